Source: an optimization exercise on an open RTL-to-GDS flow (aim: small area, a short achievable clock period and few clock cycles). Production flows keep margins and buffers that such runs may drop.
At most, simulation tests tie the RTL to the original design; equivalence was not proved.
The runs stand in the order in which they began. Some may have run side by side, so a run need not build on the results above it, and the first need not be the original design.
Some runs may be left out. An edit can pass the tests and still lose a function that they never use.
No functional check of the RTL was part of runs 2, 5 and 8.
No activity file was given, so power comes from the tool's default toggle rates.

==> design.v <==
module h1_crc8 (
    input  wire [31:0] crc_in,
    input  wire [7:0]  data,
    output wire [31:0] crc_out
);
    wire [31:0] s0 = crc_in ^ {24'd0, data};
    wire [31:0] s1 = s0[0] ? ((s0 >> 1) ^ 32'hEDB88320) : (s0 >> 1);
    wire [31:0] s2 = s1[0] ? ((s1 >> 1) ^ 32'hEDB88320) : (s1 >> 1);
    wire [31:0] s3 = s2[0] ? ((s2 >> 1) ^ 32'hEDB88320) : (s2 >> 1);
    wire [31:0] s4 = s3[0] ? ((s3 >> 1) ^ 32'hEDB88320) : (s3 >> 1);
    wire [31:0] s5 = s4[0] ? ((s4 >> 1) ^ 32'hEDB88320) : (s4 >> 1);
    wire [31:0] s6 = s5[0] ? ((s5 >> 1) ^ 32'hEDB88320) : (s5 >> 1);
    wire [31:0] s7 = s6[0] ? ((s6 >> 1) ^ 32'hEDB88320) : (s6 >> 1);
    wire [31:0] s8 = s7[0] ? ((s7 >> 1) ^ 32'hEDB88320) : (s7 >> 1);
    assign crc_out = s8;
endmodule
module h1_parser (
    input  wire        clk,
    input  wire        rst,
    input  wire        cmd_valid,
    output wire        cmd_ready,
    input  wire [15:0] cmd_len,
    input  wire [31:0] cmd_seed,
    input  wire [2:0]  cmd_crc_len,
    input  wire        din_valid,
    output wire        din_ready,
    input  wire [31:0] din_data,
    output wire        rsp_valid,
    input  wire        rsp_ready,
    output reg  [2:0]  rsp_status,
    output reg  [2:0]  rsp_kind,
    output reg  [31:0] rsp_w0,
    output reg  [31:0] rsp_w1,
    output reg  [31:0] rsp_w2,
    output reg  [31:0] rsp_w3,
    output reg  [15:0] rsp_h,
    output reg  [7:0]  rsp_b0,
    output reg  [7:0]  rsp_b1
);
    localparam [2:0] ST_OK = 3'd0, ST_UNKNOWN = 3'd1, ST_TRUNCATED = 3'd2,
                     ST_CRC = 3'd3, ST_TRAILING = 3'd4, ST_MALFORMED = 3'd5;
    localparam [2:0] K_SREQ = 3'd0, K_SREP = 3'd1, K_PING = 3'd2, K_OOO = 3'd3,
                     K_ACK = 3'd4, K_DATA = 3'd5, K_FRAG = 3'd6, K_MULTI = 3'd7;
    localparam [1:0] S_IDLE = 2'd0, S_SEED = 2'd1, S_DATA = 2'd2, S_RESP = 2'd3;
    localparam [1:0] M_PFX0 = 2'd0, M_PFX2 = 2'd1, M_PFX4 = 2'd2, M_SUB = 2'd3;
    reg [1:0]  state;
    reg [15:0] len;
    reg [2:0]  crc_len;
    reg [15:0] load_left;    
    reg [31:0] buf_data;     
    reg [2:0]  buf_cnt;
    reg [31:0] crc;
    reg [31:0] seed_sr;
    reg [1:0]  seed_cnt;
    reg [31:0] trl;          
    reg [15:0] p;            
    reg [7:0]  op_hi;
    reg [2:0]  kind;
    reg [2:0]  n_eff;        
    reg [15:0] body_end;     
    reg [2:0]  early_err;    
    reg [2:0]  body_err;     
    reg [7:0]  hdr [0:19];   
    reg        zero_found;   
    reg [1:0]  m_state;
    reg [2:0]  m_cnt;        
    reg [31:0] m_val;
    reg [15:0] sub_len;
    reg [15:0] sub_j;
    reg [7:0]  sub_op_hi;
    reg [2:0]  sub_kind;
    reg        sub_zero;
    reg [15:0] m_count;
    integer i;
    assign cmd_ready = (state == S_IDLE);
    assign rsp_valid = (state == S_RESP);
    wire consume = (state == S_DATA) && (buf_cnt != 3'd0);
    assign din_ready = ((state == S_SEED) || (state == S_DATA)) && (load_left != 16'd0) &&
                       ((buf_cnt == 3'd0) || ((buf_cnt == 3'd1) && consume));
    wire din_fire = din_valid && din_ready;
    wire [7:0]  b = buf_data[7:0];
    wire [7:0]  crc_byte = (state == S_SEED) ? seed_sr[7:0] : b;
    wire [31:0] crc_next;
    h1_crc8 u_crc8 (.crc_in(crc), .data(crc_byte), .crc_out(crc_next));
    reg [3:0] o_cls, s_cls;
    always @(*) begin
        case ({op_hi, b})
            16'h0001: o_cls = {1'b1, K_SREQ};
            16'h0002: o_cls = {1'b1, K_SREP};
            16'h0006: o_cls = {1'b1, K_PING};
            16'h0011: o_cls = {1'b1, K_OOO};
            16'h0015: o_cls = {1'b1, K_ACK};
            16'h0009: o_cls = {1'b1, K_DATA};
            16'h000D: o_cls = {1'b1, K_FRAG};
            16'h0003: o_cls = {1'b1, K_MULTI};
            default:  o_cls = {1'b0, 3'd0};
        endcase
        case ({sub_op_hi, b})
            16'h0001: s_cls = {1'b1, K_SREQ};
            16'h0002: s_cls = {1'b1, K_SREP};
            16'h0006: s_cls = {1'b1, K_PING};
            16'h0011: s_cls = {1'b1, K_OOO};
            16'h0015: s_cls = {1'b1, K_ACK};
            16'h0009: s_cls = {1'b1, K_DATA};
            16'h000D: s_cls = {1'b1, K_FRAG};
            16'h0003: s_cls = {1'b1, K_MULTI};
            default:  s_cls = {1'b0, 3'd0};
        endcase
    end
    reg [4:0] o_min, o_exact, s_min, s_exact;
    always @(*) begin
        case (o_cls[2:0])
            K_SREQ:       begin o_min = 5'd18; o_exact = 5'd0;  end
            K_SREP:       begin o_min = 5'd22; o_exact = 5'd22; end
            K_PING:       begin o_min = 5'd2;  o_exact = 5'd2;  end
            K_OOO, K_ACK: begin o_min = 5'd4;  o_exact = 5'd4;  end
            K_MULTI:      begin o_min = 5'd2;  o_exact = 5'd0;  end
            default:      begin o_min = 5'd4;  o_exact = 5'd0;  end
        endcase
        case (s_cls[2:0])
            K_SREQ:       begin s_min = 5'd18; s_exact = 5'd0;  end
            K_SREP:       begin s_min = 5'd22; s_exact = 5'd22; end
            K_PING:       begin s_min = 5'd2;  s_exact = 5'd2;  end
            K_OOO, K_ACK: begin s_min = 5'd4;  s_exact = 5'd4;  end
            K_MULTI:      begin s_min = 5'd2;  s_exact = 5'd0;  end
            default:      begin s_min = 5'd4;  s_exact = 5'd0;  end
        endcase
    end
    wire [2:0]  o_kind   = o_cls[2:0];
    wire        o_bear   = (o_kind == K_OOO) || (o_kind == K_ACK) || (o_kind == K_DATA) ||
                           (o_kind == K_FRAG) || (o_kind == K_MULTI);
    wire [2:0]  o_n      = o_bear ? crc_len : 3'd0;
    wire [15:0] o_e      = len - {13'd0, o_n};
    wire [16:0] o_need   = {12'd0, o_min} + {14'd0, o_n};
    wire        in_body  = (p >= 16'd2) && (p < body_end) && (early_err == ST_OK) && (body_err == ST_OK);
    wire [15:0] rem_after = body_end - p - 16'd1;    
    wire        s_zero_now = (sub_kind == K_SREQ) && (b == 8'd0) && (sub_j >= 16'd18) && !sub_zero;
    reg  [31:0] trl_mask;
    always @(*) begin
        case (n_eff)
            3'd0:    trl_mask = 32'h00000000;
            3'd1:    trl_mask = 32'h000000FF;
            3'd2:    trl_mask = 32'h0000FFFF;
            3'd3:    trl_mask = 32'h00FFFFFF;
            default: trl_mask = 32'hFFFFFFFF;
        endcase
    end
    wire        crc_ok   = (((trl ^ ~crc) & trl_mask) == 32'd0);
    wire        sreq_bad = (kind == K_SREQ) && !zero_found;
    wire [2:0]  final_status = (early_err != ST_OK) ? early_err :
                               !crc_ok              ? ST_CRC :
                               (body_err != ST_OK)  ? body_err :
                               sreq_bad             ? ST_TRUNCATED : ST_OK;
    reg        ent_valid;
    reg [31:0] ent_l;
    always @(*) begin
        ent_valid = 1'b0;
        ent_l     = 32'd0;
        case (m_state)
            M_PFX0: begin
                ent_valid = (b != 8'hFF);
                ent_l     = {24'd0, b};
            end
            M_PFX2: begin
                ent_valid = (m_cnt == 3'd1) && ({m_val[7:0], b} != 16'hFFFF);
                ent_l     = {16'd0, m_val[7:0], b};
            end
            M_PFX4: begin
                ent_valid = (m_cnt == 3'd3);
                ent_l     = {m_val[23:0], b};
            end
            default: ;
        endcase
    end
    always @(posedge clk) begin
        if (rst) begin
            state      <= S_IDLE;
            len        <= 16'd0;
            crc_len    <= 3'd0;
            load_left  <= 16'd0;
            buf_data   <= 32'd0;
            buf_cnt    <= 3'd0;
            crc        <= 32'd0;
            seed_sr    <= 32'd0;
            seed_cnt   <= 2'd0;
            trl        <= 32'd0;
            p          <= 16'd0;
            op_hi      <= 8'd0;
            kind       <= 3'd0;
            n_eff      <= 3'd0;
            body_end   <= 16'd0;
            early_err  <= ST_OK;
            body_err   <= ST_OK;
            zero_found <= 1'b0;
            m_state    <= M_PFX0;
            m_cnt      <= 3'd0;
            m_val      <= 32'd0;
            sub_len    <= 16'd0;
            sub_j      <= 16'd0;
            sub_op_hi  <= 8'd0;
            sub_kind   <= 3'd0;
            sub_zero   <= 1'b0;
            m_count    <= 16'd0;
            for (i = 0; i < 20; i = i + 1) hdr[i] <= 8'd0;
            rsp_status <= 3'd0;
            rsp_kind   <= 3'd0;
            rsp_w0     <= 32'd0;
            rsp_w1     <= 32'd0;
            rsp_w2     <= 32'd0;
            rsp_w3     <= 32'd0;
            rsp_h      <= 16'd0;
            rsp_b0     <= 8'd0;
            rsp_b1     <= 8'd0;
        end else begin
            if (din_fire) begin
                buf_data <= din_data;
                if (load_left >= 16'd4) begin
                    buf_cnt   <= 3'd4;
                    load_left <= load_left - 16'd4;
                end else begin
                    buf_cnt   <= load_left[2:0];
                    load_left <= 16'd0;
                end
            end else if (consume) begin
                buf_data <= buf_data >> 8;
                buf_cnt  <= buf_cnt - 3'd1;
            end
            case (state)
                S_IDLE: begin
                    if (cmd_valid) begin
                        len        <= cmd_len;
                        crc_len    <= cmd_crc_len;
                        load_left  <= cmd_len;
                        buf_cnt    <= 3'd0;
                        crc        <= 32'hFFFFFFFF;
                        seed_sr    <= cmd_seed;
                        seed_cnt   <= 2'd0;
                        trl        <= 32'd0;
                        p          <= 16'd0;
                        kind       <= 3'd0;
                        n_eff      <= 3'd0;
                        body_end   <= 16'd0;
                        early_err  <= (cmd_len < 16'd2) ? ST_TRUNCATED : ST_OK;
                        body_err   <= ST_OK;
                        zero_found <= 1'b0;
                        m_state    <= M_PFX0;
                        m_count    <= 16'd0;
                        state      <= S_SEED;
                    end
                end
                S_SEED: begin
                    crc      <= crc_next;
                    seed_sr  <= seed_sr >> 8;
                    seed_cnt <= seed_cnt + 2'd1;
                    if (seed_cnt == 2'd3)
                        state <= S_DATA;
                end
                S_DATA: begin
                    if (p == len) begin
                        state      <= S_RESP;
                        rsp_status <= final_status;
                        rsp_kind   <= 3'd0;
                        rsp_w0     <= 32'd0;
                        rsp_w1     <= 32'd0;
                        rsp_w2     <= 32'd0;
                        rsp_w3     <= 32'd0;
                        rsp_h      <= 16'd0;
                        rsp_b0     <= 8'd0;
                        rsp_b1     <= 8'd0;
                        if (final_status == ST_OK) begin
                            rsp_kind <= kind;
                            case (kind)
                                K_SREQ: begin
                                    rsp_w0 <= {hdr[0],  hdr[1],  hdr[2],  hdr[3]};
                                    rsp_w1 <= {hdr[4],  hdr[5],  hdr[6],  hdr[7]};
                                    rsp_w2 <= {hdr[8],  hdr[9],  hdr[10], hdr[11]};
                                    rsp_w3 <= {hdr[12], hdr[13], hdr[14], hdr[15]};
                                    rsp_h  <= len - 16'd19;
                                end
                                K_SREP: begin
                                    rsp_w0 <= {hdr[0],  hdr[1],  hdr[2],  hdr[3]};
                                    rsp_w1 <= {hdr[4],  hdr[5],  hdr[6],  hdr[7]};
                                    rsp_b0 <= hdr[8];
                                    rsp_b1 <= hdr[9];
                                    rsp_h  <= {hdr[10], hdr[11]};
                                    rsp_w2 <= {hdr[12], hdr[13], hdr[14], hdr[15]};
                                    rsp_w3 <= {hdr[16], hdr[17], hdr[18], hdr[19]};
                                end
                                K_OOO, K_ACK: begin
                                    rsp_h  <= {hdr[0], hdr[1]};
                                end
                                K_DATA, K_FRAG: begin
                                    rsp_h  <= {hdr[0], hdr[1]};
                                    rsp_w0 <= {16'd0, body_end - 16'd4};
                                end
                                K_MULTI: begin
                                    rsp_w0 <= {16'd0, m_count};
                                end
                                default: ;
                            endcase
                        end
                    end else if (consume) begin
                        p <= p + 16'd1;
                        if (p < 16'd2 || p < body_end)
                            crc <= crc_next;
                        else
                            trl <= {trl[23:0], b};
                        if (p == 16'd0)
                            op_hi <= b;
                        if (p == 16'd1) begin
                            kind     <= o_kind;
                            n_eff    <= o_n;
                            body_end <= o_e;
                            if (early_err == ST_OK) begin
                                if (!o_cls[3])
                                    early_err <= ST_UNKNOWN;
                                else if ({1'b0, len} < o_need)
                                    early_err <= ST_TRUNCATED;
                                else if ((o_exact != 5'd0) && (o_e > {11'd0, o_exact}))
                                    body_err <= ST_TRAILING;
                            end
                        end
                        if (p >= 16'd2 && p < 16'd22)
                            hdr[p[4:0] - 5'd2] <= b;
                        if (in_body && kind == K_SREQ && p >= 16'd18 && b == 8'd0 && !zero_found) begin
                            zero_found <= 1'b1;
                            if (p != len - 16'd1)
                                body_err <= ST_TRAILING;
                        end
                        if (in_body && kind == K_MULTI) begin
                            if (ent_valid) begin
                                if (ent_l > {16'd0, rem_after} || ent_l < 32'd2) begin
                                    body_err <= ST_TRUNCATED;
                                end else begin
                                    sub_len  <= ent_l[15:0];
                                    sub_j    <= 16'd0;
                                    sub_zero <= 1'b0;
                                    m_state  <= M_SUB;
                                end
                            end
                            case (m_state)
                                M_PFX0: begin
                                    if (b == 8'hFF) begin
                                        m_val   <= 32'd0;
                                        m_cnt   <= 3'd0;
                                        m_state <= M_PFX2;
                                        if (rem_after == 16'd0) body_err <= ST_MALFORMED;
                                    end
                                end
                                M_PFX2: begin
                                    m_val <= {m_val[23:0], b};
                                    m_cnt <= m_cnt + 3'd1;
                                    if (m_cnt == 3'd1 && !ent_valid) begin
                                        m_cnt   <= 3'd0;
                                        m_state <= M_PFX4;
                                    end
                                    if (!ent_valid && rem_after == 16'd0) body_err <= ST_MALFORMED;
                                end
                                M_PFX4: begin
                                    m_val <= {m_val[23:0], b};
                                    m_cnt <= m_cnt + 3'd1;
                                    if (!ent_valid && rem_after == 16'd0) body_err <= ST_MALFORMED;
                                end
                                M_SUB: begin
                                    sub_j <= sub_j + 16'd1;
                                    if (sub_j == 16'd0)
                                        sub_op_hi <= b;
                                    if (sub_j == 16'd1) begin
                                        sub_kind <= s_cls[2:0];
                                        if (!s_cls[3])
                                            body_err <= ST_UNKNOWN;
                                        else if (s_cls[2:0] == K_MULTI)
                                            body_err <= ST_MALFORMED;
                                        else if ({11'd0, s_min} > sub_len)
                                            body_err <= ST_TRUNCATED;
                                        else if ((s_exact != 5'd0) && (sub_len > {11'd0, s_exact}))
                                            body_err <= ST_TRAILING;
                                    end
                                    if (s_zero_now) begin
                                        sub_zero <= 1'b1;
                                        if (sub_j != sub_len - 16'd1)
                                            body_err <= ST_TRAILING;
                                    end
                                    if (sub_j == sub_len - 16'd1) begin
                                        if (sub_j >= 16'd2 && sub_kind == K_SREQ && !sub_zero && !s_zero_now)
                                            body_err <= ST_TRUNCATED;
                                        m_count <= m_count + 16'd1;
                                        m_state <= M_PFX0;
                                    end
                                end
                            endcase
                        end
                    end
                end
                S_RESP: begin
                    if (rsp_ready)
                        state <= S_IDLE;
                end
            endcase
        end
    end
endmodule
==> run.sh <==
#!/bin/bash
# synth_recipe.tcl (not shown) runs the flow's synth.tcl, then flattens the netlist and writes it again
# the make line also repeats each setting of config.mk as NAME=value (left out here)
make -C /OpenROAD-flow-scripts/flow DESIGN_CONFIG=/design/flow/config.mk WORK_HOME=/design/flow/orfs CLKGATE_MAP_FILE= SYNTH_SCRIPT=/design/flow/synth_recipe.tcl finish
==> config.mk <==
export PLATFORM = sky130hd
export DESIGN_NAME = h1_parser
export DESIGN_NICKNAME = h1_parser
export VERILOG_FILES = /design/flow/design.v
export SDC_FILE = /design/flow/constraint.sdc
export NUM_CORES = 4
export LEC_CHECK = 0
export CAP_MARGIN = 20
export CORE_MARGIN = 2
export CORE_UTILIZATION = 40
export PLACE_DENSITY = 0.6
export SLEW_MARGIN = 20
==> constraint.sdc <==
create_clock -name core_clock -period 5.5 [get_ports {clk}]
set_input_delay 1.1000 -clock core_clock [delete_from_list [all_inputs] [get_ports {clk}]]
set_output_delay 1.1000 -clock core_clock [all_outputs]
set_load 0.01 [all_outputs]
==> key figures, run 1 <==
Status
  – Status: complete, no violations

Global route
  – GRT met1 Usage: 34.1%
  – Remaining global-route overflow: 0
  – Initial antenna violation count: 2
  – Gr busiest metal: met2
  – Met2 Use GR: 39.3%
  – First-pass GRT wire length: 164000 um
  – Met3 Use GR: 4.04%
  – Gr usage total: 24.9%
  – Largest net degree at the start of global routing: 139
  – Vias in the first global route: 26.3k

CTS
  – Clock Root Buffer: clkbuf_16
  – Worst-path clk slew: 60 ps
  – TritonCTS clock tree: done
  – Clock buffer depth: 3
  – Clk latency of the worst-skew pair: 650 ps
  – CTS sink cnt: 641
  – CTS H-tree depth: 3
  – TritonCTS Buffers: 74
  – CTS Hold Buffers Added: 0

Logic synthesis
  – Seq/Total Area, Yosys: 44.1%
  – Main flop type after synthesis: dfxtp_1
  – Unique cell type count in the Yosys netlist: 85
  – Post-synth ARST share: 0%
  – Synth warn: 1
  – Synth Instances: 3652
  – Post-synthesis mux area share: 4.59%
  – Number of flops mapped to enable cells by yosys: 160
  – Mapped Nets: 3844
  – Simple-gate area share of the yosys netlist: 20.9%
  – Post-synthesis cell area: 32700 um2
  – Xor and xnor fraction of the mapped netlist area: 6.56%
  – Compound-Gate Fraction of Synth Area: 15.8%
  – Syn Area/Cell: 8.96 um2
  – Synth Register Bits: 641
  – Main combinational cell family by area after synthesis: simple AND/OR/NAND/NOR gates
  – Adder-cell share of the synthesized area: 4.05%

Detailed routing
  – DRT Pass-1 Iters: 6
  – Vias per cell: 5.58
  – Drt total wl: 107000 um
  – DRC Markers: 0
  – Final ANT Viol Nets: 0
  – DR WL/cell: 21.7 um
  – Vias: 27.5k
  – Initial detailed-routing violation count: 2438

Min path
  – HP Class: register to register
  – Hold path endpoint: buf_data[13]$_SDFFE_PP0N_
  – Hold_sp: buf_data[21]$_SDFFE_PP0N_
  – Hold depth: 2

STA
  – Final period util: 93.2%
  – Setup repair after global routing missed its margin: false
  – Final setup fails: 0
  – Setup slack after layout: 376 ps
  – Slew headroom: 23.3%
  – Max Slew Vio Count: 0
  – Final hold violation count: 0
  – Final Critical Period: 5120 ps
  – Worst Skew: 44.6 ps
  – Max Clock Freq: 195 MHz
  – Worst-margin pin slew: 1150 ps
  – Setup TNS: 0 ps

Final layout
  – Final core utilization: 48.1%
  – Share of cells above drive strength 1: 8.72%
  – Ant diodes: 0
  – Multi-input logic area: 17000 um2
  – Final std cells w/o fill: 4934
  – Fillcell total: 7747
  – Area growth from synthesis to layout: 18.7%
  – Final net count: 4004
  – Storage cell area: 14400 um2

Floorplanning
  – Initial Util: 40.5%
  – Row count: 104
  – Die span in y: 290 um
  – DIE WIDTH: 290 um
  – Core Box Area: 80800 um2
  – Die area: 84100 um2
  – I/O pin count: 257

Flow run
  – Max Cap Viol: 0

Power
  – VDD IR max: 372 uV
  – Power consumption: 16900 uW
  – LEAKAGE: 0.0145 uW
  – Pwr/cell area: 435 nW/um2

Place
  – DP Cell Count: 4794
  – Post-DP HPWL: 75000 um
  – Buffers on Ports: 256
  – Worst slack, placed: 147 ps
  – RD Place Congestion: 0.956

Setup path
  – Worst-path maximum fanout: 7
  – Worst setup EP type: register
  – FF-to-FF End: sub_j[14]$_SDFFE_PP0P_
  – Worst r2r src: p[5]$_SDFFE_PP0P_
  – Worst R2R Setup Slack: 380 ps
  – Worst path slowest cell: dfxtp_1
  – Req. time, crit path: 6030 ps
  – Critical Path, Cell by Cell: inv_1 -> ha_1 -> or2_2 -> a21oi_1 -> a211oi_1 -> o31ai_2 -> buf_4 -> nand3_1 -> o311ai_2 -> inv_1 -> ha_1 -> and4_1 -> nand3_1 -> a211oi_1 -> nor4_1 -> o211ai_1 -> nor4b_4 -> nor2_1 -> buf_4 -> nor2_1 -> and3_1 -> mux2_2
  – Crit path arrival time: 5660 ps
  – Startpoint types: register
  – R2R depth: 22
  – Crit-path max cell delay: 450 ps
  – WS Path Type: register to register
-- cells in the final DEF, fill, tap and decap left out, types with 27 or more instances in the layout --
| master | netlist | routed |
|---|---|---|
| clkbuf_16 | 0 | 75 |
| edfxtp_1 | 160 | 160 |
| o21ai_0 | 77 | 76 |
| xor2_1 | 84 | 84 |
| a211oi_1 | 40 | 40 |
| buf_4 | 0 | 78 |
| mux2i_1 | 70 | 70 |
| xnor2_1 | 159 | 159 |
| a21oi_1 | 207 | 207 |
| nor4_1 | 54 | 54 |
| or2_2 | 27 | 27 |
| nor3_1 | 69 | 68 |
| a22oi_1 | 189 | 189 |
| dfxtp_1 | 481 | 472 |
| ha_1 | 101 | 100 |
| inv_1 | 87 | 87 |
| and2_1 | 188 | 188 |
| nand4_1 | 42 | 42 |
| mux2_2 | 71 | 71 |
| a21o_1 | 43 | 43 |
| clkdlybuf4s50_1 | 0 | 255 |
| nand2_1 | 328 | 326 |
| nor2_1 | 476 | 475 |
| nand3_1 | 117 | 117 |
-- cell usage after synthesis, types with 54 or more instances --
master	instances	share of area (%)
a21oi_1	207	3.2
a22oi_1	189	4.3
and2_1	188	3.6
clkbuf_1	230	2.6
dfxtp_1	481	29
edfxtp_1	160	15
ha_1	101	3.9
inv_1	87	1.0
mux2_2	71	2.4
mux2i_1	70	2.1
nand2_1	328	3.8
nand3_1	117	1.8
nor2_1	476	5.5
nor3_1	69	1.1
nor4_1	54	1.0
o21ai_0	77	1.2
xnor2_1	159	4.3
xor2_1	84	2.2
-- registers in the layout, summed over array words and instances, names as in the netlist, 24 cells and up, named ones only --
name / cells
m_val: 24
seed_sr: 32
rsp_w0: 32
rsp_w1: 32
hdr: 160
buf_data: 32
rsp_w2: 32
trl: 32
rsp_w3: 32
crc: 32
-- cell type report --
cell class,count,area share (%)
Timing Repair Buffer,337,8.29
Clock inverter,36,0.973
Multi-Input combinational cell,2669,43.8
Clock buffer,102,5.45
Sequential cell,641,37.2
Inverter,89,0.860
Tap cell,1060,3.41
-- stage by stage --
stage          cell area [um2]  hold WS, ps
6_report                 38800          451
5_1_grt                  38800          483
4_1_cts                  38800          453
3_5_place_dp             36300          444
3_3_place_gp             36300          438
2_1_floorplan            32700          426
-- layer usage --
layer / part of all wire (%) / routed length (um)
met3: 6.1 / 6570
met2: 45 / 48300
met5: 0 / 0
met4: 3.9 / 4200
met1: 45 / 47900
-- timing repair --
action,CTS,global route
setup buffers,0,1
gates resized for setup,0,4
endpoints found under the hold margin,0,0
endpoints found under the setup margin,0,32
-- critical path: cells and delay by family, from the launching register on --
family / cells / cell delay (ps)
DFF: 1 / 450
AOI/OAI and AO/OA: 6 / 1170
buffers and inverters: 4 / 590
and+or+nand+nor: 9 / 1870
adders and majority gates: 2 / 630
muxes: 1 / 320
-- power by group --
| part | internal, uW | switching, uW | total, uW |
|---|---|---|---|
| sequential | 5250 | 434 | 5680 |
| clock | 2880 | 2160 | 5040 |
| combinational | 2330 | 3830 | 6160 |
-- cells by family after synthesis --
logic type | after synthesis
xor gates and xnor gates | 244
DFF | 641
buffers and inverters | 342
muxes | 141
AOI/OAI and AO/OA | 754
and+or+nand+nor | 1426
adders and majority gates | 104
-- how the worst max path moves through the flow --
stage | startpoint | to | slack (ps) | depth (start not counted)
floorplan | p[3]$_SDFFE_PP0P_ | sub_j[10]$_SDFFE_PP0P_ | 220 | 20
global placement | p[3]$_SDFFE_PP0P_ | sub_j[15]$_SDFFE_PP0P_ | 260 | 18
detailed placement | p[3]$_SDFFE_PP0P_ | sub_j[4]$_SDFFE_PP0P_ | 150 | 19
CTS | p[3]$_SDFFE_PP0P_ | sub_j[14]$_SDFFE_PP0P_ | 120 | 18
global route | p[5]$_SDFFE_PP0P_ | sub_j[14]$_SDFFE_PP0P_ | 20 | 22
finish | p[5]$_SDFFE_PP0P_ | sub_j[14]$_SDFFE_PP0P_ | 380 | 22
Testbench counts, summed over its fixed seeds: cycles 241,546.
==> run 2: changes to the inputs <==
==> design.v (replaced) <==
module h1_crc8 (
    input  wire [31:0] x,
    output wire [31:0] y
);
    assign y[0] = ^(x & 32'h04D101DF);
    assign y[1] = ^(x & 32'h09A203BE);
    assign y[2] = ^(x & 32'h1344077D);
    assign y[3] = ^(x & 32'h26880EFA);
    assign y[4] = ^(x & 32'h4D101DF4);
    assign y[5] = ^(x & 32'h9A203BE9);
    assign y[6] = ^(x & 32'h3091760D);
    assign y[7] = ^(x & 32'h6122EC1A);
    assign y[8] = ^(x & 32'hC245D835);
    assign y[9] = ^(x & 32'h805AB1B5);
    assign y[10] = ^(x & 32'h046462B5);
    assign y[11] = ^(x & 32'h08C8C56A);
    assign y[12] = ^(x & 32'h11918AD4);
    assign y[13] = ^(x & 32'h232315A9);
    assign y[14] = ^(x & 32'h46462B53);
    assign y[15] = ^(x & 32'h8C8C56A6);
    assign y[16] = ^(x & 32'h1DC9AC92);
    assign y[17] = ^(x & 32'h3B935924);
    assign y[18] = ^(x & 32'h7726B249);
    assign y[19] = ^(x & 32'hEE4D6493);
    assign y[20] = ^(x & 32'hD84BC8F9);
    assign y[21] = ^(x & 32'hB446902D);
    assign y[22] = ^(x & 32'h6C5C2184);
    assign y[23] = ^(x & 32'hD8B84309);
    assign y[24] = ^(x & 32'hB5A187CC);
    assign y[25] = ^(x & 32'h6F920E46);
    assign y[26] = ^(x & 32'hDF241C8C);
    assign y[27] = ^(x & 32'hBA9938C7);
    assign y[28] = ^(x & 32'h71E37051);
    assign y[29] = ^(x & 32'hE3C6E0A3);
    assign y[30] = ^(x & 32'hC35CC098);
    assign y[31] = ^(x & 32'h826880EF);
endmodule
module h1_parser (
    input  wire        clk,
    input  wire        rst,
    input  wire        cmd_valid,
    output wire        cmd_ready,
    input  wire [15:0] cmd_len,
    input  wire [31:0] cmd_seed,
    input  wire [2:0]  cmd_crc_len,
    input  wire        din_valid,
    output wire        din_ready,
    input  wire [31:0] din_data,
    output wire        rsp_valid,
    input  wire        rsp_ready,
    output wire [2:0]  rsp_status,
    output wire [2:0]  rsp_kind,
    output wire [31:0] rsp_w0,
    output wire [31:0] rsp_w1,
    output wire [31:0] rsp_w2,
    output wire [31:0] rsp_w3,
    output wire [15:0] rsp_h,
    output wire [7:0]  rsp_b0,
    output wire [7:0]  rsp_b1
);
    localparam [2:0] ST_OK = 3'd0, ST_UNKNOWN = 3'd1, ST_TRUNCATED = 3'd2,
                     ST_CRC = 3'd3, ST_TRAILING = 3'd4, ST_MALFORMED = 3'd5;
    localparam [2:0] K_SREQ = 3'd0, K_SREP = 3'd1, K_PING = 3'd2, K_OOO = 3'd3,
                     K_ACK = 3'd4, K_DATA = 3'd5, K_FRAG = 3'd6, K_MULTI = 3'd7;
    localparam [1:0] M_PFX = 2'd0, M_OPC = 2'd1, M_L4 = 2'd2, M_L4B = 2'd3;
    reg         hv;          
    reg  [31:0] H;           
    reg  [23:0] Q;           
    reg         active;      
    reg         endst;       
    reg         zl;          
    reg  [13:0] jb;          
    reg  [13:0] lbi;         
    reg         lastb;       
    reg  [5:0]  bi;          
    reg  [4:0]  lsm;         
    reg         lbig;        
    reg  [2:0]  cl;          
    reg  [1:0]  pp;          
    reg  [1:0]  uu;          
    reg         tonly;       
    reg         applied;     
    reg         need_q;      
    reg  [31:0] r;           
    reg         rv;
    reg  [2:0]  kind;
    reg  [2:0]  st_early;    
    reg         crc_bad;
    reg  [2:0]  st_body;     
    reg  [31:0] w0, w1, w2, w3;
    reg  [15:0] hh;
    reg  [7:0]  bb0, bb1;
    reg         wen;
    reg  [1:0]  wm;
    reg  [17:0] v;           
    reg  [15:0] dd;          
    reg  [16:0] lsq;         
    reg         armed;       
    reg  [4:0]  zs;          
    function [18:0] addc(input [17:0] a, input [17:0] b, input ci);
        reg [17:0] g, p, gk, pk;
        integer d, i;
        begin
            g = a & b;
            p = a ^ b;
            gk = g;
            pk = p;
            for (d = 1; d < 18; d = d * 2)
                for (i = 17; i >= d; i = i - 1) begin
                    gk[i] = gk[i] | (pk[i] & gk[i - d]);
                    pk[i] = pk[i] & pk[i - d];
                end
            addc[0] = p[0] ^ ci;
            for (i = 1; i < 18; i = i + 1)
                addc[i] = p[i] ^ (gk[i - 1] | (pk[i - 1] & ci));
            addc[18] = gk[17] | (pk[17] & ci);
        end
    endfunction
    function [3:0] classify(input [15:0] op);    
        case (op)
            16'h0001: classify = {1'b1, K_SREQ};
            16'h0002: classify = {1'b1, K_SREP};
            16'h0006: classify = {1'b1, K_PING};
            16'h0011: classify = {1'b1, K_OOO};
            16'h0015: classify = {1'b1, K_ACK};
            16'h0009: classify = {1'b1, K_DATA};
            16'h000D: classify = {1'b1, K_FRAG};
            16'h0003: classify = {1'b1, K_MULTI};
            default:  classify = {1'b0, 3'd0};
        endcase
    endfunction
    function [4:0] min_len(input [2:0] k);
        case (k)
            K_SREQ:  min_len = 5'd18;
            K_SREP:  min_len = 5'd22;
            K_PING:  min_len = 5'd2;
            K_MULTI: min_len = 5'd2;
            default: min_len = 5'd4;
        endcase
    endfunction
    function bearing(input [2:0] k);
        bearing = (k == K_OOO) || (k == K_ACK) || (k == K_DATA) || (k == K_FRAG) || (k == K_MULTI);
    endfunction
    wire freeze = rv && !rsp_ready;
    wire fb     = active && !endst && hv;      
    wire fbw    = fb && !freeze;
    wire [7:0] wb [0:6];
    assign wb[0] = Q[7:0];   assign wb[1] = Q[15:8];  assign wb[2] = Q[23:16];
    assign wb[3] = H[7:0];   assign wb[4] = H[15:8];  assign wb[5] = H[23:16];
    assign wb[6] = H[31:24];
    wire [3:0]  o_cls   = classify({H[7:0], H[15:8]});
    wire [2:0]  o_kind  = o_cls[2:0];
    wire        o_bear  = bearing(o_kind);
    wire        o_multi = (H[15:0] == 16'h0300);
    wire [2:0]  o_n     = o_bear ? cl : 3'd0;
    wire [5:0]  o_need  = {1'b0, min_len(o_kind)} + {3'd0, o_n};
    wire [2:0]  o_early = (!lbig && (lsm < 5'd2))          ? ST_TRUNCATED :
                          !o_cls[3]                         ? ST_UNKNOWN :
                          (!lbig && ({1'b0, lsm} < o_need)) ? ST_TRUNCATED : ST_OK;
    wire        o_trail = ((o_kind == K_SREP) && (lbig || (lsm > 5'd22))) ||
                          ((o_kind == K_PING) && (lbig || (lsm > 5'd2))) ||
                          (((o_kind == K_OOO) || (o_kind == K_ACK)) &&
                           (lbig || ({1'b0, lsm} > {3'd0, o_n} + 6'd4)));
    wire        is_sreq0 = (o_kind == K_SREQ) && o_cls[3];
    wire        need_now = bi[0] ? (o_bear && (cl != 3'd0)) : need_q;
    wire [31:0] t4;
    h1_crc8 u_t4 (.x(r), .y(t4));
    reg  [31:0] chunk;
    always @(*) begin
        case (pp)
            2'd0: chunk = {wb[6], wb[5], wb[4], wb[3]};
            2'd1: chunk = {wb[5], wb[4], wb[3], wb[2]};
            2'd2: chunk = {wb[4], wb[3], wb[2], wb[1]};
            default: chunk = {wb[3], wb[2], wb[1], wb[0]};
        endcase
    end
    wire [31:0] crc_res = ~t4;
    reg  [7:0]  tb0, tb1, tb2, tb3;
    always @(*) begin
        case (uu)
            2'd0: begin tb0 = wb[3]; tb1 = wb[2]; tb2 = wb[1]; tb3 = wb[0]; end
            2'd1: begin tb0 = wb[4]; tb1 = wb[3]; tb2 = wb[2]; tb3 = wb[1]; end
            2'd2: begin tb0 = wb[5]; tb1 = wb[4]; tb2 = wb[3]; tb3 = wb[2]; end
            default: begin tb0 = wb[6]; tb1 = wb[5]; tb2 = wb[4]; tb3 = wb[3]; end
        endcase
    end
    wire crc_mis = ((tb0 != crc_res[7:0])   && (cl > 3'd0)) ||
                   ((tb1 != crc_res[15:8])  && (cl > 3'd1)) ||
                   ((tb2 != crc_res[23:16]) && (cl > 3'd2)) ||
                   ((tb3 != crc_res[31:24]) && (cl > 3'd3));
    wire crc_beat  = !(lastb && tonly);
    wire apply     = fbw && crc_beat && !applied;
    wire crc_stall = lastb && !tonly && need_now && !applied;
    wire        at_j   = (v[17:2] == {2'b00, jb});
    wire        won    = wen && (st_body == ST_OK) && !((wm == M_PFX) && (dd == 16'd0));
    wire        wstep  = won && !freeze && at_j && (endst ? (v[1:0] != 2'b11) : fb);
    reg  [7:0]  s0, s1, s2;
    always @(*) begin
        case (v[1:0])
            2'd0:    begin s0 = wb[0]; s1 = wb[1]; s2 = wb[2]; end
            2'd1:    begin s0 = wb[1]; s1 = wb[2]; s2 = wb[3]; end
            2'd2:    begin s0 = wb[2]; s1 = wb[3]; s2 = wb[4]; end
            default: begin s0 = wb[3]; s1 = wb[4]; s2 = wb[5]; end
        endcase
    end
    wire        s0_ff   = &s0;
    wire        l16_ff  = &{s1, s2};
    wire        d_le2   = (dd[15:2] == 14'd0) && (dd[1:0] != 2'b11);
    wire        d_lt7   = (dd[15:3] == 13'd0) && (dd[2:0] != 3'b111);
    wire        d_hi0   = (dd[15:8] == 8'd0);
    wire        m_pfx  = (wm == M_PFX);
    wire        k_dir  = m_pfx && !d_le2 && !s0_ff;           
    wire        k_long = m_pfx && !d_le2 && s0_ff && l16_ff;
    wire        k_3    = (m_pfx && !d_le2 && s0_ff && !(l16_ff && d_lt7)) || (wm == M_L4);
    wire        k_opc  = (wm == M_OPC);
    wire        ent    = k_dir || k_opc;
    wire [2:0]  w_err  = (m_pfx && d_le2) ? (s0_ff ? ST_MALFORMED : ST_TRUNCATED) :
                         (k_long && d_lt7) ? ST_MALFORMED : ST_OK;
    wire [1:0]  wm_n   = k_dir ? M_PFX :
                         (m_pfx && !l16_ff) ? M_OPC :
                         m_pfx ? M_L4 :
                         (wm == M_L4) ? M_L4B :
                         (wm == M_L4B) ? M_OPC : M_PFX;
    wire [15:0] tsel = k_dir ? {8'd0, s0} : k_3 ? 16'd2 : k_opc ? lsq[15:0] : 16'd0;
    wire        tci  = !k_opc;
    wire [18:0] v_add  = addc(v, {2'b00, tsel}, tci);
    wire [18:0] dd_sub = addc({2'b00, dd}, {2'b11, ~tsel}, !tci);
    wire [15:0] ent_op = k_opc ? {s0, s1} : {s1, s2};
    wire [16:0] ent_ls = k_opc ? lsq : {9'd0, s0};
    wire [18:0] s0_cmp = addc({10'd0, s0}, {10'd0, ~dd[7:0]}, 1'b1);       
    wire [18:0] ls_cmp = addc({2'b00, lsq[15:0]}, {2'b00, ~dd}, 1'b0);     
    wire        e_over = k_opc ? (lsq[16] || ls_cmp[16]) : (d_hi0 && s0_cmp[8]);
    wire [3:0]  e_cls   = classify(ent_op);
    wire [2:0]  e_kind  = e_cls[2:0];
    wire        e_short = e_over || (ent_ls[15:0] < 16'd2);
    wire        e_lt    = (ent_ls[15:5] == 11'd0) && (ent_ls[4:0] < min_len(e_kind));
    wire        e_trail = ((e_kind == K_SREP) && (ent_ls[15:0] > 16'd22)) ||
                          ((e_kind == K_PING) && (ent_ls[15:0] > 16'd2)) ||
                          (((e_kind == K_OOO) || (e_kind == K_ACK)) && (ent_ls[15:0] > 16'd4));
    wire [2:0]  e_err   = e_short            ? ST_TRUNCATED :
                          !e_cls[3]          ? ST_UNKNOWN :
                          (e_kind == K_MULTI) ? ST_MALFORMED :
                          e_lt               ? ST_TRUNCATED :
                          e_trail            ? ST_TRAILING : ST_OK;
    wire [2:0]  step_err = ent ? e_err : w_err;
    wire        e_sreq  = ent && (e_err == ST_OK) && (e_kind == K_SREQ);
    wire        w_stall = won && fb && at_j && (
                   (m_pfx          && (v[1:0] == 2'd0) && ((wb[0] == 8'd2) || (wb[0] == 8'hFF))) ||
                   ((wm == M_L4)   && (v[1:0] == 2'd0)) ||
                   ((wm == M_L4B)  && (v[1:0] != 2'd3)) ||
                   (k_opc          && (lsq[16:2] == 15'd0) && ({1'b0, lsq[1:0]} + {1'b0, v[1:0]} <= 3'd3)));
    wire [18:0] jb_inc = addc({4'd0, jb}, 18'd0, 1'b1);
    wire        z_end  = (v[17:2] == {2'b00, jb_inc[13:0]});
    wire [3:0]  zb;
    assign zb[0] = (H[7:0] == 8'd0);
    assign zb[1] = (H[15:8] == 8'd0);
    assign zb[2] = (H[23:16] == 8'd0);
    assign zb[3] = (H[31:24] == 8'd0);
    reg        z_trail, z_endok;
    integer k;
    always @(*) begin
        z_trail = 1'b0;
        z_endok = 1'b0;
        for (k = 0; k < 4; k = k + 1) begin
            if (zb[k] && (zs <= k) && (!z_end || (v[1:0] > k)))
                z_trail = 1'b1;
            if (zb[k] && (zs <= k) && (v[1:0] == k))
                z_endok = 1'b1;
        end
    end
    wire [2:0] z_err = !armed ? ST_OK :
                       z_trail ? ST_TRAILING :
                       (z_end && !z_endok) ? ST_TRUNCATED : ST_OK;
    wire adv     = fb && !w_stall && !crc_stall && !freeze;
    wire w_busy  = won || (bi[0] && o_multi);
    wire comp_a  = adv && lastb && !w_busy;
    wire comp_b  = active && endst && !freeze && !(won && at_j && (v[1:0] != 2'b11));
    wire completing = comp_a || comp_b;
    assign cmd_ready = !active || completing;
    assign din_ready = !hv || adv;
    wire   cmd_take  = cmd_valid && cmd_ready;
    wire [1:0] c_p = cmd_crc_len[1:0] - cmd_len[1:0];
    reg  [31:0] r_init;
    always @(*) begin
        case (c_p)
            2'd0: r_init = 32'hFFFFFFFF ^ cmd_seed;
            2'd1: r_init = 32'hF0958FD9 ^ {cmd_seed[23:0], 8'd0};
            2'd2: r_init = 32'h9A1C9D90 ^ {cmd_seed[15:0], 16'd0};
            default: r_init = 32'hA32E2681 ^ {cmd_seed[7:0], 24'd0};
        endcase
    end
    wire [18:0] c_lbi = addc({4'd0, cmd_len[15:2]}, 18'h3FFFF, cmd_len[1:0] != 2'd0);
    wire [18:0] c_dd  = addc({2'b00, cmd_len}, {13'h1FFF, ~({2'b00, cmd_crc_len} + 5'd2)}, 1'b1);
    wire [18:0] c_v   = addc({2'b00, cmd_len}, 18'd3, 1'b0);
    wire c_tonly = ((cmd_len[1:0] != 2'd0) && ({1'b0, cmd_len[1:0]} <= cmd_crc_len)) ||
                   ((cmd_len[1:0] == 2'd0) && (cmd_crc_len == 3'd4));
    wire [18:0] dd_m2  = addc({2'b00, dd}, 18'h3FFFD, 1'b1);      
    wire [18:0] v_m22  = addc(v, 18'h3FFE9, 1'b1);                
    wire [18:0] cnt_inc = addc({2'b00, w0[15:0]}, 18'd0, 1'b1);
    wire [2:0] status = (st_early != ST_OK) ? st_early : crc_bad ? ST_CRC : st_body;
    wire       ok     = (st_early == ST_OK) && !crc_bad && (st_body == ST_OK);
    wire       g_w0   = ok && (kind != K_PING) && (kind != K_OOO) && (kind != K_ACK);
    wire       g_w    = ok && ((kind == K_SREQ) || (kind == K_SREP));
    wire       g_h    = ok && (kind != K_PING) && (kind != K_MULTI);
    wire       g_b    = ok && (kind == K_SREP);
    assign rsp_valid  = rv;
    assign rsp_status = status;
    assign rsp_kind   = ok ? kind : 3'd0;
    assign rsp_w0     = g_w0 ? w0 : 32'd0;
    assign rsp_w1     = g_w ? w1 : 32'd0;
    assign rsp_w2     = g_w ? w2 : 32'd0;
    assign rsp_w3     = g_w ? w3 : 32'd0;
    assign rsp_h      = g_h ? hh : 16'd0;
    assign rsp_b0     = g_b ? bb0 : 8'd0;
    assign rsp_b1     = g_b ? bb1 : 8'd0;
    wire [15:0] lanes01 = {H[7:0], H[15:8]};
    wire [15:0] lanes23 = {H[23:16], H[31:24]};
    wire        k_srep  = (kind == K_SREP);
    wire        k_sreq  = (kind == K_SREQ);
    always @(posedge clk) begin
        if (rst) begin
            hv      <= 1'b0;
            active  <= 1'b0;
            endst   <= 1'b0;
            rv      <= 1'b0;
            wen     <= 1'b0;
            armed   <= 1'b0;
            applied <= 1'b0;
        end else begin
            if (din_valid && din_ready) hv <= 1'b1;
            else if (adv)               hv <= 1'b0;
            if (completing)            rv <= 1'b1;
            else if (rv && rsp_ready)  rv <= 1'b0;
            if (cmd_take) begin
                active  <= 1'b1;
                endst   <= (cmd_len == 16'd0);
                wen     <= 1'b0;
                armed   <= 1'b0;
                applied <= 1'b0;
            end else begin
                if (completing) active <= 1'b0;
                if (adv && lastb) endst <= 1'b1;
                if (adv) applied <= 1'b0;
                else if (apply) applied <= 1'b1;
                if (fbw && bi[0]) begin
                    wen   <= o_multi && (o_early == ST_OK);
                    armed <= is_sreq0;
                end else begin
                    if (e_sreq && wstep) armed <= 1'b1;
                    else if (fbw && armed && (z_end || z_err != ST_OK)) armed <= 1'b0;
                end
            end
        end
    end
    always @(posedge clk) begin
        if (din_valid && din_ready) H <= din_data;
        if (cmd_take) begin
            Q     <= cmd_seed[31:8];
            r     <= r_init;
            lsm   <= cmd_len[4:0];
            lbig  <= (cmd_len[15:5] != 11'd0);
            cl    <= cmd_crc_len;
            pp    <= c_p;
            uu    <= cmd_len[1:0] - 2'd1;
            tonly <= c_tonly;
            jb    <= 14'd0;
            lbi   <= c_lbi[13:0];
            lastb <= (cmd_len[15:2] == 14'd0) || (cmd_len == 16'd4);
            bi    <= 6'b000001;
            zl    <= (cmd_len == 16'd0);
            dd    <= c_dd[15:0];
            v     <= c_v[17:0];
        end else begin
            if (adv) begin
                Q     <= H[31:8];
                jb    <= jb_inc[13:0];
                lastb <= (jb_inc[13:0] == lbi);
                bi    <= {bi[4:0], 1'b0};
            end
            if (apply) r <= t4 ^ chunk;
            if (fbw && bi[0] && o_multi)
                v <= 18'd5;
            else if (wstep)
                v <= v_add[17:0];
            if (wstep)
                dd <= dd_sub[15:0];
        end
        if (comp_b && zl) begin
            st_early <= ST_TRUNCATED;
            kind     <= 3'd0;
        end
        if (fbw && bi[0]) begin
            kind     <= o_kind;
            st_early <= o_early;
            need_q   <= o_bear && (cl != 3'd0);
            w0[31:16] <= ((o_kind == K_SREQ) || (o_kind == K_SREP)) ? lanes23 : 16'd0;
            w0[15:0]  <= ((o_kind == K_DATA) || (o_kind == K_FRAG)) ? dd_m2[15:0] : 16'd0;
            hh        <= (o_kind == K_SREQ) ? v_m22[15:0] : lanes23;
            wm        <= M_PFX;
        end
        if (fbw && bi[0])
            st_body <= o_trail ? ST_TRAILING : ST_OK;
        else if (st_body == ST_OK) begin
            if (fbw && z_err != ST_OK)
                st_body <= z_err;
            else if (wstep && step_err != ST_OK)
                st_body <= step_err;
        end
        if (fbw && lastb)
            crc_bad <= need_now && crc_mis;
        if (fbw) begin
            if (bi[1]) begin
                if (k_sreq || k_srep) w0[15:0] <= lanes01;
                w1[31:16] <= lanes23;
            end
            if (bi[2]) begin
                w1[15:0]  <= lanes01;
                bb0       <= H[23:16];
                bb1       <= H[31:24];
            end
            if (bi[2] || (bi[3] && k_srep)) w2[31:16] <= lanes23;
            if (bi[3] && k_srep)            hh        <= lanes01;
            if ((bi[3] && !k_srep) || (bi[4] && k_srep)) w2[15:0] <= lanes01;
            if ((bi[3] && !k_srep) || (bi[4] && k_srep)) w3[31:16] <= lanes23;
            if ((bi[4] && !k_srep) || (bi[5] && k_srep)) w3[15:0] <= lanes01;
        end
        if (wstep) begin
            wm <= wm_n;
            if (ent)
                w0[15:0] <= cnt_inc[15:0];
            if (m_pfx && !l16_ff)
                lsq <= {1'b0, s1, s2};
            if (wm == M_L4)
                lsq <= {(s0 != 8'd0) || (s1 != 8'd0), s2, 8'd0};
            if (wm == M_L4B)
                lsq[7:0] <= s0;
        end
        if (wstep && e_sreq)
            zs <= {3'd0, v[1:0]} + (k_opc ? 5'd15 : 5'd16) - (adv ? 5'd4 : 5'd0);
        else if (adv && bi[0])
            zs <= 5'd14;
        else if (adv)
            zs <= (zs >= 5'd4) ? zs - 5'd4 : 5'd0;
    end
endmodule
==> key figures, run 2 <==
Status
  – Status: complete, no violations

Setup path
  – Crit path arrival time: 4050 ps (-1610 ps)
  – CP startpoint: H[4]$_DFFE_PP_
  – Worst r2r src: dd[13]$_DFFE_PP_
  – Worst-path maximum fanout: 17 (+10)
  – WS Path Type: register to output port
  – FF-to-FF End: dd[15]$_DFFE_PP_
  – R2R depth: 16 (-27%)
  – Worst R2R Setup Slack: 490 ps (+110 ps)
  – Worst setup EP type: output port
  – Req. time, crit path: 4400 ps (-1630 ps)
  – Startpoint types: register

Place
  – Post-DP HPWL: 78500 um (+4.7%)
  – RD Place Congestion: 0.969 (+1.4%)
  – DP Cell Count: 3711 (-23%)
  – Buffers on Ports: 256 (unchanged)

Final layout
  – Final net count: 3069 (-23%)
  – Final std cells w/o fill: 3798 (-23%)
  – Fillcell total: 6202 (-20%)
  – Most frequent cells in the layout: 313 x edfxtp_1, 311 x xnor2_1, 256 x clkdlybuf4s50_1
  – Commonest non-fill, non-tap cell in the layout: edfxtp_1
  – Share of cells above drive strength 1: 11.2% (+2.5 points)
  – Area growth from synthesis to layout: 19.4%

Logic synthesis
  – Adder-cell share of the synthesized area: 4.56% (+0.52 points)
  – Main flop type after synthesis: edfxtp_1
  – Syn Area/Cell: 10.1 um2 (+13%)
  – Synth Register Bits: 377 (-41%)
  – Post-synthesis cell area: 27100 um2 (-17%)
  – Compound-Gate Fraction of Synth Area: 10.4% (-5.4 points)
  – Most common cell in the synthesized netlist: edfxtp_1
  – Synth top cells by count: 313 x edfxtp_1, 311 x xnor2_1, 213 x nand2_1
  – Simple-gate area share of the yosys netlist: 16.7% (-4.2 points)
  – Synth Instances: 2680 (-27%)
  – Synth warn: 1 (unchanged)
  – Xor and xnor fraction of the mapped netlist area: 15.0% (+8.4 points)
  – Largest cells by area after synthesis: edfxtp_1 35%, xnor2_1 10%, mux4_2 7.4%, dfxtp_1 4.7%, ha_1 4.2%
  – Main combinational cell family by area after synthesis: simple AND/OR/NAND/NOR gates
  – Unique cell type count in the Yosys netlist: 95 (+12%)
  – Cell taking the most area after synthesis: edfxtp_1
  – Mapped Nets: 2864 (-25%)
  – Number of flops mapped to enable cells by yosys: 313 (+96%)
  – Post-synth ARST share: 0% (unchanged)
  – Synth top area share: 34.6% (+5.2 points)
  – Post-synthesis mux area share: 9.82% (+5.2 points)
  – Seq/Total Area, Yosys: 39.4% (-4.8 points)

CTS
  – Clock buffer depth: 3 (unchanged)
  – CTS sink cnt: 377 (-41%)
  – Clock Root Buffer: clkbuf_16
  – TritonCTS clock tree: done
  – CTS Hold Buffers Added: 0 (unchanged)
  – # Post-CTS Setup Buffers: 0 (unchanged)
  – Clk latency of the worst-skew pair: 620 ps (-30 ps)
  – CTS H-tree depth: 2 (-1)
  – TritonCTS Buffers: 45 (-39%)
  – Worst-path clk slew: 60 ps (about the same)

Floorplanning
  – DIE WIDTH: 264 um (-8.8%)
  – Core Box Area: 67200 um2 (-17%)
  – Die area: 70000 um2 (-17%)
  – Row count: 95 (-8.7%)
  – Die span in y: 264 um (-8.8%)
  – I/O pin count: 257 (unchanged)
  – Initial Util: 40.4% (-0.064 points)

Global route
  – First-pass GRT wire length: 151000 um (-7.9%)
  – Initial antenna violation count: 2 (unchanged)
  – Remaining global-route overflow: 0 (unchanged)
  – Vias in the first global route: 21.8k (-17%)
  – Largest net degree at the start of global routing: 113 (-19%)
  – Gr usage total: 29.2% (+4.3 points)

Detailed routing
  – Vias per cell: 5.88 (+5.3%)
  – DRC Markers: 0 (unchanged)
  – Drt total wl: 104000 um (-2.8%)
  – DR WL/cell: 27.4 um (+26%)
  – Final ANT Viol Nets: 0 (unchanged)
  – Vias: 22.3k (-19%)
  – Initial detailed-routing violation count: 2643 (+8.4%)
  – DRT Pass-1 Iters: 6 (unchanged)

STA
  – Final Critical Period: 5150 ps (+27.3 ps)
  – Setup repair after global routing missed its margin: false
  – Worst Skew: 51.3 ps (+6.70 ps)
  – Max Clock Freq: 194 MHz (-0.53%)
  – Max Slew Vio Count: 0 (unchanged)
  – Worst-margin pin slew: 1060 ps (-87.1 ps)
  – Worst Hold Slack: 480 ps (+28.7 ps)
  – Final hold violation count: 0 (unchanged)
  – Final period util: 93.7% (+0.50 points)
  – Slew headroom: 29.3% (+6.0 points)
  – Final setup fails: 0 (unchanged)
  – Setup TNS: 0 ps (unchanged)

Power
  – Power consumption: 21900 uW (+30%)
  – Pwr/cell area: 676 nW/um2 (+55%)
  – VDD IR max: 702 uV (+89%)
  – LEAKAGE: 0.0117 uW (-19%)

Flow run
  – Max Cap Viol: 0 (unchanged)

Min path
  – Hold depth: 2 (unchanged)
  – Hold_sp: bi[1]$_SDFFE_PP0P_
  – Hold path endpoint: bi[2]$_SDFFE_PP0P_
  – HP Class: register to register
run 2: cell types whose count changed in the layout (fill, tap and decap cells not counted), sizes merged, moves of 56 or more:
| cell | before | now |
|---|---|---|
| nand3 | 117 | 59 |
| a22oi | 189 | 19 |
| nand2 | 329 | 214 |
| mux2 | 71 | 15 |
| xnor2 | 159 | 312 |
| edfxtp | 160 | 313 |
| dfxtp | 481 | 64 |
| nor2 | 477 | 181 |
| mux4 | 0 | 89 |
run 2: what timing repair did:
item / 4_1_cts / 5_1_grt
resized for setup: 0 / 1
hold endpoints to repair: 0 / 0
endpoints found under the setup margin: 0 / 1
run 2: cell families after synthesis:
family,after synthesis
compound gates,444
xor+xnor,448
flops,377
buf+inv,286
fa+ha+maj,96
mux,147
simple gates,882
run 2: per-stage QoR:
stage / setup slack (ps) / area (um2) / utilization, %
2_1_floorplan: 348 / 27100 / -
3_3_place_gp: 407 / 30800 / 45.9
3_5_place_dp: 373 / 30800 / 45.9
4_1_cts: 321 / 32400 / 48.2
5_1_grt: 120 / 32400 / 48.2
6_report: 349 / 32400 / 48.2
run 2: where the power goes:
part,internal (uW),switching [uW],total [uW]
combinational,5860,8480,14300
sequential,3760,652,4410
clock,1830,1320,3150
total,11400,10500,21900
run 2: layout make-up:
cell class	instances	area, um2	share of cell area [%]
antenna	3	7.51	0.0232
clock buffer	57	1290	4.00
clock inverter	27	283	0.873
inverter	98	370	1.14
multi-input combinational	2017	15400	47.5
sequential	377	10700	33.0
tap	873	1090	3.37
timing repair buffer	346	3290	10.1
run 2: worst max-delay path by stage:
| stage | endpoint | slack, ps |
|---|---|---|
| after floorplan | dd[15]$_DFFE_PP_ | 350 |
| after global placement | dd[15]$_DFFE_PP_ | 410 |
| after detailed placement | dd[15]$_DFFE_PP_ | 370 |
| after CTS | dd[15]$_DFFE_PP_ | 320 |
| after global routing | dd[15]$_DFFE_PP_ | 120 |
| final | din_ready | 350 |
run 2: routing by layer:
| layer | vias to the layer above | track usage, % | share of wire (%) |
|---|---|---|---|
| met5 | - | 0 | 0 |
| met4 | 0 | 12.6 | 4.7 |
| met3 | 225 | 3.75 | 6.4 |
| met2 | 986 | 50.0 | 49 |
| met1 | 11104 | 37.1 | 40 |
| li1 | 10025 | - | - |
run 2: worst max-delay path, stage by stage (launching register included):
cell	delay [ps]
edfxtp_1	580
buf_4	250
nor4_1	410
nand2_1	260
nor3_2	330
a31oi_1	120
or4_1	470
nand3_4	120
buf_4	270
nand2_1	110
clkdlybuf4s50_1	480
==> run 3: changes to the inputs <==
--- a/design.v
+++ b/design.v
@@ -68,2 +68,4 @@
     reg  [23:0] Q;           
+    reg         sv;          
+    reg  [31:0] S;           
     reg         active;      
@@ -85,2 +87,4 @@
     reg         rv;
+    reg         fin;         
+    reg  [2:0]  o_status, o_kind_q;
     reg  [2:0]  kind;
@@ -164,3 +168,3 @@
     wire        is_sreq0 = (o_kind == K_SREQ) && o_cls[3];
-    wire        need_now = bi[0] ? (o_bear && (cl != 3'd0)) : need_q;
+    wire        need_now = bi[0] ? (cl != 3'd0) : need_q;
     wire [31:0] t4;
@@ -223,6 +227,11 @@
                          (wm == M_L4B) ? M_OPC : M_PFX;
-    wire [15:0] tsel = k_dir ? {8'd0, s0} : k_3 ? 16'd2 : k_opc ? lsq[15:0] : 16'd0;
-    wire        tci  = !k_opc;
-    wire [18:0] v_add  = addc(v, {2'b00, tsel}, tci);
-    wire [18:0] dd_sub = addc({2'b00, dd}, {2'b11, ~tsel}, !tci);
+    wire        k_pb   = m_pfx && !s0_ff;
+    wire [15:0] tsel   = (m_pfx || (wm == M_L4)) ? 16'd2 : k_opc ? lsq[15:0] : 16'd0;
+    wire        tci    = !k_opc;
+    wire [18:0] v_addb  = addc(v, {2'b00, tsel}, tci);
+    wire [18:0] dd_subb = addc({2'b00, dd}, {2'b11, ~tsel}, !tci);
+    wire [18:0] v_adda  = addc(v, {10'd0, s0}, 1'b1);
+    wire [18:0] dd_suba = addc({2'b00, dd}, {10'h3FF, ~s0}, 1'b0);
+    wire [17:0] v_add   = k_pb ? v_adda[17:0] : v_addb[17:0];
+    wire [15:0] dd_sub  = k_pb ? dd_suba[15:0] : dd_subb[15:0];
     wire [15:0] ent_op = k_opc ? {s0, s1} : {s1, s2};
@@ -278,5 +287,6 @@
     wire completing = comp_a || comp_b;
-    assign cmd_ready = !active || completing;
-    assign din_ready = !hv || adv;
-    wire   cmd_take  = cmd_valid && cmd_ready;
+    assign cmd_ready = !active;
+    assign din_ready = !sv;
+    wire   cmd_take  = cmd_valid && !active;
+    wire   din_fire  = din_valid && !sv;
     wire [1:0] c_p = cmd_crc_len[1:0] - cmd_len[1:0];
@@ -306,11 +316,11 @@
     assign rsp_valid  = rv;
-    assign rsp_status = status;
-    assign rsp_kind   = ok ? kind : 3'd0;
-    assign rsp_w0     = g_w0 ? w0 : 32'd0;
-    assign rsp_w1     = g_w ? w1 : 32'd0;
-    assign rsp_w2     = g_w ? w2 : 32'd0;
-    assign rsp_w3     = g_w ? w3 : 32'd0;
-    assign rsp_h      = g_h ? hh : 16'd0;
-    assign rsp_b0     = g_b ? bb0 : 8'd0;
-    assign rsp_b1     = g_b ? bb1 : 8'd0;
+    assign rsp_status = o_status;
+    assign rsp_kind   = o_kind_q;
+    assign rsp_w0     = w0;
+    assign rsp_w1     = w1;
+    assign rsp_w2     = w2;
+    assign rsp_w3     = w3;
+    assign rsp_h      = hh;
+    assign rsp_b0     = bb0;
+    assign rsp_b1     = bb1;
     wire [15:0] lanes01 = {H[7:0], H[15:8]};
@@ -322,2 +332,4 @@
             hv      <= 1'b0;
+            sv      <= 1'b0;
+            fin     <= 1'b0;
             active  <= 1'b0;
@@ -329,5 +341,11 @@
         end else begin
-            if (din_valid && din_ready) hv <= 1'b1;
-            else if (adv)               hv <= 1'b0;
-            if (completing)            rv <= 1'b1;
+            if (adv) begin
+                hv <= sv || din_fire;
+                sv <= 1'b0;
+            end else if (din_fire) begin
+                hv <= 1'b1;
+                sv <= hv;
+            end
+            fin <= completing;
+            if (fin)                   rv <= 1'b1;
             else if (rv && rsp_ready)  rv <= 1'b0;
@@ -355,3 +373,5 @@
     always @(posedge clk) begin
-        if (din_valid && din_ready) H <= din_data;
+        if (adv ? !sv : !hv) H <= din_data;
+        else if (adv)        H <= S;
+        if (!adv && hv && !sv) S <= din_data;
         if (cmd_take) begin
@@ -383,5 +403,5 @@
             else if (wstep)
-                v <= v_add[17:0];
+                v <= v_add;
             if (wstep)
-                dd <= dd_sub[15:0];
+                dd <= dd_sub;
         end
@@ -409,3 +429,3 @@
         if (fbw && lastb)
-            crc_bad <= need_now && crc_mis;
+            crc_bad <= (bi[0] ? (o_bear && (cl != 3'd0)) : need_q) && crc_mis;
         if (fbw) begin
@@ -426,2 +446,17 @@
         end
+        if (fin) begin
+            o_status <= status;
+            o_kind_q <= ok ? kind : 3'd0;
+            if (!g_w0) w0 <= 32'd0;
+            if (!g_w) begin
+                w1 <= 32'd0;
+                w2 <= 32'd0;
+                w3 <= 32'd0;
+            end
+            if (!g_h) hh <= 16'd0;
+            if (!g_b) begin
+                bb0 <= 8'd0;
+                bb1 <= 8'd0;
+            end
+        end
         if (wstep) begin
==> key figures, run 3 <==
Status
  – Status: complete, no violations

Logic synthesis
  – Cell taking the most area after synthesis: edfxtp_1
  – Seq/Total Area, Yosys: 36.2% (-3.1 points)
  – Number of flops mapped to enable cells by yosys: 223 (-29%)
  – Post-synthesis cell area: 29200 um2 (+7.6%)
  – Synth top area share: 22.9% (-12 points)
  – Synth Instances: 3262 (+22%)
  – Syn Area/Cell: 8.95 um2 (-12%)
  – Largest cells by area after synthesis: edfxtp_1 23%, dfxtp_1 13%, xnor2_1 9.3%, nand2_1 7.1%, mux4_2 4.8%
  – Unique cell type count in the Yosys netlist: 92 (-3.2%)
  – Mapped Nets: 3463 (+21%)
  – Synth top cells by count: 555 x nand2_1, 311 x xnor2_1, 228 x a21oi_1
  – Main flop type after synthesis: edfxtp_1
  – Post-synth ARST share: 0% (unchanged)
  – Synth warn: 1 (unchanged)
  – Synth Register Bits: 417 (+11%)
  – Most common cell in the synthesized netlist: nand2_1

STA
  – Max Slew Vio Count: 0 (unchanged)
  – Worst Skew: 40.7 ps (-10.5 ps)
  – Setup repair after global routing missed its margin: false
  – Final period util: 92.2% (-1.4 points)
  – Final Critical Period: 5070 ps (-79.3 ps)
  – Max Clock Freq: 197 MHz (+1.6%)
  – Setup TNS: 0 ps (unchanged)
  – Worst-margin pin slew: 1090 ps (+25.3 ps)
  – Final setup fails: 0 (unchanged)
  – Final hold violation count: 0 (unchanged)
  – Worst Hold Slack: 451 ps (-28.9 ps)
  – Slew headroom: 27.6% (-1.7 points)

Floorplanning
  – Die span in y: 274 um (+3.7%)
  – DIE WIDTH: 274 um (+3.7%)
  – Initial Util: 40.2% (-0.17 points)
  – Row count: 99 (+4.2%)
  – Die area: 75200 um2 (+7.5%)
  – Core Box Area: 72600 um2 (+8.1%)
  – I/O pin count: 257 (unchanged)

Detailed routing
  – Drt total wl: 109000 um (+4.6%)
  – Final ANT Viol Nets: 0 (unchanged)
  – Initial detailed-routing violation count: 3176 (+20%)
  – Vias per cell: 5.81 (-1.2%)
  – DR WL/cell: 24.7 um (-9.7%)
  – Vias: 25.6k (+14%)
  – DRC Markers: 0 (unchanged)
  – DRT Pass-1 Iters: 6 (unchanged)

Final layout
  – Design area: 34300 um2 (+5.9%)
  – Share of cells above drive strength 1: 8.60% (-2.6 points)
  – Fillcell total: 6991 (+13%)
  – Commonest non-fill, non-tap cell in the layout: nand2_1
  – Ant diodes: 0 (-3)
  – Final core utilization: 47.3% (-0.96 points)
  – Final net count: 3603 (+17%)
  – Area growth from synthesis to layout: 17.5%
  – Most frequent cells in the layout: 553 x nand2_1, 311 x xnor2_1, 256 x clkdlybuf4s50_1

Setup path
  – WS Path Type: register to register
  – Worst-path maximum fanout: 18 (+1)
  – Startpoint types: register
  – Req. time, crit path: 5780 ps (+1380 ps)
  – Worst r2r src: v[1]$_DFFE_PP_
  – CP startpoint: v[1]$_DFFE_PP_
  – Crit path arrival time: 5350 ps (+1300 ps)
  – Worst setup EP type: register

CTS
  – # resized after CTS: 0 (unchanged)
  – Worst-path clk slew: 60 ps (about the same)
  – CTS Hold Buffers Added: 0 (unchanged)
  – TritonCTS Buffers: 47 (+4.4%)
  – Clk latency of the worst-skew pair: 630 ps (about the same)
  – CTS H-tree depth: 2 (unchanged)
  – Clock Root Buffer: clkbuf_16
  – # Post-CTS Setup Buffers: 0 (unchanged)
  – Clock buffer depth: 3 (unchanged)
  – TritonCTS clock tree: done
  – CTS sink cnt: 417 (+11%)

Min path
  – Hold_sp: w2[18]$_DFF_P_
  – HP Class: register to register

Global route
  – First-pass GRT wire length: 159000 um (+5.2%)
  – Vias in the first global route: 23.9k (+10%)
  – Remaining global-route overflow: 0 (unchanged)
  – Largest net degree at the start of global routing: 126 (+12%)
  – Gr usage total: 28.1% (-1.1 points)
  – Initial antenna violation count: 1 (-1)

Place
  – Buffers on Ports: 256 (unchanged)
  – Area after DPL: 32700 um2 (+6.2%)
  – Post-DP HPWL: 81000 um (+3.3%)
  – RD Place Congestion: 0.969 (about the same)

Power
  – VDD IR max: 826 uV (+18%)
  – Power consumption: 23100 uW (+5.5%)
  – LEAKAGE: 0.0128 uW (+9.1%)
  – Pwr/cell area: 673 nW/um2 (-0.45%)

Flow run
  – Max Cap Viol: 0 (unchanged)
run 3: power by group:
| group | switching (uW) | internal, uW | total [uW] |
|---|---|---|---|
| combinational | 8620 | 6390 | 15000 |
| clock | 1420 | 1840 | 3260 |
| sequential | 756 | 4070 | 4820 |
| total | 10800 | 12300 | 23100 |
run 3: final timing paths:
path | endpoint | slack [ps] | cells after the start
max | st_body[0]$_SDFFCE_PP0P_ | 430 | 17
min reg2reg | w2[18]$_DFF_P_ | 450 | 2
min | w2[18]$_DFF_P_ | 450 | 2
max reg2reg | st_body[0]$_SDFFCE_PP0P_ | 430 | 17
run 3: cell families after synthesis:
kind of cell / share of synthesized area (%)
AO/OA/AOI/OAI: 13.7
XOR/XNOR: 14.5
adder cells (fa/ha/maj): 5.06
buffers and inverters: 5.13
flip-flops: 36.2
multiplexers: 8.95
AND/OR/NAND/NOR: 16.4
run 3: worst max-delay path, cell delays in order (launching register included):
cell and delay [ps]:
edfxtp_1 880, buf_4 300, clkinv_1 360, mux4_2 560, and3_1 220, o21ai_1 110, a21oi_1 90, o21ai_1 190
inv_1 70, ha_1 290, nand4_1 110, o31a_1 290, or4_1 520, nand3_1 110, a21oi_2 70, nor3_1 170
o41ai_1 90, a21oi_1 300
run 3: final cells by class:
type                            instances  area, um2  share of cell area (%)
Tap cell                              959       1200                    3.50
Clock buffer                           70       1400                    4.09
Multi-Input combinational cell       2468      17200                    50.1
Clock inverter                         18        185                   0.540
Timing Repair Buffer                  345       3280                    9.56
Inverter                              123        467                    1.36
Sequential cell                       417      10600                    30.8
run 3: per-layer routing:
| metal | vias up | global-route usage [%] | wire length (um) | part of all wire, % |
|---|---|---|---|---|
| li1 | 11787 | - | - | - |
| met1 | 12305 | 39.8 | 47400 | 44 |
| met2 | 1266 | 43.9 | 48400 | 44 |
| met3 | 210 | 5.05 | 9630 | 8.9 |
| met4 | 2 | 7.91 | 3360 | 3.1 |
| met5 | - | 0 | 8 | 0.0074 |
run 3: stage by stage:
stage               std cells  setup WS, ps
global placement         4310           489
detailed placement       4311           409
floorplan                3262           920
CTS                      4399           414
finish                   4400           428
global route             4400          26.0
Testbench counts for the RTL of run 3, summed over its fixed seeds: cycles 59,858.
==> run 4: changes to the inputs <==
--- a/config.mk
+++ b/config.mk
@@ -11,2 +11,3 @@
 export PLACE_DENSITY = 0.6
+export SETUP_SLACK_MARGIN = 2.5
 export SLEW_MARGIN = 20
==> key figures, run 4 <==
Logic synthesis
  – Synth Instances: 3262 (unchanged)
  – Main flop type after synthesis: edfxtp_1
  – Synth Register Bits: 417 (unchanged)
  – Post-synthesis mux area share: 8.95% (unchanged)
  – Xor and xnor fraction of the mapped netlist area: 14.5% (unchanged)
  – Number of flops mapped to enable cells by yosys: 223 (unchanged)
  – Cell taking the most area after synthesis: edfxtp_1
  – Synth top area share: 22.9% (unchanged)
  – Syn Area/Cell: 8.95 um2 (unchanged)
  – Largest cells by area after synthesis: edfxtp_1 23%, dfxtp_1 13%, xnor2_1 9.3%, nand2_1 7.1%, mux4_2 4.8%
  – Unique cell type count in the Yosys netlist: 92 (unchanged)
  – Main combinational cell family by area after synthesis: simple AND/OR/NAND/NOR gates
  – Seq/Total Area, Yosys: 36.2% (unchanged)
  – Post-synthesis cell area: 29200 um2 (unchanged)
  – Synth top cells by count: 555 x nand2_1, 311 x xnor2_1, 228 x a21oi_1
  – Mapped Nets: 3463 (unchanged)
  – Compound-Gate Fraction of Synth Area: 13.7% (unchanged)
  – Most common cell in the synthesized netlist: nand2_1
  – Simple-gate area share of the yosys netlist: 16.4% (unchanged)
  – Synth warn: 1 (unchanged)
  – Post-synth ARST share: 0% (unchanged)
  – Adder-cell share of the synthesized area: 5.06% (unchanged)

Floorplanning
  – I/O pin count: 257 (unchanged)
  – Die area: 75200 um2 (unchanged)
  – DIE WIDTH: 274 um (unchanged)
  – Row count: 99 (unchanged)
  – Core Box Area: 72600 um2 (unchanged)
  – Die span in y: 274 um (unchanged)
  – Initial Util: 40.2% (unchanged)

Setup path
  – Worst path slowest cell: mux4_2
  – Worst r2r src: v[1]$_DFFE_PP_
  – R2R depth: 17 (unchanged)
  – Crit-path max cell delay: 570 ps (-310 ps)
  – CP bufs+invs: 2 (-1)
  – WS Path Type: register to register
  – Critical Path, Cell by Cell: buf_12 -> mux4_2 -> or4_4 -> nor4_4 -> or2_4 -> o21ai_2 -> ha_1 -> inv_1 -> o211ai_1 -> a211oi_2 -> o31a_1 -> or4_4 -> nand3_2 -> a21oi_2 -> nor3_2 -> o41ai_2 -> a21oi_2
  – Worst R2R Setup Slack: 1160 ps (+740 ps)
  – Crit path max-delay family: simple AND/OR/NAND/NOR gates
  – FF-to-FF End: st_body[2]$_DFFE_PP_
  – Crit path to: st_body[2]$_DFFE_PP_
  – Worst-path maximum fanout: 6 (-12)
  – Worst setup EP type: register
  – CP Depth: 17 (unchanged)
  – Crit path arrival time: 4650 ps (-700 ps)
  – Req. time, crit path: 5820 ps (+40 ps)
  – CP startpoint: v[1]$_DFFE_PP_
  – Startpoint types: register

Final layout
  – Commonest non-fill, non-tap cell in the layout: nand2_1
  – Final net count: 3874 (+7.5%)
  – Most frequent cells in the layout: 491 x nand2_1, 258 x xnor2_1, 251 x clkdlybuf4s50_1
  – Final std cells w/o fill: 4673 (+6.2%)
  – Share of cells above drive strength 1: 23.9% (+15 points)
  – Final core utilization: 54.4% (+7.1 points)
  – Area growth from synthesis to layout: 35.1%

Detailed routing
  – DR WL/cell: 25.6 um (+3.4%)
  – Drt total wl: 120000 um (+9.9%)
  – DRC Markers: 0 (unchanged)
  – Initial detailed-routing violation count: 3039 (-4.3%)
  – Vias: 27.6k (+8.0%)
  – Final ANT Viol Nets: 0 (unchanged)
  – DRT Pass-1 Iters: 6 (unchanged)
  – Vias per cell: 5.91 (+1.7%)

Min path
  – HP Class: register to register
  – Hold depth: 2 (unchanged)

Place
  – Buffers on Ports: 256 (unchanged)
  – DP Cell Count: 4304 (-0.16%)
  – Worst slack, placed: 487 ps (+77.8 ps)
  – RD Place Congestion: 0.987 (+1.8%)
  – Post-DP HPWL: 80700 um (-0.44%)

CTS
  – CTS sink cnt: 417 (unchanged)
  – CTS H-tree depth: 2 (unchanged)
  – Worst-path clk slew: 60 ps (about the same)
  – TritonCTS clock tree: done
  – CTS Hold Buffers Added: 0 (unchanged)
  – Clock Root Buffer: clkbuf_16
  – Clk latency of the worst-skew pair: 630 ps (about the same)
  – Clock buffer depth: 3 (unchanged)
  – TritonCTS Buffers: 47 (unchanged)

STA
  – Setup TNS: 0 ps (unchanged)
  – Worst-margin pin slew: 1090 ps (+3.48 ps)
  – Setup repair after global routing missed its margin: true
  – Final setup fails: 0 (unchanged)
  – Max Clock Freq: 231 MHz (+17%)
  – Slew headroom: 27.4% (-0.23 points)
  – Final Critical Period: 4340 ps (-736 ps)
  – Setup slack after layout: 1160 ps (+736 ps)
  – Final hold violation count: 0 (unchanged)
  – Worst Skew: 68.6 ps (+27.9 ps)
  – Final period util: 78.8% (-13 points)
  – Max Slew Vio Count: 0 (unchanged)

Global route
  – Gr usage total: 29.7% (+1.5 points)
  – Largest net degree at the start of global routing: 126 (unchanged)
  – Met2 Use GR: 45.3% (+1.4 points)
  – Remaining global-route overflow: 0 (unchanged)
  – Gr busiest metal: met2
  – Vias in the first global route: 25.0k (+4.5%)
  – Met3 Use GR: 5.32% (+0.27 points)
  – Initial antenna violation count: 3 (+2)
  – First-pass GRT wire length: 167000 um (+5.1%)
  – GRT met1 Usage: 42.0% (+2.1 points)

Power
  – Pwr/cell area: 668 nW/um2 (-0.74%)
  – LEAKAGE: 0.0151 uW (+18%)
  – VDD IR max: 1950 uV (+140%)

Status
  – Status: complete, no violations

Flow run
  – Max Cap Viol: 0 (unchanged)
[run 4: routing by layer]
layer / vias up / routed length (um)
li1: 12346 / -
met4: 4 / 5110
met5: - / 28
met2: 1598 / 52600
met1: 13333 / 50000
met3: 339 / 11800
[run 4: where the power goes]
part	switching, uW	internal [uW]	leakage, uW
clock	1400	1780	0.000741
sequential	586	4060	0.00372
combinational	10200	8320	0.0106
total	12200	14200	0.0151
[run 4: worst min-delay path: cells and delay by family (launching register included)]
kind	cells	cell delay, ps
simple gates	1	50
compound gates	1	50
flops	1	310
[run 4: area by class of cell]
cell class              instances  area (um2)
diodes                          2        5.00
clock buffers                  70        1330
clock inverters                18         203
fillers                      6467       33100
inverters                     123         518
multi-input cells            2479       19600
flip-flops and latches        417       10600
well taps                     959        1200
repair buffers                602        5970
repair inverters                3        41.3
[run 4: worst min path at each step]
stage	from	end	slack, ps
3_5_place_dp	w2[20]$_DFF_P_	w2[20]$_DFF_P_	440
4_1_cts	w2[29]$_DFF_P_	w2[29]$_DFF_P_	450
2_1_floorplan	v[17]$_SDFFE_PP0P_	v[17]$_SDFFE_PP0P_	450
5_1_grt	w2[20]$_DFF_P_	w2[20]$_DFF_P_	470
6_report	w2[29]$_DFF_P_	w2[29]$_DFF_P_	450
3_3_place_gp	w2[29]$_DFF_P_	w2[29]$_DFF_P_	440
[run 4: stage by stage]
| stage | total power [uW] | hold slack [ps] | area [um2] |
|---|---|---|---|
| 6_report | 26400 | 450 | 39500 |
| 5_1_grt | 27300 | 466 | 39500 |
| 4_1_cts | 25000 | 450 | 37400 |
| 3_5_place_dp | 19500 | 444 | 33000 |
| 3_3_place_gp | 19500 | 438 | 33000 |
| 2_1_floorplan | 15200 | 454 | 29700 |
[run 4: logic make-up after synthesis]
group                    count (synthesis)
adder cells (fa/ha/maj)                115
multiplexers                           180
AO/OA/AOI/OAI                          637
buffers and inverters                  377
XOR/XNOR                               469
flip-flops                             417
AND/OR/NAND/NOR                       1067
[run 4: timing repair]
| item | CTS | global route |
|---|---|---|
| setup buffers | 178 | 72 |
| resized for setup | 264 | 277 |
| pin swaps | 89 | 137 |
| setup endpoints to repair | 347 | 265 |
| gates cloned | 11 | 18 |
==> run 5: changes to the inputs <==
--- a/design.v
+++ b/design.v
@@ -73,8 +73,6 @@
     reg         zl;          
-    reg  [13:0] jb;          
-    reg  [13:0] lbi;         
+    reg  [13:0] bl;          
     reg         lastb;       
     reg  [5:0]  bi;          
-    reg  [4:0]  lsm;         
-    reg         lbig;        
+    reg         f_lt2, f_lt18, f_lt22, f_ltm, f_lt4c, f_gt2, f_gt22, f_gt4c;
     reg  [2:0]  cl;          
@@ -98,4 +96,4 @@
     reg  [1:0]  wm;
-    reg  [17:0] v;           
-    reg  [15:0] dd;          
+    reg  [17:0] y;           
+    reg  [2:0]  kk;          
     reg  [16:0] lsq;         
@@ -159,10 +157,18 @@
     wire [2:0]  o_n     = o_bear ? cl : 3'd0;
-    wire [5:0]  o_need  = {1'b0, min_len(o_kind)} + {3'd0, o_n};
-    wire [2:0]  o_early = (!lbig && (lsm < 5'd2))          ? ST_TRUNCATED :
-                          !o_cls[3]                         ? ST_UNKNOWN :
-                          (!lbig && ({1'b0, lsm} < o_need)) ? ST_TRUNCATED : ST_OK;
-    wire        o_trail = ((o_kind == K_SREP) && (lbig || (lsm > 5'd22))) ||
-                          ((o_kind == K_PING) && (lbig || (lsm > 5'd2))) ||
-                          (((o_kind == K_OOO) || (o_kind == K_ACK)) &&
-                           (lbig || ({1'b0, lsm} > {3'd0, o_n} + 6'd4)));
+    reg         o_short;     
+    always @(*) begin
+        case (o_kind)
+            K_SREQ:  o_short = f_lt18;
+            K_SREP:  o_short = f_lt22;
+            K_PING:  o_short = 1'b0;
+            K_MULTI: o_short = f_ltm;
+            default: o_short = f_lt4c;
+        endcase
+    end
+    wire [2:0]  o_early = f_lt2     ? ST_TRUNCATED :
+                          !o_cls[3] ? ST_UNKNOWN :
+                          o_short   ? ST_TRUNCATED : ST_OK;
+    wire        o_trail = ((o_kind == K_SREP) && f_gt22) ||
+                          ((o_kind == K_PING) && f_gt2) ||
+                          (((o_kind == K_OOO) || (o_kind == K_ACK)) && f_gt4c);
     wire        is_sreq0 = (o_kind == K_SREQ) && o_cls[3];
@@ -197,11 +203,13 @@
     wire crc_stall = lastb && !tonly && need_now && !applied;
-    wire        at_j   = (v[17:2] == {2'b00, jb});
-    wire        won    = wen && (st_body == ST_OK) && !((wm == M_PFX) && (dd == 16'd0));
-    wire        wstep  = won && !freeze && at_j && (endst ? (v[1:0] != 2'b11) : fb);
+    wire        at_j   = (y[17:2] == {2'b00, bl});
+    wire        y_lo0  = (y[17:3] == 15'd0);
+    wire        dd0    = y_lo0 && (y[2:0] == kk);                      
+    wire        won    = wen && (st_body == ST_OK) && !((wm == M_PFX) && dd0);
+    wire        wstep  = won && !freeze && at_j && (endst ? (y[1:0] != 2'b00) : fb);
     reg  [7:0]  s0, s1, s2;
     always @(*) begin
-        case (v[1:0])
-            2'd0:    begin s0 = wb[0]; s1 = wb[1]; s2 = wb[2]; end
-            2'd1:    begin s0 = wb[1]; s1 = wb[2]; s2 = wb[3]; end
-            2'd2:    begin s0 = wb[2]; s1 = wb[3]; s2 = wb[4]; end
+        case (y[1:0])
+            2'd3:    begin s0 = wb[0]; s1 = wb[1]; s2 = wb[2]; end
+            2'd2:    begin s0 = wb[1]; s1 = wb[2]; s2 = wb[3]; end
+            2'd1:    begin s0 = wb[2]; s1 = wb[3]; s2 = wb[4]; end
             default: begin s0 = wb[3]; s1 = wb[4]; s2 = wb[5]; end
@@ -211,5 +219,6 @@
     wire        l16_ff  = &{s1, s2};
-    wire        d_le2   = (dd[15:2] == 14'd0) && (dd[1:0] != 2'b11);
-    wire        d_lt7   = (dd[15:3] == 13'd0) && (dd[2:0] != 3'b111);
-    wire        d_hi0   = (dd[15:8] == 8'd0);
+    wire [3:0]  kk2     = {1'b0, kk} + 4'd2;
+    wire [3:0]  kk7     = {1'b0, kk} + 4'd7;
+    wire        d_le2   = (y[17:4] == 14'd0) && (y[3:0] <= kk2);
+    wire        d_lt7   = (y[17:4] == 14'd0) && (y[3:0] < kk7);
     wire        m_pfx  = (wm == M_PFX);
@@ -230,20 +239,35 @@
     wire        tci    = !k_opc;
-    wire [18:0] v_addb  = addc(v, {2'b00, tsel}, tci);
-    wire [18:0] dd_subb = addc({2'b00, dd}, {2'b11, ~tsel}, !tci);
-    wire [18:0] v_adda  = addc(v, {10'd0, s0}, 1'b1);
-    wire [18:0] dd_suba = addc({2'b00, dd}, {10'h3FF, ~s0}, 1'b0);
-    wire [17:0] v_add   = k_pb ? v_adda[17:0] : v_addb[17:0];
-    wire [15:0] dd_sub  = k_pb ? dd_suba[15:0] : dd_subb[15:0];
+    wire [18:0] y_subb  = addc(y, {2'b11, ~tsel}, !tci);
+    wire [18:0] y_lo    = addc({10'd0, y[7:0]}, {10'd0, ~s0}, 1'b0);
+    wire [18:0] y_hdec  = addc({8'd0, y[17:8]}, 18'h3FFFF, 1'b0);
+    wire [17:0] y_suba  = {y_lo[8] ? y[17:8] : y_hdec[9:0], y_lo[7:0]};
+    wire [17:0] y_sub   = k_pb ? y_suba : y_subb[17:0];
     wire [15:0] ent_op = k_opc ? {s0, s1} : {s1, s2};
     wire [16:0] ent_ls = k_opc ? lsq : {9'd0, s0};
-    wire [18:0] s0_cmp = addc({10'd0, s0}, {10'd0, ~dd[7:0]}, 1'b1);       
-    wire [18:0] ls_cmp = addc({2'b00, lsq[15:0]}, {2'b00, ~dd}, 1'b0);     
-    wire        e_over = k_opc ? (lsq[16] || ls_cmp[16]) : (d_hi0 && s0_cmp[8]);
-    wire [3:0]  e_cls   = classify(ent_op);
+    wire [18:0] s0k    = addc({10'd0, s0}, {15'd0, kk}, 1'b0);
+    wire [18:0] s0_cmp = addc({9'd0, s0k[8:0]}, {9'd0, ~y[8:0]}, 1'b1);     
+    wire [18:0] lsk    = addc({2'b00, lsq[15:0]}, {15'd0, kk}, 1'b0);
+    wire [18:0] ls_cmp = addc({1'b0, lsk[16:0]}, ~y, 1'b0);                 
+    wire        e_over = k_opc ? (lsq[16] || ls_cmp[18]) : ((y[17:9] == 9'd0) && s0_cmp[9]);
+    reg         pe_v;
+    reg  [3:0]  pe_cls;      
+    reg         pe_short;    
+    reg         pe_lt4, pe_lt18, pe_lt22, pe_gt2, pe_gt4, pe_gt22;
+    reg  [4:0]  pe_zs;       
+    wire [3:0]  e_cls   = pe_cls;
     wire [2:0]  e_kind  = e_cls[2:0];
-    wire        e_short = e_over || (ent_ls[15:0] < 16'd2);
-    wire        e_lt    = (ent_ls[15:5] == 11'd0) && (ent_ls[4:0] < min_len(e_kind));
-    wire        e_trail = ((e_kind == K_SREP) && (ent_ls[15:0] > 16'd22)) ||
-                          ((e_kind == K_PING) && (ent_ls[15:0] > 16'd2)) ||
-                          (((e_kind == K_OOO) || (e_kind == K_ACK)) && (ent_ls[15:0] > 16'd4));
+    wire        e_short = pe_short;
+    reg         e_lt;
+    always @(*) begin
+        case (e_kind)
+            K_SREQ:  e_lt = pe_lt18;
+            K_SREP:  e_lt = pe_lt22;
+            K_PING:  e_lt = 1'b0;
+            K_MULTI: e_lt = 1'b0;
+            default: e_lt = pe_lt4;
+        endcase
+    end
+    wire        e_trail = ((e_kind == K_SREP) && pe_gt22) ||
+                          ((e_kind == K_PING) && pe_gt2) ||
+                          (((e_kind == K_OOO) || (e_kind == K_ACK)) && pe_gt4);
     wire [2:0]  e_err   = e_short            ? ST_TRUNCATED :
@@ -253,11 +277,11 @@
                           e_trail            ? ST_TRAILING : ST_OK;
-    wire [2:0]  step_err = ent ? e_err : w_err;
-    wire        e_sreq  = ent && (e_err == ST_OK) && (e_kind == K_SREQ);
+    wire        e_sreq  = pe_v && (e_err == ST_OK) && (e_kind == K_SREQ);
     wire        w_stall = won && fb && at_j && (
-                   (m_pfx          && (v[1:0] == 2'd0) && ((wb[0] == 8'd2) || (wb[0] == 8'hFF))) ||
-                   ((wm == M_L4)   && (v[1:0] == 2'd0)) ||
-                   ((wm == M_L4B)  && (v[1:0] != 2'd3)) ||
-                   (k_opc          && (lsq[16:2] == 15'd0) && ({1'b0, lsq[1:0]} + {1'b0, v[1:0]} <= 3'd3)));
-    wire [18:0] jb_inc = addc({4'd0, jb}, 18'd0, 1'b1);
-    wire        z_end  = (v[17:2] == {2'b00, jb_inc[13:0]});
+                   (m_pfx          && (y[1:0] == 2'd3) && ((wb[0] == 8'd2) || (wb[0] == 8'hFF))) ||
+                   ((wm == M_L4)   && (y[1:0] == 2'd3)) ||
+                   ((wm == M_L4B)  && (y[1:0] != 2'd0)) ||
+                   (k_opc          && (lsq[16:2] == 15'd0) && (lsq[1:0] <= y[1:0])));
+    wire [18:0] bl_dec = addc({4'd0, bl}, 18'h3FFFF, 1'b0);
+    wire        z_end  = (y[17:2] == {2'b00, bl_dec[13:0]});
+    wire [1:0]  z_lane = ~y[1:0];
     wire [3:0]  zb;
@@ -273,5 +297,5 @@
         for (k = 0; k < 4; k = k + 1) begin
-            if (zb[k] && (zs <= k) && (!z_end || (v[1:0] > k)))
+            if (zb[k] && (zs <= k) && (!z_end || (z_lane > k)))
                 z_trail = 1'b1;
-            if (zb[k] && (zs <= k) && (v[1:0] == k))
+            if (zb[k] && (zs <= k) && (z_lane == k))
                 z_endok = 1'b1;
@@ -285,3 +309,3 @@
     wire comp_a  = adv && lastb && !w_busy;
-    wire comp_b  = active && endst && !freeze && !(won && at_j && (v[1:0] != 2'b11));
+    wire comp_b  = active && endst && !freeze && !(won && at_j && (y[1:0] != 2'b00));
     wire completing = comp_a || comp_b;
@@ -301,9 +325,8 @@
     end
-    wire [18:0] c_lbi = addc({4'd0, cmd_len[15:2]}, 18'h3FFFF, cmd_len[1:0] != 2'd0);
-    wire [18:0] c_dd  = addc({2'b00, cmd_len}, {13'h1FFF, ~({2'b00, cmd_crc_len} + 5'd2)}, 1'b1);
-    wire [18:0] c_v   = addc({2'b00, cmd_len}, 18'd3, 1'b0);
+    wire [18:0] c_bl  = addc({4'd0, cmd_len[15:2]}, 18'd0, cmd_len[1:0] != 2'd0);
+    wire [1:0]  c_pad = 2'd0 - cmd_len[1:0];
     wire c_tonly = ((cmd_len[1:0] != 2'd0) && ({1'b0, cmd_len[1:0]} <= cmd_crc_len)) ||
                    ((cmd_len[1:0] == 2'd0) && (cmd_crc_len == 3'd4));
-    wire [18:0] dd_m2  = addc({2'b00, dd}, 18'h3FFFD, 1'b1);      
-    wire [18:0] v_m22  = addc(v, 18'h3FFE9, 1'b1);                
+    wire [18:0] e_m4   = addc({2'b00, bl_dec[13:0], 2'b00}, {15'h7FFF, ~kk}, 1'b1);                     
+    wire [18:0] l_m19  = addc({2'b00, bl_dec[13:0], 2'b00}, {13'h1FFF, ~({3'd0, ~uu} + 5'd15)}, 1'b1);   
     wire [18:0] cnt_inc = addc({2'b00, w0[15:0]}, 18'd0, 1'b1);
@@ -333,2 +356,3 @@
             sv      <= 1'b0;
+            pe_v    <= 1'b0;
             fin     <= 1'b0;
@@ -348,2 +372,3 @@
             end
+            pe_v <= wstep && ent;
             fin <= completing;
@@ -366,3 +391,3 @@
                 end else begin
-                    if (e_sreq && wstep) armed <= 1'b1;
+                    if (e_sreq) armed <= 1'b1;
                     else if (fbw && armed && (z_end || z_err != ST_OK)) armed <= 1'b0;
@@ -379,4 +404,10 @@
             r     <= r_init;
-            lsm   <= cmd_len[4:0];
-            lbig  <= (cmd_len[15:5] != 11'd0);
+            f_lt2  <= (cmd_len < 16'd2);
+            f_lt18 <= (cmd_len < 16'd18);
+            f_lt22 <= (cmd_len < 16'd22);
+            f_gt2  <= (cmd_len > 16'd2);
+            f_gt22 <= (cmd_len > 16'd22);
+            f_ltm  <= (cmd_len[15:3] == 13'd0) && ({1'b0, cmd_len[2:0]} < {1'b0, cmd_crc_len} + 4'd2);
+            f_lt4c <= (cmd_len[15:4] == 12'd0) && ({1'b0, cmd_len[3:0]} < {2'b00, cmd_crc_len} + 5'd4);
+            f_gt4c <= (cmd_len[15:4] != 12'd0) || ({1'b0, cmd_len[3:0]} > {2'b00, cmd_crc_len} + 5'd4);
             cl    <= cmd_crc_len;
@@ -385,4 +416,4 @@
             tonly <= c_tonly;
-            jb    <= 14'd0;
-            lbi   <= c_lbi[13:0];
+            bl    <= c_bl[13:0];
+            kk    <= {1'b0, c_pad} + cmd_crc_len;
             lastb <= (cmd_len[15:2] == 14'd0) || (cmd_len == 16'd4);
@@ -390,4 +421,2 @@
             zl    <= (cmd_len == 16'd0);
-            dd    <= c_dd[15:0];
-            v     <= c_v[17:0];
         end else begin
@@ -395,4 +424,4 @@
                 Q     <= H[31:8];
-                jb    <= jb_inc[13:0];
-                lastb <= (jb_inc[13:0] == lbi);
+                bl    <= bl_dec[13:0];
+                lastb <= (bl == 14'd2);
                 bi    <= {bi[4:0], 1'b0};
@@ -400,8 +429,6 @@
             if (apply) r <= t4 ^ chunk;
-            if (fbw && bi[0] && o_multi)
-                v <= 18'd5;
+            if (fbw && bi[0])
+                y <= o_multi ? {2'b00, bl_dec[13:0], 2'b10} : {16'd0, ~uu};
             else if (wstep)
-                v <= v_add;
-            if (wstep)
-                dd <= dd_sub;
+                y <= y_sub;
         end
@@ -416,4 +443,4 @@
             w0[31:16] <= ((o_kind == K_SREQ) || (o_kind == K_SREP)) ? lanes23 : 16'd0;
-            w0[15:0]  <= ((o_kind == K_DATA) || (o_kind == K_FRAG)) ? dd_m2[15:0] : 16'd0;
-            hh        <= (o_kind == K_SREQ) ? v_m22[15:0] : lanes23;
+            w0[15:0]  <= ((o_kind == K_DATA) || (o_kind == K_FRAG)) ? e_m4[15:0] : 16'd0;
+            hh        <= (o_kind == K_SREQ) ? l_m19[15:0] : lanes23;
             wm        <= M_PFX;
@@ -423,6 +450,8 @@
         else if (st_body == ST_OK) begin
-            if (fbw && z_err != ST_OK)
+            if (pe_v && e_err != ST_OK)
+                st_body <= e_err;
+            else if (wstep && w_err != ST_OK)
+                st_body <= w_err;
+            else if (fbw && z_err != ST_OK)
                 st_body <= z_err;
-            else if (wstep && step_err != ST_OK)
-                st_body <= step_err;
         end
@@ -472,4 +501,15 @@
         end
-        if (wstep && e_sreq)
-            zs <= {3'd0, v[1:0]} + (k_opc ? 5'd15 : 5'd16) - (adv ? 5'd4 : 5'd0);
+        if (wstep) begin
+            pe_cls   <= classify(ent_op);
+            pe_short <= e_over || (ent_ls[15:0] < 16'd2);
+            pe_lt4   <= (ent_ls[15:0] < 16'd4);
+            pe_lt18  <= (ent_ls[15:0] < 16'd18);
+            pe_lt22  <= (ent_ls[15:0] < 16'd22);
+            pe_gt2   <= (ent_ls[15:0] > 16'd2);
+            pe_gt4   <= (ent_ls[15:0] > 16'd4);
+            pe_gt22  <= (ent_ls[15:0] > 16'd22);
+            pe_zs   <= (k_opc ? 5'd18 : 5'd19) - {3'd0, y[1:0]} - (adv ? 5'd4 : 5'd0);
+        end
+        if (e_sreq)
+            zs <= pe_zs - (adv ? 5'd4 : 5'd0);
         else if (adv && bi[0])
==> key figures, run 5 <==
Detailed routing
  – Vias: 25.9k (-6.3%)
  – Final ANT Viol Nets: 0 (unchanged)
  – DRC Markers: 0 (unchanged)
  – DR WL/cell: 26.8 um (+4.8%)
  – DRT Pass-1 Iters: 9 (+3)
  – Initial detailed-routing violation count: 3370 (+11%)
  – Vias per cell: 6.03 (+2.1%)
  – Drt total wl: 115000 um (-3.8%)

Logic synthesis
  – Post-synthesis cell area: 27100 um2 (-7.1%)
  – Main flop type after synthesis: edfxtp_1
  – Mapped Nets: 3125 (-9.8%)
  – Syn Area/Cell: 9.27 um2 (+3.5%)
  – Post-synth ARST share: 0% (unchanged)
  – Synth top cells by count: 419 x nand2_1, 307 x xnor2_1, 259 x a21oi_1
  – Simple-gate area share of the yosys netlist: 15.0% (-1.4 points)
  – Unique cell type count in the Yosys netlist: 89 (-3.3%)
  – Number of flops mapped to enable cells by yosys: 228 (+2.2%)
  – Seq/Total Area, Yosys: 38.5% (+2.3 points)
  – Synth Instances: 2928 (-10%)
  – Most common cell in the synthesized netlist: nand2_1
  – Cell taking the most area after synthesis: edfxtp_1
  – Synth top area share: 25.2% (+2.3 points)
  – Largest cells by area after synthesis: edfxtp_1 25%, dfxtp_1 13%, xnor2_1 9.9%, nand2_1 5.8%, a21oi_1 4.8%
  – Main combinational cell family by area after synthesis: simple AND/OR/NAND/NOR gates
  – Adder-cell share of the synthesized area: 5.23% (+0.17 points)
  – Post-synthesis mux area share: 7.72% (-1.2 points)
  – Xor and xnor fraction of the mapped netlist area: 14.4% (-0.18 points)
  – Synth warn: 1 (unchanged)
  – Synth Register Bits: 408 (-2.2%)
  – Compound-Gate Fraction of Synth Area: 14.8% (+1.2 points)

Flow run
  – Max Cap Viol: 0 (unchanged)

CTS
  – TritonCTS clock tree: done
  – CTS sink cnt: 408 (-2.2%)
  – CTS H-tree depth: 2 (unchanged)
  – TritonCTS Buffers: 48 (+2.1%)
  – Clock buffer depth: 3 (unchanged)
  – Clk latency of the worst-skew pair: 620 ps (about the same)
  – Worst-path clk slew: 60 ps (about the same)
  – Clock Root Buffer: clkbuf_16

STA
  – Final period util: 69.9% (-8.9 points)
  – Slew headroom: 26.2% (-1.1 points)
  – Final setup fails: 0 (unchanged)
  – Worst Skew: 25.8 ps (-42.8 ps)
  – Worst-margin pin slew: 1110 ps (+17.2 ps)
  – Setup slack after layout: 1650 ps (+490 ps)
  – Setup repair after global routing missed its margin: true
  – Max Clock Freq: 260 MHz (+13%)
  – Worst Hold Slack: 454 ps (+3.67 ps)
  – Final hold violation count: 0 (unchanged)
  – Final Critical Period: 3850 ps (-490 ps)
  – Max Slew Vio Count: 0 (unchanged)
  – Setup TNS: 0 ps (unchanged)

Setup path
  – CP startpoint: Q[8]$_DFFE_PP_
  – WS Path Type: register to register
  – Crit path max-delay family: compound AO/OA/AOI/OAI gates
  – CP dominant cell by count: o21a_1
  – Crit path to: pe_short$_DFFE_PP_
  – Startpoint types: register
  – Critical Path, Cell by Cell: mux4_2 -> ha_4 -> fa_1 -> ha_1 -> o21a_1 -> o21a_1 -> o21a_1 -> o21a_1 -> o21a_1 -> o21a_1 -> o21ai_2 -> a21oi_2 -> a221oi_2 -> o21ai_1
  – Worst R2R Setup Slack: 1650 ps (+490 ps)
  – Worst-path maximum fanout: 6 (unchanged)
  – Crit-path max cell delay: 600 ps (+30 ps)
  – Req. time, crit path: 5850 ps (+30 ps)
  – Crit path arrival time: 4190 ps (-460 ps)
  – CP bufs+invs: 0 (-2)
  – CP Depth: 14 (-3)
  – Worst path slowest cell: mux4_2
  – Worst setup EP type: register
  – Worst r2r src: Q[8]$_DFFE_PP_
  – FF-to-FF End: pe_short$_DFFE_PP_
  – R2R depth: 14 (-3)

Floorplanning
  – I/O pin count: 257 (unchanged)
  – Initial Util: 40.4% (+0.15 points)
  – DIE WIDTH: 264 um (-3.6%)
  – Die area: 69900 um2 (-7.0%)
  – Core Box Area: 67200 um2 (-7.5%)
  – Die span in y: 264 um (-3.6%)
  – Row count: 95 (-4.0%)

Final layout
  – Fillcell total: 5855 (-9.5%)
  – Storage cell area: 10500 um2 (-1.3%)
  – Final net count: 3567 (-7.9%)
  – Most frequent cells in the layout: 410 x nand2_1, 273 x buf_4, 249 x clkdlybuf4s50_1
  – Commonest non-fill, non-tap cell in the layout: nand2_1
  – Share of cells above drive strength 1: 23.5% (-0.42 points)
  – Area growth from synthesis to layout: 35.4%
  – Multi-input logic area: 17400 um2 (-11%)

Power
  – LEAKAGE: 0.0138 uW (-8.7%)
  – Pwr/cell area: 745 nW/um2 (+12%)
  – VDD IR max: 1360 uV (-30%)
  – Power consumption: 27400 uW (+3.9%)

Min path
  – HP Class: register to register

Global route
  – Initial antenna violation count: 10 (+7)
  – Gr usage total: 31.7% (+2.0 points)
  – Vias in the first global route: 25.5k (+1.9%)
  – First-pass GRT wire length: 166000 um (-0.81%)
  – Largest net degree at the start of global routing: 97 (-23%)
  – Remaining global-route overflow: 0 (unchanged)

Status
  – Status: complete, no violations

Place
  – Buffers on Ports: 256 (unchanged)
  – Worst slack, placed: 1150 ps (+663 ps)
  – Post-DP HPWL: 78900 um (-2.2%)
  – RD Place Congestion: 0.980 (-0.64%)
==> run 5: logic make-up after synthesis <==
logic type	count (synthesis)
buffers and inverters	304
AO/OA/AOI/OAI	628
adder cells (fa/ha/maj)	110
AND/OR/NAND/NOR	903
XOR/XNOR	428
multiplexers	147
flip-flops	408
==> run 5: what timing repair did <==
item	in CTS	in global routing
pin swaps	85	70
resized for setup	270	101
setup buffers	200	49
hold buffers	0	0
gates cloned	13	3
setup endpoints to repair	395	362
==> run 5: layout make-up <==
cell class,instances,share of cell area [%]
Multi-Input combinational cell,2218,47.3
Sequential cell,408,28.4
Timing Repair Buffer,594,15.6
Clock buffer,66,3.73
Tap cell,873,2.97
Inverter,96,1.15
Clock inverter,23,0.657
Timing Repair inverter,4,0.0851
Antenna cell,6,0.0409
==> run 5: how the worst min path moves through the flow <==
stage	startpoint	to	slack, ps	cells past startpoint
final	w1[21]$_DFF_P_	w1[21]$_DFF_P_	450	2
after CTS	w3[25]$_DFF_P_	w3[25]$_DFF_P_	450	2
after floorplan	bi[5]$_SDFFE_PP0P_	bi[5]$_SDFFE_PP0P_	460	2
after global routing	w1[17]$_DFF_P_	w1[17]$_DFF_P_	470	2
after detailed placement	w3[25]$_DFF_P_	w3[25]$_DFF_P_	450	2
after global placement	w2[27]$_DFF_P_	w2[27]$_DFF_P_	440	2
==> run 5: worst register-to-register path, cell delays in order, from the launching register on <==
cell and delay [ps]:
edfxtp_1 570, mux4_2 610, ha_4 200, fa_1 450, ha_1 280, o21a_1 110, o21a_1 170, o21a_1 170
o21a_1 170, o21a_1 180, o21a_1 180, o21ai_2 130, a21oi_2 80, a221oi_2 190, o21ai_1 100
==> run 5: power breakdown <==
group	total, uW	internal (uW)	switching, uW	leakage, uW
registers	4370	3960	404	0.00364
logic	19700	8780	10900	0.00934
clock network	3300	1900	1410	0.000791
total	27400	14600	12700	0.0138
==> run 5: stage by stage <==
stage          utilization [%]  instance area, um2  cells
6_report                  54.7               36700   4288
2_1_floorplan                -               27600   2928
3_5_place_dp              46.1               31000   3928
4_1_cts                   53.4               35800   4230
5_1_grt                   54.7               36700   4287
3_3_place_gp              46.0               30900   3927
==> run 5: per-layer routing <==
metal / routed length [um] / vias up / track usage, % / part of all wire (%)
met5: 56 / - / 0 / 0.049
met1: 43600 / 12659 / 39.1 / 38
met4: 8150 / 8 / 19.1 / 7.1
met3: 10200 / 436 / 6.00 / 8.9
li1: - / 11380 / - / -
met2: 53000 / 1387 / 51.5 / 46
==> run 6: changes to the inputs <==
--- a/design.v
+++ b/design.v
@@ -73,3 +73,4 @@
     reg         zl;          
-    reg  [13:0] bl;          
+    reg  [13:0] jb;          
+    reg  [13:0] lbi;         
     reg         lastb;       
@@ -96,4 +97,4 @@
     reg  [1:0]  wm;
-    reg  [17:0] y;           
-    reg  [2:0]  kk;          
+    reg  [17:0] v;           
+    reg  [15:0] dd;          
     reg  [16:0] lsq;         
@@ -203,13 +204,11 @@
     wire crc_stall = lastb && !tonly && need_now && !applied;
-    wire        at_j   = (y[17:2] == {2'b00, bl});
-    wire        y_lo0  = (y[17:3] == 15'd0);
-    wire        dd0    = y_lo0 && (y[2:0] == kk);                      
-    wire        won    = wen && (st_body == ST_OK) && !((wm == M_PFX) && dd0);
-    wire        wstep  = won && !freeze && at_j && (endst ? (y[1:0] != 2'b00) : fb);
+    wire        at_j   = (v[17:2] == {2'b00, jb});
+    wire        won    = wen && (st_body == ST_OK) && !((wm == M_PFX) && (dd == 16'd0));
+    wire        wstep  = won && !freeze && at_j && (endst ? (v[1:0] != 2'b11) : fb);
     reg  [7:0]  s0, s1, s2;
     always @(*) begin
-        case (y[1:0])
-            2'd3:    begin s0 = wb[0]; s1 = wb[1]; s2 = wb[2]; end
-            2'd2:    begin s0 = wb[1]; s1 = wb[2]; s2 = wb[3]; end
-            2'd1:    begin s0 = wb[2]; s1 = wb[3]; s2 = wb[4]; end
+        case (v[1:0])
+            2'd0:    begin s0 = wb[0]; s1 = wb[1]; s2 = wb[2]; end
+            2'd1:    begin s0 = wb[1]; s1 = wb[2]; s2 = wb[3]; end
+            2'd2:    begin s0 = wb[2]; s1 = wb[3]; s2 = wb[4]; end
             default: begin s0 = wb[3]; s1 = wb[4]; s2 = wb[5]; end
@@ -219,6 +218,5 @@
     wire        l16_ff  = &{s1, s2};
-    wire [3:0]  kk2     = {1'b0, kk} + 4'd2;
-    wire [3:0]  kk7     = {1'b0, kk} + 4'd7;
-    wire        d_le2   = (y[17:4] == 14'd0) && (y[3:0] <= kk2);
-    wire        d_lt7   = (y[17:4] == 14'd0) && (y[3:0] < kk7);
+    wire        d_le2   = (dd[15:2] == 14'd0) && (dd[1:0] != 2'b11);
+    wire        d_lt7   = (dd[15:3] == 13'd0) && (dd[2:0] != 3'b111);
+    wire        d_hi0   = (dd[15:8] == 8'd0);
     wire        m_pfx  = (wm == M_PFX);
@@ -239,35 +237,29 @@
     wire        tci    = !k_opc;
-    wire [18:0] y_subb  = addc(y, {2'b11, ~tsel}, !tci);
-    wire [18:0] y_lo    = addc({10'd0, y[7:0]}, {10'd0, ~s0}, 1'b0);
-    wire [18:0] y_hdec  = addc({8'd0, y[17:8]}, 18'h3FFFF, 1'b0);
-    wire [17:0] y_suba  = {y_lo[8] ? y[17:8] : y_hdec[9:0], y_lo[7:0]};
-    wire [17:0] y_sub   = k_pb ? y_suba : y_subb[17:0];
+    wire [18:0] v_addb  = addc(v, {2'b00, tsel}, tci);
+    wire [18:0] dd_subb = addc({2'b00, dd}, {2'b11, ~tsel}, !tci);
+    wire [18:0] v_lo    = addc({10'd0, v[7:0]}, {10'd0, s0}, 1'b1);
+    wire [18:0] v_hinc  = addc({8'd0, v[17:8]}, 18'd0, 1'b1);
+    wire [18:0] dd_lo   = addc({10'd0, dd[7:0]}, {10'd0, ~s0}, 1'b0);
+    wire [18:0] dd_hdec = addc({10'd0, dd[15:8]}, 18'h3FFFF, 1'b0);
+    wire [17:0] v_adda  = {v_lo[8] ? v_hinc[9:0] : v[17:8], v_lo[7:0]};
+    wire [15:0] dd_suba = {dd_lo[8] ? dd[15:8] : dd_hdec[7:0], dd_lo[7:0]};
+    wire [17:0] v_add   = k_pb ? v_adda : v_addb[17:0];
+    wire [15:0] dd_sub  = k_pb ? dd_suba : dd_subb[15:0];
     wire [15:0] ent_op = k_opc ? {s0, s1} : {s1, s2};
     wire [16:0] ent_ls = k_opc ? lsq : {9'd0, s0};
-    wire [18:0] s0k    = addc({10'd0, s0}, {15'd0, kk}, 1'b0);
-    wire [18:0] s0_cmp = addc({9'd0, s0k[8:0]}, {9'd0, ~y[8:0]}, 1'b1);     
-    wire [18:0] lsk    = addc({2'b00, lsq[15:0]}, {15'd0, kk}, 1'b0);
-    wire [18:0] ls_cmp = addc({1'b0, lsk[16:0]}, ~y, 1'b0);                 
-    wire        e_over = k_opc ? (lsq[16] || ls_cmp[18]) : ((y[17:9] == 9'd0) && s0_cmp[9]);
+    wire [18:0] s0_cmp = addc({10'd0, s0}, {10'd0, ~dd[7:0]}, 1'b1);       
+    wire [18:0] ls_cmp = addc({2'b00, lsq[15:0]}, {2'b00, ~dd}, 1'b0);     
+    wire        e_over = k_opc ? (lsq[16] || ls_cmp[16]) : (d_hi0 && s0_cmp[8]);
     reg         pe_v;
-    reg  [3:0]  pe_cls;      
-    reg         pe_short;    
-    reg         pe_lt4, pe_lt18, pe_lt22, pe_gt2, pe_gt4, pe_gt22;
+    reg  [15:0] pe_op;
+    reg  [16:0] pe_ls;
+    reg         pe_over;
     reg  [4:0]  pe_zs;       
-    wire [3:0]  e_cls   = pe_cls;
+    wire [3:0]  e_cls   = classify(pe_op);
     wire [2:0]  e_kind  = e_cls[2:0];
-    wire        e_short = pe_short;
-    reg         e_lt;
-    always @(*) begin
-        case (e_kind)
-            K_SREQ:  e_lt = pe_lt18;
-            K_SREP:  e_lt = pe_lt22;
-            K_PING:  e_lt = 1'b0;
-            K_MULTI: e_lt = 1'b0;
-            default: e_lt = pe_lt4;
-        endcase
-    end
-    wire        e_trail = ((e_kind == K_SREP) && pe_gt22) ||
-                          ((e_kind == K_PING) && pe_gt2) ||
-                          (((e_kind == K_OOO) || (e_kind == K_ACK)) && pe_gt4);
+    wire        e_short = pe_over || (pe_ls[15:0] < 16'd2);
+    wire        e_lt    = (pe_ls[15:5] == 11'd0) && (pe_ls[4:0] < min_len(e_kind));
+    wire        e_trail = ((e_kind == K_SREP) && (pe_ls[15:0] > 16'd22)) ||
+                          ((e_kind == K_PING) && (pe_ls[15:0] > 16'd2)) ||
+                          (((e_kind == K_OOO) || (e_kind == K_ACK)) && (pe_ls[15:0] > 16'd4));
     wire [2:0]  e_err   = e_short            ? ST_TRUNCATED :
@@ -279,9 +271,8 @@
     wire        w_stall = won && fb && at_j && (
-                   (m_pfx          && (y[1:0] == 2'd3) && ((wb[0] == 8'd2) || (wb[0] == 8'hFF))) ||
-                   ((wm == M_L4)   && (y[1:0] == 2'd3)) ||
-                   ((wm == M_L4B)  && (y[1:0] != 2'd0)) ||
-                   (k_opc          && (lsq[16:2] == 15'd0) && (lsq[1:0] <= y[1:0])));
-    wire [18:0] bl_dec = addc({4'd0, bl}, 18'h3FFFF, 1'b0);
-    wire        z_end  = (y[17:2] == {2'b00, bl_dec[13:0]});
-    wire [1:0]  z_lane = ~y[1:0];
+                   (m_pfx          && (v[1:0] == 2'd0) && ((wb[0] == 8'd2) || (wb[0] == 8'hFF))) ||
+                   ((wm == M_L4)   && (v[1:0] == 2'd0)) ||
+                   ((wm == M_L4B)  && (v[1:0] != 2'd3)) ||
+                   (k_opc          && (lsq[16:2] == 15'd0) && ({1'b0, lsq[1:0]} + {1'b0, v[1:0]} <= 3'd3)));
+    wire [18:0] jb_inc = addc({4'd0, jb}, 18'd0, 1'b1);
+    wire        z_end  = (v[17:2] == {2'b00, jb_inc[13:0]});
     wire [3:0]  zb;
@@ -297,5 +288,5 @@
         for (k = 0; k < 4; k = k + 1) begin
-            if (zb[k] && (zs <= k) && (!z_end || (z_lane > k)))
+            if (zb[k] && (zs <= k) && (!z_end || (v[1:0] > k)))
                 z_trail = 1'b1;
-            if (zb[k] && (zs <= k) && (z_lane == k))
+            if (zb[k] && (zs <= k) && (v[1:0] == k))
                 z_endok = 1'b1;
@@ -309,3 +300,3 @@
     wire comp_a  = adv && lastb && !w_busy;
-    wire comp_b  = active && endst && !freeze && !(won && at_j && (y[1:0] != 2'b00));
+    wire comp_b  = active && endst && !freeze && !(won && at_j && (v[1:0] != 2'b11));
     wire completing = comp_a || comp_b;
@@ -325,8 +316,9 @@
     end
-    wire [18:0] c_bl  = addc({4'd0, cmd_len[15:2]}, 18'd0, cmd_len[1:0] != 2'd0);
-    wire [1:0]  c_pad = 2'd0 - cmd_len[1:0];
+    wire [18:0] c_lbi = addc({4'd0, cmd_len[15:2]}, 18'h3FFFF, cmd_len[1:0] != 2'd0);
+    wire [18:0] c_dd  = addc({2'b00, cmd_len}, {13'h1FFF, ~({2'b00, cmd_crc_len} + 5'd2)}, 1'b1);
+    wire [18:0] c_v   = addc({2'b00, cmd_len}, 18'd3, 1'b0);
     wire c_tonly = ((cmd_len[1:0] != 2'd0) && ({1'b0, cmd_len[1:0]} <= cmd_crc_len)) ||
                    ((cmd_len[1:0] == 2'd0) && (cmd_crc_len == 3'd4));
-    wire [18:0] e_m4   = addc({2'b00, bl_dec[13:0], 2'b00}, {15'h7FFF, ~kk}, 1'b1);                     
-    wire [18:0] l_m19  = addc({2'b00, bl_dec[13:0], 2'b00}, {13'h1FFF, ~({3'd0, ~uu} + 5'd15)}, 1'b1);   
+    wire [18:0] dd_m2  = addc({2'b00, dd}, 18'h3FFFD, 1'b1);      
+    wire [18:0] v_m22  = addc(v, 18'h3FFE9, 1'b1);                
     wire [18:0] cnt_inc = addc({2'b00, w0[15:0]}, 18'd0, 1'b1);
@@ -416,4 +408,4 @@
             tonly <= c_tonly;
-            bl    <= c_bl[13:0];
-            kk    <= {1'b0, c_pad} + cmd_crc_len;
+            jb    <= 14'd0;
+            lbi   <= c_lbi[13:0];
             lastb <= (cmd_len[15:2] == 14'd0) || (cmd_len == 16'd4);
@@ -421,2 +413,4 @@
             zl    <= (cmd_len == 16'd0);
+            dd    <= c_dd[15:0];
+            v     <= c_v[17:0];
         end else begin
@@ -424,4 +418,4 @@
                 Q     <= H[31:8];
-                bl    <= bl_dec[13:0];
-                lastb <= (bl == 14'd2);
+                jb    <= jb_inc[13:0];
+                lastb <= (jb_inc[13:0] == lbi);
                 bi    <= {bi[4:0], 1'b0};
@@ -429,6 +423,8 @@
             if (apply) r <= t4 ^ chunk;
-            if (fbw && bi[0])
-                y <= o_multi ? {2'b00, bl_dec[13:0], 2'b10} : {16'd0, ~uu};
+            if (fbw && bi[0] && o_multi)
+                v <= 18'd5;
             else if (wstep)
-                y <= y_sub;
+                v <= v_add;
+            if (wstep)
+                dd <= dd_sub;
         end
@@ -443,4 +439,4 @@
             w0[31:16] <= ((o_kind == K_SREQ) || (o_kind == K_SREP)) ? lanes23 : 16'd0;
-            w0[15:0]  <= ((o_kind == K_DATA) || (o_kind == K_FRAG)) ? e_m4[15:0] : 16'd0;
-            hh        <= (o_kind == K_SREQ) ? l_m19[15:0] : lanes23;
+            w0[15:0]  <= ((o_kind == K_DATA) || (o_kind == K_FRAG)) ? dd_m2[15:0] : 16'd0;
+            hh        <= (o_kind == K_SREQ) ? v_m22[15:0] : lanes23;
             wm        <= M_PFX;
@@ -502,11 +498,6 @@
         if (wstep) begin
-            pe_cls   <= classify(ent_op);
-            pe_short <= e_over || (ent_ls[15:0] < 16'd2);
-            pe_lt4   <= (ent_ls[15:0] < 16'd4);
-            pe_lt18  <= (ent_ls[15:0] < 16'd18);
-            pe_lt22  <= (ent_ls[15:0] < 16'd22);
-            pe_gt2   <= (ent_ls[15:0] > 16'd2);
-            pe_gt4   <= (ent_ls[15:0] > 16'd4);
-            pe_gt22  <= (ent_ls[15:0] > 16'd22);
-            pe_zs   <= (k_opc ? 5'd18 : 5'd19) - {3'd0, y[1:0]} - (adv ? 5'd4 : 5'd0);
+            pe_op   <= ent_op;
+            pe_ls   <= ent_ls;
+            pe_over <= e_over;
+            pe_zs   <= {3'd0, v[1:0]} + (k_opc ? 5'd15 : 5'd16) - (adv ? 5'd4 : 5'd0);
         end
==> key figures, run 6 <==
Status
  – Status: complete, no violations

CTS
  – TritonCTS Buffers: 51 (+6.3%)
  – CTS sink cnt: 462 (+13%)
  – Worst-path clk slew: 70 ps (about the same)
  – Clock Root Buffer: clkbuf_16
  – Clk latency of the worst-skew pair: 670 ps (+50 ps)
  – Clock buffer depth: 3 (unchanged)
  – CTS H-tree depth: 2 (unchanged)
  – CTS Hold Buffers Added: 0 (unchanged)
  – TritonCTS clock tree: done

Setup path
  – Crit-path max cell delay: 420 ps (-180 ps)
  – Worst-path maximum fanout: 7 (+1)
  – Worst path slowest cell: edfxtp_1
  – Critical Path, Cell by Cell: nand2b_4 -> inv_16 -> nand2_8 -> ha_4 -> and3b_1 -> o21a_1 -> o2111a_2 -> o221a_4 -> o41ai_4 -> o211ai_1 -> o31ai_2 -> mux2i_1 -> o211ai_1 -> o21ai_1
  – Worst R2R Setup Slack: 2060 ps (+400 ps)
  – WS Path Type: register to register
  – CP Depth: 14 (unchanged)
  – Worst r2r src: wm[1]$_SDFFCE_PP0P_
  – Worst setup EP type: register
  – Crit path max-delay family: compound AO/OA/AOI/OAI gates
  – FF-to-FF End: dd[15]$_DFFE_PP_
  – Crit path arrival time: 3800 ps (-390 ps)
  – Req. time, crit path: 5850 ps (about the same)
  – CP bufs+invs: 1 (+1)
  – R2R depth: 14 (unchanged)
  – Startpoint types: register
  – CP dominant cell by count: o211ai_1

Place
  – Buffers on Ports: 256 (unchanged)
  – RD Place Congestion: 0.974 (-0.64%)
  – Post-DP HPWL: 78700 um (-0.25%)

Logic synthesis
  – Cell taking the most area after synthesis: edfxtp_1
  – Post-synthesis cell area: 30000 um2 (+10%)
  – Main flop type after synthesis: edfxtp_1
  – Synth top cells by count: 455 x nand2_1, 294 x xnor2_1, 263 x edfxtp_1
  – Unique cell type count in the Yosys netlist: 84 (-5.6%)
  – Syn Area/Cell: 9.49 um2 (+2.4%)
  – Synth top area share: 26.4% (+1.1 points)
  – Largest cells by area after synthesis: edfxtp_1 26%, dfxtp_1 13%, xnor2_1 8.6%, nand2_1 5.7%, mux4_2 5.5%
  – Synth Register Bits: 462 (+13%)
  – Synth Instances: 3159 (+7.9%)
  – Post-synth ARST share: 0% (unchanged)
  – Number of flops mapped to enable cells by yosys: 263 (+15%)
  – Synth warn: 1 (unchanged)
  – Most common cell in the synthesized netlist: nand2_1
  – Mapped Nets: 3359 (+7.5%)
  – Seq/Total Area, Yosys: 39.6% (+1.1 points)

Floorplanning
  – Die area: 77100 um2 (+10%)
  – I/O pin count: 257 (unchanged)
  – Initial Util: 40.3% (-0.073 points)
  – DIE WIDTH: 278 um (+5.0%)
  – Row count: 100 (+5.3%)
  – Die span in y: 278 um (+5.0%)
  – Core Box Area: 74300 um2 (+11%)

Final layout
  – Multi-input logic area: 19500 um2 (+12%)
  – Final net count: 3840 (+7.7%)
  – Share of cells above drive strength 1: 27.4% (+3.9 points)
  – Most frequent cells in the layout: 431 x nand2_1, 320 x buf_4, 263 x edfxtp_1
  – Commonest non-fill, non-tap cell in the layout: nand2_1
  – Area growth from synthesis to layout: 36.7%
  – Fillcell total: 6375 (+8.9%)
  – Storage cell area: 11900 um2 (+14%)
  – Ant diodes: 0 (-6)

STA
  – Final hold violation count: 0 (unchanged)
  – Slew headroom: 21.2% (-5.0 points)
  – Worst-margin pin slew: 1180 ps (+72.7 ps)
  – Worst Skew: 55.9 ps (+30.1 ps)
  – Max Clock Freq: 290 MHz (+12%)
  – Final period util: 62.6% (-7.3 points)
  – Max Slew Vio Count: 0 (unchanged)
  – Setup repair after global routing missed its margin: true
  – Setup TNS: 0 ps (unchanged)
  – Final Critical Period: 3440 ps (-403 ps)
  – Final setup fails: 0 (unchanged)

Detailed routing
  – Drt total wl: 121000 um (+4.9%)
  – DR WL/cell: 25.9 um (-3.3%)
  – DRT Pass-1 Iters: 14 (+5)
  – Vias: 27.6k (+6.8%)
  – Vias per cell: 5.94 (-1.5%)
  – DRC Markers: 0 (unchanged)
  – Final ANT Viol Nets: 0 (unchanged)
  – Initial detailed-routing violation count: 3201 (-5.0%)

Global route
  – Vias in the first global route: 25.9k (+1.8%)
  – First-pass GRT wire length: 171000 um (+3.2%)
  – Largest net degree at the start of global routing: 97 (unchanged)
  – Gr usage total: 29.6% (-2.0 points)
  – Initial antenna violation count: 4 (-6)
  – Remaining global-route overflow: 0 (unchanged)

Power
  – LEAKAGE: 0.0155 uW (+12%)
  – Pwr/cell area: 741 nW/um2 (-0.54%)
  – VDD IR max: 1030 uV (-24%)
  – Power consumption: 30400 uW (+11%)

Flow run
  – Max Cap Viol: 0 (unchanged)

Min path
  – Hold_sp: w3[19]$_DFF_P_
  – HP Class: register to register
  – Hold depth: 2 (unchanged)
  – Hold path endpoint: w3[19]$_DFF_P_
-- run 6: cell types whose count changed in the layout (fill, tap and decap cells not counted), sizes merged, moves of 20 or more --
cell,previous run,this run
inv,95,123
o211ai,5,42
mux4,45,73
nand2,419,456
xor2,111,157
buf,333,384
a21oi,259,208
nor3,56,76
edfxtp,228,263
o21ai,101,124
a222oi,36,4
-- run 6: stage by stage --
step	setup WS [ps]	area (um2)	hold WS [ps]	util [%]	cells
final	2060	41000	454	55.1	4651
after global routing	1950	41000	470	55.1	4651
after CTS	2200	39200	456	52.8	4543
after detailed placement	1090	33900	444	45.6	4224
after global placement	1130	33800	439	45.5	4223
after floorplan	2090	30600	436	-	3159
-- run 6: what timing repair did --
action | 4_1_cts | 5_1_grt
pin swaps | 108 | 90
setup buffers | 207 | 102
resized for setup | 352 | 178
setup endpoints to repair | 347 | 224
cloned | 17 | 6
-- run 6: routing by layer --
metal / global-route usage [%] / wire (um)
met1: 38.6 / 46900
met2: 45.8 / 54100
met3: 7.36 / 12500
met4: 14.7 / 6990
met5: 0 / 23
-- run 6: how the worst max path moves through the flow --
stage / from / endpoint
6_report: wm[1]$_SDFFCE_PP0P_ / dd[15]$_DFFE_PP_
5_1_grt: wm[1]$_SDFFCE_PP0P_ / dd[15]$_DFFE_PP_
4_1_cts: wm[1]$_SDFFCE_PP0P_ / dd[15]$_DFFE_PP_
3_5_place_dp: cmd_len[0] / r[8]$_DFFE_PP_
3_3_place_gp: cmd_len[0] / r[12]$_DFFE_PP_
2_1_floorplan: wm[1]$_SDFFCE_PP0P_ / dd[15]$_DFFE_PP_
-- run 6: cell type report --
type                       instances  share of cell area, %
tap                              969                   2.96
inverter                         121                   1.29
timing repair inverter             2                 0.0428
clock inverter                    29                  0.843
clock buffer                      66                   3.45
timing repair buffer             645                   14.7
sequential                       462                   29.0
multi-input combinational       2357                   47.7
-- run 6: worst min-delay path: cells and delay by family (launching register included) --
family           cells  cell delay, ps
flip-flops           1             310
AND/OR/NAND/NOR      1              50
AO/OA/AOI/OAI        1              50
-- run 6: power breakdown --
group	switching (uW)	internal, uW	leakage [uW]
Clock	1580	2030	0.000859
Combinational	11500	10300	0.0105
Sequential	558	4420	0.00412
-- run 6: logic make-up (layout without fill, tap and decap cells) --
logic type | count (synthesis) | after routing | share of synthesized area [%]
buf+inv | 351 | 863 | 4.49
simple gates | 967 | 970 | 14.5
flops | 462 | 462 | 39.6
compound gates | 622 | 624 | 13.1
xor+xnor | 463 | 463 | 14.1
mux | 181 | 187 | 9.30
fa+ha+maj | 113 | 113 | 4.88
Testbench counts for the RTL of run 6, summed over its fixed seeds: cycles 59,858.
==> run 7: changes to the inputs <==
--- a/design.v
+++ b/design.v
@@ -73,4 +73,3 @@
     reg         zl;          
-    reg  [13:0] jb;          
-    reg  [13:0] lbi;         
+    reg  [13:0] bl;          
     reg         lastb;       
@@ -97,4 +96,4 @@
     reg  [1:0]  wm;
-    reg  [17:0] v;           
-    reg  [15:0] dd;          
+    reg  [17:0] y;           
+    reg  [2:0]  kk;          
     reg  [16:0] lsq;         
@@ -204,11 +203,13 @@
     wire crc_stall = lastb && !tonly && need_now && !applied;
-    wire        at_j   = (v[17:2] == {2'b00, jb});
-    wire        won    = wen && (st_body == ST_OK) && !((wm == M_PFX) && (dd == 16'd0));
-    wire        wstep  = won && !freeze && at_j && (endst ? (v[1:0] != 2'b11) : fb);
+    wire        at_j   = (y[17:2] == {2'b00, bl});
+    wire        y_lo0  = (y[17:3] == 15'd0);
+    wire        dd0    = y_lo0 && (y[2:0] == kk);                      
+    wire        won    = wen && (st_body == ST_OK) && !((wm == M_PFX) && dd0);
+    wire        wstep  = won && !freeze && at_j && (endst ? (y[1:0] != 2'b00) : fb);
     reg  [7:0]  s0, s1, s2;
     always @(*) begin
-        case (v[1:0])
-            2'd0:    begin s0 = wb[0]; s1 = wb[1]; s2 = wb[2]; end
-            2'd1:    begin s0 = wb[1]; s1 = wb[2]; s2 = wb[3]; end
-            2'd2:    begin s0 = wb[2]; s1 = wb[3]; s2 = wb[4]; end
+        case (y[1:0])
+            2'd3:    begin s0 = wb[0]; s1 = wb[1]; s2 = wb[2]; end
+            2'd2:    begin s0 = wb[1]; s1 = wb[2]; s2 = wb[3]; end
+            2'd1:    begin s0 = wb[2]; s1 = wb[3]; s2 = wb[4]; end
             default: begin s0 = wb[3]; s1 = wb[4]; s2 = wb[5]; end
@@ -218,5 +219,6 @@
     wire        l16_ff  = &{s1, s2};
-    wire        d_le2   = (dd[15:2] == 14'd0) && (dd[1:0] != 2'b11);
-    wire        d_lt7   = (dd[15:3] == 13'd0) && (dd[2:0] != 3'b111);
-    wire        d_hi0   = (dd[15:8] == 8'd0);
+    wire [3:0]  kk2     = {1'b0, kk} + 4'd2;
+    wire [3:0]  kk7     = {1'b0, kk} + 4'd7;
+    wire        d_le2   = (y[17:4] == 14'd0) && (y[3:0] <= kk2);
+    wire        d_lt7   = (y[17:4] == 14'd0) && (y[3:0] < kk7);
     wire        m_pfx  = (wm == M_PFX);
@@ -237,29 +239,33 @@
     wire        tci    = !k_opc;
-    wire [18:0] v_addb  = addc(v, {2'b00, tsel}, tci);
-    wire [18:0] dd_subb = addc({2'b00, dd}, {2'b11, ~tsel}, !tci);
-    wire [18:0] v_lo    = addc({10'd0, v[7:0]}, {10'd0, s0}, 1'b1);
-    wire [18:0] v_hinc  = addc({8'd0, v[17:8]}, 18'd0, 1'b1);
-    wire [18:0] dd_lo   = addc({10'd0, dd[7:0]}, {10'd0, ~s0}, 1'b0);
-    wire [18:0] dd_hdec = addc({10'd0, dd[15:8]}, 18'h3FFFF, 1'b0);
-    wire [17:0] v_adda  = {v_lo[8] ? v_hinc[9:0] : v[17:8], v_lo[7:0]};
-    wire [15:0] dd_suba = {dd_lo[8] ? dd[15:8] : dd_hdec[7:0], dd_lo[7:0]};
-    wire [17:0] v_add   = k_pb ? v_adda : v_addb[17:0];
-    wire [15:0] dd_sub  = k_pb ? dd_suba : dd_subb[15:0];
+    wire [18:0] y_subb  = addc(y, {2'b11, ~tsel}, !tci);
+    wire [17:0] y_suba;
+    h1_ysub8 u_ysub (.y(y), .s(s0), .r(y_suba));
+    wire [17:0] y_sub   = k_pb ? y_suba : y_subb[17:0];
     wire [15:0] ent_op = k_opc ? {s0, s1} : {s1, s2};
     wire [16:0] ent_ls = k_opc ? lsq : {9'd0, s0};
-    wire [18:0] s0_cmp = addc({10'd0, s0}, {10'd0, ~dd[7:0]}, 1'b1);       
-    wire [18:0] ls_cmp = addc({2'b00, lsq[15:0]}, {2'b00, ~dd}, 1'b0);     
-    wire        e_over = k_opc ? (lsq[16] || ls_cmp[16]) : (d_hi0 && s0_cmp[8]);
+    wire        ov_s, ov_l;
+    h1_ovf8  u_ovs (.s(s0), .k(kk), .y(y), .over(ov_s));
+    h1_ovf16 u_ovl (.l(lsq), .k(kk), .y(y), .over(ov_l));
+    wire        e_over = k_opc ? ov_l : ov_s;
     reg         pe_v;
-    reg  [15:0] pe_op;
-    reg  [16:0] pe_ls;
-    reg         pe_over;
+    reg  [3:0]  pe_cls;      
+    reg         pe_short;    
+    reg         pe_lt4, pe_lt18, pe_lt22, pe_gt2, pe_gt4, pe_gt22;
     reg  [4:0]  pe_zs;       
-    wire [3:0]  e_cls   = classify(pe_op);
+    wire [3:0]  e_cls   = pe_cls;
     wire [2:0]  e_kind  = e_cls[2:0];
-    wire        e_short = pe_over || (pe_ls[15:0] < 16'd2);
-    wire        e_lt    = (pe_ls[15:5] == 11'd0) && (pe_ls[4:0] < min_len(e_kind));
-    wire        e_trail = ((e_kind == K_SREP) && (pe_ls[15:0] > 16'd22)) ||
-                          ((e_kind == K_PING) && (pe_ls[15:0] > 16'd2)) ||
-                          (((e_kind == K_OOO) || (e_kind == K_ACK)) && (pe_ls[15:0] > 16'd4));
+    wire        e_short = pe_short;
+    reg         e_lt;
+    always @(*) begin
+        case (e_kind)
+            K_SREQ:  e_lt = pe_lt18;
+            K_SREP:  e_lt = pe_lt22;
+            K_PING:  e_lt = 1'b0;
+            K_MULTI: e_lt = 1'b0;
+            default: e_lt = pe_lt4;
+        endcase
+    end
+    wire        e_trail = ((e_kind == K_SREP) && pe_gt22) ||
+                          ((e_kind == K_PING) && pe_gt2) ||
+                          (((e_kind == K_OOO) || (e_kind == K_ACK)) && pe_gt4);
     wire [2:0]  e_err   = e_short            ? ST_TRUNCATED :
@@ -271,8 +277,9 @@
     wire        w_stall = won && fb && at_j && (
-                   (m_pfx          && (v[1:0] == 2'd0) && ((wb[0] == 8'd2) || (wb[0] == 8'hFF))) ||
-                   ((wm == M_L4)   && (v[1:0] == 2'd0)) ||
-                   ((wm == M_L4B)  && (v[1:0] != 2'd3)) ||
-                   (k_opc          && (lsq[16:2] == 15'd0) && ({1'b0, lsq[1:0]} + {1'b0, v[1:0]} <= 3'd3)));
-    wire [18:0] jb_inc = addc({4'd0, jb}, 18'd0, 1'b1);
-    wire        z_end  = (v[17:2] == {2'b00, jb_inc[13:0]});
+                   (m_pfx          && (y[1:0] == 2'd3) && ((wb[0] == 8'd2) || (wb[0] == 8'hFF))) ||
+                   ((wm == M_L4)   && (y[1:0] == 2'd3)) ||
+                   ((wm == M_L4B)  && (y[1:0] != 2'd0)) ||
+                   (k_opc          && (lsq[16:2] == 15'd0) && (lsq[1:0] <= y[1:0])));
+    wire [18:0] bl_dec = addc({4'd0, bl}, 18'h3FFFF, 1'b0);
+    wire        z_end  = (y[17:2] == {2'b00, bl_dec[13:0]});
+    wire [1:0]  z_lane = ~y[1:0];
     wire [3:0]  zb;
@@ -288,5 +295,5 @@
         for (k = 0; k < 4; k = k + 1) begin
-            if (zb[k] && (zs <= k) && (!z_end || (v[1:0] > k)))
+            if (zb[k] && (zs <= k) && (!z_end || (z_lane > k)))
                 z_trail = 1'b1;
-            if (zb[k] && (zs <= k) && (v[1:0] == k))
+            if (zb[k] && (zs <= k) && (z_lane == k))
                 z_endok = 1'b1;
@@ -300,3 +307,3 @@
     wire comp_a  = adv && lastb && !w_busy;
-    wire comp_b  = active && endst && !freeze && !(won && at_j && (v[1:0] != 2'b11));
+    wire comp_b  = active && endst && !freeze && !(won && at_j && (y[1:0] != 2'b00));
     wire completing = comp_a || comp_b;
@@ -316,9 +323,8 @@
     end
-    wire [18:0] c_lbi = addc({4'd0, cmd_len[15:2]}, 18'h3FFFF, cmd_len[1:0] != 2'd0);
-    wire [18:0] c_dd  = addc({2'b00, cmd_len}, {13'h1FFF, ~({2'b00, cmd_crc_len} + 5'd2)}, 1'b1);
-    wire [18:0] c_v   = addc({2'b00, cmd_len}, 18'd3, 1'b0);
+    wire [18:0] c_bl  = addc({4'd0, cmd_len[15:2]}, 18'd0, cmd_len[1:0] != 2'd0);
+    wire [1:0]  c_pad = 2'd0 - cmd_len[1:0];
     wire c_tonly = ((cmd_len[1:0] != 2'd0) && ({1'b0, cmd_len[1:0]} <= cmd_crc_len)) ||
                    ((cmd_len[1:0] == 2'd0) && (cmd_crc_len == 3'd4));
-    wire [18:0] dd_m2  = addc({2'b00, dd}, 18'h3FFFD, 1'b1);      
-    wire [18:0] v_m22  = addc(v, 18'h3FFE9, 1'b1);                
+    wire [18:0] e_m4   = addc({2'b00, bl_dec[13:0], 2'b00}, {15'h7FFF, ~kk}, 1'b1);                     
+    wire [18:0] l_m19  = addc({2'b00, bl_dec[13:0], 2'b00}, {13'h1FFF, ~({3'd0, ~uu} + 5'd15)}, 1'b1);   
     wire [18:0] cnt_inc = addc({2'b00, w0[15:0]}, 18'd0, 1'b1);
@@ -408,4 +414,4 @@
             tonly <= c_tonly;
-            jb    <= 14'd0;
-            lbi   <= c_lbi[13:0];
+            bl    <= c_bl[13:0];
+            kk    <= {1'b0, c_pad} + cmd_crc_len;
             lastb <= (cmd_len[15:2] == 14'd0) || (cmd_len == 16'd4);
@@ -413,4 +419,2 @@
             zl    <= (cmd_len == 16'd0);
-            dd    <= c_dd[15:0];
-            v     <= c_v[17:0];
         end else begin
@@ -418,4 +422,4 @@
                 Q     <= H[31:8];
-                jb    <= jb_inc[13:0];
-                lastb <= (jb_inc[13:0] == lbi);
+                bl    <= bl_dec[13:0];
+                lastb <= (bl == 14'd2);
                 bi    <= {bi[4:0], 1'b0};
@@ -423,8 +427,6 @@
             if (apply) r <= t4 ^ chunk;
-            if (fbw && bi[0] && o_multi)
-                v <= 18'd5;
+            if (fbw && bi[0])
+                y <= o_multi ? {2'b00, bl_dec[13:0], 2'b10} : {16'd0, ~uu};
             else if (wstep)
-                v <= v_add;
-            if (wstep)
-                dd <= dd_sub;
+                y <= y_sub;
         end
@@ -439,4 +441,4 @@
             w0[31:16] <= ((o_kind == K_SREQ) || (o_kind == K_SREP)) ? lanes23 : 16'd0;
-            w0[15:0]  <= ((o_kind == K_DATA) || (o_kind == K_FRAG)) ? dd_m2[15:0] : 16'd0;
-            hh        <= (o_kind == K_SREQ) ? v_m22[15:0] : lanes23;
+            w0[15:0]  <= ((o_kind == K_DATA) || (o_kind == K_FRAG)) ? e_m4[15:0] : 16'd0;
+            hh        <= (o_kind == K_SREQ) ? l_m19[15:0] : lanes23;
             wm        <= M_PFX;
@@ -498,6 +500,11 @@
         if (wstep) begin
-            pe_op   <= ent_op;
-            pe_ls   <= ent_ls;
-            pe_over <= e_over;
-            pe_zs   <= {3'd0, v[1:0]} + (k_opc ? 5'd15 : 5'd16) - (adv ? 5'd4 : 5'd0);
+            pe_cls   <= classify(ent_op);
+            pe_short <= e_over || (ent_ls[15:0] < 16'd2);
+            pe_lt4   <= (ent_ls[15:0] < 16'd4);
+            pe_lt18  <= (ent_ls[15:0] < 16'd18);
+            pe_lt22  <= (ent_ls[15:0] < 16'd22);
+            pe_gt2   <= (ent_ls[15:0] > 16'd2);
+            pe_gt4   <= (ent_ls[15:0] > 16'd4);
+            pe_gt22  <= (ent_ls[15:0] > 16'd22);
+            pe_zs   <= (k_opc ? 5'd18 : 5'd19) - {3'd0, y[1:0]} - (adv ? 5'd4 : 5'd0);
         end
@@ -511 +518,24 @@
 endmodule
+module h1_ovf8 (
+    input  wire [7:0]  s,
+    input  wire [2:0]  k,
+    input  wire [17:0] y,
+    output wire        over
+);
+    assign over = ({10'd0, s} + {15'd0, k}) >= y;
+endmodule
+module h1_ovf16 (
+    input  wire [16:0] l,
+    input  wire [2:0]  k,
+    input  wire [17:0] y,
+    output wire        over
+);
+    assign over = l[16] || (({2'b00, l[15:0]} + {15'd0, k}) > y);
+endmodule
+module h1_ysub8 (
+    input  wire [17:0] y,
+    input  wire [7:0]  s,
+    output wire [17:0] r
+);
+    assign r = y - {10'd0, s} - 18'd1;
+endmodule
--- a/config.mk
+++ b/config.mk
@@ -13 +13,3 @@
 export SLEW_MARGIN = 20
+export SYNTH_HIERARCHICAL = 1
+export SYNTH_MINIMUM_KEEP_SIZE = 0
==> key figures, run 7 <==
Logic synthesis
  – Synth top cells by count: 467 x nand2_1, 273 x xnor2_1, 261 x a21oi_1
  – Largest cells by area after synthesis: edfxtp_1 24%, dfxtp_1 13%, xnor2_1 8.5%, nand2_1 6.3%, a21oi_1 4.7%
  – Post-synthesis cell area: 28000 um2 (-6.4%)
  – Mapped Nets: 3219 (-4.2%)
  – Synth Instances: 3022 (-4.3%)
  – Number of flops mapped to enable cells by yosys: 228 (-13%)
  – Post-synth ARST share: 0% (unchanged)
  – Main flop type after synthesis: edfxtp_1
  – Cell taking the most area after synthesis: edfxtp_1
  – Seq/Total Area, Yosys: 37.3% (-2.4 points)
  – Unique cell type count in the Yosys netlist: 106 (+26%)
  – Synth warn: 7 (+6)
  – Synth top area share: 24.4% (-1.9 points)
  – Most common cell in the synthesized netlist: nand2_1
  – Syn Area/Cell: 9.28 um2 (-2.2%)
  – Synth Register Bits: 408 (-12%)

Detailed routing
  – DRC Markers: 0 (unchanged)
  – Final ANT Viol Nets: 0 (unchanged)
  – Drt total wl: 122000 um (+1.1%)
  – Vias: 27.3k (-1.1%)
  – Vias per cell: 6.07 (+2.1%)
  – DRT Pass-1 Iters: 13 (-1)
  – DR WL/cell: 27.1 um (+4.4%)
  – Initial detailed-routing violation count: 3452 (+7.8%)

CTS
  – CTS H-tree depth: 2 (unchanged)
  – TritonCTS Buffers: 47 (-7.8%)
  – Clock buffer depth: 3 (unchanged)
  – Worst-path clk slew: 70 ps (about the same)
  – TritonCTS clock tree: done
  – Clk latency of the worst-skew pair: 610 ps (-60 ps)
  – Clock Root Buffer: clkbuf_16
  – CTS sink cnt: 408 (-12%)

Setup path
  – Worst setup EP type: register
  – Req. time, crit path: 5860 ps (about the same)
  – Crit path arrival time: 3910 ps (+110 ps)
  – WS Path Type: register to register
  – Startpoint types: register
  – Worst R2R Setup Slack: 1950 ps (-100 ps)
  – Worst-path maximum fanout: 5 (-2)

Place
  – Post-DP HPWL: 81200 um (+3.2%)
  – RD Place Congestion: 0.942 (-3.3%)
  – Buffers on Ports: 256 (unchanged)
  – DP Cell Count: 4073 (-3.6%)
  – Worst slack, placed: 887 ps (-199 ps)
  – Area after DPL: 31900 um2 (-5.6%)

STA
  – Max Slew Vio Count: 0 (unchanged)
  – Setup slack after layout: 1950 ps (-102 ps)
  – Slew headroom: 31.1% (+9.9 points)
  – Setup repair after global routing missed its margin: true
  – Worst Skew: 25.1 ps (-30.9 ps)
  – Final hold violation count: 0 (unchanged)
  – Worst-margin pin slew: 1030 ps (-146 ps)
  – Max Clock Freq: 282 MHz (-2.9%)
  – Final period util: 64.5% (+1.9 points)
  – Final setup fails: 0 (unchanged)
  – Setup TNS: 0 ps (unchanged)
  – Final Critical Period: 3550 ps (+102 ps)

Flow run
  – Max Cap Viol: 0 (unchanged)

Global route
  – First-pass GRT wire length: 173000 um (+1.1%)
  – Met3 Use GR: 6.80% (-0.56 points)
  – GRT met1 Usage: 41.9% (+3.3 points)
  – Met2 Use GR: 51.0% (+5.2 points)
  – Initial antenna violation count: 7 (+3)
  – Remaining global-route overflow: 0 (unchanged)
  – Vias in the first global route: 26.3k (+1.3%)
  – Gr usage total: 32.3% (+2.7 points)
  – Largest net degree at the start of global routing: 97 (unchanged)
  – Gr busiest metal: met2

Final layout
  – Fillcell total: 5955 (-6.6%)
  – Final std cells w/o fill: 4503 (-3.2%)
  – Share of cells above drive strength 1: 26.4% (-0.96 points)
  – Final net count: 3720 (-3.1%)
  – Most frequent cells in the layout: 450 x nand2_1, 308 x buf_4, 248 x clkdlybuf4s50_1
  – Design area: 39100 um2 (-4.6%)
  – Commonest non-fill, non-tap cell in the layout: nand2_1
  – Area growth from synthesis to layout: 39.4%

Status
  – Status: complete, no violations

Floorplanning
  – Die area: 72200 um2 (-6.3%)
  – Core Box Area: 69700 um2 (-6.3%)
  – Initial Util: 40.3% (-0.070 points)
  – DIE WIDTH: 269 um (-3.2%)
  – Row count: 97 (-3.0%)
  – I/O pin count: 257 (unchanged)
  – Die span in y: 269 um (-3.2%)

Power
  – VDD IR max: 861 uV (-16%)
  – LEAKAGE: 0.0150 uW (-3.2%)
  – Pwr/cell area: 720 nW/um2 (-2.9%)

Min path
  – HP Class: register to register
-- run 7: where the power goes --
part | internal, uW | total, uW | switching [uW]
Clock | 1910 | 3340 | 1440
Combinational | 9520 | 20300 | 10800
Sequential | 3960 | 4510 | 550
Total | 15400 | 28100 | 12800
-- run 7: cell type report --
| type | instances | area (um2) | area share, % |
|---|---|---|---|
| clock inverters | 27 | 304 | 0.778 |
| flip-flops and latches | 408 | 10500 | 26.7 |
| inverters | 123 | 548 | 1.40 |
| multi-input cells | 2290 | 19000 | 48.5 |
| repair buffers | 650 | 6290 | 16.1 |
| diodes | 1 | 2.50 | 0.00640 |
| repair inverters | 3 | 26.3 | 0.0672 |
| clock buffers | 61 | 1320 | 3.38 |
| well taps | 940 | 1180 | 3.01 |
-- run 7: path summary, 6_finish.rpt --
kind,to,cells after the start,startpoint
worst min-delay path,w2[16]$_DFF_P_,2,w2[16]$_DFF_P_
worst min register to register,w2[16]$_DFF_P_,2,w2[16]$_DFF_P_
worst max register to register,pe_short$_DFFE_PP_,17,y[0]$_DFFE_PP_
worst max-delay path,pe_short$_DFFE_PP_,17,y[0]$_DFFE_PP_
-- run 7: per-module statistics from Yosys (local to each module, per instance) --
module     cell area [um2]  cells inside
h1_parser            24000          2537
h1_ysub8               547            78
h1_ovf8                457            61
h1_ovf16               795           103
h1_crc8               2290           243
-- run 7: cells by family after synthesis --
group / Yosys count / share of synthesized area, %
xor+xnor: 423 / 14.7
simple gates: 946 / 15.8
compound gates: 652 / 15.0
fa+ha+maj: 109 / 5.02
flops: 408 / 37.3
mux: 148 / 7.29
buf+inv: 336 / 4.91
-- run 7: critical path, cell delays in order, from the launching register on --
cell       delay (ps)
edfxtp_1          470
buf_12            190
mux2i_2           170
mux2i_4           250
ha_2              240
inv_2              40
fa_2              370
inv_2              60
a21o_1            120
nand4_1           140
xnor2_1           220
ha_2              310
nor3_2            170
nor2_1             70
o2111ai_2         220
a21oi_2            60
nor2_1            110
o2bb2ai_1          70
-- run 7: routing by layer --
metal / vias up / share of wire, %
met3: 414 / 10
met4: 14 / 6.2
met2: 1735 / 45
li1: 11855 / -
met5: - / 0.10
met1: 13300 / 38
-- run 7: stage by stage --
step,power [uW],hold slack (ps),util [%]
detailed placement,19600,447,45.9
CTS,26000,456,53.8
finish,28100,455,56.1
global placement,19700,441,45.8
floorplan,14800,436,-
global route,28900,469,56.1
-- run 7: repair_timing --
item	4_1_cts	5_1_grt
hold buffers	0	0
endpoints found under the setup margin	467	323
cloned	23	7
pin swaps	132	94
gates resized for setup	356	162
hold endpoints to repair	0	0
setup buffers	216	95
Testbench counts for the RTL of run 7, summed over its fixed seeds: cycles 59,858.
==> run 8: changes to the inputs <==
--- a/design.v
+++ b/design.v
@@ -89,3 +89,2 @@
     reg  [2:0]  st_early;    
-    reg         crc_bad;
     reg  [2:0]  st_body;     
@@ -196,6 +195,9 @@
     end
-    wire crc_mis = ((tb0 != crc_res[7:0])   && (cl > 3'd0)) ||
-                   ((tb1 != crc_res[15:8])  && (cl > 3'd1)) ||
-                   ((tb2 != crc_res[23:16]) && (cl > 3'd2)) ||
-                   ((tb3 != crc_res[31:24]) && (cl > 3'd3));
+    wire [3:0] crc_misb = {(tb3 != crc_res[31:24]) && (cl > 3'd3),
+                           (tb2 != crc_res[23:16]) && (cl > 3'd2),
+                           (tb1 != crc_res[15:8])  && (cl > 3'd1),
+                           (tb0 != crc_res[7:0])   && (cl > 3'd0)};
+    reg  [3:0] mis_q;        
+    reg        need_l;       
+    wire       crc_bad = need_l && (mis_q != 4'd0);
     wire crc_beat  = !(lastb && tonly);
@@ -203,5 +205,3 @@
     wire crc_stall = lastb && !tonly && need_now && !applied;
-    wire        at_j   = (y[17:2] == {2'b00, bl});
-    wire        y_lo0  = (y[17:3] == 15'd0);
-    wire        dd0    = y_lo0 && (y[2:0] == kk);                      
+    reg         at_j, dd0;
     wire        won    = wen && (st_body == ST_OK) && !((wm == M_PFX) && dd0);
@@ -237,17 +237,39 @@
     wire        k_pb   = m_pfx && !s0_ff;
-    wire [15:0] tsel   = (m_pfx || (wm == M_L4)) ? 16'd2 : k_opc ? lsq[15:0] : 16'd0;
-    wire        tci    = !k_opc;
-    wire [18:0] y_subb  = addc(y, {2'b11, ~tsel}, !tci);
+    wire [18:0] y_m3    = addc(y, 18'h3FFFC, 1'b1);
+    wire [18:0] y_m1    = addc(y, 18'h3FFFF, 1'b0);
+    wire [18:0] y_ml    = addc(y, {2'b11, ~lsq[15:0]}, 1'b1);
+    wire [17:0] y_subb  = (m_pfx || (wm == M_L4)) ? y_m3[17:0] : k_opc ? y_ml[17:0] : y_m1[17:0];
     wire [17:0] y_suba;
-    h1_ysub8 u_ysub (.y(y), .s(s0), .r(y_suba));
-    wire [17:0] y_sub   = k_pb ? y_suba : y_subb[17:0];
+    wire        y_brw;       
+    h1_ysub8 u_ysub (.y(y), .s(s0), .r(y_suba), .b(y_brw));
+    wire [17:0] y_sub   = k_pb ? y_suba : y_subb;
+    wire [1:0]  yr     = y[1:0];
+    reg         aj_stay, aj_next;
+    always @(*) begin
+        if (k_pb) begin
+            aj_stay = (s0[7:2] == 6'd0) && (s0[1:0] < yr);
+            aj_next = (s0[7:3] == 5'd0) && (s0[2:0] >= {1'b0, yr}) && (s0[2:0] <= {1'b0, yr} + 3'd3);
+        end else if (m_pfx || (wm == M_L4)) begin
+            aj_stay = (yr == 2'd3);
+            aj_next = (yr != 2'd3);
+        end else if (k_opc) begin
+            aj_stay = (lsq[16:2] == 15'd0) && (lsq[1:0] <= yr);
+            aj_next = (lsq[16:3] == 14'd0) && (lsq[2:0] > {1'b0, yr}) && ({1'b0, lsq[2:0]} <= {2'b00, yr} + 4'd4);
+        end else begin
+            aj_stay = (yr != 2'd0);
+            aj_next = (yr == 2'd0);
+        end
+    end
     wire [15:0] ent_op = k_opc ? {s0, s1} : {s1, s2};
     wire [16:0] ent_ls = k_opc ? lsq : {9'd0, s0};
-    wire        ov_s, ov_l;
-    h1_ovf8  u_ovs (.s(s0), .k(kk), .y(y), .over(ov_s));
-    h1_ovf16 u_ovl (.l(lsq), .k(kk), .y(y), .over(ov_l));
-    wire        e_over = k_opc ? ov_l : ov_s;
+    wire        e_brw  = k_opc ? (lsq[16] || !y_ml[18]) : y_brw;
+    wire [18:0] lsk    = addc({2'b00, lsq[15:0]}, {15'd0, kk}, 1'b0);
+    wire [18:0] y_kk1  = addc(y, {15'h7FFF, ~kk}, 1'b0);              
+    wire        dd0_n  = k_pb  ? ((y_kk1[17:8] == 10'd0) && (y_kk1[7:0] == s0)) :
+                         k_opc ? (!lsq[16] && (lsk[17:0] == y)) :
+                         (m_pfx || (wm == M_L4)) ? (y_kk1[17:0] == 18'd2) : (y_kk1[17:0] == 18'd0);
     reg         pe_v;
     reg  [3:0]  pe_cls;      
-    reg         pe_short;    
+    reg         pe_brw;      
+    reg         pe_lt2;      
     reg         pe_lt4, pe_lt18, pe_lt22, pe_gt2, pe_gt4, pe_gt22;
@@ -256,3 +278,3 @@
     wire [2:0]  e_kind  = e_cls[2:0];
-    wire        e_short = pe_short;
+    wire        e_short = pe_brw || pe_lt2 || ((y[17:3] == 15'd0) && (y[2:0] < kk));
     reg         e_lt;
@@ -432,2 +454,10 @@
         end
+        if (fbw && bi[0]) begin
+            at_j <= adv;
+            dd0  <= (bl_dec[13:1] == 13'd0) && ({bl_dec[0], 2'b10} == kk);
+        end else if (wstep) begin
+            at_j <= adv ? aj_next : aj_stay;
+            dd0  <= dd0_n;
+        end else if (adv)
+            at_j <= z_end;
         if (comp_b && zl) begin
@@ -456,3 +486,6 @@
         if (fbw && lastb)
-            crc_bad <= (bi[0] ? (o_bear && (cl != 3'd0)) : need_q) && crc_mis;
+        begin
+            mis_q  <= crc_misb;
+            need_l <= bi[0] ? (o_bear && (cl != 3'd0)) : need_q;
+        end
         if (fbw) begin
@@ -501,3 +534,4 @@
             pe_cls   <= classify(ent_op);
-            pe_short <= e_over || (ent_ls[15:0] < 16'd2);
+            pe_brw   <= e_brw;
+            pe_lt2   <= (ent_ls[15:0] < 16'd2);
             pe_lt4   <= (ent_ls[15:0] < 16'd4);
@@ -518,18 +552,2 @@
 endmodule
-module h1_ovf8 (
-    input  wire [7:0]  s,
-    input  wire [2:0]  k,
-    input  wire [17:0] y,
-    output wire        over
-);
-    assign over = ({10'd0, s} + {15'd0, k}) >= y;
-endmodule
-module h1_ovf16 (
-    input  wire [16:0] l,
-    input  wire [2:0]  k,
-    input  wire [17:0] y,
-    output wire        over
-);
-    assign over = l[16] || (({2'b00, l[15:0]} + {15'd0, k}) > y);
-endmodule
 module h1_ysub8 (
@@ -537,5 +555,8 @@
     input  wire [7:0]  s,
-    output wire [17:0] r
+    output wire [17:0] r,
+    output wire        b
 );
-    assign r = y - {10'd0, s} - 18'd1;
+    wire [18:0] d = {1'b0, y} - {11'd0, s} - 19'd1;
+    assign r = d[17:0];
+    assign b = d[18];
 endmodule
==> key figures, run 8 <==
Logic synthesis
  – Largest cells by area after synthesis: edfxtp_1 24%, dfxtp_1 12%, xnor2_1 9.4%, nand2_1 6.5%, a21oi_1 4.2%
  – Syn Area/Cell: 8.94 um2 (-3.7%)
  – Unique cell type count in the Yosys netlist: 106 (unchanged)
  – Synth warn: 7 (unchanged)
  – Synth top cells by count: 505 x nand2_1, 314 x xnor2_1, 247 x a21oi_1
  – Mapped Nets: 3445 (+7.0%)
  – Number of flops mapped to enable cells by yosys: 235 (+3.1%)
  – Post-synthesis cell area: 29200 um2 (+4.0%)
  – Main flop type after synthesis: edfxtp_1
  – Synth Instances: 3265 (+8.0%)
  – Most common cell in the synthesized netlist: nand2_1
  – Cell taking the most area after synthesis: edfxtp_1
  – Post-synth ARST share: 0% (unchanged)
  – Synth Register Bits: 415 (+1.7%)
  – Synth top area share: 24.2% (-0.23 points)
  – Seq/Total Area, Yosys: 36.5% (-0.73 points)

Setup path
  – Worst R2R Setup Slack: 1830 ps (-120 ps)
  – Worst-path maximum fanout: 5 (unchanged)
  – Req. time, crit path: 5870 ps (about the same)
  – Worst setup EP type: register
  – WS Path Type: register to register
  – Crit path arrival time: 4040 ps (+130 ps)
  – Startpoint types: register

Floorplanning
  – Core Box Area: 72600 um2 (+4.2%)
  – Die span in y: 274 um (+2.0%)
  – Die area: 75100 um2 (+4.0%)
  – Initial Util: 40.2% (-0.059 points)
  – Row count: 99 (+2.1%)
  – DIE WIDTH: 274 um (+2.0%)
  – I/O pin count: 257 (unchanged)

STA
  – Setup repair after global routing missed its margin: true
  – Worst-margin pin slew: 1180 ps (+148 ps)
  – Worst Skew: 25.6 ps (+0.582 ps)
  – Final period util: 66.7% (+2.3 points)
  – Max Clock Freq: 273 MHz (-3.4%)
  – Final setup fails: 0 (unchanged)
  – Setup TNS: 0 ps (unchanged)
  – Max Slew Vio Count: 0 (unchanged)
  – Final Critical Period: 3670 ps (+124 ps)
  – Final hold violation count: 0 (unchanged)
  – Slew headroom: 20.6% (-10 points)

Final layout
  – Final net count: 3799 (+2.1%)
  – Design area: 38300 um2 (-2.0%)
  – Final core utilization: 52.8% (-3.3 points)
  – Commonest non-fill, non-tap cell in the layout: nand2_1
  – Fillcell total: 6555 (+10%)
  – Multi-input logic area: 19000 um2 (about the same)
  – Storage cell area: 10700 um2 (+2.0%)
  – Area growth from synthesis to layout: 31.3%
  – Most frequent cells in the layout: 497 x nand2_1, 268 x xnor2_1, 249 x clkdlybuf4s50_1
  – Share of cells above drive strength 1: 20.3% (-6.1 points)

Min path
  – HP Class: register to register

Global route
  – Largest net degree at the start of global routing: 97 (unchanged)
  – First-pass GRT wire length: 175000 um (+1.4%)
  – Vias in the first global route: 26.2k (-0.25%)
  – Gr usage total: 31.2% (-1.1 points)
  – Remaining global-route overflow: 0 (unchanged)
  – Initial antenna violation count: 4 (-3)

Detailed routing
  – DRC Markers: 0 (unchanged)
  – Vias per cell: 6.11 (+0.77%)
  – DR WL/cell: 26.7 um (-1.5%)
  – Vias: 28.2k (+3.4%)
  – DRT Pass-1 Iters: 10 (-3)
  – Drt total wl: 123000 um (+1.1%)
  – Final ANT Viol Nets: 0 (unchanged)
  – Initial detailed-routing violation count: 3886 (+13%)

CTS
  – TritonCTS clock tree: done
  – CTS Hold Buffers Added: 0 (unchanged)
  – CTS H-tree depth: 2 (unchanged)
  – Clk latency of the worst-skew pair: 620 ps (about the same)
  – Worst-path clk slew: 70 ps (about the same)
  – Clock buffer depth: 3 (unchanged)
  – CTS sink cnt: 415 (+1.7%)
  – TritonCTS Buffers: 49 (+4.3%)
  – Clock Root Buffer: clkbuf_16

Flow run
  – Max Cap Viol: 0 (unchanged)

Place
  – RD Place Congestion: 0.980 (+4.1%)
  – Post-DP HPWL: 83600 um (+3.0%)
  – Buffers on Ports: 256 (unchanged)
  – Area after DPL: 32700 um2 (+2.4%)

Power
  – VDD IR max: 1090 uV (+27%)
  – Pwr/cell area: 702 nW/um2 (-2.5%)
  – LEAKAGE: 0.0142 uW (-5.3%)

Status
  – Status: complete, no violations
run 8: worst paths after layout:
| path | start | endpoint | depth (start not counted) |
|---|---|---|---|
| max | y[0]$_DFFE_PP_ | y[16]$_SDFFCE_PP0P_ | 19 |
| min | w2[19]$_DFF_P_ | w2[19]$_DFF_P_ | 2 |
| max reg2reg | y[0]$_DFFE_PP_ | y[16]$_SDFFCE_PP0P_ | 19 |
| min reg2reg | w2[19]$_DFF_P_ | w2[19]$_DFF_P_ | 2 |
run 8: Yosys stat by module, one instance, submodules excluded:
module / times used / cells / flip-flops and latches / cell area (um2)
h1_crc8: 1 / 243 / 0 / 2290
h1_parser: 1 / 2945 / 415 / 26300
h1_ysub8: 1 / 77 / 0 / 577
run 8: logic make-up (layout without fill, tap and decap cells):
kind of cell             after synthesis  in the layout  share of synthesized area, %
AO/OA/AOI/OAI                        740            741                          16.9
XOR/XNOR                             443            443                          14.4
other                                  0              2                             0
flip-flops                           415            415                          36.5
buffers and inverters                381            771                          5.22
multiplexers                         117            117                          5.46
AND/OR/NAND/NOR                     1077           1080                          17.5
adder cells (fa/ha/maj)               92             92                          4.07
run 8: per-stage QoR:
stage                     instances  worst slack [ps]  hold slack, ps  power (uW)
after CTS                      4527              1950             450       25200
after global routing           4619              1730             468       27700
after global placement         4289               909             437       20500
after floorplan                3265              1800             460       15400
after detailed placement       4290               864             442       20400
final                          4620              1830             449       26900
run 8: timing repair:
item,4_1_cts,5_1_grt
resized for setup,240,178
setup endpoints to repair,410,239
gates cloned,10,6
setup buffers,136,85
pin swaps,69,78
run 8: critical path: stages, from the launching register on:
cell	delay [ps]
edfxtp_1	430
buf_6	170
ha_4	170
buf_12	120
a222oi_1	440
nand2_1	180
o21ai_4	120
inv_2	60
inv_2	60
ha_4	130
inv_2	40
fa_2	360
nor2b_2	150
o31a_1	210
buf_4	140
o21ai_4	70
buf_6	130
nand2_1	60
xnor2_1	70
a311o_1	290
run 8: where the power goes:
part	switching, uW	internal [uW]
Clock	1410	1890
Sequential	723	4100
Combinational	10600	8200
run 8: per-layer routing:
layer  vias up  wire (um)  GRT usage, %
met5         -         43             0
met4         6       7320          14.2
met3       433      13500          7.64
met2      1784      52900          46.9
met1     13531      49400          42.3
li1      12490          -             -
run 8: area by class of cell:
cell class                      instances  share of cell area, %
Multi-Input combinational cell       2473                   49.5
Sequential cell                       415                   27.8
Timing Repair Buffer                  555                   13.9
Clock buffer                           71                   3.60
Tap cell                              959                   3.13
Inverter                              121                   1.39
Clock inverter                         20                  0.585
Timing Repair inverter                  4                 0.0980
Antenna cell                            2                 0.0131
==> run 9: changes to the inputs <==
==> design.v: back to that of run 7 <==
--- a/config.mk
+++ b/config.mk
@@ -11,3 +11,3 @@
 export PLACE_DENSITY = 0.6
-export SETUP_SLACK_MARGIN = 2.5
+export SETUP_SLACK_MARGIN = 1.5
 export SLEW_MARGIN = 20
==> key figures, run 9 <==
Place
  – RD Place Congestion: 0.955 (-2.6%)
  – Post-DP HPWL: 81700 um (-2.3%)
  – Buffers on Ports: 256 (unchanged)

Final layout
  – Area growth from synthesis to layout: 18.6%
  – Most frequent cells in the layout: 464 x nand2_1, 272 x xnor2_1, 260 x a21oi_1
  – Multi-input logic area: 16300 um2 (-14%)
  – Fillcell total: 6597 (+0.64%)
  – Storage cell area: 10500 um2 (-2.0%)
  – Commonest non-fill, non-tap cell in the layout: nand2_1
  – Final core utilization: 47.7% (-5.0 points)
  – Final net count: 3403 (-10%)
  – Share of cells above drive strength 1: 9.83% (-10 points)

Logic synthesis
  – Synth Instances: 3022 (-7.4%)
  – Synth top cells by count: 467 x nand2_1, 273 x xnor2_1, 261 x a21oi_1
  – Mapped Nets: 3219 (-6.6%)
  – Seq/Total Area, Yosys: 37.3% (+0.73 points)
  – Synth top area share: 24.4% (+0.23 points)
  – Synth warn: 7 (unchanged)
  – Largest cells by area after synthesis: edfxtp_1 24%, dfxtp_1 13%, xnor2_1 8.5%, nand2_1 6.3%, a21oi_1 4.7%
  – Cell taking the most area after synthesis: edfxtp_1
  – Syn Area/Cell: 9.28 um2 (+3.8%)
  – Unique cell type count in the Yosys netlist: 106 (unchanged)
  – Most common cell in the synthesized netlist: nand2_1
  – Synth Register Bits: 408 (-1.7%)
  – Post-synthesis cell area: 28000 um2 (-3.9%)
  – Number of flops mapped to enable cells by yosys: 228 (-3.0%)
  – Main flop type after synthesis: edfxtp_1
  – Post-synth ARST share: 0% (unchanged)

CTS
  – CTS H-tree depth: 2 (unchanged)
  – Clock buffer depth: 3 (unchanged)
  – Clock Root Buffer: clkbuf_16
  – CTS sink cnt: 408 (-1.7%)
  – Worst-path clk slew: 70 ps (about the same)
  – TritonCTS clock tree: done
  – TritonCTS Buffers: 46 (-6.1%)
  – CTS Hold Buffers Added: 0 (unchanged)
  – Clk latency of the worst-skew pair: 610 ps (about the same)

Detailed routing
  – DRT Pass-1 Iters: 13 (+3)
  – Max Used Layer: met5
  – Met2 wire len: 49700 um (-6.1%)
  – Wl on met1: 45100 um (-8.8%)
  – DR WL/cell: 26.4 um (-0.83%)
  – Final ANT Viol Nets: 0 (unchanged)
  – Drt total wl: 111000 um (-10%)
  – DRC Markers: 0 (unchanged)
  – Initial detailed-routing violation count: 3360 (-14%)
  – Vias per cell: 5.98 (-2.3%)
  – Vias: 25.0k (-11%)
  – Detailed-routed wire length on met3: 11300 um (-16%)

Setup path
  – CP dominant cell by count: ha_1
  – Worst-path maximum fanout: 14 (+9)
  – Crit-path max cell delay: 600 ps (+160 ps)
  – Crit path max-delay family: simple AND/OR/NAND/NOR gates
  – Worst path slowest cell: edfxtp_1
  – WS Path Type: register to register
  – CP bufs+invs: 1 (-6)
  – Critical Path, Cell by Cell: xor2_1 -> nor4_1 -> nand4_1 -> or3_4 -> o21ai_4 -> inv_2 -> ha_1 -> ha_1 -> xnor2_1 -> o21ai_0
  – Startpoint types: register
  – Req. time, crit path: 5850 ps (-20 ps)
  – Crit path arrival time: 4170 ps (+130 ps)
  – Worst setup EP type: register

STA
  – Final Critical Period: 3820 ps (+148 ps)
  – Max Slew Vio Count: 0 (unchanged)
  – Final hold violation count: 0 (unchanged)
  – Slew headroom: 23.7% (+3.0 points)
  – Final setup fails: 0 (unchanged)
  – Worst-margin pin slew: 1140 ps (-44.6 ps)
  – Max Clock Freq: 262 MHz (-3.9%)
  – Setup repair after global routing missed its margin: false
  – Worst Skew: 14.3 ps (-11.3 ps)
  – Setup TNS: 0 ps (unchanged)
  – Final period util: 69.4% (+2.7 points)

Floorplanning
  – DIE WIDTH: 269 um (-1.9%)
  – Die span in y: 269 um (-1.9%)
  – Initial Util: 40.3% (+0.059 points)
  – Die area: 72200 um2 (-3.8%)
  – I/O pin count: 257 (unchanged)
  – Core Box Area: 69700 um2 (-4.0%)
  – Row count: 97 (-2.0%)

Global route
  – Gr usage total: 29.9% (-1.3 points)
  – Initial antenna violation count: 3 (-1)
  – Remaining global-route overflow: 0 (unchanged)
  – Largest net degree at the start of global routing: 97 (unchanged)
  – Vias in the first global route: 23.8k (-9.0%)
  – First-pass GRT wire length: 160000 um (-8.8%)

Power
  – VDD IR max: 800 uV (-27%)
  – LEAKAGE: 0.0122 uW (-14%)
  – Pwr/cell area: 696 nW/um2 (-0.92%)

Min path
  – HP Class: register to register

Flow run
  – Max Cap Viol: 0 (unchanged)

Status
  – Status: complete, no violations
==> run 9: changes by cell type in the layout (fill, tap and decap cells not counted), sizes merged, moves of 27 or more <==
cell   change
xnor2     -40
nand3     -30
o21ai     -27
nand2     -39
buf      -205
==> run 9: repair_timing <==
item	in CTS	in global routing
resized for setup	5	21
pin swaps	1	7
cloned	0	0
setup buffers	1	6
setup endpoints to repair	31	29
==> run 9: report_power, final <==
part | internal (uW) | switching (uW)
clock | 1810 | 1370
sequential | 3970 | 751
combinational | 6400 | 8850
total | 12200 | 11000
==> run 9: logic make-up after synthesis <==
logic type / count (synthesis) / synth area share [%]
buf+inv: 336 / 4.91
xor+xnor: 423 / 14.7
flops: 408 / 37.3
mux: 148 / 7.29
simple gates: 946 / 15.8
compound gates: 652 / 15.0
fa+ha+maj: 109 / 5.02
==> run 9: path summary, 6_finish.rpt <==
check | from | to | slack, ps | depth (start not counted)
max | y[13]$_DFFE_PP_ | zs[4]$_DFFE_PP_ | 1680 | 10
min | w2[31]$_DFF_P_ | w2[31]$_DFF_P_ | 450 | 2
max reg2reg | y[13]$_DFFE_PP_ | zs[4]$_DFFE_PP_ | 1680 | 10
min reg2reg | w2[31]$_DFF_P_ | w2[31]$_DFF_P_ | 450 | 2
==> run 9: layout make-up <==
| class | instances | share of cell area, % |
|---|---|---|
| multi-input cells | 2278 | 49.1 |
| flip-flops and latches | 408 | 31.4 |
| repair buffers | 349 | 9.88 |
| clock buffers | 68 | 4.06 |
| well taps | 940 | 3.54 |
| inverters | 123 | 1.40 |
| clock inverters | 18 | 0.545 |
| diodes | 2 | 0.0150 |
==> run 9: worst register-to-register path, delay by kind of cell (launching register included) <==
kind / cells / cell delay, ps
xor gates and xnor gates: 2 / 420
adders and majority gates: 2 / 460
and+or+nand+nor: 3 / 1260
AOI/OAI and AO/OA: 2 / 570
buffers and inverters: 1 / 270
DFF: 1 / 600
==> run 9: metal layers <==
layer	up-vias	GRT usage, %
met2	1358	46.6
met4	2	11.4
met5	-	0
met1	12162	40.5
li1	11209	-
met3	283	6.78
==> run 9: modules after synthesis, one instance, submodules excluded <==
module     copies in the design  flip-flops and latches  area, um2
h1_ovf8                       1                       0        457
h1_crc8                       1                       0       2290
h1_ysub8                      1                       0        547
h1_ovf16                      1                       0        795
h1_parser                     1                     408      24000
==> run 9: per-stage QoR <==
stage / instance area (um2) / instances / setup slack (ps) / hold slack [ps] / total power [uW]
global route: 33300 / 4184 / 1500 / 467 / 23900
finish: 33300 / 4186 / 1680 / 453 / 23100
floorplan: 28100 / 3022 / 1480 / 436 / 14700
global placement: 31500 / 4090 / 1280 / 441 / 19500
detailed placement: 31500 / 4090 / 1190 / 445 / 19500
CTS: 33100 / 4177 / 1540 / 454 / 22800
Testbench counts for the RTL of run 9, summed over its fixed seeds: cycles 59,858.
==> run 10: changes to the inputs <==
--- a/config.mk
+++ b/config.mk
@@ -11,3 +11,3 @@
 export PLACE_DENSITY = 0.6
-export SETUP_SLACK_MARGIN = 1.5
+export SETUP_SLACK_MARGIN = 2.0
 export SLEW_MARGIN = 20
==> key figures, run 10 <==
Status
  – Status: complete, no violations

CTS
  – CTS H-tree depth: 2 (unchanged)
  – Clock Root Buffer: clkbuf_16
  – Clk latency of the worst-skew pair: 610 ps (about the same)
  – TritonCTS Buffers: 47 (+2.2%)
  – CTS sink cnt: 408 (unchanged)
  – TritonCTS clock tree: done
  – Clock buffer depth: 3 (unchanged)
  – Worst-path clk slew: 70 ps (about the same)

STA
  – Setup TNS: 0 ps (unchanged)
  – Final Critical Period: 3610 ps (-207 ps)
  – Setup repair after global routing missed its margin: true
  – Worst Hold Slack: 454 ps (+0.518 ps)
  – Slew headroom: 31.4% (+7.7 points)
  – Final setup fails: 0 (unchanged)
  – Final hold violation count: 0 (unchanged)
  – Worst Skew: 20.7 ps (+6.37 ps)
  – Max Slew Vio Count: 0 (unchanged)
  – Worst-margin pin slew: 1030 ps (-107 ps)
  – Final period util: 65.6% (-3.8 points)
  – Max Clock Freq: 277 MHz (+5.7%)

Logic synthesis
  – Seq/Total Area, Yosys: 37.3% (unchanged)
  – Mapped Nets: 3219 (unchanged)
  – Synth top cells by count: 467 x nand2_1, 273 x xnor2_1, 261 x a21oi_1
  – Unique cell type count in the Yosys netlist: 106 (unchanged)
  – Synth Register Bits: 408 (unchanged)
  – Cell taking the most area after synthesis: edfxtp_1
  – Post-synth ARST share: 0% (unchanged)
  – Syn Area/Cell: 9.28 um2 (unchanged)
  – Post-synthesis cell area: 28000 um2 (unchanged)
  – Synth Instances: 3022 (unchanged)
  – Main flop type after synthesis: edfxtp_1
  – Most common cell in the synthesized netlist: nand2_1
  – Synth warn: 7 (unchanged)
  – Number of flops mapped to enable cells by yosys: 228 (unchanged)
  – Largest cells by area after synthesis: edfxtp_1 24%, dfxtp_1 13%, xnor2_1 8.5%, nand2_1 6.3%, a21oi_1 4.7%
  – Synth top area share: 24.4% (unchanged)

Global route
  – Initial antenna violation count: 2 (-1)
  – Largest net degree at the start of global routing: 97 (unchanged)
  – First-pass GRT wire length: 162000 um (+1.4%)
  – Gr usage total: 30.3% (+0.33 points)
  – Vias in the first global route: 24.6k (+3.3%)
  – Remaining global-route overflow: 0 (unchanged)

Setup path
  – Worst r2r src: y[0]$_DFFE_PP_
  – R2R depth: 17 (+7)
  – Worst setup EP type: register
  – FF-to-FF End: pe_short$_DFFE_PP_
  – CP dominant cell by count: inv_1
  – Critical Path, Cell by Cell: buf_12 -> mux2i_1 -> mux2i_4 -> ha_2 -> inv_1 -> fa_2 -> inv_1 -> a21o_1 -> nand4_1 -> xnor2_1 -> ha_1 -> a21oi_1 -> nor2b_1 -> a2111oi_4 -> a21oi_2 -> nor2_1 -> o2bb2ai_1
  – Worst-path maximum fanout: 21 (+7)
  – WS Path Type: register to register
  – Crit path arrival time: 3970 ps (-200 ps)
  – Worst path slowest cell: edfxtp_1
  – Startpoint types: register
  – Worst R2R Setup Slack: 1890 ps (+210 ps)
  – Req. time, crit path: 5860 ps (about the same)
  – Crit-path max cell delay: 460 ps (-140 ps)

Detailed routing
  – Drt total wl: 113000 um (+2.1%)
  – Vias per cell: 6.00 (+0.40%)
  – DRT Pass-1 Iters: 10 (-3)
  – Vias: 25.4k (+1.5%)
  – DR WL/cell: 26.7 um (+1.0%)
  – Final ANT Viol Nets: 0 (unchanged)
  – Initial detailed-routing violation count: 3071 (-8.6%)
  – DRC Markers: 0 (unchanged)

Floorplanning
  – Die area: 72200 um2 (unchanged)
  – Die span in y: 269 um (unchanged)
  – Row count: 97 (unchanged)
  – Initial Util: 40.3% (unchanged)
  – I/O pin count: 257 (unchanged)
  – DIE WIDTH: 269 um (unchanged)
  – Core Box Area: 69700 um2 (unchanged)

Power
  – LEAKAGE: 0.0126 uW (+3.0%)
  – Pwr/cell area: 692 nW/um2 (-0.51%)
  – VDD IR max: 869 uV (+8.6%)

Place
  – Post-DP HPWL: 81700 um (about the same)
  – RD Place Congestion: 0.925 (-3.1%)
  – Buffers on Ports: 256 (unchanged)
  – DP Cell Count: 4082 (-0.20%)

Final layout
  – Share of cells above drive strength 1: 13.3% (+3.4 points)
  – Area growth from synthesis to layout: 22.0%
  – Final net count: 3450 (+1.4%)
  – Commonest non-fill, non-tap cell in the layout: nand2_1
  – Most frequent cells in the layout: 459 x nand2_1, 262 x xnor2_1, 254 x clkdlybuf4s50_1
  – Final core utilization: 49.1% (+1.4 points)
  – Final std cells w/o fill: 4231 (+1.1%)

Min path
  – Hold_sp: bi[5]$_SDFFE_PP0P_
  – Hold depth: 2 (unchanged)
  – HP Class: register to register
  – Hold path endpoint: bi[5]$_SDFFE_PP0P_

Flow run
  – Max Cap Viol: 0 (unchanged)
[run 10: cell counts after synthesis]
No cell type changed its count.
[run 10: worst max path at each step]
stage	from	endpoint	slack, ps
after floorplan	wm[0]$_SDFFCE_PP0N_	y[17]$_SDFFCE_PP0P_	2000
after global placement	cmd_crc_len[1]	r[31]$_DFFE_PP_	1150
after detailed placement	cmd_crc_len[1]	r[21]$_DFFE_PP_	1110
after CTS	kk[1]$_DFFE_PP_	pe_short$_DFFE_PP_	1770
after global routing	y[0]$_DFFE_PP_	pe_short$_DFFE_PP_	1780
final	y[0]$_DFFE_PP_	pe_short$_DFFE_PP_	1890
[run 10: worst max-delay path, delay by kind of cell (launching register included)]
kind | cells | cell delay [ps]
AO/OA/AOI/OAI | 5 | 770
XOR/XNOR | 1 | 170
adder cells (fa/ha/maj) | 3 | 810
buffers and inverters | 3 | 330
flip-flops | 1 | 460
multiplexers | 2 | 460
AND/OR/NAND/NOR | 3 | 340
[run 10: per-stage QoR]
step | cell area, um2 | setup slack, ps | total power [uW]
floorplan | 28100 | 2000 | 14700
global placement | 31500 | 1150 | 19700
detailed placement | 31500 | 1110 | 19600
CTS | 33600 | 1770 | 23200
global route | 34200 | 1780 | 24400
finish | 34200 | 1890 | 23700
[run 10: Yosys stat by module, one instance, submodules excluded]
module	flip-flops and latches	area, um2	cells inside
h1_crc8	0	2290	243
h1_ovf16	0	795	103
h1_ovf8	0	457	61
h1_parser	408	24000	2537
h1_ysub8	0	547	78
[run 10: area by class of cell]
cell class	count	area [um2]
antenna	1	2.50
clock buffer	66	1400
clock inverter	20	198
fill	6466	35500
inverter	123	494
multi-input combinational	2281	16800
sequential	408	10500
tap	940	1180
timing repair buffer	391	3650
timing repair inverter	1	7.51
[run 10: power by group]
| part | total, uW | switching, uW | internal, uW |
|---|---|---|---|
| Clock | 3300 | 1410 | 1880 |
| Sequential | 4710 | 740 | 3970 |
| Combinational | 15700 | 9100 | 6580 |
| Total | 23700 | 11300 | 12400 |
[run 10: layer usage]
layer	wire length, um	vias to the layer above	share of wire [%]	track usage, %
li1	-	11301	-	-
met1	45700	12314	40	40.5
met2	50600	1429	45	47.3
met3	11000	335	9.7	6.05
met4	5720	4	5.1	13.6
met5	25	-	0.022	0
[run 10: timing repair]
item,CTS,global route
setup buffers,21,36
hold buffers,0,0
endpoints found under the hold margin,0,0
pin swaps,11,22
resized for setup,58,68
endpoints found under the setup margin,227,183
gates cloned,2,3
[run 10: cell families after synthesis]
| family | Yosys count | share of synthesized area, % |
|---|---|---|
| DFF | 408 | 37.3 |
| muxes | 148 | 7.29 |
| buffers and inverters | 336 | 4.91 |
| AOI/OAI and AO/OA | 652 | 15.0 |
| and+or+nand+nor | 946 | 15.8 |
| xor gates and xnor gates | 423 | 14.7 |
| adders and majority gates | 109 | 5.02 |
==> run 11: changes to the inputs <==
--- a/design.v
+++ b/design.v
@@ -241,3 +241,4 @@
     wire [17:0] y_suba;
-    h1_ysub8 u_ysub (.y(y), .s(s0), .r(y_suba));
+    wire        y_brw;       
+    h1_ysub8 u_ysub (.y(y), .s(s0), .r(y_suba), .b(y_brw));
     wire [17:0] y_sub   = k_pb ? y_suba : y_subb[17:0];
@@ -245,9 +246,7 @@
     wire [16:0] ent_ls = k_opc ? lsq : {9'd0, s0};
-    wire        ov_s, ov_l;
-    h1_ovf8  u_ovs (.s(s0), .k(kk), .y(y), .over(ov_s));
-    h1_ovf16 u_ovl (.l(lsq), .k(kk), .y(y), .over(ov_l));
-    wire        e_over = k_opc ? ov_l : ov_s;
+    wire        e_brw  = k_opc ? (lsq[16] || !y_subb[18]) : y_brw;
     reg         pe_v;
     reg  [3:0]  pe_cls;      
-    reg         pe_short;    
+    reg         pe_brw;      
+    reg         pe_lt2;      
     reg         pe_lt4, pe_lt18, pe_lt22, pe_gt2, pe_gt4, pe_gt22;
@@ -256,3 +255,3 @@
     wire [2:0]  e_kind  = e_cls[2:0];
-    wire        e_short = pe_short;
+    wire        e_short = pe_brw || pe_lt2 || ((y[17:3] == 15'd0) && (y[2:0] < kk));
     reg         e_lt;
@@ -490,3 +489,3 @@
             wm <= wm_n;
-            if (ent)
+            if (m_pfx)       
                 w0[15:0] <= cnt_inc[15:0];
@@ -501,3 +500,4 @@
             pe_cls   <= classify(ent_op);
-            pe_short <= e_over || (ent_ls[15:0] < 16'd2);
+            pe_brw   <= e_brw;
+            pe_lt2   <= (ent_ls[15:0] < 16'd2);
             pe_lt4   <= (ent_ls[15:0] < 16'd4);
@@ -518,18 +518,2 @@
 endmodule
-module h1_ovf8 (
-    input  wire [7:0]  s,
-    input  wire [2:0]  k,
-    input  wire [17:0] y,
-    output wire        over
-);
-    assign over = ({10'd0, s} + {15'd0, k}) >= y;
-endmodule
-module h1_ovf16 (
-    input  wire [16:0] l,
-    input  wire [2:0]  k,
-    input  wire [17:0] y,
-    output wire        over
-);
-    assign over = l[16] || (({2'b00, l[15:0]} + {15'd0, k}) > y);
-endmodule
 module h1_ysub8 (
@@ -537,5 +521,8 @@
     input  wire [7:0]  s,
-    output wire [17:0] r
+    output wire [17:0] r,
+    output wire        b
 );
-    assign r = y - {10'd0, s} - 18'd1;
+    wire [18:0] d = {1'b0, y} - {11'd0, s} - 19'd1;
+    assign r = d[17:0];
+    assign b = d[18];
 endmodule
--- a/config.mk
+++ b/config.mk
@@ -9,4 +9,4 @@
 export CORE_MARGIN = 2
-export CORE_UTILIZATION = 40
-export PLACE_DENSITY = 0.6
+export CORE_UTILIZATION = 50
+export PLACE_DENSITY = 0.72
 export SETUP_SLACK_MARGIN = 2.0
==> key figures, run 11 <==
Logic synthesis
  – Syn Area/Cell: 9.29 um2 (+0.16%)
  – Synth top cells by count: 443 x nand2_1, 271 x xnor2_1, 266 x a21oi_1
  – Post-synth ARST share: 0% (unchanged)
  – Mapped Nets: 3046 (-5.4%)
  – Post-synthesis cell area: 26800 um2 (-4.5%)
  – Synth top area share: 25.7% (+1.3 points)
  – Synth Instances: 2881 (-4.7%)
  – Main flop type after synthesis: edfxtp_1
  – Seq/Total Area, Yosys: 39.1% (+1.9 points)
  – Cell taking the most area after synthesis: edfxtp_1
  – Largest cells by area after synthesis: edfxtp_1 26%, dfxtp_1 13%, xnor2_1 8.9%, nand2_1 6.2%, a21oi_1 5.0%
  – Number of flops mapped to enable cells by yosys: 229 (+0.44%)
  – Most common cell in the synthesized netlist: nand2_1
  – Synth warn: 7 (unchanged)
  – Synth Register Bits: 409 (+0.25%)
  – Unique cell type count in the Yosys netlist: 103 (-2.8%)

CTS
  – CTS sink cnt: 409 (+0.25%)
  – Clock Root Buffer: clkbuf_16
  – CTS Hold Buffers Added: 0 (unchanged)
  – Clk latency of the worst-skew pair: 610 ps (about the same)
  – CTS H-tree depth: 2 (unchanged)
  – TritonCTS clock tree: done
  – Clock buffer depth: 3 (unchanged)
  – TritonCTS Buffers: 45 (-4.3%)
  – Worst-path clk slew: 60 ps (about the same)

Detailed routing
  – Final ANT Viol Nets: 0 (unchanged)
  – Vias per cell: 6.35 (+5.9%)
  – Drt total wl: 105000 um (-7.0%)
  – DRT Pass-1 Iters: 10 (unchanged)
  – DRC Markers: 0 (unchanged)
  – Vias: 24.8k (-2.4%)
  – DR WL/cell: 27.0 um (+0.96%)
  – Initial detailed-routing violation count: 3346 (+9.0%)

Floorplanning
  – Core Box Area: 52800 um2 (-24%)
  – Row count: 84 (-13%)
  – Die area: 55400 um2 (-23%)
  – I/O pin count: 257 (unchanged)
  – DIE WIDTH: 235 um (-12%)
  – Die span in y: 235 um (-12%)
  – Initial Util: 50.7% (+10 points)

Power
  – Power consumption: 24500 uW (+3.3%)
  – VDD IR max: 974 uV (+12%)
  – Clock power share: 12.9% (-1.0 points)
  – NetSw: 11600 uW (+3.4%)
  – Switching share of power: 47.5% (about the same)
  – Pwr/cell area: 735 nW/um2 (+6.1%)
  – Internal power: 12800 uW (+3.2%)
  – LEAKAGE: 0.0122 uW (-2.9%)
  – Reg power frac: 18.9% (-1.0 points)
  – Combinational fraction of design power: 68.2% (+2.0 points)

Setup path
  – Startpoint types: register
  – Worst-path maximum fanout: 5 (-76%)
  – Req. time, crit path: 5830 ps (-30 ps)
  – WS Path Type: register to register
  – Crit path arrival time: 4070 ps (+100 ps)
  – R2R depth: 10 (-7)
  – Worst r2r src: r[31]$_DFFE_PP_
  – FF-to-FF End: crc_bad$_DFFE_PP_
  – Worst setup EP type: register
  – Worst R2R Setup Slack: 1760 ps (-130 ps)

Global route
  – Initial antenna violation count: 3 (+1)
  – Vias in the first global route: 23.4k (-5.1%)
  – Remaining global-route overflow: 0 (unchanged)
  – First-pass GRT wire length: 152000 um (-6.1%)
  – Largest net degree at the start of global routing: 97 (unchanged)
  – Gr usage total: 36.3% (+6.1 points)

STA
  – Slew headroom: 27.0% (-4.4 points)
  – Max Clock Freq: 268 MHz (-3.4%)
  – Final period util: 67.9% (+2.3 points)
  – Setup TNS: 0 ps (unchanged)
  – Final setup fails: 0 (unchanged)
  – Worst Skew: 24.7 ps (+4.00 ps)
  – Setup repair after global routing missed its margin: true
  – Worst Hold Slack: 454 ps (+0.383 ps)
  – Final hold violation count: 0 (unchanged)
  – Worst-margin pin slew: 1090 ps (+61.2 ps)
  – Final Critical Period: 3740 ps (+126 ps)
  – Max Slew Vio Count: 0 (unchanged)

Min path
  – Hold path endpoint: w3[29]$_DFF_P_
  – HP Class: register to register
  – Hold_sp: w3[29]$_DFF_P_
  – Hold depth: 2 (unchanged)

Final layout
  – Fillcell total: 4386 (-32%)
  – Most frequent cells in the layout: 436 x nand2_1, 260 x a21oi_1, 254 x clkdlybuf4s50_1
  – Ant diodes: 0 (-1)
  – Final net count: 3339 (-3.2%)
  – Multi-input logic area: 15900 um2 (-5.8%)
  – Area growth from synthesis to layout: 24.4%
  – Final std cells w/o fill: 3898 (-7.9%)
  – Commonest non-fill, non-tap cell in the layout: nand2_1
  – Storage cell area: 10500 um2 (+0.29%)
  – Share of cells above drive strength 1: 15.2% (+2.0 points)

Place
  – RD Place Congestion: 0.969 (+4.7%)
  – Post-DP HPWL: 74400 um (-8.9%)
  – Buffers on Ports: 256 (unchanged)
  – DP Cell Count: 3695 (-9.5%)

Flow run
  – Max Cap Viol: 0 (unchanged)

Status
  – Status: complete, no violations
## run 11: cell count changes after synthesis, sizes merged, moves of 14 or more
cell / change
nand4: -19
nand2b: +17
buf: -15
o211ai: -22
nand2: -23
o21a: -14
ha: -30
a211oi: +20
inv: -22
## run 11: through the flow
step,instance area (um2),setup WS (ps),util (%)
after floorplan,26800,1910,-
after global placement,30000,770,56.9
after detailed placement,30100,803,57.0
after CTS,32400,1790,61.5
after global routing,33300,1740,63.1
final,33300,1760,63.1
## run 11: per-layer routing
metal | wire length, um | global-route usage [%] | up-vias
met5 | 22 | 0 | -
met2 | 46000 | 55.9 | 1519
li1 | - | - | 10865
met4 | 5330 | 15.7 | 4
met3 | 12800 | 10.0 | 297
met1 | 40900 | 48.0 | 12082
## run 11: cell families after synthesis
group,count (synthesis),share of synthesized area [%]
flip-flops,409,39.1
multiplexers,149,7.74
buffers and inverters,304,4.46
XOR/XNOR,401,14.2
adder cells (fa/ha/maj),78,3.75
AND/OR/NAND/NOR,915,15.9
AO/OA/AOI/OAI,625,14.9
## run 11: worst max path at each step
stage,from,endpoint,slack (ps)
floorplan,y[9]$_DFFE_PP_,S[0]$_DFFE_PP_,1910
global placement,uu[0]$_DFFE_PP_,crc_bad$_DFFE_PP_,770
detailed placement,uu[0]$_DFFE_PP_,crc_bad$_DFFE_PP_,800
CTS,uu[1]$_DFFE_PP_,crc_bad$_DFFE_PP_,1790
global route,r[31]$_DFFE_PP_,crc_bad$_DFFE_PP_,1740
finish,r[31]$_DFFE_PP_,crc_bad$_DFFE_PP_,1760
## run 11: critical path, stage by stage, from the launching register on
cell,delay [ps]
edfxtp_1,550
buf_4,210
xnor2_1,160
xnor2_1,440
xnor2_1,150
xnor2_1,640
xor2_1,200
nand4_1,160
or3_4,370
a2111oi_4,440
a21oi_1,130
## run 11: power by group through the flow
stage	clock network, uW	registers, uW	logic (uW)
finish	3150	4640	16700
global route	3270	4670	17200
CTS	3160	4680	15600
detailed placement	0	4750	14900
global placement	0	4740	15000
floorplan	0	4310	10400
## run 11: cell type report
cell class                      instances  area share, %
Multi-Input combinational cell       2170           47.6
Sequential cell                       409           31.5
Timing Repair Buffer                  447           12.5
Clock buffer                           57           3.77
Tap cell                              688           2.59
Inverter                               99           1.21
Clock inverter                         26          0.778
Timing Repair inverter                  2         0.0263
## run 11: repair_timing
| item | CTS | global route |
|---|---|---|
| resized for setup | 75 | 69 |
| pin swaps | 11 | 34 |
| hold endpoints to repair | 0 | 0 |
| setup endpoints to repair | 228 | 193 |
| gates cloned | 4 | 3 |
| setup buffers | 49 | 63 |
## run 11: Yosys stat by module, one instance, submodules excluded
module	area (um2)	times used	flops+latches
h1_crc8	2290	1	0
h1_ysub8	629	1	0
h1_parser	23900	1	409
Testbench counts for the RTL of run 11, summed over its fixed seeds: cycles 59,858.
==> run 12: changes to the inputs <==
--- a/config.mk
+++ b/config.mk
@@ -9,4 +9,4 @@
 export CORE_MARGIN = 2
-export CORE_UTILIZATION = 50
-export PLACE_DENSITY = 0.72
+export CORE_UTILIZATION = 40
+export PLACE_DENSITY = 0.6
 export SETUP_SLACK_MARGIN = 2.0
==> key figures, run 12 <==
Status
  – Status: complete, no violations

Logic synthesis
  – Syn Area/Cell: 9.29 um2 (unchanged)
  – Most common cell in the synthesized netlist: nand2_1
  – Synth Register Bits: 409 (unchanged)
  – Main flop type after synthesis: edfxtp_1
  – Unique cell type count in the Yosys netlist: 103 (unchanged)
  – Synth top area share: 25.7% (unchanged)
  – Synth top cells by count: 443 x nand2_1, 271 x xnor2_1, 266 x a21oi_1
  – Mapped Nets: 3046 (unchanged)
  – Largest cells by area after synthesis: edfxtp_1 26%, dfxtp_1 13%, xnor2_1 8.9%, nand2_1 6.2%, a21oi_1 5.0%
  – Post-synthesis cell area: 26800 um2 (unchanged)
  – Synth Instances: 2881 (unchanged)
  – Cell taking the most area after synthesis: edfxtp_1
  – Post-synth ARST share: 0% (unchanged)
  – Synth warn: 7 (unchanged)
  – Number of flops mapped to enable cells by yosys: 229 (unchanged)
  – Seq/Total Area, Yosys: 39.1% (unchanged)

CTS
  – CTS sink cnt: 409 (unchanged)
  – CTS Hold Buffers Added: 0 (unchanged)
  – Worst-path clk slew: 60 ps (about the same)
  – TritonCTS Buffers: 47 (+4.4%)
  – Clock Root Buffer: clkbuf_16
  – TritonCTS clock tree: done
  – Clk latency of the worst-skew pair: 610 ps (about the same)
  – CTS H-tree depth: 2 (unchanged)
  – Clock buffer depth: 3 (unchanged)

STA
  – Setup TNS: 0 ps (unchanged)
  – Setup repair after global routing missed its margin: true
  – Slew headroom: 29.8% (+2.8 points)
  – Final Critical Period: 3460 ps (-274 ps)
  – Worst Hold Slack: 449 ps (-5.18 ps)
  – Final hold violation count: 0 (unchanged)
  – Worst-margin pin slew: 1050 ps (-37.6 ps)
  – Final setup fails: 0 (unchanged)
  – Max Clock Freq: 289 MHz (+7.9%)
  – Final period util: 62.9% (-5.0 points)
  – Max Slew Vio Count: 0 (unchanged)
  – Worst Skew: 26.4 ps (+1.69 ps)

Min path
  – Hold depth: 2 (unchanged)
  – Hold_sp: w2[24]$_DFF_P_
  – HP Class: register to register
  – Hold path endpoint: w2[24]$_DFF_P_

Detailed routing
  – DRC Markers: 0 (unchanged)
  – Vias per cell: 5.96 (-6.2%)
  – Vias: 24.5k (-1.1%)
  – DR WL/cell: 26.0 um (-3.5%)
  – Drt total wl: 107000 um (+1.8%)
  – Final ANT Viol Nets: 0 (unchanged)
  – DRT Pass-1 Iters: 9 (-1)
  – Initial detailed-routing violation count: 3003 (-10%)

Floorplanning
  – Die area: 69000 um2 (+25%)
  – I/O pin count: 257 (unchanged)
  – Initial Util: 40.6% (-10 points)
  – Die span in y: 263 um (+12%)
  – Row count: 94 (+12%)
  – DIE WIDTH: 263 um (+12%)
  – Core Box Area: 66000 um2 (+25%)

Final layout
  – Design area: 34200 um2 (+2.7%)
  – Most frequent cells in the layout: 436 x nand2_1, 261 x a21oi_1, 254 x clkdlybuf4s50_1
  – Fillcell total: 5969 (+36%)
  – Commonest non-fill, non-tap cell in the layout: nand2_1
  – Final std cells w/o fill: 4112 (+5.5%)
  – Multi-input logic area: 16200 um2 (+2.1%)
  – Storage cell area: 10500 um2 (unchanged)
  – Area growth from synthesis to layout: 27.8%
  – Final net count: 3375 (+1.1%)
  – Ant diodes: 0 (unchanged)
  – Share of cells above drive strength 1: 16.8% (+1.5 points)

Global route
  – Initial antenna violation count: 10 (+7)
  – First-pass GRT wire length: 154000 um (+1.3%)
  – Gr usage total: 29.6% (-6.7 points)
  – Remaining global-route overflow: 0 (unchanged)
  – Largest net degree at the start of global routing: 97 (unchanged)
  – Vias in the first global route: 23.2k (-0.82%)

Power
  – LEAKAGE: 0.0126 uW (+3.0%)
  – Reg power frac: 17.7% (-1.2 points)
  – Combinational fraction of design power: 69.9% (+1.7 points)
  – Pwr/cell area: 757 nW/um2 (+3.0%)
  – Clock power share: 12.3% (-0.6 points)
  – Switching share of power: 46.1% (-1.5 points)
  – Internal power: 14000 uW (+8.9%)
  – NetSw: 11900 uW (+2.5%)
  – VDD IR max: 765 uV (-21%)

Setup path
  – Req. time, crit path: 5840 ps (about the same)
  – R2R depth: 9 (-1)
  – Worst r2r src: bl[4]$_DFFE_PP_
  – FF-to-FF End: H[5]$_DFFE_PN_
  – Worst-path maximum fanout: 18 (+13)
  – Worst setup EP type: register
  – WS Path Type: register to register
  – Crit path arrival time: 3800 ps (-270 ps)
  – Startpoint types: register
  – Worst R2R Setup Slack: 2040 ps (+270 ps)

Place
  – Area after DPL: 30300 um2 (+0.90%)
  – RD Place Congestion: 0.943 (-2.7%)
  – Buffers on Ports: 256 (unchanged)
  – Post-DP HPWL: 76900 um (+3.4%)
  – DP Cell Count: 3876 (+4.9%)

Flow run
  – Max Cap Viol: 0 (unchanged)
[run 12: cell types whose count changed in the layout (fill, tap and decap cells not counted), sizes merged]
cell | before | now
buf | 188 | 221
clkbuf | 59 | 70
clkinv | 19 | 16
inv | 98 | 96
bufinv | 3 | 2
[run 12: stage by stage]
step | total power, uW | setup slack, ps | util [%]
after global placement | 19600 | 1090 | 46.0
final | 25900 | 2040 | 51.9
after global routing | 26800 | 1960 | 51.9
after floorplan | 14700 | 1910 | -
after detailed placement | 19600 | 1060 | 46.0
after CTS | 24700 | 1940 | 50.3
[run 12: worst max-delay path by stage]
stage	startpoint	cells after the start	to	slack [ps]
2_1_floorplan	y[9]$_DFFE_PP_	7	S[0]$_DFFE_PP_	1910
3_3_place_gp	cmd_crc_len[1]	11	r[18]$_DFFE_PP_	1090
3_5_place_dp	rsp_ready	8	H[5]$_DFFE_PN_	1060
4_1_cts	cmd_crc_len[1]	10	r[26]$_DFFE_PP_	1940
5_1_grt	bl[4]$_DFFE_PP_	9	H[16]$_DFFE_PN_	1960
6_report	bl[4]$_DFFE_PP_	9	H[5]$_DFFE_PN_	2040
[run 12: cell type report]
cell class,count,share of cell area [%]
Tap cell,864,3.16
Multi-Input combinational cell,2170,47.3
Clock buffer,67,3.93
Inverter,99,1.19
Sequential cell,409,30.6
Timing Repair inverter,2,0.0402
Timing Repair Buffer,481,13.1
Clock inverter,20,0.574
[run 12: what timing repair did]
action                                  in CTS  in global routing
endpoints found under the setup margin     207                145
pin swaps                                   19                 33
setup buffers                               76                 66
hold endpoints to repair                     0                  0
gates resized for setup                    103                 81
gates cloned                                 3                  4
[run 12: worst max-delay path, stage by stage (launching register included)]
cell	delay, ps
edfxtp_1	460
xor2_2	180
or4_1	510
a2111o_2	480
buf_4	190
o31ai_4	270
buf_12	160
o2bb2ai_4	220
buf_4	340
mux2_2	380
[run 12: cells by family (layout without fill, tap and decap cells)]
family / after synthesis / after routing / synth area share [%]
fa+ha+maj: 78 / 78 / 3.75
simple gates: 915 / 916 / 15.9
compound gates: 625 / 626 / 14.9
mux: 149 / 149 / 7.74
xor+xnor: 401 / 401 / 14.2
buf+inv: 304 / 669 / 4.46
flops: 409 / 409 / 39.1
[run 12: power by group through the flow]
stage	clock (uW)	combinational (uW)	sequential, uW
after floorplan	0	10400	4310
after global placement	0	14800	4820
after detailed placement	0	14800	4830
after CTS	3220	16900	4610
after global routing	3320	18800	4620
final	3190	18100	4590
[run 12: metal layers]
layer	track usage [%]	part of all wire [%]	wire length [um]	vias up
li1	-	-	-	10977
met1	39.4	41	43800	11897
met2	46.4	44	47600	1320
met3	6.82	9.8	10500	284
met4	12.0	4.7	5010	20
met5	0	0.13	138	-
[run 12: Yosys stat by module, one instance, submodules excluded]
module     cells inside  copies in the design  cell area, um2  flops+latches
h1_parser          2557                     1           23900            409
h1_crc8             243                     1            2290              0
h1_ysub8             81                     1             629              0
==> run 13: changes to the inputs <==
--- a/design.v
+++ b/design.v
@@ -73,3 +73,3 @@
     reg         zl;          
-    reg  [13:0] bl;          
+    reg  [14:0] bl;          
     reg         lastb;       
@@ -203,3 +203,3 @@
     wire crc_stall = lastb && !tonly && need_now && !applied;
-    wire        at_j   = (y[17:2] == {2'b00, bl});
+    wire        at_j   = (y[17:2] == {1'b0, bl});
     wire        y_lo0  = (y[17:3] == 15'd0);
@@ -280,4 +280,4 @@
                    (k_opc          && (lsq[16:2] == 15'd0) && (lsq[1:0] <= y[1:0])));
-    wire [18:0] bl_dec = addc({4'd0, bl}, 18'h3FFFF, 1'b0);
-    wire        z_end  = (y[17:2] == {2'b00, bl_dec[13:0]});
+    wire [18:0] bl_dec = addc({3'd0, bl}, 18'h3FFFF, 1'b0);
+    wire        z_end  = (y[17:2] == {1'b0, bl_dec[14:0]});
     wire [1:0]  z_lane = ~y[1:0];
@@ -326,4 +326,4 @@
                    ((cmd_len[1:0] == 2'd0) && (cmd_crc_len == 3'd4));
-    wire [18:0] e_m4   = addc({2'b00, bl_dec[13:0], 2'b00}, {15'h7FFF, ~kk}, 1'b1);                     
-    wire [18:0] l_m19  = addc({2'b00, bl_dec[13:0], 2'b00}, {13'h1FFF, ~({3'd0, ~uu} + 5'd15)}, 1'b1);   
+    wire [18:0] e_m4   = addc({1'b0, bl_dec[14:0], 2'b00}, {15'h7FFF, ~kk}, 1'b1);                     
+    wire [18:0] l_m19  = addc({1'b0, bl_dec[14:0], 2'b00}, {13'h1FFF, ~({3'd0, ~uu} + 5'd15)}, 1'b1);   
     wire [18:0] cnt_inc = addc({2'b00, w0[15:0]}, 18'd0, 1'b1);
@@ -413,3 +413,3 @@
             tonly <= c_tonly;
-            bl    <= c_bl[13:0];
+            bl    <= c_bl[14:0];
             kk    <= {1'b0, c_pad} + cmd_crc_len;
@@ -421,4 +421,4 @@
                 Q     <= H[31:8];
-                bl    <= bl_dec[13:0];
-                lastb <= (bl == 14'd2);
+                bl    <= bl_dec[14:0];
+                lastb <= (bl == 15'd2);
                 bi    <= {bi[4:0], 1'b0};
@@ -427,3 +427,3 @@
             if (fbw && bi[0])
-                y <= o_multi ? {2'b00, bl_dec[13:0], 2'b10} : {16'd0, ~uu};
+                y <= o_multi ? {1'b0, bl_dec[14:0], 2'b10} : {16'd0, ~uu};
             else if (wstep)
==> key figures, run 13 <==
Status
  – Status: complete, no violations

Floorplanning
  – Row count: 95 (+1.1%)
  – I/O pin count: 257 (unchanged)
  – Initial Util: 40.4% (-0.23 points)
  – Die span in y: 264 um (+0.51%)
  – Die area: 69700 um2 (+1.0%)
  – DIE WIDTH: 264 um (+0.51%)
  – Core Box Area: 67000 um2 (+1.6%)

Logic synthesis
  – Seq/Total Area, Yosys: 38.9% (-0.29 points)
  – Cell taking the most area after synthesis: edfxtp_1
  – Synth Instances: 2868 (-0.45%)
  – Post-synthesis cell area: 27100 um2 (+1.0%)
  – Post-synth ARST share: 0% (unchanged)
  – Unique cell type count in the Yosys netlist: 99 (-3.9%)
  – Synth Register Bits: 410 (+0.24%)
  – Number of flops mapped to enable cells by yosys: 230 (+0.44%)
  – Main flop type after synthesis: edfxtp_1
  – Mapped Nets: 3033 (-0.43%)
  – Synth warn: 7 (unchanged)
  – Synth top cells by count: 444 x nand2_1, 270 x xnor2_1, 261 x a21oi_1
  – Largest cells by area after synthesis: edfxtp_1 26%, dfxtp_1 13%, xnor2_1 8.7%, nand2_1 6.2%, a21oi_1 4.8%
  – Synth top area share: 25.5% (-0.15 points)
  – Most common cell in the synthesized netlist: nand2_1
  – Syn Area/Cell: 9.43 um2 (+1.5%)

Setup path
  – Worst setup EP type: register
  – Worst-path maximum fanout: 4 (-14)
  – Startpoint types: register
  – FF-to-FF End: crc_bad$_DFFE_PP_
  – WS Path Type: register to register
  – Req. time, crit path: 5850 ps (about the same)
  – R2R depth: 11 (+2)
  – Worst r2r src: r[9]$_DFFE_PP_
  – Crit path arrival time: 4020 ps (+220 ps)
  – Worst R2R Setup Slack: 1840 ps (-200 ps)

CTS
  – Clock Root Buffer: clkbuf_16
  – CTS sink cnt: 410 (+0.24%)
  – TritonCTS clock tree: done
  – Clock buffer depth: 3 (unchanged)
  – CTS H-tree depth: 2 (unchanged)
  – TritonCTS Buffers: 49 (+4.3%)
  – Worst-path clk slew: 70 ps (about the same)
  – Clk latency of the worst-skew pair: 610 ps (about the same)
  – CTS Hold Buffers Added: 0 (unchanged)

Flow run
  – Max Cap Viol: 0 (unchanged)

Final layout
  – Final std cells w/o fill: 4026 (-2.1%)
  – Final core utilization: 49.9% (-2.0 points)
  – Fillcell total: 6200 (+3.9%)
  – Most frequent cells in the layout: 438 x nand2_1, 253 x a21oi_1, 253 x clkdlybuf4s50_1
  – Final net count: 3276 (-2.9%)
  – Area growth from synthesis to layout: 23.6%
  – Commonest non-fill, non-tap cell in the layout: nand2_1
  – Share of cells above drive strength 1: 15.2% (-1.6 points)
  – Storage cell area: 10500 um2 (+0.29%)
  – Multi-input logic area: 16000 um2 (-1.2%)

Global route
  – First-pass GRT wire length: 156000 um (+0.85%)
  – Remaining global-route overflow: 0 (unchanged)
  – Gr usage total: 29.8% (+0.20 points)
  – Largest net degree at the start of global routing: 97 (unchanged)
  – Initial antenna violation count: 3 (-7)
  – Vias in the first global route: 23.1k (-0.16%)

Detailed routing
  – DRT Pass-1 Iters: 9 (unchanged)
  – Final ANT Viol Nets: 0 (unchanged)
  – DR WL/cell: 26.6 um (+2.3%)
  – DRC Markers: 0 (unchanged)
  – Drt total wl: 107000 um (+0.11%)
  – Vias: 24.1k (-1.5%)
  – Vias per cell: 5.99 (+0.57%)
  – Initial detailed-routing violation count: 2705 (-9.9%)

STA
  – Final setup fails: 0 (unchanged)
  – Final Critical Period: 3660 ps (+202 ps)
  – Max Slew Vio Count: 0 (unchanged)
  – Setup repair after global routing missed its margin: true
  – Setup TNS: 0 ps (unchanged)
  – Final period util: 66.6% (+3.7 points)
  – Worst Skew: 35.9 ps (+9.53 ps)
  – Setup slack after layout: 1840 ps (-202 ps)
  – Max Clock Freq: 273 MHz (-5.5%)
  – Worst-margin pin slew: 1080 ps (+31.2 ps)
  – Slew headroom: 27.4% (-2.3 points)
  – Final hold violation count: 0 (unchanged)

Place
  – Buffers on Ports: 256 (unchanged)
  – RD Place Congestion: 0.952 (+0.99%)
  – Post-DP HPWL: 77600 um (+0.92%)
  – Worst slack, placed: 912 ps (-144 ps)
  – DP Cell Count: 3856 (-0.52%)

Power
  – Pwr/cell area: 767 nW/um2 (+1.4%)
  – VDD IR max: 823 uV (+7.6%)
  – LEAKAGE: 0.0122 uW (-3.4%)
  – Power consumption: 25700 uW (-0.94%)

Min path
  – HP Class: register to register
  – Hold path endpoint: w3[27]$_DFF_P_
  – Hold depth: 2 (unchanged)
  – Hold_sp: w3[27]$_DFF_P_
run 13: routing by layer:
layer | vias up | wire [um] | GRT usage [%]
met5 | - | 69 | 0
met4 | 4 | 4230 | 10.9
met3 | 253 | 11300 | 8.39
met2 | 1303 | 46500 | 45.0
met1 | 11804 | 45000 | 40.6
li1 | 10759 | - | -
run 13: metrics by stage:
step | cell area, um2 | hold WS (ps)
after floorplan | 27100 | 436
after global placement | 30400 | 438
after detailed placement | 30400 | 448
after CTS | 32800 | 457
after global routing | 33400 | 471
final | 33400 | 453
run 13: how the worst max path moves through the flow:
| stage | slack (ps) | to | startpoint | depth (start not counted) |
|---|---|---|---|---|
| after floorplan | 1850 | S[0]$_DFFE_PP_ | y[0]$_DFFE_PP_ | 12 |
| after global placement | 1030 | register | rsp_ready | 10 |
| after detailed placement | 910 | register | rsp_ready | 10 |
| after CTS | 1960 | y[15]$_DFFE_PP_ | y[0]$_DFFE_PP_ | 10 |
| after global routing | 1800 | crc_bad$_DFFE_PP_ | r[1]$_DFFE_PP_ | 11 |
| final | 1840 | crc_bad$_DFFE_PP_ | r[9]$_DFFE_PP_ | 11 |
run 13: critical path: stages (launching register included):
cell and delay [ps]:
edfxtp_1 610, xnor2_1 510, xnor2_1 210, xnor2_1 210
xnor2_2 390, xnor2_1 150, nor4_1 450, nand2_1 190
o21ai_0 190, nand3_1 130, a211oi_1 280, nor3_1 90
run 13: power by group:
group | switching [uW] | internal [uW]
clock network | 1430 | 2000
registers | 772 | 3990
logic | 9990 | 7460
total | 12200 | 13500
run 13: cells by family (layout without fill, tap and decap cells):
logic type      count (synthesis)  in the layout  synth area share (%)
simple gates                  888            889                  15.5
compound gates                631            631                  15.0
xor+xnor                      411            411                  14.8
flops                         410            410                  38.9
buf+inv                       303            586                  4.68
mux                           148            148                  7.56
fa+ha+maj                      77             77                  3.67
other cells                     0              1                     0
run 13: what timing repair did:
action	CTS	global route
cloned	2	0
endpoints found under the setup margin	255	82
pin swaps	5	18
resized for setup	74	66
setup buffers	39	36
run 13: layout make-up:
type	count	share of cell area [%]
Antenna cell	1	0.00748
Sequential cell	410	31.4
Clock inverter	30	0.935
Timing Repair Buffer	406	11.3
Multi-Input combinational cell	2156	47.9
Clock buffer	62	4.15
Inverter	88	1.06
Tap cell	873	3.27
run 13: Yosys stat by module (local to each module, per instance):
module	flip-flops and latches	area [um2]	times used	cells
h1_ysub8	0	629	1	81
h1_crc8	0	2290	1	243
h1_parser	410	24100	1	2544
Testbench counts for the RTL of run 13, summed over its fixed seeds: cycles 59,858.
==> run 14: changes to the inputs <==
--- a/design.v
+++ b/design.v
@@ -73,3 +73,3 @@
     reg         zl;          
-    reg  [14:0] bl;          
+    reg  [13:0] bl;          
     reg         lastb;       
@@ -203,3 +203,3 @@
     wire crc_stall = lastb && !tonly && need_now && !applied;
-    wire        at_j   = (y[17:2] == {1'b0, bl});
+    wire        at_j   = (y[17:2] == {2'b00, bl});
     wire        y_lo0  = (y[17:3] == 15'd0);
@@ -280,4 +280,4 @@
                    (k_opc          && (lsq[16:2] == 15'd0) && (lsq[1:0] <= y[1:0])));
-    wire [18:0] bl_dec = addc({3'd0, bl}, 18'h3FFFF, 1'b0);
-    wire        z_end  = (y[17:2] == {1'b0, bl_dec[14:0]});
+    wire [18:0] bl_dec = addc({4'd0, bl}, 18'h3FFFF, 1'b0);
+    wire        z_end  = (y[17:2] == {2'b00, bl_dec[13:0]});
     wire [1:0]  z_lane = ~y[1:0];
@@ -326,4 +326,4 @@
                    ((cmd_len[1:0] == 2'd0) && (cmd_crc_len == 3'd4));
-    wire [18:0] e_m4   = addc({1'b0, bl_dec[14:0], 2'b00}, {15'h7FFF, ~kk}, 1'b1);                     
-    wire [18:0] l_m19  = addc({1'b0, bl_dec[14:0], 2'b00}, {13'h1FFF, ~({3'd0, ~uu} + 5'd15)}, 1'b1);   
+    wire [18:0] e_m4   = addc({2'b00, bl_dec[13:0], 2'b00}, {15'h7FFF, ~kk}, 1'b1);                     
+    wire [18:0] l_m19  = addc({2'b00, bl_dec[13:0], 2'b00}, {13'h1FFF, ~({3'd0, ~uu} + 5'd15)}, 1'b1);   
     wire [18:0] cnt_inc = addc({2'b00, w0[15:0]}, 18'd0, 1'b1);
@@ -413,3 +413,3 @@
             tonly <= c_tonly;
-            bl    <= c_bl[14:0];
+            bl    <= c_bl[13:0];
             kk    <= {1'b0, c_pad} + cmd_crc_len;
@@ -421,4 +421,4 @@
                 Q     <= H[31:8];
-                bl    <= bl_dec[14:0];
-                lastb <= (bl == 15'd2);
+                bl    <= bl_dec[13:0];
+                lastb <= (bl == 14'd2);
                 bi    <= {bi[4:0], 1'b0};
@@ -427,3 +427,3 @@
             if (fbw && bi[0])
-                y <= o_multi ? {1'b0, bl_dec[14:0], 2'b10} : {16'd0, ~uu};
+                y <= o_multi ? {2'b00, bl_dec[13:0], 2'b10} : {16'd0, ~uu};
             else if (wstep)
--- a/config.mk
+++ b/config.mk
@@ -11,3 +11,3 @@
 export PLACE_DENSITY = 0.6
-export SETUP_SLACK_MARGIN = 2.0
+export SETUP_SLACK_MARGIN = 2.2
 export SLEW_MARGIN = 20
==> key figures, run 14 <==
Floorplanning
  – Core Box Area: 66000 um2 (-1.6%)
  – Row count: 94 (-1.1%)
  – Initial Util: 40.6% (+0.23 points)
  – I/O pin count: 257 (unchanged)
  – Die span in y: 263 um (-0.51%)
  – Die area: 69000 um2 (-1.0%)
  – DIE WIDTH: 263 um (-0.51%)

Power
  – VDD IR max: 837 uV (+1.7%)
  – LEAKAGE: 0.0133 uW (+9.1%)
  – Power consumption: 26200 uW (+2.0%)
  – Pwr/cell area: 734 nW/um2 (-4.3%)

Setup path
  – Worst-path maximum fanout: 4 (unchanged)
  – WS Path Type: register to register
  – Worst r2r src: y[15]$_DFFE_PP_
  – R2R depth: 10 (-1)
  – Crit path arrival time: 3750 ps (-270 ps)
  – Req. time, crit path: 5820 ps (-30 ps)
  – FF-to-FF End: st_body[1]$_SDFFCE_PP0P_
  – Startpoint types: register
  – Worst setup EP type: register
  – Worst R2R Setup Slack: 2070 ps (+230 ps)

Detailed routing
  – Initial detailed-routing violation count: 3150 (+16%)
  – Vias per cell: 5.98 (-0.22%)
  – Drt total wl: 110000 um (+3.0%)
  – Vias: 25.0k (+3.5%)
  – Final ANT Viol Nets: 0 (unchanged)
  – DR WL/cell: 26.4 um (-0.77%)
  – DRT Pass-1 Iters: 10 (+1)
  – DRC Markers: 0 (unchanged)

Logic synthesis
  – Cell taking the most area after synthesis: edfxtp_1
  – Post-synthesis cell area: 26800 um2 (-1.0%)
  – Synth top area share: 25.7% (+0.15 points)
  – Most common cell in the synthesized netlist: nand2_1
  – Post-synth ARST share: 0% (unchanged)
  – Seq/Total Area, Yosys: 39.1% (+0.29 points)
  – Largest cells by area after synthesis: edfxtp_1 26%, dfxtp_1 13%, xnor2_1 8.9%, nand2_1 6.2%, a21oi_1 5.0%
  – Number of flops mapped to enable cells by yosys: 229 (-0.43%)
  – Synth Instances: 2881 (+0.45%)
  – Synth Register Bits: 409 (-0.24%)
  – Mapped Nets: 3046 (+0.43%)
  – Unique cell type count in the Yosys netlist: 103 (+4.0%)
  – Syn Area/Cell: 9.29 um2 (-1.5%)
  – Synth top cells by count: 443 x nand2_1, 271 x xnor2_1, 266 x a21oi_1
  – Main flop type after synthesis: edfxtp_1
  – Synth warn: 7 (unchanged)

CTS
  – Clock buffer depth: 3 (unchanged)
  – TritonCTS Buffers: 47 (-4.1%)
  – TritonCTS clock tree: done
  – CTS sink cnt: 409 (-0.24%)
  – Clock Root Buffer: clkbuf_16
  – Worst-path clk slew: 60 ps (about the same)
  – CTS Hold Buffers Added: 0 (unchanged)
  – Clk latency of the worst-skew pair: 620 ps (about the same)
  – CTS H-tree depth: 2 (unchanged)

Place
  – DP Cell Count: 3870 (+0.36%)
  – Post-DP HPWL: 77200 um (-0.58%)
  – Buffers on Ports: 256 (unchanged)
  – RD Place Congestion: 0.968 (+1.6%)

Final layout
  – Final core utilization: 54.0% (+4.1 points)
  – Share of cells above drive strength 1: 20.9% (+5.7 points)
  – Final std cells w/o fill: 4177 (+3.8%)
  – Storage cell area: 10500 um2 (-0.29%)
  – Final net count: 3439 (+5.0%)
  – Area growth from synthesis to layout: 33.1%
  – Most frequent cells in the layout: 430 x nand2_1, 255 x a21oi_1, 253 x clkdlybuf4s50_1
  – Fillcell total: 5709 (-7.9%)
  – Multi-input logic area: 16800 um2 (+4.9%)
  – Commonest non-fill, non-tap cell in the layout: nand2_1

Global route
  – Remaining global-route overflow: 0 (unchanged)
  – Largest net degree at the start of global routing: 96 (-1.0%)
  – First-pass GRT wire length: 158000 um (+1.7%)
  – Gr usage total: 30.5% (+0.71 points)
  – Initial antenna violation count: 8 (+5)
  – Vias in the first global route: 23.7k (+2.6%)

STA
  – Final period util: 62.4% (-4.3 points)
  – Slew headroom: 24.6% (-2.9 points)
  – Final Critical Period: 3430 ps (-234 ps)
  – Final hold violation count: 0 (unchanged)
  – Setup TNS: 0 ps (unchanged)
  – Max Clock Freq: 292 MHz (+6.8%)
  – Worst-margin pin slew: 1130 ps (+47.2 ps)
  – Final setup fails: 0 (unchanged)
  – Setup repair after global routing missed its margin: true
  – Worst Hold Slack: 452 ps (-0.888 ps)
  – Max Slew Vio Count: 0 (unchanged)
  – Worst Skew: 13.7 ps (-22.2 ps)

Min path
  – Hold_sp: w0[29]$_DFF_P_
  – Hold path endpoint: w0[29]$_DFF_P_
  – Hold depth: 2 (unchanged)
  – HP Class: register to register

Flow run
  – Max Cap Viol: 0 (unchanged)

Status
  – Status: complete, no violations
-- run 14: changes by cell type in the layout (fill, tap and decap cells not counted), moves of 22 or more --
cell / previous run / this run
buf_6: 2 / 24
mux2_2: 41 / 11
nor2_1: 131 / 157
o211ai_1: 38 / 4
mux2_4: 0 / 24
xnor2_1: 243 / 216
buf_4: 143 / 238
-- run 14: how the worst max path moves through the flow --
stage,cells after the start,start,end
after floorplan,7,y[9]$_DFFE_PP_,S[0]$_DFFE_PP_
after global placement,11,cmd_crc_len[1],r[28]$_DFFE_PP_
after detailed placement,11,cmd_crc_len[1],r[28]$_DFFE_PP_
after CTS,10,bl[4]$_DFFE_PP_,st_body[1]$_SDFFCE_PP0P_
after global routing,10,bl[4]$_DFFE_PP_,st_body[2]$_DFFE_PP_
final,10,y[15]$_DFFE_PP_,st_body[1]$_SDFFCE_PP0P_
-- run 14: repair_timing --
item,CTS,global route
gates resized for setup,181,168
pin swaps,35,60
gates cloned,8,4
setup buffers,112,94
endpoints found under the setup margin,313,224
-- run 14: critical path: stages (launching register included) --
cell	delay, ps
edfxtp_1	480
xor2_1	210
or4_1	480
a2111o_2	490
or4b_4	610
nor2_4	140
nand2_4	70
buf_12	130
nor3b_4	190
o21a_1	150
a311o_1	180
-- run 14: Yosys stat by module, one instance, submodules excluded --
module / times used / cells inside / flip-flops and latches
h1_ysub8: 1 / 81 / 0
h1_crc8: 1 / 243 / 0
h1_parser: 1 / 2557 / 409
-- run 14: layer usage --
layer	wire (um)	vias to the layer above	global-route usage [%]
met4	5900	12	14.0
li1	-	11080	-
met2	49600	1364	47.8
met5	82	-	0
met3	10700	323	7.21
met1	44000	12194	39.9
-- run 14: through the flow --
stage / cell area [um2] / setup slack, ps
6_report: 35600 / 2070
5_1_grt: 35600 / 1940
4_1_cts: 34000 / 1960
3_5_place_dp: 30300 / 1060
3_3_place_gp: 30300 / 1070
2_1_floorplan: 26900 / 1910
-- run 14: cells by family after synthesis --
kind of cell,count (synthesis),synth area share [%]
flops,409,39.1
xor+xnor,401,14.2
simple gates,915,15.9
buf+inv,304,4.46
mux,149,7.74
fa+ha+maj,78,3.75
compound gates,625,14.9
-- run 14: layout make-up --
cell class	instances	area share, %
Antenna cell	4	0.0281
Clock buffer	54	3.49
Clock inverter	30	1.19
Inverter	99	1.20
Multi-Input combinational cell	2171	47.1
Sequential cell	409	29.4
Tap cell	864	3.03
Timing Repair Buffer	544	14.5
Timing Repair inverter	2	0.0457
-- run 14: power breakdown --
| group | internal (uW) | switching, uW |
|---|---|---|
| Combinational | 8370 | 9810 |
| Sequential | 3980 | 549 |
| Clock | 2060 | 1400 |
Testbench counts for the RTL of run 14, summed over its fixed seeds: cycles 59,858.

[static timing again, ports no longer ideal]
How much do the figures lean on ideal ports? The routed layouts below were timed once more, with nothing changed but the port constraints.
Step 1 (the two cells are an assumption about what drives the block):
set clk [get_ports {clk}]
set_driving_cell -lib_cell sky130_fd_sc_hd__clkbuf_16 $clk
set_driving_cell -lib_cell sky130_fd_sc_hd__buf_2 [delete_from_list [all_inputs] $clk]
Step 2 times the ports against the registers' clock, not the clock port: input delays grow and output delays shrink by t, the midpoint of the rising clock arrivals with the driver on.
a / b / c = no drivers / after step 1 / after step 2; a / b = the first two.
| run | t, ns | setup slack, ns | worst data-port slew with drivers (ns) |
|---|---|---|---|
| run 1 | 0.691 | 0.376 / 0.376 / 0.376 | 0.06 |
| run 2 | 0.657 | 0.349 / 0.288 / 0.485 | 0.10 |
| run 3 | 0.684 | 0.428 / 0.428 / 0.428 | 0.13 |
| run 4 | 0.666 | 1.164 / 1.164 / 1.164 | 0.11 |
| run 5 | 0.675 | 1.654 / 1.654 / 1.524 | 0.11 |
| run 6 | 0.709 | 2.057 / 2.057 / 1.693 | 0.05 |
| run 7 | 0.669 | 1.955 / 1.955 / 1.423 | 0.09 |
| run 8 | 0.675 | 1.831 / 1.831 / 1.733 | 0.10 |
| run 9 | 0.669 | 1.683 / 1.683 / 1.072 | 0.09 |
| run 10 | 0.669 | 1.890 / 1.890 / 1.466 | 0.10 |
| run 11 | 0.661 | 1.764 / 1.764 / 1.490 | 0.08 |
| run 12 | 0.661 | 2.038 / 2.038 / 1.522 | 0.08 |
| run 13 | 0.662 | 1.836 / 1.836 / 1.465 | 0.07 |
| run 14 | 0.683 | 2.070 / 2.070 / 1.493 | 0.08 |
After both steps every run listed still meets setup and hold. For run 9, which loses most, drivers alone change the setup slack by 0.000 ns; drivers and shift together by -0.611 ns.
